What follows belongs to an exercise in optimizing a design on an open flow for small area; a production flow would make more cautious choices.
Function was checked by simulation only, so behaviour that the tests miss may differ from the original.
Order is by start time. A run may have started before the one above it ended, and the first run may already hold edits.
The series may have gaps, and a smaller design here may also do less where the tests do not look.
Power is estimated from default activity; no workload was simulated.

**config.mk**
```make
export PLATFORM = sky130hd
export DESIGN_NAME = col216_core
export DESIGN_NICKNAME = col216_core
export VERILOG_FILES = /design/flow/design.v
export SDC_FILE = /design/flow/constraint.sdc
export NUM_CORES = 4
export LEC_CHECK = 0
export CAP_MARGIN = 20
export CORE_MARGIN = 2
export CORE_UTILIZATION = 55
export CTS_BUF_LIST = sky130_fd_sc_hd__clkbuf_8
export CTS_CLUSTER_DIAMETER = 50
export CTS_CLUSTER_SIZE = 16
export PLACE_DENSITY = 0.7
export SLEW_MARGIN = 20
export SYNTH_HIERARCHICAL = 1
```
**constraint.sdc**
```tcl
create_clock -name core_clock -period 14.0 [get_ports {clk}]
set_input_delay 2.8000 -clock core_clock [delete_from_list [all_inputs] [get_ports {clk}]]
set_output_delay 2.8000 -clock core_clock [all_outputs]
set_load 0.01 [all_outputs]
```
**design.v**
```verilog
module col216_core (
    input  wire        clk,
    input  wire        rst,           
    input  wire [18:0] prog_len,      
    output wire        imem_en,
    output wire [17:0] imem_addr,
    input  wire [31:0] imem_rdata,
    output wire        dmem_re,
    output wire        dmem_we,
    output wire [17:0] dmem_addr,
    output wire [31:0] dmem_wdata,
    input  wire [31:0] dmem_rdata,
    output wire        wb_en,
    output wire [4:0]  wb_reg,
    output wire [31:0] wb_data,
    output wire        retire_valid,
    output wire [17:0] retire_idx,
    output wire        done,
    output wire [2:0]  status,
    output wire [18:0] err_idx
);
    localparam [3:0] C_ADD  = 4'b0000,
                     C_MUL  = 4'b0001,
                     C_SUB  = 4'b0100,
                     C_SLT  = 4'b0101,
                     C_BEQ  = 4'b0110,
                     C_BNE  = 4'b0111,
                     C_ADDI = 4'b1000,
                     C_LW   = 4'b1001,
                     C_SW   = 4'b1010,
                     C_J    = 4'b1011;
    reg [18:0] pc;
    reg        ifid_v;
    reg [3:0]  ifid_c;
    reg [25:0] ifid_f;
    reg        idex_v;
    reg [17:0] idex_idx;
    reg [3:0]  idex_c;
    reg [4:0]  idex_dest;
    reg [4:0]  idex_rs;
    reg [4:0]  idex_rt;
    reg        idex_sm, idex_sw;    
    reg        idex_tm, idex_tw;    
    reg [18:0] idex_f;       
    reg        idex_ok;      
    reg        exmem_v;
    reg [17:0] exmem_idx;
    reg [4:0]  exmem_dest;
    reg [31:0] exmem_res;    
    reg [17:0] exmem_addr;   
    reg        exmem_lw;     
    reg        exmem_sw;     
    reg        exmem_bad;    
    reg        memwb_v;
    reg [17:0] memwb_idx;
    reg [4:0]  memwb_dest;
    reg [31:0] memwb_res;
    reg [2:0]  st;           
    reg [18:0] err_at;       
    wire halted = ~&st;
    wire mem_limit = prog_len[18] & (|prog_len[17:0]);
    reg pc_lt;
    integer k;
    always @(*) begin
        pc_lt = 1'b0;
        for (k = 0; k < 19; k = k + 1)
            pc_lt = (~pc[k] & prog_len[k]) | (~(pc[k] ^ prog_len[k]) & pc_lt);
    end
    wire drained = ~pc_lt & ~ifid_v & ~idex_v & ~exmem_v & ~memwb_v;
    wire running = ~halted & ~drained & ~mem_limit;
    wire wb_write = memwb_v & (|memwb_dest);
    wire        mem_fault = exmem_bad;
    wire [31:0] mem_res   = exmem_lw ? dmem_rdata : exmem_res;
    wire e_mul  = (idex_c == C_MUL);
    wire e_binv = (idex_c[3:2] == 2'b01);
    wire e_imm  = (idex_c[3:2] == 2'b10) & (idex_c[1:0] != 2'b11);
    wire e_slt  = (idex_c == C_SLT);
    wire e_lw   = (idex_c == C_LW);
    wire e_sw   = (idex_c == C_SW);
    wire e_br   = (idex_c[3:1] == 3'b011);
    wire e_bne  = (idex_c == C_BNE);
    wire e_j    = (idex_c == C_J);
    wire e_ctl  = e_br | e_j;
    wire s_mem = idex_sm;
    wire s_wb  = idex_sw;
    wire t_mem = idex_tm;
    wire t_wb  = idex_tw;
    wire s_p_wb = s_wb & ~s_mem;
    wire s_p_rf = ~(s_mem | s_wb);
    wire t_p_wb = t_wb & ~t_mem;
    wire t_p_rf = ~(t_mem | t_wb);
    wire [32*32-1:0] rf;
    wire [31:0] rf_wd = memwb_res & {32{~rst}};
    assign rf[31:0] = 32'd0;
    genvar gi;
    generate
        for (gi = 1; gi < 32; gi = gi + 1) begin : g_rf
            reg [31:0] q;
            wire we = rst | (wb_write & (memwb_dest == gi));
            always @(posedge clk)
                q <= ({32{we}} & rf_wd) | ({32{~we}} & q);
            assign rf[32*gi +: 32] = q;
        end
    endgenerate
    wire [32:0] sel_a, sel_b;
    assign sel_a[0] = s_mem;
    assign sel_a[1] = s_p_wb;
    assign sel_b[0] = t_mem;
    assign sel_b[1] = t_p_wb;
    genvar gr, gb;
    generate
        for (gr = 1; gr < 32; gr = gr + 1) begin : g_sel
            assign sel_a[gr + 1] = s_p_rf & (idex_rs == gr);
            assign sel_b[gr + 1] = t_p_rf & (idex_rt == gr);
        end
    endgenerate
    wire [31:0] idex_a, idex_b;
    generate
        for (gb = 0; gb < 32; gb = gb + 1) begin : g_rd
            wire [32:0] col;
            assign col[0] = exmem_res[gb];
            assign col[1] = memwb_res[gb];
            for (gr = 1; gr < 32; gr = gr + 1) begin : g_c
                assign col[gr + 1] = rf[32*gr + gb];
            end
            col216_rd u_a (.s(sel_a), .d(col), .y(idex_a[gb]));
            col216_rd u_b (.s(sel_b), .d(col), .y(idex_b[gb]));
        end
    endgenerate
    wire [31:0] ma = idex_a;
    wire [31:0] mb = idex_b;
    wire [31:0] mr0, mr1;
    wire pp0_0 = ~(ma[0] & mb[0]);
    wire pp0_1 = ~(ma[1] & mb[0]);
    wire pp0_2 = ~(ma[2] & mb[0]);
    wire pp0_3 = ~(ma[3] & mb[0]);
    wire pp0_4 = ~(ma[4] & mb[0]);
    wire pp0_5 = ~(ma[5] & mb[0]);
    wire pp0_6 = ~(ma[6] & mb[0]);
    wire pp0_7 = ~(ma[7] & mb[0]);
    wire pp0_8 = ~(ma[8] & mb[0]);
    wire pp0_9 = ~(ma[9] & mb[0]);
    wire pp0_10 = ~(ma[10] & mb[0]);
    wire pp0_11 = ~(ma[11] & mb[0]);
    wire pp0_12 = ~(ma[12] & mb[0]);
    wire pp0_13 = ~(ma[13] & mb[0]);
    wire pp0_14 = ~(ma[14] & mb[0]);
    wire pp0_15 = ~(ma[15] & mb[0]);
    wire pp0_16 = ~(ma[16] & mb[0]);
    wire pp0_17 = ~(ma[17] & mb[0]);
    wire pp0_18 = ~(ma[18] & mb[0]);
    wire pp0_19 = ~(ma[19] & mb[0]);
    wire pp0_20 = ~(ma[20] & mb[0]);
    wire pp0_21 = ~(ma[21] & mb[0]);
    wire pp0_22 = ~(ma[22] & mb[0]);
    wire pp0_23 = ~(ma[23] & mb[0]);
    wire pp0_24 = ~(ma[24] & mb[0]);
    wire pp0_25 = ~(ma[25] & mb[0]);
    wire pp0_26 = ~(ma[26] & mb[0]);
    wire pp0_27 = ~(ma[27] & mb[0]);
    wire pp0_28 = ~(ma[28] & mb[0]);
    wire pp0_29 = ~(ma[29] & mb[0]);
    wire pp0_30 = ~(ma[30] & mb[0]);
    wire pp0_31 = ~(ma[31] & mb[0]);
    wire pp1_0 = ~(ma[0] & mb[1]);
    wire pp1_1 = ~(ma[1] & mb[1]);
    wire pp1_2 = ~(ma[2] & mb[1]);
    wire pp1_3 = ~(ma[3] & mb[1]);
    wire pp1_4 = ~(ma[4] & mb[1]);
    wire pp1_5 = ~(ma[5] & mb[1]);
    wire pp1_6 = ~(ma[6] & mb[1]);
    wire pp1_7 = ~(ma[7] & mb[1]);
    wire pp1_8 = ~(ma[8] & mb[1]);
    wire pp1_9 = ~(ma[9] & mb[1]);
    wire pp1_10 = ~(ma[10] & mb[1]);
    wire pp1_11 = ~(ma[11] & mb[1]);
    wire pp1_12 = ~(ma[12] & mb[1]);
    wire pp1_13 = ~(ma[13] & mb[1]);
    wire pp1_14 = ~(ma[14] & mb[1]);
    wire pp1_15 = ~(ma[15] & mb[1]);
    wire pp1_16 = ~(ma[16] & mb[1]);
    wire pp1_17 = ~(ma[17] & mb[1]);
    wire pp1_18 = ~(ma[18] & mb[1]);
    wire pp1_19 = ~(ma[19] & mb[1]);
    wire pp1_20 = ~(ma[20] & mb[1]);
    wire pp1_21 = ~(ma[21] & mb[1]);
    wire pp1_22 = ~(ma[22] & mb[1]);
    wire pp1_23 = ~(ma[23] & mb[1]);
    wire pp1_24 = ~(ma[24] & mb[1]);
    wire pp1_25 = ~(ma[25] & mb[1]);
    wire pp1_26 = ~(ma[26] & mb[1]);
    wire pp1_27 = ~(ma[27] & mb[1]);
    wire pp1_28 = ~(ma[28] & mb[1]);
    wire pp1_29 = ~(ma[29] & mb[1]);
    wire pp1_30 = ~(ma[30] & mb[1]);
    wire pp2_0 = ~(ma[0] & mb[2]);
    wire pp2_1 = ~(ma[1] & mb[2]);
    wire pp2_2 = ~(ma[2] & mb[2]);
    wire pp2_3 = ~(ma[3] & mb[2]);
    wire pp2_4 = ~(ma[4] & mb[2]);
    wire pp2_5 = ~(ma[5] & mb[2]);
    wire pp2_6 = ~(ma[6] & mb[2]);
    wire pp2_7 = ~(ma[7] & mb[2]);
    wire pp2_8 = ~(ma[8] & mb[2]);
    wire pp2_9 = ~(ma[9] & mb[2]);
    wire pp2_10 = ~(ma[10] & mb[2]);
    wire pp2_11 = ~(ma[11] & mb[2]);
    wire pp2_12 = ~(ma[12] & mb[2]);
    wire pp2_13 = ~(ma[13] & mb[2]);
    wire pp2_14 = ~(ma[14] & mb[2]);
    wire pp2_15 = ~(ma[15] & mb[2]);
    wire pp2_16 = ~(ma[16] & mb[2]);
    wire pp2_17 = ~(ma[17] & mb[2]);
    wire pp2_18 = ~(ma[18] & mb[2]);
    wire pp2_19 = ~(ma[19] & mb[2]);
    wire pp2_20 = ~(ma[20] & mb[2]);
    wire pp2_21 = ~(ma[21] & mb[2]);
    wire pp2_22 = ~(ma[22] & mb[2]);
    wire pp2_23 = ~(ma[23] & mb[2]);
    wire pp2_24 = ~(ma[24] & mb[2]);
    wire pp2_25 = ~(ma[25] & mb[2]);
    wire pp2_26 = ~(ma[26] & mb[2]);
    wire pp2_27 = ~(ma[27] & mb[2]);
    wire pp2_28 = ~(ma[28] & mb[2]);
    wire pp2_29 = ~(ma[29] & mb[2]);
    wire pp3_0 = ~(ma[0] & mb[3]);
    wire pp3_1 = ~(ma[1] & mb[3]);
    wire pp3_2 = ~(ma[2] & mb[3]);
    wire pp3_3 = ~(ma[3] & mb[3]);
    wire pp3_4 = ~(ma[4] & mb[3]);
    wire pp3_5 = ~(ma[5] & mb[3]);
    wire pp3_6 = ~(ma[6] & mb[3]);
    wire pp3_7 = ~(ma[7] & mb[3]);
    wire pp3_8 = ~(ma[8] & mb[3]);
    wire pp3_9 = ~(ma[9] & mb[3]);
    wire pp3_10 = ~(ma[10] & mb[3]);
    wire pp3_11 = ~(ma[11] & mb[3]);
    wire pp3_12 = ~(ma[12] & mb[3]);
    wire pp3_13 = ~(ma[13] & mb[3]);
    wire pp3_14 = ~(ma[14] & mb[3]);
    wire pp3_15 = ~(ma[15] & mb[3]);
    wire pp3_16 = ~(ma[16] & mb[3]);
    wire pp3_17 = ~(ma[17] & mb[3]);
    wire pp3_18 = ~(ma[18] & mb[3]);
    wire pp3_19 = ~(ma[19] & mb[3]);
    wire pp3_20 = ~(ma[20] & mb[3]);
    wire pp3_21 = ~(ma[21] & mb[3]);
    wire pp3_22 = ~(ma[22] & mb[3]);
    wire pp3_23 = ~(ma[23] & mb[3]);
    wire pp3_24 = ~(ma[24] & mb[3]);
    wire pp3_25 = ~(ma[25] & mb[3]);
    wire pp3_26 = ~(ma[26] & mb[3]);
    wire pp3_27 = ~(ma[27] & mb[3]);
    wire pp3_28 = ~(ma[28] & mb[3]);
    wire pp4_0 = ~(ma[0] & mb[4]);
    wire pp4_1 = ~(ma[1] & mb[4]);
    wire pp4_2 = ~(ma[2] & mb[4]);
    wire pp4_3 = ~(ma[3] & mb[4]);
    wire pp4_4 = ~(ma[4] & mb[4]);
    wire pp4_5 = ~(ma[5] & mb[4]);
    wire pp4_6 = ~(ma[6] & mb[4]);
    wire pp4_7 = ~(ma[7] & mb[4]);
    wire pp4_8 = ~(ma[8] & mb[4]);
    wire pp4_9 = ~(ma[9] & mb[4]);
    wire pp4_10 = ~(ma[10] & mb[4]);
    wire pp4_11 = ~(ma[11] & mb[4]);
    wire pp4_12 = ~(ma[12] & mb[4]);
    wire pp4_13 = ~(ma[13] & mb[4]);
    wire pp4_14 = ~(ma[14] & mb[4]);
    wire pp4_15 = ~(ma[15] & mb[4]);
    wire pp4_16 = ~(ma[16] & mb[4]);
    wire pp4_17 = ~(ma[17] & mb[4]);
    wire pp4_18 = ~(ma[18] & mb[4]);
    wire pp4_19 = ~(ma[19] & mb[4]);
    wire pp4_20 = ~(ma[20] & mb[4]);
    wire pp4_21 = ~(ma[21] & mb[4]);
    wire pp4_22 = ~(ma[22] & mb[4]);
    wire pp4_23 = ~(ma[23] & mb[4]);
    wire pp4_24 = ~(ma[24] & mb[4]);
    wire pp4_25 = ~(ma[25] & mb[4]);
    wire pp4_26 = ~(ma[26] & mb[4]);
    wire pp4_27 = ~(ma[27] & mb[4]);
    wire pp5_0 = ~(ma[0] & mb[5]);
    wire pp5_1 = ~(ma[1] & mb[5]);
    wire pp5_2 = ~(ma[2] & mb[5]);
    wire pp5_3 = ~(ma[3] & mb[5]);
    wire pp5_4 = ~(ma[4] & mb[5]);
    wire pp5_5 = ~(ma[5] & mb[5]);
    wire pp5_6 = ~(ma[6] & mb[5]);
    wire pp5_7 = ~(ma[7] & mb[5]);
    wire pp5_8 = ~(ma[8] & mb[5]);
    wire pp5_9 = ~(ma[9] & mb[5]);
    wire pp5_10 = ~(ma[10] & mb[5]);
    wire pp5_11 = ~(ma[11] & mb[5]);
    wire pp5_12 = ~(ma[12] & mb[5]);
    wire pp5_13 = ~(ma[13] & mb[5]);
    wire pp5_14 = ~(ma[14] & mb[5]);
    wire pp5_15 = ~(ma[15] & mb[5]);
    wire pp5_16 = ~(ma[16] & mb[5]);
    wire pp5_17 = ~(ma[17] & mb[5]);
    wire pp5_18 = ~(ma[18] & mb[5]);
    wire pp5_19 = ~(ma[19] & mb[5]);
    wire pp5_20 = ~(ma[20] & mb[5]);
    wire pp5_21 = ~(ma[21] & mb[5]);
    wire pp5_22 = ~(ma[22] & mb[5]);
    wire pp5_23 = ~(ma[23] & mb[5]);
    wire pp5_24 = ~(ma[24] & mb[5]);
    wire pp5_25 = ~(ma[25] & mb[5]);
    wire pp5_26 = ~(ma[26] & mb[5]);
    wire pp6_0 = ~(ma[0] & mb[6]);
    wire pp6_1 = ~(ma[1] & mb[6]);
    wire pp6_2 = ~(ma[2] & mb[6]);
    wire pp6_3 = ~(ma[3] & mb[6]);
    wire pp6_4 = ~(ma[4] & mb[6]);
    wire pp6_5 = ~(ma[5] & mb[6]);
    wire pp6_6 = ~(ma[6] & mb[6]);
    wire pp6_7 = ~(ma[7] & mb[6]);
    wire pp6_8 = ~(ma[8] & mb[6]);
    wire pp6_9 = ~(ma[9] & mb[6]);
    wire pp6_10 = ~(ma[10] & mb[6]);
    wire pp6_11 = ~(ma[11] & mb[6]);
    wire pp6_12 = ~(ma[12] & mb[6]);
    wire pp6_13 = ~(ma[13] & mb[6]);
    wire pp6_14 = ~(ma[14] & mb[6]);
    wire pp6_15 = ~(ma[15] & mb[6]);
    wire pp6_16 = ~(ma[16] & mb[6]);
    wire pp6_17 = ~(ma[17] & mb[6]);
    wire pp6_18 = ~(ma[18] & mb[6]);
    wire pp6_19 = ~(ma[19] & mb[6]);
    wire pp6_20 = ~(ma[20] & mb[6]);
    wire pp6_21 = ~(ma[21] & mb[6]);
    wire pp6_22 = ~(ma[22] & mb[6]);
    wire pp6_23 = ~(ma[23] & mb[6]);
    wire pp6_24 = ~(ma[24] & mb[6]);
    wire pp6_25 = ~(ma[25] & mb[6]);
    wire pp7_0 = ~(ma[0] & mb[7]);
    wire pp7_1 = ~(ma[1] & mb[7]);
    wire pp7_2 = ~(ma[2] & mb[7]);
    wire pp7_3 = ~(ma[3] & mb[7]);
    wire pp7_4 = ~(ma[4] & mb[7]);
    wire pp7_5 = ~(ma[5] & mb[7]);
    wire pp7_6 = ~(ma[6] & mb[7]);
    wire pp7_7 = ~(ma[7] & mb[7]);
    wire pp7_8 = ~(ma[8] & mb[7]);
    wire pp7_9 = ~(ma[9] & mb[7]);
    wire pp7_10 = ~(ma[10] & mb[7]);
    wire pp7_11 = ~(ma[11] & mb[7]);
    wire pp7_12 = ~(ma[12] & mb[7]);
    wire pp7_13 = ~(ma[13] & mb[7]);
    wire pp7_14 = ~(ma[14] & mb[7]);
    wire pp7_15 = ~(ma[15] & mb[7]);
    wire pp7_16 = ~(ma[16] & mb[7]);
    wire pp7_17 = ~(ma[17] & mb[7]);
    wire pp7_18 = ~(ma[18] & mb[7]);
    wire pp7_19 = ~(ma[19] & mb[7]);
    wire pp7_20 = ~(ma[20] & mb[7]);
    wire pp7_21 = ~(ma[21] & mb[7]);
    wire pp7_22 = ~(ma[22] & mb[7]);
    wire pp7_23 = ~(ma[23] & mb[7]);
    wire pp7_24 = ~(ma[24] & mb[7]);
    wire pp8_0 = ~(ma[0] & mb[8]);
    wire pp8_1 = ~(ma[1] & mb[8]);
    wire pp8_2 = ~(ma[2] & mb[8]);
    wire pp8_3 = ~(ma[3] & mb[8]);
    wire pp8_4 = ~(ma[4] & mb[8]);
    wire pp8_5 = ~(ma[5] & mb[8]);
    wire pp8_6 = ~(ma[6] & mb[8]);
    wire pp8_7 = ~(ma[7] & mb[8]);
    wire pp8_8 = ~(ma[8] & mb[8]);
    wire pp8_9 = ~(ma[9] & mb[8]);
    wire pp8_10 = ~(ma[10] & mb[8]);
    wire pp8_11 = ~(ma[11] & mb[8]);
    wire pp8_12 = ~(ma[12] & mb[8]);
    wire pp8_13 = ~(ma[13] & mb[8]);
    wire pp8_14 = ~(ma[14] & mb[8]);
    wire pp8_15 = ~(ma[15] & mb[8]);
    wire pp8_16 = ~(ma[16] & mb[8]);
    wire pp8_17 = ~(ma[17] & mb[8]);
    wire pp8_18 = ~(ma[18] & mb[8]);
    wire pp8_19 = ~(ma[19] & mb[8]);
    wire pp8_20 = ~(ma[20] & mb[8]);
    wire pp8_21 = ~(ma[21] & mb[8]);
    wire pp8_22 = ~(ma[22] & mb[8]);
    wire pp8_23 = ~(ma[23] & mb[8]);
    wire pp9_0 = ~(ma[0] & mb[9]);
    wire pp9_1 = ~(ma[1] & mb[9]);
    wire pp9_2 = ~(ma[2] & mb[9]);
    wire pp9_3 = ~(ma[3] & mb[9]);
    wire pp9_4 = ~(ma[4] & mb[9]);
    wire pp9_5 = ~(ma[5] & mb[9]);
    wire pp9_6 = ~(ma[6] & mb[9]);
    wire pp9_7 = ~(ma[7] & mb[9]);
    wire pp9_8 = ~(ma[8] & mb[9]);
    wire pp9_9 = ~(ma[9] & mb[9]);
    wire pp9_10 = ~(ma[10] & mb[9]);
    wire pp9_11 = ~(ma[11] & mb[9]);
    wire pp9_12 = ~(ma[12] & mb[9]);
    wire pp9_13 = ~(ma[13] & mb[9]);
    wire pp9_14 = ~(ma[14] & mb[9]);
    wire pp9_15 = ~(ma[15] & mb[9]);
    wire pp9_16 = ~(ma[16] & mb[9]);
    wire pp9_17 = ~(ma[17] & mb[9]);
    wire pp9_18 = ~(ma[18] & mb[9]);
    wire pp9_19 = ~(ma[19] & mb[9]);
    wire pp9_20 = ~(ma[20] & mb[9]);
    wire pp9_21 = ~(ma[21] & mb[9]);
    wire pp9_22 = ~(ma[22] & mb[9]);
    wire pp10_0 = ~(ma[0] & mb[10]);
    wire pp10_1 = ~(ma[1] & mb[10]);
    wire pp10_2 = ~(ma[2] & mb[10]);
    wire pp10_3 = ~(ma[3] & mb[10]);
    wire pp10_4 = ~(ma[4] & mb[10]);
    wire pp10_5 = ~(ma[5] & mb[10]);
    wire pp10_6 = ~(ma[6] & mb[10]);
    wire pp10_7 = ~(ma[7] & mb[10]);
    wire pp10_8 = ~(ma[8] & mb[10]);
    wire pp10_9 = ~(ma[9] & mb[10]);
    wire pp10_10 = ~(ma[10] & mb[10]);
    wire pp10_11 = ~(ma[11] & mb[10]);
    wire pp10_12 = ~(ma[12] & mb[10]);
    wire pp10_13 = ~(ma[13] & mb[10]);
    wire pp10_14 = ~(ma[14] & mb[10]);
    wire pp10_15 = ~(ma[15] & mb[10]);
    wire pp10_16 = ~(ma[16] & mb[10]);
    wire pp10_17 = ~(ma[17] & mb[10]);
    wire pp10_18 = ~(ma[18] & mb[10]);
    wire pp10_19 = ~(ma[19] & mb[10]);
    wire pp10_20 = ~(ma[20] & mb[10]);
    wire pp10_21 = ~(ma[21] & mb[10]);
    wire pp11_0 = ~(ma[0] & mb[11]);
    wire pp11_1 = ~(ma[1] & mb[11]);
    wire pp11_2 = ~(ma[2] & mb[11]);
    wire pp11_3 = ~(ma[3] & mb[11]);
    wire pp11_4 = ~(ma[4] & mb[11]);
    wire pp11_5 = ~(ma[5] & mb[11]);
    wire pp11_6 = ~(ma[6] & mb[11]);
    wire pp11_7 = ~(ma[7] & mb[11]);
    wire pp11_8 = ~(ma[8] & mb[11]);
    wire pp11_9 = ~(ma[9] & mb[11]);
    wire pp11_10 = ~(ma[10] & mb[11]);
    wire pp11_11 = ~(ma[11] & mb[11]);
    wire pp11_12 = ~(ma[12] & mb[11]);
    wire pp11_13 = ~(ma[13] & mb[11]);
    wire pp11_14 = ~(ma[14] & mb[11]);
    wire pp11_15 = ~(ma[15] & mb[11]);
    wire pp11_16 = ~(ma[16] & mb[11]);
    wire pp11_17 = ~(ma[17] & mb[11]);
    wire pp11_18 = ~(ma[18] & mb[11]);
    wire pp11_19 = ~(ma[19] & mb[11]);
    wire pp11_20 = ~(ma[20] & mb[11]);
    wire pp12_0 = ~(ma[0] & mb[12]);
    wire pp12_1 = ~(ma[1] & mb[12]);
    wire pp12_2 = ~(ma[2] & mb[12]);
    wire pp12_3 = ~(ma[3] & mb[12]);
    wire pp12_4 = ~(ma[4] & mb[12]);
    wire pp12_5 = ~(ma[5] & mb[12]);
    wire pp12_6 = ~(ma[6] & mb[12]);
    wire pp12_7 = ~(ma[7] & mb[12]);
    wire pp12_8 = ~(ma[8] & mb[12]);
    wire pp12_9 = ~(ma[9] & mb[12]);
    wire pp12_10 = ~(ma[10] & mb[12]);
    wire pp12_11 = ~(ma[11] & mb[12]);
    wire pp12_12 = ~(ma[12] & mb[12]);
    wire pp12_13 = ~(ma[13] & mb[12]);
    wire pp12_14 = ~(ma[14] & mb[12]);
    wire pp12_15 = ~(ma[15] & mb[12]);
    wire pp12_16 = ~(ma[16] & mb[12]);
    wire pp12_17 = ~(ma[17] & mb[12]);
    wire pp12_18 = ~(ma[18] & mb[12]);
    wire pp12_19 = ~(ma[19] & mb[12]);
    wire pp13_0 = ~(ma[0] & mb[13]);
    wire pp13_1 = ~(ma[1] & mb[13]);
    wire pp13_2 = ~(ma[2] & mb[13]);
    wire pp13_3 = ~(ma[3] & mb[13]);
    wire pp13_4 = ~(ma[4] & mb[13]);
    wire pp13_5 = ~(ma[5] & mb[13]);
    wire pp13_6 = ~(ma[6] & mb[13]);
    wire pp13_7 = ~(ma[7] & mb[13]);
    wire pp13_8 = ~(ma[8] & mb[13]);
    wire pp13_9 = ~(ma[9] & mb[13]);
    wire pp13_10 = ~(ma[10] & mb[13]);
    wire pp13_11 = ~(ma[11] & mb[13]);
    wire pp13_12 = ~(ma[12] & mb[13]);
    wire pp13_13 = ~(ma[13] & mb[13]);
    wire pp13_14 = ~(ma[14] & mb[13]);
    wire pp13_15 = ~(ma[15] & mb[13]);
    wire pp13_16 = ~(ma[16] & mb[13]);
    wire pp13_17 = ~(ma[17] & mb[13]);
    wire pp13_18 = ~(ma[18] & mb[13]);
    wire pp14_0 = ~(ma[0] & mb[14]);
    wire pp14_1 = ~(ma[1] & mb[14]);
    wire pp14_2 = ~(ma[2] & mb[14]);
    wire pp14_3 = ~(ma[3] & mb[14]);
    wire pp14_4 = ~(ma[4] & mb[14]);
    wire pp14_5 = ~(ma[5] & mb[14]);
    wire pp14_6 = ~(ma[6] & mb[14]);
    wire pp14_7 = ~(ma[7] & mb[14]);
    wire pp14_8 = ~(ma[8] & mb[14]);
    wire pp14_9 = ~(ma[9] & mb[14]);
    wire pp14_10 = ~(ma[10] & mb[14]);
    wire pp14_11 = ~(ma[11] & mb[14]);
    wire pp14_12 = ~(ma[12] & mb[14]);
    wire pp14_13 = ~(ma[13] & mb[14]);
    wire pp14_14 = ~(ma[14] & mb[14]);
    wire pp14_15 = ~(ma[15] & mb[14]);
    wire pp14_16 = ~(ma[16] & mb[14]);
    wire pp14_17 = ~(ma[17] & mb[14]);
    wire pp15_0 = ~(ma[0] & mb[15]);
    wire pp15_1 = ~(ma[1] & mb[15]);
    wire pp15_2 = ~(ma[2] & mb[15]);
    wire pp15_3 = ~(ma[3] & mb[15]);
    wire pp15_4 = ~(ma[4] & mb[15]);
    wire pp15_5 = ~(ma[5] & mb[15]);
    wire pp15_6 = ~(ma[6] & mb[15]);
    wire pp15_7 = ~(ma[7] & mb[15]);
    wire pp15_8 = ~(ma[8] & mb[15]);
    wire pp15_9 = ~(ma[9] & mb[15]);
    wire pp15_10 = ~(ma[10] & mb[15]);
    wire pp15_11 = ~(ma[11] & mb[15]);
    wire pp15_12 = ~(ma[12] & mb[15]);
    wire pp15_13 = ~(ma[13] & mb[15]);
    wire pp15_14 = ~(ma[14] & mb[15]);
    wire pp15_15 = ~(ma[15] & mb[15]);
    wire pp15_16 = ~(ma[16] & mb[15]);
    wire pp16_0 = ~(ma[0] & mb[16]);
    wire pp16_1 = ~(ma[1] & mb[16]);
    wire pp16_2 = ~(ma[2] & mb[16]);
    wire pp16_3 = ~(ma[3] & mb[16]);
    wire pp16_4 = ~(ma[4] & mb[16]);
    wire pp16_5 = ~(ma[5] & mb[16]);
    wire pp16_6 = ~(ma[6] & mb[16]);
    wire pp16_7 = ~(ma[7] & mb[16]);
    wire pp16_8 = ~(ma[8] & mb[16]);
    wire pp16_9 = ~(ma[9] & mb[16]);
    wire pp16_10 = ~(ma[10] & mb[16]);
    wire pp16_11 = ~(ma[11] & mb[16]);
    wire pp16_12 = ~(ma[12] & mb[16]);
    wire pp16_13 = ~(ma[13] & mb[16]);
    wire pp16_14 = ~(ma[14] & mb[16]);
    wire pp16_15 = ~(ma[15] & mb[16]);
    wire pp17_0 = ~(ma[0] & mb[17]);
    wire pp17_1 = ~(ma[1] & mb[17]);
    wire pp17_2 = ~(ma[2] & mb[17]);
    wire pp17_3 = ~(ma[3] & mb[17]);
    wire pp17_4 = ~(ma[4] & mb[17]);
    wire pp17_5 = ~(ma[5] & mb[17]);
    wire pp17_6 = ~(ma[6] & mb[17]);
    wire pp17_7 = ~(ma[7] & mb[17]);
    wire pp17_8 = ~(ma[8] & mb[17]);
    wire pp17_9 = ~(ma[9] & mb[17]);
    wire pp17_10 = ~(ma[10] & mb[17]);
    wire pp17_11 = ~(ma[11] & mb[17]);
    wire pp17_12 = ~(ma[12] & mb[17]);
    wire pp17_13 = ~(ma[13] & mb[17]);
    wire pp17_14 = ~(ma[14] & mb[17]);
    wire pp18_0 = ~(ma[0] & mb[18]);
    wire pp18_1 = ~(ma[1] & mb[18]);
    wire pp18_2 = ~(ma[2] & mb[18]);
    wire pp18_3 = ~(ma[3] & mb[18]);
    wire pp18_4 = ~(ma[4] & mb[18]);
    wire pp18_5 = ~(ma[5] & mb[18]);
    wire pp18_6 = ~(ma[6] & mb[18]);
    wire pp18_7 = ~(ma[7] & mb[18]);
    wire pp18_8 = ~(ma[8] & mb[18]);
    wire pp18_9 = ~(ma[9] & mb[18]);
    wire pp18_10 = ~(ma[10] & mb[18]);
    wire pp18_11 = ~(ma[11] & mb[18]);
    wire pp18_12 = ~(ma[12] & mb[18]);
    wire pp18_13 = ~(ma[13] & mb[18]);
    wire pp19_0 = ~(ma[0] & mb[19]);
    wire pp19_1 = ~(ma[1] & mb[19]);
    wire pp19_2 = ~(ma[2] & mb[19]);
    wire pp19_3 = ~(ma[3] & mb[19]);
    wire pp19_4 = ~(ma[4] & mb[19]);
    wire pp19_5 = ~(ma[5] & mb[19]);
    wire pp19_6 = ~(ma[6] & mb[19]);
    wire pp19_7 = ~(ma[7] & mb[19]);
    wire pp19_8 = ~(ma[8] & mb[19]);
    wire pp19_9 = ~(ma[9] & mb[19]);
    wire pp19_10 = ~(ma[10] & mb[19]);
    wire pp19_11 = ~(ma[11] & mb[19]);
    wire pp19_12 = ~(ma[12] & mb[19]);
    wire pp20_0 = ~(ma[0] & mb[20]);
    wire pp20_1 = ~(ma[1] & mb[20]);
    wire pp20_2 = ~(ma[2] & mb[20]);
    wire pp20_3 = ~(ma[3] & mb[20]);
    wire pp20_4 = ~(ma[4] & mb[20]);
    wire pp20_5 = ~(ma[5] & mb[20]);
    wire pp20_6 = ~(ma[6] & mb[20]);
    wire pp20_7 = ~(ma[7] & mb[20]);
    wire pp20_8 = ~(ma[8] & mb[20]);
    wire pp20_9 = ~(ma[9] & mb[20]);
    wire pp20_10 = ~(ma[10] & mb[20]);
    wire pp20_11 = ~(ma[11] & mb[20]);
    wire pp21_0 = ~(ma[0] & mb[21]);
    wire pp21_1 = ~(ma[1] & mb[21]);
    wire pp21_2 = ~(ma[2] & mb[21]);
    wire pp21_3 = ~(ma[3] & mb[21]);
    wire pp21_4 = ~(ma[4] & mb[21]);
    wire pp21_5 = ~(ma[5] & mb[21]);
    wire pp21_6 = ~(ma[6] & mb[21]);
    wire pp21_7 = ~(ma[7] & mb[21]);
    wire pp21_8 = ~(ma[8] & mb[21]);
    wire pp21_9 = ~(ma[9] & mb[21]);
    wire pp21_10 = ~(ma[10] & mb[21]);
    wire pp22_0 = ~(ma[0] & mb[22]);
    wire pp22_1 = ~(ma[1] & mb[22]);
    wire pp22_2 = ~(ma[2] & mb[22]);
    wire pp22_3 = ~(ma[3] & mb[22]);
    wire pp22_4 = ~(ma[4] & mb[22]);
    wire pp22_5 = ~(ma[5] & mb[22]);
    wire pp22_6 = ~(ma[6] & mb[22]);
    wire pp22_7 = ~(ma[7] & mb[22]);
    wire pp22_8 = ~(ma[8] & mb[22]);
    wire pp22_9 = ~(ma[9] & mb[22]);
    wire pp23_0 = ~(ma[0] & mb[23]);
    wire pp23_1 = ~(ma[1] & mb[23]);
    wire pp23_2 = ~(ma[2] & mb[23]);
    wire pp23_3 = ~(ma[3] & mb[23]);
    wire pp23_4 = ~(ma[4] & mb[23]);
    wire pp23_5 = ~(ma[5] & mb[23]);
    wire pp23_6 = ~(ma[6] & mb[23]);
    wire pp23_7 = ~(ma[7] & mb[23]);
    wire pp23_8 = ~(ma[8] & mb[23]);
    wire pp24_0 = ~(ma[0] & mb[24]);
    wire pp24_1 = ~(ma[1] & mb[24]);
    wire pp24_2 = ~(ma[2] & mb[24]);
    wire pp24_3 = ~(ma[3] & mb[24]);
    wire pp24_4 = ~(ma[4] & mb[24]);
    wire pp24_5 = ~(ma[5] & mb[24]);
    wire pp24_6 = ~(ma[6] & mb[24]);
    wire pp24_7 = ~(ma[7] & mb[24]);
    wire pp25_0 = ~(ma[0] & mb[25]);
    wire pp25_1 = ~(ma[1] & mb[25]);
    wire pp25_2 = ~(ma[2] & mb[25]);
    wire pp25_3 = ~(ma[3] & mb[25]);
    wire pp25_4 = ~(ma[4] & mb[25]);
    wire pp25_5 = ~(ma[5] & mb[25]);
    wire pp25_6 = ~(ma[6] & mb[25]);
    wire pp26_0 = ~(ma[0] & mb[26]);
    wire pp26_1 = ~(ma[1] & mb[26]);
    wire pp26_2 = ~(ma[2] & mb[26]);
    wire pp26_3 = ~(ma[3] & mb[26]);
    wire pp26_4 = ~(ma[4] & mb[26]);
    wire pp26_5 = ~(ma[5] & mb[26]);
    wire pp27_0 = ~(ma[0] & mb[27]);
    wire pp27_1 = ~(ma[1] & mb[27]);
    wire pp27_2 = ~(ma[2] & mb[27]);
    wire pp27_3 = ~(ma[3] & mb[27]);
    wire pp27_4 = ~(ma[4] & mb[27]);
    wire pp28_0 = ~(ma[0] & mb[28]);
    wire pp28_1 = ~(ma[1] & mb[28]);
    wire pp28_2 = ~(ma[2] & mb[28]);
    wire pp28_3 = ~(ma[3] & mb[28]);
    wire pp29_0 = ~(ma[0] & mb[29]);
    wire pp29_1 = ~(ma[1] & mb[29]);
    wire pp29_2 = ~(ma[2] & mb[29]);
    wire pp30_0 = ~(ma[0] & mb[30]);
    wire pp30_1 = ~(ma[1] & mb[30]);
    wire pp31_0 = ~(ma[0] & mb[31]);
    wire hs0 = ~(pp0_28 ^ pp10_18);
    wire hc0 = pp0_28 | pp10_18;
    wire fs1, fc1;
    col216_fa u_fs1 (.a(pp0_29), .b(pp10_19), .c(pp11_18), .s(fs1), .co(fc1));
    wire hs2 = ~(pp12_17 ^ pp13_16);
    wire hc2 = pp12_17 | pp13_16;
    wire fs3, fc3;
    col216_fa u_fs3 (.a(pp0_30), .b(pp10_20), .c(pp11_19), .s(fs3), .co(fc3));
    wire fs4, fc4;
    col216_fa u_fs4 (.a(pp12_18), .b(pp13_17), .c(pp14_16), .s(fs4), .co(fc4));
    wire hs5 = ~(pp15_15 ^ pp16_14);
    wire hc5 = pp15_15 | pp16_14;
    wire fs6, fc6;
    col216_fa u_fs6 (.a(pp0_31), .b(pp10_21), .c(pp11_20), .s(fs6), .co(fc6));
    wire fs7, fc7;
    col216_fa u_fs7 (.a(pp12_19), .b(pp13_18), .c(pp14_17), .s(fs7), .co(fc7));
    wire fs8, fc8;
    col216_fa u_fs8 (.a(pp15_16), .b(pp16_15), .c(pp17_14), .s(fs8), .co(fc8));
    wire hs9 = ~(pp18_13 ^ pp19_12);
    wire hs10 = ~(pp0_19 ^ pp10_9);
    wire hc10 = pp0_19 | pp10_9;
    wire fs11, fc11;
    col216_fa u_fs11 (.a(pp0_20), .b(pp10_10), .c(pp11_9), .s(fs11), .co(fc11));
    wire hs12 = ~(pp12_8 ^ pp13_7);
    wire hc12 = pp12_8 | pp13_7;
    wire fs13, fc13;
    col216_fa u_fs13 (.a(pp0_21), .b(pp10_11), .c(pp11_10), .s(fs13), .co(fc13));
    wire fs14, fc14;
    col216_fa u_fs14 (.a(pp12_9), .b(pp13_8), .c(pp14_7), .s(fs14), .co(fc14));
    wire hs15 = ~(pp15_6 ^ pp16_5);
    wire hc15 = pp15_6 | pp16_5;
    wire fs16, fc16;
    col216_fa u_fs16 (.a(pp0_22), .b(pp10_12), .c(pp11_11), .s(fs16), .co(fc16));
    wire fs17, fc17;
    col216_fa u_fs17 (.a(pp12_10), .b(pp13_9), .c(pp14_8), .s(fs17), .co(fc17));
    wire fs18, fc18;
    col216_fa u_fs18 (.a(pp15_7), .b(pp16_6), .c(pp17_5), .s(fs18), .co(fc18));
    wire hs19 = ~(pp18_4 ^ pp19_3);
    wire hc19 = pp18_4 | pp19_3;
    wire fs20, fc20;
    col216_fa u_fs20 (.a(pp0_23), .b(pp10_13), .c(pp11_12), .s(fs20), .co(fc20));
    wire fs21, fc21;
    col216_fa u_fs21 (.a(pp12_11), .b(pp13_10), .c(pp14_9), .s(fs21), .co(fc21));
    wire fs22, fc22;
    col216_fa u_fs22 (.a(pp15_8), .b(pp16_7), .c(pp17_6), .s(fs22), .co(fc22));
    wire fs23, fc23;
    col216_fa u_fs23 (.a(pp18_5), .b(pp19_4), .c(pp1_22), .s(fs23), .co(fc23));
    wire hs24 = ~(pp20_3 ^ pp21_2);
    wire hc24 = pp20_3 | pp21_2;
    wire fs25, fc25;
    col216_fa u_fs25 (.a(pp0_24), .b(pp10_14), .c(pp11_13), .s(fs25), .co(fc25));
    wire fs26, fc26;
    col216_fa u_fs26 (.a(pp12_12), .b(pp13_11), .c(pp14_10), .s(fs26), .co(fc26));
    wire fs27, fc27;
    col216_fa u_fs27 (.a(pp15_9), .b(pp16_8), .c(pp17_7), .s(fs27), .co(fc27));
    wire fs28, fc28;
    col216_fa u_fs28 (.a(pp18_6), .b(pp19_5), .c(pp1_23), .s(fs28), .co(fc28));
    wire fs29, fc29;
    col216_fa u_fs29 (.a(pp20_4), .b(pp21_3), .c(pp22_2), .s(fs29), .co(fc29));
    wire hs30 = ~(pp23_1 ^ pp24_0);
    wire hc30 = pp23_1 | pp24_0;
    wire fs31, fc31;
    col216_fa u_fs31 (.a(pp0_25), .b(pp10_15), .c(pp11_14), .s(fs31), .co(fc31));
    wire fs32, fc32;
    col216_fa u_fs32 (.a(pp12_13), .b(pp13_12), .c(pp14_11), .s(fs32), .co(fc32));
    wire fs33, fc33;
    col216_fa u_fs33 (.a(pp15_10), .b(pp16_9), .c(pp17_8), .s(fs33), .co(fc33));
    wire fs34, fc34;
    col216_fa u_fs34 (.a(pp18_7), .b(pp19_6), .c(pp1_24), .s(fs34), .co(fc34));
    wire fs35, fc35;
    col216_fa u_fs35 (.a(pp20_5), .b(pp21_4), .c(pp22_3), .s(fs35), .co(fc35));
    wire fs36, fc36;
    col216_fa u_fs36 (.a(pp23_2), .b(pp24_1), .c(pp25_0), .s(fs36), .co(fc36));
    wire hs37 = ~(pp2_23 ^ pp3_22);
    wire hc37 = pp2_23 | pp3_22;
    wire fs38, fc38;
    col216_fa u_fs38 (.a(pp0_26), .b(pp10_16), .c(pp11_15), .s(fs38), .co(fc38));
    wire fs39, fc39;
    col216_fa u_fs39 (.a(pp12_14), .b(pp13_13), .c(pp14_12), .s(fs39), .co(fc39));
    wire fs40, fc40;
    col216_fa u_fs40 (.a(pp15_11), .b(pp16_10), .c(pp17_9), .s(fs40), .co(fc40));
    wire fs41, fc41;
    col216_fa u_fs41 (.a(pp18_8), .b(pp19_7), .c(pp1_25), .s(fs41), .co(fc41));
    wire fs42, fc42;
    col216_fa u_fs42 (.a(pp20_6), .b(pp21_5), .c(pp22_4), .s(fs42), .co(fc42));
    wire fs43, fc43;
    col216_fa u_fs43 (.a(pp23_3), .b(pp24_2), .c(pp25_1), .s(fs43), .co(fc43));
    wire fs44, fc44;
    col216_fa u_fs44 (.a(pp26_0), .b(pp2_24), .c(pp3_23), .s(fs44), .co(fc44));
    wire hs45 = ~(pp4_22 ^ pp5_21);
    wire hc45 = pp4_22 | pp5_21;
    wire fs46, fc46;
    col216_fa u_fs46 (.a(pp0_27), .b(pp10_17), .c(pp11_16), .s(fs46), .co(fc46));
    wire fs47, fc47;
    col216_fa u_fs47 (.a(pp12_15), .b(pp13_14), .c(pp14_13), .s(fs47), .co(fc47));
    wire fs48, fc48;
    col216_fa u_fs48 (.a(pp15_12), .b(pp16_11), .c(pp17_10), .s(fs48), .co(fc48));
    wire fs49, fc49;
    col216_fa u_fs49 (.a(pp18_9), .b(pp19_8), .c(pp1_26), .s(fs49), .co(fc49));
    wire fs50, fc50;
    col216_fa u_fs50 (.a(pp20_7), .b(pp21_6), .c(pp22_5), .s(fs50), .co(fc50));
    wire fs51, fc51;
    col216_fa u_fs51 (.a(pp23_4), .b(pp24_3), .c(pp25_2), .s(fs51), .co(fc51));
    wire fs52, fc52;
    col216_fa u_fs52 (.a(pp26_1), .b(pp27_0), .c(pp2_25), .s(fs52), .co(fc52));
    wire fs53, fc53;
    col216_fa u_fs53 (.a(pp3_24), .b(pp4_23), .c(pp5_22), .s(fs53), .co(fc53));
    wire hs54 = ~(pp6_21 ^ pp7_20);
    wire hc54 = pp6_21 | pp7_20;
    wire fs55, fc55;
    col216_fa u_fs55 (.a(pp11_17), .b(pp12_16), .c(pp13_15), .s(fs55), .co(fc55));
    wire fs56, fc56;
    col216_fa u_fs56 (.a(pp14_14), .b(pp15_13), .c(pp16_12), .s(fs56), .co(fc56));
    wire fs57, fc57;
    col216_fa u_fs57 (.a(pp17_11), .b(pp18_10), .c(pp19_9), .s(fs57), .co(fc57));
    wire fs58, fc58;
    col216_fa u_fs58 (.a(pp1_27), .b(pp20_8), .c(pp21_7), .s(fs58), .co(fc58));
    wire fs59, fc59;
    col216_fa u_fs59 (.a(pp22_6), .b(pp23_5), .c(pp24_4), .s(fs59), .co(fc59));
    wire fs60, fc60;
    col216_fa u_fs60 (.a(pp25_3), .b(pp26_2), .c(pp27_1), .s(fs60), .co(fc60));
    wire fs61, fc61;
    col216_fa u_fs61 (.a(pp28_0), .b(pp2_26), .c(pp3_25), .s(fs61), .co(fc61));
    wire fs62, fc62;
    col216_fa u_fs62 (.a(pp4_24), .b(pp5_23), .c(pp6_22), .s(fs62), .co(fc62));
    wire fs63, fc63;
    col216_fa u_fs63 (.a(pp7_21), .b(pp8_20), .c(pp9_19), .s(fs63), .co(fc63));
    wire fs64, fc64;
    col216_fa u_fs64 (.a(pp14_15), .b(pp15_14), .c(pp16_13), .s(fs64), .co(fc64));
    wire fs65, fc65;
    col216_fa u_fs65 (.a(pp17_12), .b(pp18_11), .c(pp19_10), .s(fs65), .co(fc65));
    wire fs66, fc66;
    col216_fa u_fs66 (.a(pp1_28), .b(pp20_9), .c(pp21_8), .s(fs66), .co(fc66));
    wire fs67, fc67;
    col216_fa u_fs67 (.a(pp22_7), .b(pp23_6), .c(pp24_5), .s(fs67), .co(fc67));
    wire fs68, fc68;
    col216_fa u_fs68 (.a(pp25_4), .b(pp26_3), .c(pp27_2), .s(fs68), .co(fc68));
    wire fs69, fc69;
    col216_fa u_fs69 (.a(pp28_1), .b(pp29_0), .c(pp2_27), .s(fs69), .co(fc69));
    wire fs70, fc70;
    col216_fa u_fs70 (.a(pp3_26), .b(pp4_25), .c(pp5_24), .s(fs70), .co(fc70));
    wire fs71, fc71;
    col216_fa u_fs71 (.a(pp6_23), .b(pp7_22), .c(pp8_21), .s(fs71), .co(fc71));
    wire fs72, fc72;
    col216_fa u_fs72 (.a(pp9_20), .b(hc0), .c(hs2), .s(fs72), .co(fc72));
    wire fs73, fc73;
    col216_fa u_fs73 (.a(pp17_13), .b(pp18_12), .c(pp19_11), .s(fs73), .co(fc73));
    wire fs74, fc74;
    col216_fa u_fs74 (.a(pp1_29), .b(pp20_10), .c(pp21_9), .s(fs74), .co(fc74));
    wire fs75, fc75;
    col216_fa u_fs75 (.a(pp22_8), .b(pp23_7), .c(pp24_6), .s(fs75), .co(fc75));
    wire fs76, fc76;
    col216_fa u_fs76 (.a(pp25_5), .b(pp26_4), .c(pp27_3), .s(fs76), .co(fc76));
    wire fs77, fc77;
    col216_fa u_fs77 (.a(pp28_2), .b(pp29_1), .c(pp2_28), .s(fs77), .co(fc77));
    wire fs78, fc78;
    col216_fa u_fs78 (.a(pp30_0), .b(pp3_27), .c(pp4_26), .s(fs78), .co(fc78));
    wire fs79, fc79;
    col216_fa u_fs79 (.a(pp5_25), .b(pp6_24), .c(pp7_23), .s(fs79), .co(fc79));
    wire fs80, fc80;
    col216_fa u_fs80 (.a(pp8_22), .b(pp9_21), .c(hc2), .s(fs80), .co(fc80));
    wire fs81, fc81;
    col216_fa u_fs81 (.a(hs5), .b(fc1), .c(fs3), .s(fs81), .co(fc81));
    wire fs82, fc82;
    col216_fa u_fs82 (.a(pp1_30), .b(pp20_11), .c(pp21_10), .s(fs82), .co(fc82));
    wire fs83, fc83;
    col216_fa u_fs83 (.a(pp22_9), .b(pp23_8), .c(pp24_7), .s(fs83), .co(fc83));
    wire fs84, fc84;
    col216_fa u_fs84 (.a(pp25_6), .b(pp26_5), .c(pp27_4), .s(fs84), .co(fc84));
    wire fs85, fc85;
    col216_fa u_fs85 (.a(pp28_3), .b(pp29_2), .c(pp2_29), .s(fs85), .co(fc85));
    wire fs86, fc86;
    col216_fa u_fs86 (.a(pp30_1), .b(pp31_0), .c(pp3_28), .s(fs86), .co(fc86));
    wire fs87, fc87;
    col216_fa u_fs87 (.a(pp4_27), .b(pp5_26), .c(pp6_25), .s(fs87), .co(fc87));
    wire fs88, fc88;
    col216_fa u_fs88 (.a(pp7_24), .b(pp8_23), .c(pp9_22), .s(fs88), .co(fc88));
    wire fs89, fc89;
    col216_fa u_fs89 (.a(hc5), .b(hs9), .c(fc3), .s(fs89), .co(fc89));
    wire fs90, fc90;
    col216_fa u_fs90 (.a(fc4), .b(fs6), .c(fs7), .s(fs90), .co(fc90));
    wire hs91 = ~(pp0_13 ^ pp10_3);
    wire hc91 = pp0_13 | pp10_3;
    wire fs92, fc92;
    col216_fa u_fs92 (.a(pp0_14), .b(pp10_4), .c(pp11_3), .s(fs92), .co(fc92));
    wire hs93 = ~(pp12_2 ^ pp13_1);
    wire hc93 = pp12_2 | pp13_1;
    wire fs94, fc94;
    col216_fa u_fs94 (.a(pp0_15), .b(pp10_5), .c(pp11_4), .s(fs94), .co(fc94));
    wire fs95, fc95;
    col216_fa u_fs95 (.a(pp12_3), .b(pp13_2), .c(pp14_1), .s(fs95), .co(fc95));
    wire hs96 = ~(pp15_0 ^ pp1_14);
    wire hc96 = pp15_0 | pp1_14;
    wire fs97, fc97;
    col216_fa u_fs97 (.a(pp0_16), .b(pp10_6), .c(pp11_5), .s(fs97), .co(fc97));
    wire fs98, fc98;
    col216_fa u_fs98 (.a(pp12_4), .b(pp13_3), .c(pp14_2), .s(fs98), .co(fc98));
    wire fs99, fc99;
    col216_fa u_fs99 (.a(pp15_1), .b(pp16_0), .c(pp1_15), .s(fs99), .co(fc99));
    wire hs100 = ~(pp2_14 ^ pp3_13);
    wire hc100 = pp2_14 | pp3_13;
    wire fs101, fc101;
    col216_fa u_fs101 (.a(pp0_17), .b(pp10_7), .c(pp11_6), .s(fs101), .co(fc101));
    wire fs102, fc102;
    col216_fa u_fs102 (.a(pp12_5), .b(pp13_4), .c(pp14_3), .s(fs102), .co(fc102));
    wire fs103, fc103;
    col216_fa u_fs103 (.a(pp15_2), .b(pp16_1), .c(pp17_0), .s(fs103), .co(fc103));
    wire fs104, fc104;
    col216_fa u_fs104 (.a(pp1_16), .b(pp2_15), .c(pp3_14), .s(fs104), .co(fc104));
    wire hs105 = ~(pp4_13 ^ pp5_12);
    wire hc105 = pp4_13 | pp5_12;
    wire fs106, fc106;
    col216_fa u_fs106 (.a(pp0_18), .b(pp10_8), .c(pp11_7), .s(fs106), .co(fc106));
    wire fs107, fc107;
    col216_fa u_fs107 (.a(pp12_6), .b(pp13_5), .c(pp14_4), .s(fs107), .co(fc107));
    wire fs108, fc108;
    col216_fa u_fs108 (.a(pp15_3), .b(pp16_2), .c(pp17_1), .s(fs108), .co(fc108));
    wire fs109, fc109;
    col216_fa u_fs109 (.a(pp18_0), .b(pp1_17), .c(pp2_16), .s(fs109), .co(fc109));
    wire fs110, fc110;
    col216_fa u_fs110 (.a(pp3_15), .b(pp4_14), .c(pp5_13), .s(fs110), .co(fc110));
    wire hs111 = ~(pp6_12 ^ pp7_11);
    wire hc111 = pp6_12 | pp7_11;
    wire fs112, fc112;
    col216_fa u_fs112 (.a(pp11_8), .b(pp12_7), .c(pp13_6), .s(fs112), .co(fc112));
    wire fs113, fc113;
    col216_fa u_fs113 (.a(pp14_5), .b(pp15_4), .c(pp16_3), .s(fs113), .co(fc113));
    wire fs114, fc114;
    col216_fa u_fs114 (.a(pp17_2), .b(pp18_1), .c(pp19_0), .s(fs114), .co(fc114));
    wire fs115, fc115;
    col216_fa u_fs115 (.a(pp1_18), .b(pp2_17), .c(pp3_16), .s(fs115), .co(fc115));
    wire fs116, fc116;
    col216_fa u_fs116 (.a(pp4_15), .b(pp5_14), .c(pp6_13), .s(fs116), .co(fc116));
    wire fs117, fc117;
    col216_fa u_fs117 (.a(pp7_12), .b(pp8_11), .c(pp9_10), .s(fs117), .co(fc117));
    wire fs118, fc118;
    col216_fa u_fs118 (.a(pp14_6), .b(pp15_5), .c(pp16_4), .s(fs118), .co(fc118));
    wire fs119, fc119;
    col216_fa u_fs119 (.a(pp17_3), .b(pp18_2), .c(pp19_1), .s(fs119), .co(fc119));
    wire fs120, fc120;
    col216_fa u_fs120 (.a(pp1_19), .b(pp20_0), .c(pp2_18), .s(fs120), .co(fc120));
    wire fs121, fc121;
    col216_fa u_fs121 (.a(pp3_17), .b(pp4_16), .c(pp5_15), .s(fs121), .co(fc121));
    wire fs122, fc122;
    col216_fa u_fs122 (.a(pp6_14), .b(pp7_13), .c(pp8_12), .s(fs122), .co(fc122));
    wire fs123, fc123;
    col216_fa u_fs123 (.a(pp9_11), .b(hc10), .c(hs12), .s(fs123), .co(fc123));
    wire fs124, fc124;
    col216_fa u_fs124 (.a(pp17_4), .b(pp18_3), .c(pp19_2), .s(fs124), .co(fc124));
    wire fs125, fc125;
    col216_fa u_fs125 (.a(pp1_20), .b(pp20_1), .c(pp21_0), .s(fs125), .co(fc125));
    wire fs126, fc126;
    col216_fa u_fs126 (.a(pp2_19), .b(pp3_18), .c(pp4_17), .s(fs126), .co(fc126));
    wire fs127, fc127;
    col216_fa u_fs127 (.a(pp5_16), .b(pp6_15), .c(pp7_14), .s(fs127), .co(fc127));
    wire fs128, fc128;
    col216_fa u_fs128 (.a(pp8_13), .b(pp9_12), .c(hc12), .s(fs128), .co(fc128));
    wire fs129, fc129;
    col216_fa u_fs129 (.a(hs15), .b(fc11), .c(fs13), .s(fs129), .co(fc129));
    wire fs130, fc130;
    col216_fa u_fs130 (.a(pp1_21), .b(pp20_2), .c(pp21_1), .s(fs130), .co(fc130));
    wire fs131, fc131;
    col216_fa u_fs131 (.a(pp22_0), .b(pp2_20), .c(pp3_19), .s(fs131), .co(fc131));
    wire fs132, fc132;
    col216_fa u_fs132 (.a(pp4_18), .b(pp5_17), .c(pp6_16), .s(fs132), .co(fc132));
    wire fs133, fc133;
    col216_fa u_fs133 (.a(pp7_15), .b(pp8_14), .c(pp9_13), .s(fs133), .co(fc133));
    wire fs134, fc134;
    col216_fa u_fs134 (.a(hc15), .b(hs19), .c(fc13), .s(fs134), .co(fc134));
    wire fs135, fc135;
    col216_fa u_fs135 (.a(fc14), .b(fs16), .c(fs17), .s(fs135), .co(fc135));
    wire fs136, fc136;
    col216_fa u_fs136 (.a(pp22_1), .b(pp23_0), .c(pp2_21), .s(fs136), .co(fc136));
    wire fs137, fc137;
    col216_fa u_fs137 (.a(pp3_20), .b(pp4_19), .c(pp5_18), .s(fs137), .co(fc137));
    wire fs138, fc138;
    col216_fa u_fs138 (.a(pp6_17), .b(pp7_16), .c(pp8_15), .s(fs138), .co(fc138));
    wire fs139, fc139;
    col216_fa u_fs139 (.a(pp9_14), .b(hc19), .c(hs24), .s(fs139), .co(fc139));
    wire fs140, fc140;
    col216_fa u_fs140 (.a(fc16), .b(fc17), .c(fc18), .s(fs140), .co(fc140));
    wire fs141, fc141;
    col216_fa u_fs141 (.a(fs20), .b(fs21), .c(fs22), .s(fs141), .co(fc141));
    wire fs142, fc142;
    col216_fa u_fs142 (.a(pp2_22), .b(pp3_21), .c(pp4_20), .s(fs142), .co(fc142));
    wire fs143, fc143;
    col216_fa u_fs143 (.a(pp5_19), .b(pp6_18), .c(pp7_17), .s(fs143), .co(fc143));
    wire fs144, fc144;
    col216_fa u_fs144 (.a(pp8_16), .b(pp9_15), .c(hc24), .s(fs144), .co(fc144));
    wire fs145, fc145;
    col216_fa u_fs145 (.a(hs30), .b(fc20), .c(fc21), .s(fs145), .co(fc145));
    wire fs146, fc146;
    col216_fa u_fs146 (.a(fc22), .b(fc23), .c(fs25), .s(fs146), .co(fc146));
    wire fs147, fc147;
    col216_fa u_fs147 (.a(fs26), .b(fs27), .c(fs28), .s(fs147), .co(fc147));
    wire fs148, fc148;
    col216_fa u_fs148 (.a(pp4_21), .b(pp5_20), .c(pp6_19), .s(fs148), .co(fc148));
    wire fs149, fc149;
    col216_fa u_fs149 (.a(pp7_18), .b(pp8_17), .c(pp9_16), .s(fs149), .co(fc149));
    wire fs150, fc150;
    col216_fa u_fs150 (.a(hc30), .b(hs37), .c(fc25), .s(fs150), .co(fc150));
    wire fs151, fc151;
    col216_fa u_fs151 (.a(fc26), .b(fc27), .c(fc28), .s(fs151), .co(fc151));
    wire fs152, fc152;
    col216_fa u_fs152 (.a(fc29), .b(fs31), .c(fs32), .s(fs152), .co(fc152));
    wire fs153, fc153;
    col216_fa u_fs153 (.a(fs33), .b(fs34), .c(fs35), .s(fs153), .co(fc153));
    wire fs154, fc154;
    col216_fa u_fs154 (.a(pp6_20), .b(pp7_19), .c(pp8_18), .s(fs154), .co(fc154));
    wire fs155, fc155;
    col216_fa u_fs155 (.a(pp9_17), .b(hc37), .c(hs45), .s(fs155), .co(fc155));
    wire fs156, fc156;
    col216_fa u_fs156 (.a(fc31), .b(fc32), .c(fc33), .s(fs156), .co(fc156));
    wire fs157, fc157;
    col216_fa u_fs157 (.a(fc34), .b(fc35), .c(fc36), .s(fs157), .co(fc157));
    wire fs158, fc158;
    col216_fa u_fs158 (.a(fs38), .b(fs39), .c(fs40), .s(fs158), .co(fc158));
    wire fs159, fc159;
    col216_fa u_fs159 (.a(fs41), .b(fs42), .c(fs43), .s(fs159), .co(fc159));
    wire fs160, fc160;
    col216_fa u_fs160 (.a(pp8_19), .b(pp9_18), .c(hc45), .s(fs160), .co(fc160));
    wire fs161, fc161;
    col216_fa u_fs161 (.a(hs54), .b(fc38), .c(fc39), .s(fs161), .co(fc161));
    wire fs162, fc162;
    col216_fa u_fs162 (.a(fc40), .b(fc41), .c(fc42), .s(fs162), .co(fc162));
    wire fs163, fc163;
    col216_fa u_fs163 (.a(fc43), .b(fc44), .c(fs46), .s(fs163), .co(fc163));
    wire fs164, fc164;
    col216_fa u_fs164 (.a(fs47), .b(fs48), .c(fs49), .s(fs164), .co(fc164));
    wire fs165, fc165;
    col216_fa u_fs165 (.a(fs50), .b(fs51), .c(fs52), .s(fs165), .co(fc165));
    wire fs166, fc166;
    col216_fa u_fs166 (.a(hc54), .b(hs0), .c(fc46), .s(fs166), .co(fc166));
    wire fs167, fc167;
    col216_fa u_fs167 (.a(fc47), .b(fc48), .c(fc49), .s(fs167), .co(fc167));
    wire fs168, fc168;
    col216_fa u_fs168 (.a(fc50), .b(fc51), .c(fc52), .s(fs168), .co(fc168));
    wire fs169, fc169;
    col216_fa u_fs169 (.a(fc53), .b(fs55), .c(fs56), .s(fs169), .co(fc169));
    wire fs170, fc170;
    col216_fa u_fs170 (.a(fs57), .b(fs58), .c(fs59), .s(fs170), .co(fc170));
    wire fs171, fc171;
    col216_fa u_fs171 (.a(fs60), .b(fs61), .c(fs62), .s(fs171), .co(fc171));
    wire fs172, fc172;
    col216_fa u_fs172 (.a(fc55), .b(fc56), .c(fc57), .s(fs172), .co(fc172));
    wire fs173, fc173;
    col216_fa u_fs173 (.a(fc58), .b(fc59), .c(fc60), .s(fs173), .co(fc173));
    wire fs174, fc174;
    col216_fa u_fs174 (.a(fc61), .b(fc62), .c(fc63), .s(fs174), .co(fc174));
    wire fs175, fc175;
    col216_fa u_fs175 (.a(fs1), .b(fs64), .c(fs65), .s(fs175), .co(fc175));
    wire fs176, fc176;
    col216_fa u_fs176 (.a(fs66), .b(fs67), .c(fs68), .s(fs176), .co(fc176));
    wire fs177, fc177;
    col216_fa u_fs177 (.a(fs69), .b(fs70), .c(fs71), .s(fs177), .co(fc177));
    wire fs178, fc178;
    col216_fa u_fs178 (.a(fc64), .b(fc65), .c(fc66), .s(fs178), .co(fc178));
    wire fs179, fc179;
    col216_fa u_fs179 (.a(fc67), .b(fc68), .c(fc69), .s(fs179), .co(fc179));
    wire fs180, fc180;
    col216_fa u_fs180 (.a(fc70), .b(fc71), .c(fs4), .s(fs180), .co(fc180));
    wire fs181, fc181;
    col216_fa u_fs181 (.a(fs73), .b(fs74), .c(fs75), .s(fs181), .co(fc181));
    wire fs182, fc182;
    col216_fa u_fs182 (.a(fs76), .b(fs77), .c(fs78), .s(fs182), .co(fc182));
    wire fs183, fc183;
    col216_fa u_fs183 (.a(fs79), .b(fc72), .c(fs80), .s(fs183), .co(fc183));
    wire fs184, fc184;
    col216_fa u_fs184 (.a(fc73), .b(fc74), .c(fc75), .s(fs184), .co(fc184));
    wire fs185, fc185;
    col216_fa u_fs185 (.a(fc76), .b(fc77), .c(fc78), .s(fs185), .co(fc185));
    wire fs186, fc186;
    col216_fa u_fs186 (.a(fc79), .b(fs8), .c(fs82), .s(fs186), .co(fc186));
    wire fs187, fc187;
    col216_fa u_fs187 (.a(fs83), .b(fs84), .c(fs85), .s(fs187), .co(fc187));
    wire fs188, fc188;
    col216_fa u_fs188 (.a(fs86), .b(fs87), .c(fs88), .s(fs188), .co(fc188));
    wire fs189, fc189;
    col216_fa u_fs189 (.a(fc80), .b(fs89), .c(fc81), .s(fs189), .co(fc189));
    wire hs190 = ~(pp0_9 ^ pp1_8);
    wire hc190 = pp0_9 | pp1_8;
    wire fs191, fc191;
    col216_fa u_fs191 (.a(pp0_10), .b(pp10_0), .c(pp1_9), .s(fs191), .co(fc191));
    wire hs192 = ~(pp2_8 ^ pp3_7);
    wire hc192 = pp2_8 | pp3_7;
    wire fs193, fc193;
    col216_fa u_fs193 (.a(pp0_11), .b(pp10_1), .c(pp11_0), .s(fs193), .co(fc193));
    wire fs194, fc194;
    col216_fa u_fs194 (.a(pp1_10), .b(pp2_9), .c(pp3_8), .s(fs194), .co(fc194));
    wire hs195 = ~(pp4_7 ^ pp5_6);
    wire hc195 = pp4_7 | pp5_6;
    wire fs196, fc196;
    col216_fa u_fs196 (.a(pp0_12), .b(pp10_2), .c(pp11_1), .s(fs196), .co(fc196));
    wire fs197, fc197;
    col216_fa u_fs197 (.a(pp12_0), .b(pp1_11), .c(pp2_10), .s(fs197), .co(fc197));
    wire fs198, fc198;
    col216_fa u_fs198 (.a(pp3_9), .b(pp4_8), .c(pp5_7), .s(fs198), .co(fc198));
    wire hs199 = ~(pp6_6 ^ pp7_5);
    wire hc199 = pp6_6 | pp7_5;
    wire fs200, fc200;
    col216_fa u_fs200 (.a(pp11_2), .b(pp12_1), .c(pp13_0), .s(fs200), .co(fc200));
    wire fs201, fc201;
    col216_fa u_fs201 (.a(pp1_12), .b(pp2_11), .c(pp3_10), .s(fs201), .co(fc201));
    wire fs202, fc202;
    col216_fa u_fs202 (.a(pp4_9), .b(pp5_8), .c(pp6_7), .s(fs202), .co(fc202));
    wire fs203, fc203;
    col216_fa u_fs203 (.a(pp7_6), .b(pp8_5), .c(pp9_4), .s(fs203), .co(fc203));
    wire fs204, fc204;
    col216_fa u_fs204 (.a(pp14_0), .b(pp1_13), .c(pp2_12), .s(fs204), .co(fc204));
    wire fs205, fc205;
    col216_fa u_fs205 (.a(pp3_11), .b(pp4_10), .c(pp5_9), .s(fs205), .co(fc205));
    wire fs206, fc206;
    col216_fa u_fs206 (.a(pp6_8), .b(pp7_7), .c(pp8_6), .s(fs206), .co(fc206));
    wire fs207, fc207;
    col216_fa u_fs207 (.a(pp9_5), .b(hc91), .c(hs93), .s(fs207), .co(fc207));
    wire fs208, fc208;
    col216_fa u_fs208 (.a(pp2_13), .b(pp3_12), .c(pp4_11), .s(fs208), .co(fc208));
    wire fs209, fc209;
    col216_fa u_fs209 (.a(pp5_10), .b(pp6_9), .c(pp7_8), .s(fs209), .co(fc209));
    wire fs210, fc210;
    col216_fa u_fs210 (.a(pp8_7), .b(pp9_6), .c(hc93), .s(fs210), .co(fc210));
    wire fs211, fc211;
    col216_fa u_fs211 (.a(hs96), .b(fc92), .c(fs94), .s(fs211), .co(fc211));
    wire fs212, fc212;
    col216_fa u_fs212 (.a(pp4_12), .b(pp5_11), .c(pp6_10), .s(fs212), .co(fc212));
    wire fs213, fc213;
    col216_fa u_fs213 (.a(pp7_9), .b(pp8_8), .c(pp9_7), .s(fs213), .co(fc213));
    wire fs214, fc214;
    col216_fa u_fs214 (.a(hc96), .b(hs100), .c(fc94), .s(fs214), .co(fc214));
    wire fs215, fc215;
    col216_fa u_fs215 (.a(fc95), .b(fs97), .c(fs98), .s(fs215), .co(fc215));
    wire fs216, fc216;
    col216_fa u_fs216 (.a(pp6_11), .b(pp7_10), .c(pp8_9), .s(fs216), .co(fc216));
    wire fs217, fc217;
    col216_fa u_fs217 (.a(pp9_8), .b(hc100), .c(hs105), .s(fs217), .co(fc217));
    wire fs218, fc218;
    col216_fa u_fs218 (.a(fc97), .b(fc98), .c(fc99), .s(fs218), .co(fc218));
    wire fs219, fc219;
    col216_fa u_fs219 (.a(fs101), .b(fs102), .c(fs103), .s(fs219), .co(fc219));
    wire fs220, fc220;
    col216_fa u_fs220 (.a(pp8_10), .b(pp9_9), .c(hc105), .s(fs220), .co(fc220));
    wire fs221, fc221;
    col216_fa u_fs221 (.a(hs111), .b(fc101), .c(fc102), .s(fs221), .co(fc221));
    wire fs222, fc222;
    col216_fa u_fs222 (.a(fc103), .b(fc104), .c(fs106), .s(fs222), .co(fc222));
    wire fs223, fc223;
    col216_fa u_fs223 (.a(fs107), .b(fs108), .c(fs109), .s(fs223), .co(fc223));
    wire fs224, fc224;
    col216_fa u_fs224 (.a(hc111), .b(hs10), .c(fc106), .s(fs224), .co(fc224));
    wire fs225, fc225;
    col216_fa u_fs225 (.a(fc107), .b(fc108), .c(fc109), .s(fs225), .co(fc225));
    wire fs226, fc226;
    col216_fa u_fs226 (.a(fc110), .b(fs112), .c(fs113), .s(fs226), .co(fc226));
    wire fs227, fc227;
    col216_fa u_fs227 (.a(fs114), .b(fs115), .c(fs116), .s(fs227), .co(fc227));
    wire fs228, fc228;
    col216_fa u_fs228 (.a(fc112), .b(fc113), .c(fc114), .s(fs228), .co(fc228));
    wire fs229, fc229;
    col216_fa u_fs229 (.a(fc115), .b(fc116), .c(fc117), .s(fs229), .co(fc229));
    wire fs230, fc230;
    col216_fa u_fs230 (.a(fs11), .b(fs118), .c(fs119), .s(fs230), .co(fc230));
    wire fs231, fc231;
    col216_fa u_fs231 (.a(fs120), .b(fs121), .c(fs122), .s(fs231), .co(fc231));
    wire fs232, fc232;
    col216_fa u_fs232 (.a(fc118), .b(fc119), .c(fc120), .s(fs232), .co(fc232));
    wire fs233, fc233;
    col216_fa u_fs233 (.a(fc121), .b(fc122), .c(fs124), .s(fs233), .co(fc233));
    wire fs234, fc234;
    col216_fa u_fs234 (.a(fs125), .b(fs126), .c(fs127), .s(fs234), .co(fc234));
    wire fs235, fc235;
    col216_fa u_fs235 (.a(fs14), .b(fc123), .c(fs128), .s(fs235), .co(fc235));
    wire fs236, fc236;
    col216_fa u_fs236 (.a(fc124), .b(fc125), .c(fc126), .s(fs236), .co(fc236));
    wire fs237, fc237;
    col216_fa u_fs237 (.a(fc127), .b(fs130), .c(fs131), .s(fs237), .co(fc237));
    wire fs238, fc238;
    col216_fa u_fs238 (.a(fs132), .b(fs133), .c(fs18), .s(fs238), .co(fc238));
    wire fs239, fc239;
    col216_fa u_fs239 (.a(fc128), .b(fs134), .c(fc129), .s(fs239), .co(fc239));
    wire fs240, fc240;
    col216_fa u_fs240 (.a(fc130), .b(fc131), .c(fc132), .s(fs240), .co(fc240));
    wire fs241, fc241;
    col216_fa u_fs241 (.a(fc133), .b(fs136), .c(fs137), .s(fs241), .co(fc241));
    wire fs242, fc242;
    col216_fa u_fs242 (.a(fs138), .b(fs23), .c(fs139), .s(fs242), .co(fc242));
    wire fs243, fc243;
    col216_fa u_fs243 (.a(fc134), .b(fs140), .c(fc135), .s(fs243), .co(fc243));
    wire fs244, fc244;
    col216_fa u_fs244 (.a(fc136), .b(fc137), .c(fc138), .s(fs244), .co(fc244));
    wire fs245, fc245;
    col216_fa u_fs245 (.a(fs142), .b(fs143), .c(fs29), .s(fs245), .co(fc245));
    wire fs246, fc246;
    col216_fa u_fs246 (.a(fc139), .b(fs144), .c(fc140), .s(fs246), .co(fc246));
    wire fs247, fc247;
    col216_fa u_fs247 (.a(fs145), .b(fc141), .c(fs146), .s(fs247), .co(fc247));
    wire fs248, fc248;
    col216_fa u_fs248 (.a(fc142), .b(fc143), .c(fs148), .s(fs248), .co(fc248));
    wire fs249, fc249;
    col216_fa u_fs249 (.a(fs149), .b(fs36), .c(fc144), .s(fs249), .co(fc249));
    wire fs250, fc250;
    col216_fa u_fs250 (.a(fc145), .b(fs150), .c(fs151), .s(fs250), .co(fc250));
    wire fs251, fc251;
    col216_fa u_fs251 (.a(fc146), .b(fc147), .c(fs152), .s(fs251), .co(fc251));
    wire fs252, fc252;
    col216_fa u_fs252 (.a(fc148), .b(fc149), .c(fs154), .s(fs252), .co(fc252));
    wire fs253, fc253;
    col216_fa u_fs253 (.a(fs44), .b(fs155), .c(fc150), .s(fs253), .co(fc253));
    wire fs254, fc254;
    col216_fa u_fs254 (.a(fc151), .b(fs156), .c(fs157), .s(fs254), .co(fc254));
    wire fs255, fc255;
    col216_fa u_fs255 (.a(fc152), .b(fc153), .c(fs158), .s(fs255), .co(fc255));
    wire fs256, fc256;
    col216_fa u_fs256 (.a(fc154), .b(fs53), .c(fc155), .s(fs256), .co(fc256));
    wire fs257, fc257;
    col216_fa u_fs257 (.a(fs160), .b(fc156), .c(fc157), .s(fs257), .co(fc257));
    wire fs258, fc258;
    col216_fa u_fs258 (.a(fs161), .b(fs162), .c(fc158), .s(fs258), .co(fc258));
    wire fs259, fc259;
    col216_fa u_fs259 (.a(fc159), .b(fs163), .c(fs164), .s(fs259), .co(fc259));
    wire fs260, fc260;
    col216_fa u_fs260 (.a(fs63), .b(fc160), .c(fc161), .s(fs260), .co(fc260));
    wire fs261, fc261;
    col216_fa u_fs261 (.a(fc162), .b(fs166), .c(fs167), .s(fs261), .co(fc261));
    wire fs262, fc262;
    col216_fa u_fs262 (.a(fs168), .b(fc163), .c(fc164), .s(fs262), .co(fc262));
    wire fs263, fc263;
    col216_fa u_fs263 (.a(fc165), .b(fs169), .c(fs170), .s(fs263), .co(fc263));
    wire fs264, fc264;
    col216_fa u_fs264 (.a(fs72), .b(fc166), .c(fc167), .s(fs264), .co(fc264));
    wire fs265, fc265;
    col216_fa u_fs265 (.a(fc168), .b(fs172), .c(fs173), .s(fs265), .co(fc265));
    wire fs266, fc266;
    col216_fa u_fs266 (.a(fs174), .b(fc169), .c(fc170), .s(fs266), .co(fc266));
    wire fs267, fc267;
    col216_fa u_fs267 (.a(fc171), .b(fs175), .c(fs176), .s(fs267), .co(fc267));
    wire fs268, fc268;
    col216_fa u_fs268 (.a(fc172), .b(fc173), .c(fc174), .s(fs268), .co(fc268));
    wire fs269, fc269;
    col216_fa u_fs269 (.a(fs178), .b(fs179), .c(fc175), .s(fs269), .co(fc269));
    wire fs270, fc270;
    col216_fa u_fs270 (.a(fc176), .b(fc177), .c(fs180), .s(fs270), .co(fc270));
    wire fs271, fc271;
    col216_fa u_fs271 (.a(fs181), .b(fs182), .c(fs81), .s(fs271), .co(fc271));
    wire fs272, fc272;
    col216_fa u_fs272 (.a(fc178), .b(fc179), .c(fs184), .s(fs272), .co(fc272));
    wire fs273, fc273;
    col216_fa u_fs273 (.a(fs185), .b(fc180), .c(fc181), .s(fs273), .co(fc273));
    wire fs274, fc274;
    col216_fa u_fs274 (.a(fc182), .b(fs186), .c(fs187), .s(fs274), .co(fc274));
    wire fs275, fc275;
    col216_fa u_fs275 (.a(fs188), .b(fs90), .c(fc183), .s(fs275), .co(fc275));
    wire hs276 = ~(pp0_6 ^ pp1_5);
    wire hc276 = pp0_6 | pp1_5;
    wire fs277, fc277;
    col216_fa u_fs277 (.a(pp0_7), .b(pp1_6), .c(pp2_5), .s(fs277), .co(fc277));
    wire hs278 = ~(pp3_4 ^ pp4_3);
    wire hc278 = pp3_4 | pp4_3;
    wire fs279, fc279;
    col216_fa u_fs279 (.a(pp0_8), .b(pp1_7), .c(pp2_6), .s(fs279), .co(fc279));
    wire fs280, fc280;
    col216_fa u_fs280 (.a(pp3_5), .b(pp4_4), .c(pp5_3), .s(fs280), .co(fc280));
    wire hs281 = ~(pp6_2 ^ pp7_1);
    wire hc281 = pp6_2 | pp7_1;
    wire fs282, fc282;
    col216_fa u_fs282 (.a(pp2_7), .b(pp3_6), .c(pp4_5), .s(fs282), .co(fc282));
    wire fs283, fc283;
    col216_fa u_fs283 (.a(pp5_4), .b(pp6_3), .c(pp7_2), .s(fs283), .co(fc283));
    wire fs284, fc284;
    col216_fa u_fs284 (.a(pp8_1), .b(pp9_0), .c(hs190), .s(fs284), .co(fc284));
    wire fs285, fc285;
    col216_fa u_fs285 (.a(pp4_6), .b(pp5_5), .c(pp6_4), .s(fs285), .co(fc285));
    wire fs286, fc286;
    col216_fa u_fs286 (.a(pp7_3), .b(pp8_2), .c(pp9_1), .s(fs286), .co(fc286));
    wire fs287, fc287;
    col216_fa u_fs287 (.a(hc190), .b(hs192), .c(fs191), .s(fs287), .co(fc287));
    wire fs288, fc288;
    col216_fa u_fs288 (.a(pp6_5), .b(pp7_4), .c(pp8_3), .s(fs288), .co(fc288));
    wire fs289, fc289;
    col216_fa u_fs289 (.a(pp9_2), .b(hc192), .c(hs195), .s(fs289), .co(fc289));
    wire fs290, fc290;
    col216_fa u_fs290 (.a(fc191), .b(fs193), .c(fs194), .s(fs290), .co(fc290));
    wire fs291, fc291;
    col216_fa u_fs291 (.a(pp8_4), .b(pp9_3), .c(hc195), .s(fs291), .co(fc291));
    wire fs292, fc292;
    col216_fa u_fs292 (.a(hs199), .b(fc193), .c(fc194), .s(fs292), .co(fc292));
    wire fs293, fc293;
    col216_fa u_fs293 (.a(fs196), .b(fs197), .c(fs198), .s(fs293), .co(fc293));
    wire fs294, fc294;
    col216_fa u_fs294 (.a(hc199), .b(hs91), .c(fc196), .s(fs294), .co(fc294));
    wire fs295, fc295;
    col216_fa u_fs295 (.a(fc197), .b(fc198), .c(fs200), .s(fs295), .co(fc295));
    wire fs296, fc296;
    col216_fa u_fs296 (.a(fs201), .b(fs202), .c(fs203), .s(fs296), .co(fc296));
    wire fs297, fc297;
    col216_fa u_fs297 (.a(fc200), .b(fc201), .c(fc202), .s(fs297), .co(fc297));
    wire fs298, fc298;
    col216_fa u_fs298 (.a(fc203), .b(fs204), .c(fs205), .s(fs298), .co(fc298));
    wire fs299, fc299;
    col216_fa u_fs299 (.a(fs206), .b(fs92), .c(fs207), .s(fs299), .co(fc299));
    wire fs300, fc300;
    col216_fa u_fs300 (.a(fc204), .b(fc205), .c(fc206), .s(fs300), .co(fc300));
    wire fs301, fc301;
    col216_fa u_fs301 (.a(fs208), .b(fs209), .c(fs95), .s(fs301), .co(fc301));
    wire fs302, fc302;
    col216_fa u_fs302 (.a(fc207), .b(fs210), .c(fs211), .s(fs302), .co(fc302));
    wire fs303, fc303;
    col216_fa u_fs303 (.a(fc208), .b(fc209), .c(fs212), .s(fs303), .co(fc303));
    wire fs304, fc304;
    col216_fa u_fs304 (.a(fs213), .b(fs99), .c(fc210), .s(fs304), .co(fc304));
    wire fs305, fc305;
    col216_fa u_fs305 (.a(fs214), .b(fc211), .c(fs215), .s(fs305), .co(fc305));
    wire fs306, fc306;
    col216_fa u_fs306 (.a(fc212), .b(fc213), .c(fs104), .s(fs306), .co(fc306));
    wire fs307, fc307;
    col216_fa u_fs307 (.a(fs216), .b(fs217), .c(fc214), .s(fs307), .co(fc307));
    wire fs308, fc308;
    col216_fa u_fs308 (.a(fs218), .b(fc215), .c(fs219), .s(fs308), .co(fc308));
    wire fs309, fc309;
    col216_fa u_fs309 (.a(fc216), .b(fs110), .c(fc217), .s(fs309), .co(fc309));
    wire fs310, fc310;
    col216_fa u_fs310 (.a(fs220), .b(fc218), .c(fs221), .s(fs310), .co(fc310));
    wire fs311, fc311;
    col216_fa u_fs311 (.a(fc219), .b(fs222), .c(fs223), .s(fs311), .co(fc311));
    wire fs312, fc312;
    col216_fa u_fs312 (.a(fs117), .b(fc220), .c(fc221), .s(fs312), .co(fc312));
    wire fs313, fc313;
    col216_fa u_fs313 (.a(fs224), .b(fs225), .c(fc222), .s(fs313), .co(fc313));
    wire fs314, fc314;
    col216_fa u_fs314 (.a(fc223), .b(fs226), .c(fs227), .s(fs314), .co(fc314));
    wire fs315, fc315;
    col216_fa u_fs315 (.a(fs123), .b(fc224), .c(fc225), .s(fs315), .co(fc315));
    wire fs316, fc316;
    col216_fa u_fs316 (.a(fs228), .b(fs229), .c(fc226), .s(fs316), .co(fc316));
    wire fs317, fc317;
    col216_fa u_fs317 (.a(fc227), .b(fs230), .c(fs231), .s(fs317), .co(fc317));
    wire fs318, fc318;
    col216_fa u_fs318 (.a(fc228), .b(fc229), .c(fs232), .s(fs318), .co(fc318));
    wire fs319, fc319;
    col216_fa u_fs319 (.a(fc230), .b(fc231), .c(fs129), .s(fs319), .co(fc319));
    wire fs320, fc320;
    col216_fa u_fs320 (.a(fs233), .b(fs234), .c(fs235), .s(fs320), .co(fc320));
    wire fs321, fc321;
    col216_fa u_fs321 (.a(fc232), .b(fs236), .c(fc233), .s(fs321), .co(fc321));
    wire fs322, fc322;
    col216_fa u_fs322 (.a(fc234), .b(fs135), .c(fs237), .s(fs322), .co(fc322));
    wire fs323, fc323;
    col216_fa u_fs323 (.a(fs238), .b(fc235), .c(fs239), .s(fs323), .co(fc323));
    wire fs324, fc324;
    col216_fa u_fs324 (.a(fc236), .b(fs240), .c(fc237), .s(fs324), .co(fc324));
    wire fs325, fc325;
    col216_fa u_fs325 (.a(fc238), .b(fs141), .c(fs241), .s(fs325), .co(fc325));
    wire fs326, fc326;
    col216_fa u_fs326 (.a(fs242), .b(fc239), .c(fs243), .s(fs326), .co(fc326));
    wire fs327, fc327;
    col216_fa u_fs327 (.a(fc240), .b(fs244), .c(fc241), .s(fs327), .co(fc327));
    wire fs328, fc328;
    col216_fa u_fs328 (.a(fs147), .b(fs245), .c(fc242), .s(fs328), .co(fc328));
    wire fs329, fc329;
    col216_fa u_fs329 (.a(fc243), .b(fs246), .c(fs247), .s(fs329), .co(fc329));
    wire fs330, fc330;
    col216_fa u_fs330 (.a(fc244), .b(fc245), .c(fs153), .s(fs330), .co(fc330));
    wire fs331, fc331;
    col216_fa u_fs331 (.a(fs248), .b(fs249), .c(fc246), .s(fs331), .co(fc331));
    wire fs332, fc332;
    col216_fa u_fs332 (.a(fc247), .b(fs250), .c(fs251), .s(fs332), .co(fc332));
    wire fs333, fc333;
    col216_fa u_fs333 (.a(fc248), .b(fs159), .c(fs252), .s(fs333), .co(fc333));
    wire fs334, fc334;
    col216_fa u_fs334 (.a(fc249), .b(fc250), .c(fs253), .s(fs334), .co(fc334));
    wire fs335, fc335;
    col216_fa u_fs335 (.a(fc251), .b(fs254), .c(fs255), .s(fs335), .co(fc335));
    wire fs336, fc336;
    col216_fa u_fs336 (.a(fc252), .b(fs165), .c(fs256), .s(fs336), .co(fc336));
    wire fs337, fc337;
    col216_fa u_fs337 (.a(fc253), .b(fc254), .c(fs257), .s(fs337), .co(fc337));
    wire fs338, fc338;
    col216_fa u_fs338 (.a(fc255), .b(fs258), .c(fs259), .s(fs338), .co(fc338));
    wire fs339, fc339;
    col216_fa u_fs339 (.a(fs171), .b(fc256), .c(fc257), .s(fs339), .co(fc339));
    wire fs340, fc340;
    col216_fa u_fs340 (.a(fc258), .b(fs260), .c(fc259), .s(fs340), .co(fc340));
    wire fs341, fc341;
    col216_fa u_fs341 (.a(fs261), .b(fs262), .c(fs263), .s(fs341), .co(fc341));
    wire fs342, fc342;
    col216_fa u_fs342 (.a(fs177), .b(fc260), .c(fc261), .s(fs342), .co(fc342));
    wire fs343, fc343;
    col216_fa u_fs343 (.a(fc262), .b(fs264), .c(fc263), .s(fs343), .co(fc343));
    wire fs344, fc344;
    col216_fa u_fs344 (.a(fs265), .b(fs266), .c(fs267), .s(fs344), .co(fc344));
    wire fs345, fc345;
    col216_fa u_fs345 (.a(fs183), .b(fc264), .c(fc265), .s(fs345), .co(fc345));
    wire fs346, fc346;
    col216_fa u_fs346 (.a(fc266), .b(fs268), .c(fc267), .s(fs346), .co(fc346));
    wire fs347, fc347;
    col216_fa u_fs347 (.a(fs269), .b(fs270), .c(fs271), .s(fs347), .co(fc347));
    wire fs348, fc348;
    col216_fa u_fs348 (.a(fc268), .b(fc269), .c(fc270), .s(fs348), .co(fc348));
    wire fs349, fc349;
    col216_fa u_fs349 (.a(fc271), .b(fs272), .c(fs189), .s(fs349), .co(fc349));
    wire fs350, fc350;
    col216_fa u_fs350 (.a(fs273), .b(fs274), .c(fs275), .s(fs350), .co(fc350));
    wire hs351 = ~(pp0_4 ^ pp1_3);
    wire hc351 = pp0_4 | pp1_3;
    wire fs352, fc352;
    col216_fa u_fs352 (.a(pp0_5), .b(pp1_4), .c(pp2_3), .s(fs352), .co(fc352));
    wire hs353 = ~(pp3_2 ^ pp4_1);
    wire hc353 = pp3_2 | pp4_1;
    wire fs354, fc354;
    col216_fa u_fs354 (.a(pp2_4), .b(pp3_3), .c(pp4_2), .s(fs354), .co(fc354));
    wire fs355, fc355;
    col216_fa u_fs355 (.a(pp5_1), .b(pp6_0), .c(hs276), .s(fs355), .co(fc355));
    wire fs356, fc356;
    col216_fa u_fs356 (.a(pp5_2), .b(pp6_1), .c(pp7_0), .s(fs356), .co(fc356));
    wire fs357, fc357;
    col216_fa u_fs357 (.a(hc276), .b(hs278), .c(fs277), .s(fs357), .co(fc357));
    wire fs358, fc358;
    col216_fa u_fs358 (.a(pp8_0), .b(hc278), .c(hs281), .s(fs358), .co(fc358));
    wire fs359, fc359;
    col216_fa u_fs359 (.a(fc277), .b(fs279), .c(fs280), .s(fs359), .co(fc359));
    wire fs360, fc360;
    col216_fa u_fs360 (.a(hc281), .b(fc279), .c(fc280), .s(fs360), .co(fc360));
    wire fs361, fc361;
    col216_fa u_fs361 (.a(fs282), .b(fs283), .c(fs284), .s(fs361), .co(fc361));
    wire fs362, fc362;
    col216_fa u_fs362 (.a(fc282), .b(fc283), .c(fs285), .s(fs362), .co(fc362));
    wire fs363, fc363;
    col216_fa u_fs363 (.a(fs286), .b(fc284), .c(fs287), .s(fs363), .co(fc363));
    wire fs364, fc364;
    col216_fa u_fs364 (.a(fc285), .b(fc286), .c(fs288), .s(fs364), .co(fc364));
    wire fs365, fc365;
    col216_fa u_fs365 (.a(fs289), .b(fc287), .c(fs290), .s(fs365), .co(fc365));
    wire fs366, fc366;
    col216_fa u_fs366 (.a(fc288), .b(fc289), .c(fs291), .s(fs366), .co(fc366));
    wire fs367, fc367;
    col216_fa u_fs367 (.a(fs292), .b(fc290), .c(fs293), .s(fs367), .co(fc367));
    wire fs368, fc368;
    col216_fa u_fs368 (.a(fc291), .b(fc292), .c(fs294), .s(fs368), .co(fc368));
    wire fs369, fc369;
    col216_fa u_fs369 (.a(fc293), .b(fs295), .c(fs296), .s(fs369), .co(fc369));
    wire fs370, fc370;
    col216_fa u_fs370 (.a(fc294), .b(fs297), .c(fc295), .s(fs370), .co(fc370));
    wire fs371, fc371;
    col216_fa u_fs371 (.a(fc296), .b(fs298), .c(fs299), .s(fs371), .co(fc371));
    wire fs372, fc372;
    col216_fa u_fs372 (.a(fc297), .b(fs300), .c(fc298), .s(fs372), .co(fc372));
    wire fs373, fc373;
    col216_fa u_fs373 (.a(fs301), .b(fc299), .c(fs302), .s(fs373), .co(fc373));
    wire fs374, fc374;
    col216_fa u_fs374 (.a(fc300), .b(fc301), .c(fs303), .s(fs374), .co(fc374));
    wire fs375, fc375;
    col216_fa u_fs375 (.a(fs304), .b(fc302), .c(fs305), .s(fs375), .co(fc375));
    wire fs376, fc376;
    col216_fa u_fs376 (.a(fc303), .b(fs306), .c(fc304), .s(fs376), .co(fc376));
    wire fs377, fc377;
    col216_fa u_fs377 (.a(fs307), .b(fc305), .c(fs308), .s(fs377), .co(fc377));
    wire fs378, fc378;
    col216_fa u_fs378 (.a(fc306), .b(fs309), .c(fc307), .s(fs378), .co(fc378));
    wire fs379, fc379;
    col216_fa u_fs379 (.a(fc308), .b(fs310), .c(fs311), .s(fs379), .co(fc379));
    wire fs380, fc380;
    col216_fa u_fs380 (.a(fc309), .b(fc310), .c(fs312), .s(fs380), .co(fc380));
    wire fs381, fc381;
    col216_fa u_fs381 (.a(fc311), .b(fs313), .c(fs314), .s(fs381), .co(fc381));
    wire fs382, fc382;
    col216_fa u_fs382 (.a(fc312), .b(fc313), .c(fs315), .s(fs382), .co(fc382));
    wire fs383, fc383;
    col216_fa u_fs383 (.a(fc314), .b(fs316), .c(fs317), .s(fs383), .co(fc383));
    wire fs384, fc384;
    col216_fa u_fs384 (.a(fc315), .b(fc316), .c(fc317), .s(fs384), .co(fc384));
    wire fs385, fc385;
    col216_fa u_fs385 (.a(fs318), .b(fs319), .c(fs320), .s(fs385), .co(fc385));
    wire fs386, fc386;
    col216_fa u_fs386 (.a(fc318), .b(fc319), .c(fs321), .s(fs386), .co(fc386));
    wire fs387, fc387;
    col216_fa u_fs387 (.a(fs322), .b(fc320), .c(fs323), .s(fs387), .co(fc387));
    wire fs388, fc388;
    col216_fa u_fs388 (.a(fc321), .b(fc322), .c(fs324), .s(fs388), .co(fc388));
    wire fs389, fc389;
    col216_fa u_fs389 (.a(fs325), .b(fc323), .c(fs326), .s(fs389), .co(fc389));
    wire fs390, fc390;
    col216_fa u_fs390 (.a(fc324), .b(fc325), .c(fs327), .s(fs390), .co(fc390));
    wire fs391, fc391;
    col216_fa u_fs391 (.a(fs328), .b(fc326), .c(fs329), .s(fs391), .co(fc391));
    wire fs392, fc392;
    col216_fa u_fs392 (.a(fc327), .b(fs330), .c(fc328), .s(fs392), .co(fc392));
    wire fs393, fc393;
    col216_fa u_fs393 (.a(fs331), .b(fc329), .c(fs332), .s(fs393), .co(fc393));
    wire fs394, fc394;
    col216_fa u_fs394 (.a(fc330), .b(fs333), .c(fc331), .s(fs394), .co(fc394));
    wire fs395, fc395;
    col216_fa u_fs395 (.a(fs334), .b(fc332), .c(fs335), .s(fs395), .co(fc395));
    wire fs396, fc396;
    col216_fa u_fs396 (.a(fc333), .b(fs336), .c(fc334), .s(fs396), .co(fc396));
    wire fs397, fc397;
    col216_fa u_fs397 (.a(fs337), .b(fc335), .c(fs338), .s(fs397), .co(fc397));
    wire fs398, fc398;
    col216_fa u_fs398 (.a(fc336), .b(fc337), .c(fs339), .s(fs398), .co(fc398));
    wire fs399, fc399;
    col216_fa u_fs399 (.a(fc338), .b(fs340), .c(fs341), .s(fs399), .co(fc399));
    wire fs400, fc400;
    col216_fa u_fs400 (.a(fc339), .b(fc340), .c(fs342), .s(fs400), .co(fc400));
    wire fs401, fc401;
    col216_fa u_fs401 (.a(fc341), .b(fs343), .c(fs344), .s(fs401), .co(fc401));
    wire fs402, fc402;
    col216_fa u_fs402 (.a(fc342), .b(fc343), .c(fs345), .s(fs402), .co(fc402));
    wire fs403, fc403;
    col216_fa u_fs403 (.a(fc344), .b(fs346), .c(fs347), .s(fs403), .co(fc403));
    wire fs404, fc404;
    col216_fa u_fs404 (.a(fc345), .b(fc346), .c(fc347), .s(fs404), .co(fc404));
    wire fs405, fc405;
    col216_fa u_fs405 (.a(fs348), .b(fs349), .c(fs350), .s(fs405), .co(fc405));
    wire hs406 = ~(pp0_3 ^ pp1_2);
    wire hc406 = pp0_3 | pp1_2;
    wire fs407, fc407;
    col216_fa u_fs407 (.a(pp2_2), .b(pp3_1), .c(pp4_0), .s(fs407), .co(fc407));
    wire fs408, fc408;
    col216_fa u_fs408 (.a(pp5_0), .b(hc351), .c(hs353), .s(fs408), .co(fc408));
    wire fs409, fc409;
    col216_fa u_fs409 (.a(hc353), .b(fc352), .c(fs354), .s(fs409), .co(fc409));
    wire fs410, fc410;
    col216_fa u_fs410 (.a(fc354), .b(fs356), .c(fc355), .s(fs410), .co(fc410));
    wire fs411, fc411;
    col216_fa u_fs411 (.a(fc356), .b(fs358), .c(fc357), .s(fs411), .co(fc411));
    wire fs412, fc412;
    col216_fa u_fs412 (.a(fc358), .b(fs360), .c(fc359), .s(fs412), .co(fc412));
    wire fs413, fc413;
    col216_fa u_fs413 (.a(fc360), .b(fs362), .c(fc361), .s(fs413), .co(fc413));
    wire fs414, fc414;
    col216_fa u_fs414 (.a(fc362), .b(fs364), .c(fc363), .s(fs414), .co(fc414));
    wire fs415, fc415;
    col216_fa u_fs415 (.a(fc364), .b(fs366), .c(fc365), .s(fs415), .co(fc415));
    wire fs416, fc416;
    col216_fa u_fs416 (.a(fc366), .b(fc367), .c(fs368), .s(fs416), .co(fc416));
    wire fs417, fc417;
    col216_fa u_fs417 (.a(fc368), .b(fc369), .c(fs370), .s(fs417), .co(fc417));
    wire fs418, fc418;
    col216_fa u_fs418 (.a(fc370), .b(fs372), .c(fc371), .s(fs418), .co(fc418));
    wire fs419, fc419;
    col216_fa u_fs419 (.a(fc372), .b(fs374), .c(fc373), .s(fs419), .co(fc419));
    wire fs420, fc420;
    col216_fa u_fs420 (.a(fc374), .b(fs376), .c(fc375), .s(fs420), .co(fc420));
    wire fs421, fc421;
    col216_fa u_fs421 (.a(fc376), .b(fs378), .c(fc377), .s(fs421), .co(fc421));
    wire fs422, fc422;
    col216_fa u_fs422 (.a(fc378), .b(fs380), .c(fc379), .s(fs422), .co(fc422));
    wire fs423, fc423;
    col216_fa u_fs423 (.a(fc380), .b(fs382), .c(fc381), .s(fs423), .co(fc423));
    wire fs424, fc424;
    col216_fa u_fs424 (.a(fc382), .b(fc383), .c(fs384), .s(fs424), .co(fc424));
    wire fs425, fc425;
    col216_fa u_fs425 (.a(fc384), .b(fs386), .c(fc385), .s(fs425), .co(fc425));
    wire fs426, fc426;
    col216_fa u_fs426 (.a(fc386), .b(fs388), .c(fc387), .s(fs426), .co(fc426));
    wire fs427, fc427;
    col216_fa u_fs427 (.a(fc388), .b(fs390), .c(fc389), .s(fs427), .co(fc427));
    wire fs428, fc428;
    col216_fa u_fs428 (.a(fc390), .b(fs392), .c(fc391), .s(fs428), .co(fc428));
    wire fs429, fc429;
    col216_fa u_fs429 (.a(fc392), .b(fs394), .c(fc393), .s(fs429), .co(fc429));
    wire fs430, fc430;
    col216_fa u_fs430 (.a(fc394), .b(fs396), .c(fc395), .s(fs430), .co(fc430));
    wire fs431, fc431;
    col216_fa u_fs431 (.a(fc396), .b(fs398), .c(fc397), .s(fs431), .co(fc431));
    wire fs432, fc432;
    col216_fa u_fs432 (.a(fc398), .b(fs400), .c(fc399), .s(fs432), .co(fc432));
    wire fs433, fc433;
    col216_fa u_fs433 (.a(fc400), .b(fs402), .c(fc401), .s(fs433), .co(fc433));
    wire fs434, fc434;
    col216_fa u_fs434 (.a(fc402), .b(fc403), .c(fs404), .s(fs434), .co(fc434));
    wire hs435 = ~(pp0_2 ^ pp1_1);
    wire hc435 = pp0_2 | pp1_1;
    wire fs436, fc436;
    col216_fa u_fs436 (.a(pp2_1), .b(pp3_0), .c(hs406), .s(fs436), .co(fc436));
    wire fs437, fc437;
    col216_fa u_fs437 (.a(hc406), .b(hs351), .c(fs407), .s(fs437), .co(fc437));
    wire fs438, fc438;
    col216_fa u_fs438 (.a(fc407), .b(fs352), .c(fs408), .s(fs438), .co(fc438));
    wire fs439, fc439;
    col216_fa u_fs439 (.a(fc408), .b(fs355), .c(fs409), .s(fs439), .co(fc439));
    wire fs440, fc440;
    col216_fa u_fs440 (.a(fc409), .b(fs357), .c(fs410), .s(fs440), .co(fc440));
    wire fs441, fc441;
    col216_fa u_fs441 (.a(fs359), .b(fc410), .c(fs411), .s(fs441), .co(fc441));
    wire fs442, fc442;
    col216_fa u_fs442 (.a(fs361), .b(fc411), .c(fs412), .s(fs442), .co(fc442));
    wire fs443, fc443;
    col216_fa u_fs443 (.a(fc412), .b(fs363), .c(fs413), .s(fs443), .co(fc443));
    wire fs444, fc444;
    col216_fa u_fs444 (.a(fs365), .b(fc413), .c(fs414), .s(fs444), .co(fc444));
    wire fs445, fc445;
    col216_fa u_fs445 (.a(fs367), .b(fc414), .c(fs415), .s(fs445), .co(fc445));
    wire fs446, fc446;
    col216_fa u_fs446 (.a(fs369), .b(fc415), .c(fs416), .s(fs446), .co(fc446));
    wire fs447, fc447;
    col216_fa u_fs447 (.a(fs371), .b(fc416), .c(fs417), .s(fs447), .co(fc447));
    wire fs448, fc448;
    col216_fa u_fs448 (.a(fc417), .b(fs373), .c(fs418), .s(fs448), .co(fc448));
    wire fs449, fc449;
    col216_fa u_fs449 (.a(fs375), .b(fc418), .c(fs419), .s(fs449), .co(fc449));
    wire fs450, fc450;
    col216_fa u_fs450 (.a(fs377), .b(fc419), .c(fs420), .s(fs450), .co(fc450));
    wire fs451, fc451;
    col216_fa u_fs451 (.a(fs379), .b(fc420), .c(fs421), .s(fs451), .co(fc451));
    wire fs452, fc452;
    col216_fa u_fs452 (.a(fs381), .b(fc421), .c(fs422), .s(fs452), .co(fc452));
    wire fs453, fc453;
    col216_fa u_fs453 (.a(fs383), .b(fc422), .c(fs423), .s(fs453), .co(fc453));
    wire fs454, fc454;
    col216_fa u_fs454 (.a(fs385), .b(fc423), .c(fs424), .s(fs454), .co(fc454));
    wire fs455, fc455;
    col216_fa u_fs455 (.a(fc424), .b(fs387), .c(fs425), .s(fs455), .co(fc455));
    wire fs456, fc456;
    col216_fa u_fs456 (.a(fs389), .b(fc425), .c(fs426), .s(fs456), .co(fc456));
    wire fs457, fc457;
    col216_fa u_fs457 (.a(fs391), .b(fc426), .c(fs427), .s(fs457), .co(fc457));
    wire fs458, fc458;
    col216_fa u_fs458 (.a(fs393), .b(fc427), .c(fs428), .s(fs458), .co(fc458));
    wire fs459, fc459;
    col216_fa u_fs459 (.a(fs395), .b(fc428), .c(fs429), .s(fs459), .co(fc459));
    wire fs460, fc460;
    col216_fa u_fs460 (.a(fs397), .b(fc429), .c(fs430), .s(fs460), .co(fc460));
    wire fs461, fc461;
    col216_fa u_fs461 (.a(fs399), .b(fc430), .c(fs431), .s(fs461), .co(fc461));
    wire fs462, fc462;
    col216_fa u_fs462 (.a(fs401), .b(fc431), .c(fs432), .s(fs462), .co(fc462));
    wire fs463, fc463;
    col216_fa u_fs463 (.a(fs403), .b(fc432), .c(fs433), .s(fs463), .co(fc463));
    wire fs464, fc464;
    col216_fa u_fs464 (.a(fs405), .b(fc433), .c(fs434), .s(fs464), .co(fc464));
    assign mr0[0] = ~pp0_0;
    assign mr1[0] = 1'b0;
    assign mr0[1] = ~pp0_1;
    assign mr1[1] = ~pp1_0;
    assign mr0[2] = ~pp2_0;
    assign mr1[2] = ~hs435;
    assign mr0[3] = ~hc435;
    assign mr1[3] = ~fs436;
    assign mr0[4] = ~fc436;
    assign mr1[4] = ~fs437;
    assign mr0[5] = ~fc437;
    assign mr1[5] = ~fs438;
    assign mr0[6] = ~fc438;
    assign mr1[6] = ~fs439;
    assign mr0[7] = ~fc439;
    assign mr1[7] = ~fs440;
    assign mr0[8] = ~fc440;
    assign mr1[8] = ~fs441;
    assign mr0[9] = ~fc441;
    assign mr1[9] = ~fs442;
    assign mr0[10] = ~fc442;
    assign mr1[10] = ~fs443;
    assign mr0[11] = ~fc443;
    assign mr1[11] = ~fs444;
    assign mr0[12] = ~fc444;
    assign mr1[12] = ~fs445;
    assign mr0[13] = ~fc445;
    assign mr1[13] = ~fs446;
    assign mr0[14] = ~fc446;
    assign mr1[14] = ~fs447;
    assign mr0[15] = ~fc447;
    assign mr1[15] = ~fs448;
    assign mr0[16] = ~fc448;
    assign mr1[16] = ~fs449;
    assign mr0[17] = ~fc449;
    assign mr1[17] = ~fs450;
    assign mr0[18] = ~fc450;
    assign mr1[18] = ~fs451;
    assign mr0[19] = ~fc451;
    assign mr1[19] = ~fs452;
    assign mr0[20] = ~fc452;
    assign mr1[20] = ~fs453;
    assign mr0[21] = ~fc453;
    assign mr1[21] = ~fs454;
    assign mr0[22] = ~fc454;
    assign mr1[22] = ~fs455;
    assign mr0[23] = ~fc455;
    assign mr1[23] = ~fs456;
    assign mr0[24] = ~fc456;
    assign mr1[24] = ~fs457;
    assign mr0[25] = ~fc457;
    assign mr1[25] = ~fs458;
    assign mr0[26] = ~fc458;
    assign mr1[26] = ~fs459;
    assign mr0[27] = ~fc459;
    assign mr1[27] = ~fs460;
    assign mr0[28] = ~fc460;
    assign mr1[28] = ~fs461;
    assign mr0[29] = ~fc461;
    assign mr1[29] = ~fs462;
    assign mr0[30] = ~fc462;
    assign mr1[30] = ~fs463;
    assign mr0[31] = ~fc463;
    assign mr1[31] = ~fs464;
    wire [31:0] bsel = e_imm ? {{16{idex_f[15]}}, idex_f[15:0]} : idex_b;
    wire [31:0] ax = e_mul ? mr0 : idex_a;
    wire [31:0] ay = e_mul ? mr1 : (bsel ^ {32{e_binv}});
    wire [31:0] ag = ax & ay;
    wire [31:0] ap = ax ^ ay;
    wire [32:0] ac;
    assign ac[0] = e_binv;
    wire ag0c = ag[0] | (ap[0] & e_binv);
    wire [31:0] agx = {ag[31:1], ag0c};
    wire bg1 = agx[1] | (ap[1] & agx[0]);
    wire bp1 = ap[1] & ap[0];
    wire bg2 = agx[3] | (ap[3] & agx[2]);
    wire bp2 = ap[3] & ap[2];
    wire bg3 = agx[5] | (ap[5] & agx[4]);
    wire bp3 = ap[5] & ap[4];
    wire bg4 = agx[7] | (ap[7] & agx[6]);
    wire bp4 = ap[7] & ap[6];
    wire bg5 = agx[9] | (ap[9] & agx[8]);
    wire bp5 = ap[9] & ap[8];
    wire bg6 = agx[11] | (ap[11] & agx[10]);
    wire bp6 = ap[11] & ap[10];
    wire bg7 = agx[13] | (ap[13] & agx[12]);
    wire bp7 = ap[13] & ap[12];
    wire bg8 = agx[15] | (ap[15] & agx[14]);
    wire bp8 = ap[15] & ap[14];
    wire bg9 = agx[17] | (ap[17] & agx[16]);
    wire bp9 = ap[17] & ap[16];
    wire bg10 = agx[19] | (ap[19] & agx[18]);
    wire bp10 = ap[19] & ap[18];
    wire bg11 = agx[21] | (ap[21] & agx[20]);
    wire bp11 = ap[21] & ap[20];
    wire bg12 = agx[23] | (ap[23] & agx[22]);
    wire bp12 = ap[23] & ap[22];
    wire bg13 = agx[25] | (ap[25] & agx[24]);
    wire bp13 = ap[25] & ap[24];
    wire bg14 = agx[27] | (ap[27] & agx[26]);
    wire bp14 = ap[27] & ap[26];
    wire bg15 = agx[29] | (ap[29] & agx[28]);
    wire bp15 = ap[29] & ap[28];
    wire bg16 = agx[31] | (ap[31] & agx[30]);
    wire bp16 = ap[31] & ap[30];
    wire bg17 = bg2 | (bp2 & bg1);
    wire bp17 = bp2 & bp1;
    wire bg18 = bg4 | (bp4 & bg3);
    wire bp18 = bp4 & bp3;
    wire bg19 = bg6 | (bp6 & bg5);
    wire bp19 = bp6 & bp5;
    wire bg20 = bg8 | (bp8 & bg7);
    wire bp20 = bp8 & bp7;
    wire bg21 = bg10 | (bp10 & bg9);
    wire bp21 = bp10 & bp9;
    wire bg22 = bg12 | (bp12 & bg11);
    wire bp22 = bp12 & bp11;
    wire bg23 = bg14 | (bp14 & bg13);
    wire bp23 = bp14 & bp13;
    wire bg24 = bg16 | (bp16 & bg15);
    wire bp24 = bp16 & bp15;
    wire bg25 = bg18 | (bp18 & bg17);
    wire bp25 = bp18 & bp17;
    wire bg26 = bg20 | (bp20 & bg19);
    wire bp26 = bp20 & bp19;
    wire bg27 = bg22 | (bp22 & bg21);
    wire bp27 = bp22 & bp21;
    wire bg28 = bg24 | (bp24 & bg23);
    wire bp28 = bp24 & bp23;
    wire bg29 = bg26 | (bp26 & bg25);
    wire bp29 = bp26 & bp25;
    wire bg30 = bg28 | (bp28 & bg27);
    wire bp30 = bp28 & bp27;
    wire bg31 = bg30 | (bp30 & bg29);
    wire bp31 = bp30 & bp29;
    wire bg32 = bg27 | (bp27 & bg29);
    wire bp32 = bp27 & bp29;
    wire bg33 = bg19 | (bp19 & bg25);
    wire bp33 = bp19 & bp25;
    wire bg34 = bg21 | (bp21 & bg29);
    wire bp34 = bp21 & bp29;
    wire bg35 = bg23 | (bp23 & bg32);
    wire bp35 = bp23 & bp32;
    wire bg36 = bg3 | (bp3 & bg17);
    wire bp36 = bp3 & bp17;
    wire bg37 = bg5 | (bp5 & bg25);
    wire bp37 = bp5 & bp25;
    wire bg38 = bg7 | (bp7 & bg33);
    wire bp38 = bp7 & bp33;
    wire bg39 = bg9 | (bp9 & bg29);
    wire bp39 = bp9 & bp29;
    wire bg40 = bg11 | (bp11 & bg34);
    wire bp40 = bp11 & bp34;
    wire bg41 = bg13 | (bp13 & bg32);
    wire bp41 = bp13 & bp32;
    wire bg42 = bg15 | (bp15 & bg35);
    wire bp42 = bp15 & bp35;
    wire bg43 = agx[2] | (ap[2] & bg1);
    wire bp43 = ap[2] & bp1;
    wire bg44 = agx[4] | (ap[4] & bg17);
    wire bp44 = ap[4] & bp17;
    wire bg45 = agx[6] | (ap[6] & bg36);
    wire bp45 = ap[6] & bp36;
    wire bg46 = agx[8] | (ap[8] & bg25);
    wire bp46 = ap[8] & bp25;
    wire bg47 = agx[10] | (ap[10] & bg37);
    wire bp47 = ap[10] & bp37;
    wire bg48 = agx[12] | (ap[12] & bg33);
    wire bp48 = ap[12] & bp33;
    wire bg49 = agx[14] | (ap[14] & bg38);
    wire bp49 = ap[14] & bp38;
    wire bg50 = agx[16] | (ap[16] & bg29);
    wire bp50 = ap[16] & bp29;
    wire bg51 = agx[18] | (ap[18] & bg39);
    wire bp51 = ap[18] & bp39;
    wire bg52 = agx[20] | (ap[20] & bg34);
    wire bp52 = ap[20] & bp34;
    wire bg53 = agx[22] | (ap[22] & bg40);
    wire bp53 = ap[22] & bp40;
    wire bg54 = agx[24] | (ap[24] & bg32);
    wire bp54 = ap[24] & bp32;
    wire bg55 = agx[26] | (ap[26] & bg41);
    wire bp55 = ap[26] & bp41;
    wire bg56 = agx[28] | (ap[28] & bg35);
    wire bp56 = ap[28] & bp35;
    wire bg57 = agx[30] | (ap[30] & bg42);
    wire bp57 = ap[30] & bp42;
    assign ac[1] = agx[0];
    assign ac[2] = bg1;
    assign ac[3] = bg43;
    assign ac[4] = bg17;
    assign ac[5] = bg44;
    assign ac[6] = bg36;
    assign ac[7] = bg45;
    assign ac[8] = bg25;
    assign ac[9] = bg46;
    assign ac[10] = bg37;
    assign ac[11] = bg47;
    assign ac[12] = bg33;
    assign ac[13] = bg48;
    assign ac[14] = bg38;
    assign ac[15] = bg49;
    assign ac[16] = bg29;
    assign ac[17] = bg50;
    assign ac[18] = bg39;
    assign ac[19] = bg51;
    assign ac[20] = bg34;
    assign ac[21] = bg52;
    assign ac[22] = bg40;
    assign ac[23] = bg53;
    assign ac[24] = bg32;
    assign ac[25] = bg54;
    assign ac[26] = bg41;
    assign ac[27] = bg55;
    assign ac[28] = bg35;
    assign ac[29] = bg56;
    assign ac[30] = bg42;
    assign ac[31] = bg57;
    assign ac[32] = bg31;
    wire [31:0] sum = ap ^ ac[31:0];
    wire lt     = (idex_a[31] ^ idex_b[31]) ? idex_a[31] : sum[31];
    wire eq     = (idex_a == idex_b);
    wire taken  = e_j | (e_br & (eq ^ e_bne));
    wire redirect = idex_v & e_ctl & idex_ok & taken;
    wire ex_fault = idex_v & e_ctl & ~idex_ok;
    wire a_hi   = idex_a[31] ^ idex_f[15] ^ ac[32];
    wire a_ok   = ~a_hi & ~(|sum[31:20]) & ~(|sum[1:0]);
    wire [31:0] ex_res = e_slt ? {31'd0, lt} : sum;
    wire [4:0] rs = ifid_f[25:21];
    wire [4:0] rt = ifid_f[20:16];
    wire [4:0] rd = ifid_f[15:11];
    wire d_rtype  = (ifid_c[3] == 1'b0) & (ifid_c[1] == 1'b0);
    wire d_itype  = (ifid_c == C_ADDI) | (ifid_c == C_LW);
    wire d_br     = (ifid_c[3:1] == 3'b011);
    wire d_j      = (ifid_c == C_J);
    wire d_use_rs = ~d_j;
    wire d_use_rt = d_rtype | d_br | (ifid_c == C_SW);
    wire [4:0] d_dest = d_rtype ? rd : (d_itype ? rt : 5'd0);
    wire s_ex  = (idex_dest == rs) & (|rs);
    wire t_ex  = (idex_dest == rt) & (|rt);
    wire s_mx  = (exmem_dest == rs) & (|rs);
    wire t_mx  = (exmem_dest == rt) & (|rt);
    wire load_use = ifid_v & idex_v & (idex_c == C_LW) &
                    ((d_use_rs & s_ex) | (d_use_rt & t_ex));
    wire stall = load_use;    
    reg [19:0] bt;
    reg        btc;
    integer m;
    always @(*) begin
        btc = 1'b0;
        for (m = 0; m < 20; m = m + 1) begin
            bt[m] = (m < 19 ? pc[m] : 1'b0) ^ ifid_f[m < 16 ? m : 15] ^ btc;
            btc   = ((m < 19 ? pc[m] : 1'b0) & ifid_f[m < 16 ? m : 15]) |
                    (((m < 19 ? pc[m] : 1'b0) ^ ifid_f[m < 16 ? m : 15]) & btc);
        end
    end
    wire [18:0] d_f  = d_br ? bt[18:0] : ifid_f[18:0];
    wire        d_hi = d_j ? (|ifid_f[25:19]) : bt[19];
    reg f_le;
    integer n;
    always @(*) begin
        f_le = 1'b1;
        for (n = 0; n < 19; n = n + 1)
            f_le = (~d_f[n] & prog_len[n]) | (~(d_f[n] ^ prog_len[n]) & f_le);
    end
    wire d_ok = ~d_hi & f_le;
    reg [17:0] d_idx;
    reg        bz;
    integer q2;
    always @(*) begin
        bz = 1'b1;
        for (q2 = 0; q2 < 18; q2 = q2 + 1) begin
            d_idx[q2] = pc[q2] ^ bz;
            bz = bz & ~pc[q2];
        end
    end
    wire idex_n_v = ifid_v & ~redirect & ~stall;
    wire [5:0] iop = imem_rdata[31:26];
    wire [5:0] ifn = imem_rdata[5:0];
    wire       ish = (imem_rdata[10:6] == 5'd0);
    reg  [3:0] i_c;
    reg        i_ok;
    always @(*) begin
        i_ok = 1'b1;
        i_c  = C_ADD;
        if      (iop == 6'h00 && ish && ifn == 6'h20) i_c = C_ADD;
        else if (iop == 6'h00 && ish && ifn == 6'h22) i_c = C_SUB;
        else if (iop == 6'h00 && ish && ifn == 6'h2A) i_c = C_SLT;
        else if (iop == 6'h1C && ish && ifn == 6'h02) i_c = C_MUL;
        else if (iop == 6'h04) i_c = C_BEQ;
        else if (iop == 6'h05) i_c = C_BNE;
        else if (iop == 6'h02) i_c = C_J;
        else if (iop == 6'h23) i_c = C_LW;
        else if (iop == 6'h2B) i_c = C_SW;
        else if (iop == 6'h08) i_c = C_ADDI;
        else i_ok = 1'b0;
    end
    wire fetch    = ~redirect & ~stall & pc_lt;
    wire if_fault = fetch & ~i_ok;
    wire any_fault = mem_fault | ex_fault | if_fault;
    reg [18:0] pc_inc;
    reg        ic;
    integer q3;
    always @(*) begin
        ic = 1'b1;
        for (q3 = 0; q3 < 19; q3 = q3 + 1) begin
            pc_inc[q3] = pc[q3] ^ ic;
            ic = ic & pc[q3];
        end
    end
    always @(posedge clk) begin
        if (rst) begin
            ifid_v  <= 1'b0;
            idex_v  <= 1'b0;
            exmem_v <= 1'b0;
            memwb_v <= 1'b0;
            exmem_lw  <= 1'b0;
            exmem_sw  <= 1'b0;
            exmem_bad <= 1'b0;
        end else begin
            ifid_v  <= stall ? ifid_v : fetch;
            idex_v  <= idex_n_v;
            exmem_v <= idex_v;
            memwb_v <= exmem_v;
            exmem_lw  <= idex_v & e_lw & a_ok;
            exmem_sw  <= idex_v & e_sw & a_ok;
            exmem_bad <= idex_v & (e_lw | e_sw) & ~a_ok;
        end
    end
    always @(posedge clk) begin
        if (rst)
            pc <= 19'd0;
        else if (redirect)
            pc <= idex_f;
        else if (fetch)
            pc <= pc_inc;
    end
    always @(posedge clk) begin
        if (!stall) begin
            ifid_c <= i_c;
            ifid_f <= imem_rdata[25:0];
        end
    end
    always @(posedge clk) begin
        idex_idx  <= d_idx;
        idex_c    <= ifid_c;
        idex_dest <= d_dest;
        idex_rs   <= rs;
        idex_rt   <= rt;
        idex_sm   <= idex_v & s_ex;
        idex_sw   <= exmem_v & s_mx;
        idex_tm   <= idex_v & t_ex;
        idex_tw   <= exmem_v & t_mx;
        idex_f    <= d_f;
        idex_ok   <= d_ok;
        exmem_idx  <= idex_idx;
        exmem_dest <= idex_dest;
        exmem_res  <= e_sw ? idex_b : ex_res;
        exmem_addr <= sum[19:2];
        memwb_idx  <= exmem_idx;
        memwb_dest <= exmem_dest;
        memwb_res  <= mem_res;
    end
    always @(posedge clk) begin
        if (rst) begin
            st     <= 3'd7;
            err_at <= prog_len;
        end else if (running && any_fault) begin
            if (mem_fault) begin
                st     <= 3'd3;
                err_at <= {1'b0, exmem_idx};
            end else if (ex_fault) begin
                st     <= 3'd2;
                err_at <= {1'b0, idex_idx};
            end else begin
                st     <= 3'd4;
                err_at <= pc;
            end
        end
    end
    assign imem_en   = running & fetch;
    assign imem_addr = pc[17:0];
    assign dmem_re    = running & exmem_lw;
    assign dmem_we    = running & exmem_sw;
    assign dmem_addr  = exmem_addr;
    assign dmem_wdata = exmem_res;
    assign wb_en        = running & wb_write;
    assign wb_reg       = memwb_dest;
    assign wb_data      = memwb_res;
    assign retire_valid = running & memwb_v;
    assign retire_idx   = memwb_idx;
    assign done    = halted | mem_limit | drained;
    assign status  = halted    ? st :
                     mem_limit ? 3'd5 :
                     drained   ? 3'd0 : 3'd7;
    assign err_idx = err_at;
endmodule
module col216_rd (
    input  wire [32:0] s,
    input  wire [32:0] d,
    output wire        y
);
    wire [10:0] t;
    genvar i;
    generate
        for (i = 0; i < 11; i = i + 1) begin : g
            col216_aoi3 u (.s(s[3*i +: 3]), .d(d[3*i +: 3]), .y(t[i]));
        end
    endgenerate
    assign y = ~&t;
endmodule
module col216_aoi3 (
    input  wire [2:0] s,
    input  wire [2:0] d,
    output wire       y
);
    assign y = ~|(s & d);
endmodule
module col216_fa (
    input  wire a,
    input  wire b,
    input  wire c,
    output wire s,
    output wire co
);
    assign s  = a ^ b ^ c;
    assign co = (a & b) | (a & c) | (b & c);
endmodule
```
**run.sh**
```bash
#!/bin/bash
# synth_recipe.tcl (not shown) runs the flow's synth.tcl, then flattens the netlist and writes it again
# the make line also repeats each setting of config.mk as NAME=value (left out here)
make -C /OpenROAD-flow-scripts/flow DESIGN_CONFIG=/design/flow/config.mk WORK_HOME=/design/flow/orfs CLKGATE_MAP_FILE= SYNTH_SCRIPT=/design/flow/synth_recipe.tcl finish
```
==> results.yml, run 1 <==
cts:
  cts.sink_count: 1259
  cts_htree_levels: 3
  cts_resized: 0
  post_cts_setup_buffer_count: 0
  total_clock_buffers_created_by_cts: 114
  clock_tree.buffer_depth: 3
  tritoncts: "built"
  cts.root.buffer_cell: "clkbuf_8"
  clkLatencyLatePin_ns: 0.93
  cts.clk_slew.worst_paths_ns: 0.10
  hold_buffers: 0
routing:
  drtIter0Drc: 11100
  firstDrtPassIters: 14
  overall_via_count_from_detail_route: 50500
  average_via_count_per_standard_cell: 7.58
  postRouteWirelength_um: 252000
  antenna_left: 0
  average_detailed_routed_wire_length_per_instance_um: 37.9
  post-route-drc-count: 0
yosys:
  async_reset_ff_share_pct: 0
  seq_area_frac_synth_pct: 54.3
  synth-edff-count: 1041
  post_synth.cell_area_avg_um2: 13.8
  mappedNetlistArea_um2: 65600
  postSynthRegisterBits: 1259
  ys.warnings.count: 7
  ys_dominant_reg_cell: "edfxtp_1"
  post_synth_num_cell_types: 73
  post_synth_inst_count: 4763
timing:
  final_min_period_over_clock_period_pct: 79.4
  final-setup-viol-count: 0
  slew-limit-headroom_pct: 23.2
  hold_viol_final: 0
  worst-slew-pin-transition_ns: 1.15
  rsz0062_at_grt: "false"
  final.setup_skew_ns: 0.112
  period_minus_slack_ns: 11.12
  maxSlewViolCount: 0
  max_clock_freq_mhz: 89.9
  setup_total_negative_slack_ns: 0
final_layout:
  layout.cells.most_common: "edfxtp_1"
  layout.nets: 5724
  layout.cells.most_common_list: "edfxtp_1 (1041), a222oi_1 (704), nand2_1 (598), fa_1 (470), clkdlybuf4s50_1 (234)"
  fraction_of_layout_instances_using_a_drive_strength_above_1_pct: 10.7
  area_growth_syn_to_layout_pct: 11.4
worst_hold_path:
  worstHoldPathType: "flip-flop to flip-flop"
  hold_start: "idex_idx[13]$_DFF_P_"
  hold_end: "exmem_idx[13]$_DFF_P_"
  hold-path-cell-count: 0
worst_setup_path:
  timing.reg2reg.worst_path_depth: 31
  crit_path_class: "flip-flop to output port"
  worstSetupPathDepth: 19
  cp_common_cell: "buf_4"
  critical_path.cell_chain: "buf_4 > nor3_1 > nand3_1 > nor2_4 > buf_4 > a222oi_1 > nand4_1 > or3_1 > buf_4 > ha_1 > nor4_1 > nand4_1 > nor4bb_1 > a41oi_1 > o221ai_4 > buf_4 > nand2b_1 > nor2_1 > clkdlybuf4s50_1"
  timing.critical_path.max_delay_family: "simple AND/OR/NAND/NOR gates"
  cp.arrival_ns: 8.32
  timing.critical_path.slowest_stage_cell: "or3_1"
  path_buf_inv: 5
  timing.rr.end: "exmem_lw$_SDFF_PP0_"
  timing.critical_path.from_type: "flip-flop"
  critical_path.max_fanout: 44
  worst-endpoint-required_ns: 11.20
  critical_path.reg2reg.startpoint: "idex_sm$_DFF_P_"
  r2r_slack_ns: 2.99
  slowest_delay_ns: 0.84
  endpoint_kind: "output port"
global_route:
  first_global_vias: 49900
  antenna_found_initial: 21
  gr-usage-all-layers_pct: 40.9
  grt.overflow.total: 0
  wire_length_of_the_first_global_routing_pass_um: 354000
  grt_max_degree: 97
placement:
  portBuffers: 235
  place.detailed.hpwl_um: 165000
  gpl.final_weighted_congestion: 0.984
floorplanning:
  chipWidth_um: 349
  start_util_pct: 55.5
  die_area_um2: 122000
  die-height_um: 349
  core_area_um2: 118000
  num_io_pins: 236
  row_count: 126
power_and_ir_drop:
  part_of_the_power_in_the_clock_network_pct: 16.4
  combinationalPowerShare_pct: 45.1
  total_power_mw: 14.7
  power_switching_mw: 6.05
  power_density_nw_per_um2: 202
  cell_internal_pwr_mw: 8.70
  power.leakage_nw: 24.6
  max-vdd-ir-drop_mv: 0.372
  seq_power_share_pct: 38.5
  power.share.switching_pct: 41.0
job:
  maxCapViolations: 0
run_status:
  run_status: "finished clean"
==> Yosys cell counts (70+ instances only) <==
cell type | number | share of area, %
nand2_1 | 610 | 3.5
nor2_1 | 121 | 0.69
a222oi_1 | 704 | 11
nand4_1 | 135 | 1.3
o21ai_0 | 90 | 0.69
inv_1 | 170 | 0.97
dfxtp_1 | 218 | 6.6
nand3_1 | 86 | 0.66
ha_1 | 145 | 2.8
fa_1 | 470 | 14
clkbuf_1 | 162 | 0.93
edfxtp_1 | 1041 | 48
a21oi_1 | 70 | 0.53
buf_4 | 83 | 0.95
or3_1 | 71 | 0.68
==> stage by stage <==
step                      worst slack (ns)  util, %  instance area [um^2]  hold WS (ns)  instances
after floorplan                       4.67        -                 65600         0.331       4763
after global routing                  2.78     61.8                 73100         0.347       6657
after global placement                3.56     59.6                 70400         0.332       6442
final                                 2.88     61.8                 73100         0.326       6660
after CTS                             3.27     61.8                 73000         0.346       6652
after detailed placement              3.38     59.6                 70500         0.336       6443
==> routing by layer <==
layer,GRT usage [%],share of wire (%),vias to the layer above
met2,59.1,42,4912
met1,51.1,33,24800
li1,-,-,19600
met4,26.7,7.9,24
met3,16.0,17,1105
met5,0.392,0.077,-
==> cell families after synthesis <==
logic type / Yosys count / share of synthesized area [%]
muxes: 86 / 1.37
adders and majority gates: 616 / 17.1
AOI/OAI and AO/OA: 1012 / 13.8
buffers and inverters: 446 / 3.11
and+or+nand+nor: 1257 / 9.14
DFF: 1259 / 54.3
xor gates and xnor gates: 87 / 1.16
==> cell type report <==
class / instances / area [um^2]
inverter: 172 / 646
sequential: 1259 / 35600
multi-input combinational: 3058 / 28600
fill: 9038 / 45100
clock inverter: 89 / 896
clock buffer: 120 / 1650
tap: 1536 / 1920
timing repair buffer: 419 / 3760
antenna: 7 / 17.5
==> power groups by stage <==
| stage | clock [mW] | combinational (mW) | sequential, mW |
|---|---|---|---|
| finish | 2.42 | 6.65 | 5.67 |
| global route | 2.56 | 7.02 | 5.72 |
| CTS | 2.43 | 6.48 | 5.62 |
| detailed placement | 0 | 6.41 | 5.70 |
| global placement | 0 | 6.30 | 5.66 |
| floorplan | 0 | 3.75 | 5.41 |
==> how the worst max path moves through the flow <==
stage / startpoint / end / slack, ns
after detailed placement: idex_sm$_DFF_P_ / exmem_lw$_SDFF_PP0_ / 3.38
after global routing: idex_sm$_DFF_P_ / exmem_bad$_SDFF_PP0_ / 2.78
after global placement: idex_sm$_DFF_P_ / exmem_bad$_SDFF_PP0_ / 3.56
after CTS: idex_sm$_DFF_P_ / imem_en / 3.27
final: idex_sm$_DFF_P_ / imem_en / 2.88
after floorplan: idex_tm$_DFF_P_ / exmem_bad$_SDFF_PP0_ / 4.67
==> per-module statistics from Yosys (local to each module, per instance) <==
module	cells inside	times used	flops+latches	area, um^2
col216_fa	1	435	0	20.0
col216_aoi3	1	704	0	10.0
col216_core	3368	1	1259	48400
col216_rd	4	64	0	23.8
--- run 2: outline of the changes from run 1 ---
design.v: 2017 -> 1690 lines; modules unchanged: 3
  col216_core: edited, 1986 -> 1622 lines, shown in part
  col216_bpp: new, 12 lines
  col216_ao22: new, 9 lines
  col216_xnor2: new, 7 lines
  col216_hold: new, 9 lines
==> module col216_core, changes in run 2, first 48 of 2503 lines <==
@@ -97,8 +97,14 @@
         for (gi = 1; gi < 32; gi = gi + 1) begin : g_rf
             reg [31:0] q;
             wire we = rst | (wb_write & (memwb_dest == gi));
+            wire keep = ~we;
+            wire [31:0] qn;
+            genvar gh;
+            for (gh = 0; gh < 32; gh = gh + 1) begin : g_h
+                col216_hold u_h (.we(we), .keep(keep), .d(rf_wd[gh]), .q(q[gh]), .y(qn[gh]));
+            end
             always @(posedge clk)
-                q <= ({32{we}} & rf_wd) | ({32{~we}} & q);
+                q <= qn;
             assign rf[32*gi +: 32] = q;
         end
     endgenerate
@@ -130,1527 +136,1157 @@
     wire [31:0] ma = idex_a;
     wire [31:0] mb = idex_b;
     wire [31:0] mr0, mr1;
-    wire pp0_0 = ~(ma[0] & mb[0]);
-    wire pp0_1 = ~(ma[1] & mb[0]);
-    wire pp0_2 = ~(ma[2] & mb[0]);
-    wire pp0_3 = ~(ma[3] & mb[0]);
-    wire pp0_4 = ~(ma[4] & mb[0]);
-    wire pp0_5 = ~(ma[5] & mb[0]);
-    wire pp0_6 = ~(ma[6] & mb[0]);
-    wire pp0_7 = ~(ma[7] & mb[0]);
-    wire pp0_8 = ~(ma[8] & mb[0]);
-    wire pp0_9 = ~(ma[9] & mb[0]);
-    wire pp0_10 = ~(ma[10] & mb[0]);
-    wire pp0_11 = ~(ma[11] & mb[0]);
-    wire pp0_12 = ~(ma[12] & mb[0]);
-    wire pp0_13 = ~(ma[13] & mb[0]);
-    wire pp0_14 = ~(ma[14] & mb[0]);
-    wire pp0_15 = ~(ma[15] & mb[0]);
-    wire pp0_16 = ~(ma[16] & mb[0]);
-    wire pp0_17 = ~(ma[17] & mb[0]);
-    wire pp0_18 = ~(ma[18] & mb[0]);
-    wire pp0_19 = ~(ma[19] & mb[0]);
-    wire pp0_20 = ~(ma[20] & mb[0]);
-    wire pp0_21 = ~(ma[21] & mb[0]);
-    wire pp0_22 = ~(ma[22] & mb[0]);
-    wire pp0_23 = ~(ma[23] & mb[0]);
-    wire pp0_24 = ~(ma[24] & mb[0]);
-    wire pp0_25 = ~(ma[25] & mb[0]);
-    wire pp0_26 = ~(ma[26] & mb[0]);
-    wire pp0_27 = ~(ma[27] & mb[0]);
==> module col216_bpp as of run 2 <==
module col216_bpp (
    input  wire one,
    input  wire two,
    input  wire neg,
    input  wire a1,
    input  wire a0,
    output wire pn
);
    wire y;
    col216_ao22 u_s (.a(one), .b(a1), .c(two), .d(a0), .y(y));
    col216_xnor2 u_x (.a(y), .b(neg), .y(pn));
endmodule
==> module col216_ao22 as of run 2 <==
module col216_ao22 (
    input  wire a,
    input  wire b,
    input  wire c,
    input  wire d,
    output wire y
);
    assign y = (a & b) | (c & d);
endmodule
==> module col216_xnor2 as of run 2 <==
module col216_xnor2 (
    input  wire a,
    input  wire b,
    output wire y
);
    assign y = ~(a ^ b);
endmodule
==> module col216_hold as of run 2 <==
module col216_hold (
    input  wire we,
    input  wire keep,
    input  wire d,
    input  wire q,
    output wire y
);
    assign y = (we & d) | (keep & q);
endmodule
==> results.yml, run 2 <==
run_status:
  run_status: "finished clean"
final_layout:
  layout.nets: 6472
  largest_reg_flops: 992
  fraction_of_layout_instances_using_a_drive_strength_above_1_pct: 9.71
  area_of_all_placed_cells_without_fillers_um2: 70600
  layout.cells.most_common_list: "a22o_1 (1284), dfxtp_1 (1207), a222oi_1 (704), xnor2_1 (337), fa_1 (245)"
  registers.top_by_ff_count: "g_rf.q"
  layout.cells.most_common: "a22o_1"
  reg.largest.list: "g_rf.q (992), exmem_res (32), memwb_res (32)"
  fillCellCount: 9328
  area_growth_syn_to_layout_pct: 12.8
cts:
  cts.sink_count: 1259
  cts_htree_levels: 3
  total_clock_buffers_created_by_cts: 112
  cts.clk_slew.worst_paths_ns: 0.10
  hold_buffers: 0
  tritoncts: "built"
  clkLatencyLatePin_ns: 0.89
  post_cts_setup_buffer_count: 0
  clock_tree.buffer_depth: 3
  cts.root.buffer_cell: "clkbuf_8"
  cts_resized: 0
global_route:
  grt_util_met2_pct: 63.1
  global_route.usage.met1_pct: 57.9
  grt.overflow.total: 0
  gr-usage-all-layers_pct: 45.7
  grt-busiest-layer: "met2"
  wire_length_of_the_first_global_routing_pass_um: 395000
  grt_max_degree: 98
  global_route.usage.met3_pct: 22.0
  first_global_vias: 56000
  antenna_found_initial: 26
worst_setup_path:
  worstSetupPathDepth: 17
  r2r_slack_ns: 3.29
  cp.arrival_ns: 8.34
  critical_path.reg2reg.startpoint: "idex_tm$_DFF_P_"
  timing.critical_path.slowest_stage_cell: "dfxtp_1"
  timing.rr.end: "exmem_bad$_SDFF_PP0_"
  crit_path_class: "flip-flop to output port"
  critical_path.max_fanout: 21
  worst-endpoint-required_ns: 11.20
  path_buf_inv: 4
  critical_path.cell_chain: "nand2b_1 > nand2b_1 > nor2_2 > buf_4 > a222oi_1 > nand3_1 > or3_1 > buf_4 > xor2_1 > nor4_1 > nand4_1 > or3_1 > a21oi_2 > nor3_4 > buf_4 > and2_1 > clkdlybuf4s50_1"
  slowest_delay_ns: 0.86
  setup.worst_path.start: "idex_rs[1]$_DFF_P_"
  critical_path_end: "imem_en"
  timing.critical_path.max_delay_family: "simple AND/OR/NAND/NOR gates"
  timing.critical_path.from_type: "flip-flop"
  cp_common_cell: "buf_4"
  endpoint_kind: "output port"
  timing.reg2reg.worst_path_depth: 33
timing:
  slew-limit-headroom_pct: 23.6
  max_clock_freq_mhz: 89.7
  setup_total_negative_slack_ns: 0
  hold_viol_final: 0
  final.setup_skew_ns: 0.0957
  rsz0062_at_grt: "false"
  worst-slew-pin-transition_ns: 1.15
  final-setup-viol-count: 0
  period_minus_slack_ns: 11.14
  maxSlewViolCount: 0
  final_min_period_over_clock_period_pct: 79.6
  hold_slack_ns: 0.348
floorplanning:
  core_area_um2: 113000
  start_util_pct: 55.6
  num_io_pins: 236
  row_count: 123
  chipWidth_um: 341
  die-height_um: 341
  die_area_um2: 117000
routing:
  average_via_count_per_standard_cell: 7.79
  post-route-drc-count: 0
  drtIter0Drc: 13400
  average_detailed_routed_wire_length_per_instance_um: 36.3
  postRouteWirelength_um: 277000
  firstDrtPassIters: 15
  overall_via_count_from_detail_route: 59400
  antenna_left: 0
yosys:
  mappedNetlistArea_um2: 62600
  seq_area_frac_synth_pct: 41.0
  synth_largest_type_area_fraction_pct: 38.7
  synthDominantAreaCellType: "dfxtp_1"
  netlist_top_cells_count: "a22o_1 (1284), dfxtp_1 (1210), a222oi_1 (704), xnor2_1 (337), fa_1 (245)"
  postSynthRegisterBits: 1259
  post_synth_inst_count: 5593
  cell_with_the_most_instances_after_synthesis: "a22o_1"
  ys_top_cells_by_area: "dfxtp_1 (39%), a22o_1 (18%), a222oi_1 (11%), fa_1 (7.8%), xnor2_1 (4.7%)"
  async_reset_ff_share_pct: 0
  ys.warnings.count: 7
  post_synth.cell_area_avg_um2: 11.2
  post_synth_num_cell_types: 73
  ys_dominant_reg_cell: "dfxtp_1"
  synth-edff-count: 49
worst_hold_path:
  worstHoldPathType: "flip-flop to flip-flop"
placement:
  portBuffers: 235
  place.detailed.hpwl_um: 176000
  placedInstanceArea_um2: 68100
  gpl.final_weighted_congestion: 0.982
power_and_ir_drop:
  power_density_nw_per_um2: 187
  power.leakage_nw: 26.5
  max-vdd-ir-drop_mv: 0.195
job:
  maxCapViolations: 0
## run 2: changes by cell type after synthesis, moves of 96 or more
cell	delta
a22o_1	+1263
dfxtp_1	+992
edfxtp_1	-992
nand2_1	-406
xnor2_1	+278
fa_1	-225
clkbuf_1	-96
## run 2: area by class of cell
type	count	area, um^2	area share [%]
Inverter	247	927	1.31
Tap cell	1500	1880	2.66
Timing Repair Buffer	458	4020	5.70
Sequential cell	1259	25700	36.4
Clock inverter	71	707	1.00
Multi-Input combinational cell	3935	35600	50.4
Antenna cell	29	72.6	0.103
Clock buffer	126	1730	2.46
## run 2: report_power, final
group | internal [mW] | total [mW] | leakage, nW | switching [mW]
Clock | 0.986 | 2.39 | 1.29 | 1.41
Sequential | 4.37 | 5.15 | 10.5 | 0.781
Combinational | 2.39 | 5.63 | 14.7 | 3.25
## run 2: worst min-delay path by stage
stage                          start               endpoint  slack, ns  cells past startpoint
2_1_floorplan    idex_idx[0]$_DFF_P_   exmem_idx[0]$_DFF_P_       0.33                      0
3_3_place_gp     idex_idx[0]$_DFF_P_   exmem_idx[0]$_DFF_P_       0.33                      0
3_5_place_dp   exmem_idx[12]$_DFF_P_  memwb_idx[12]$_DFF_P_       0.34                      0
4_1_cts          idex_idx[8]$_DFF_P_   exmem_idx[8]$_DFF_P_       0.35                      0
5_1_grt          idex_idx[8]$_DFF_P_   exmem_idx[8]$_DFF_P_       0.35                      0
6_report        exmem_idx[5]$_DFF_P_   memwb_idx[5]$_DFF_P_       0.35                      0
## run 2: worst reg2reg max path: cells and delay by family (launching register included)
family | cells | cell delay, ns
compound gates | 9 | 2.47
fa+ha+maj | 6 | 2.33
flops | 1 | 0.46
xor+xnor | 2 | 0.32
buf+inv | 6 | 1.68
simple gates | 10 | 3.36
## run 2: metal layers
| metal | routed length, um | up-vias |
|---|---|---|
| li1 | - | 24000 |
| met1 | 98200 | 28700 |
| met2 | 110000 | 5484 |
| met3 | 49000 | 1212 |
| met4 | 20000 | 20 |
| met5 | 171 | - |
## run 2: per-module statistics from Yosys (local to each module, per instance), a selection
module        cells inside  cell area (um^2)  flip-flops and latches  times used
col216_aoi3              1              10.0                       0         704
col216_hold              1              8.76                       0         992
col216_core           2887             36400                    1259           1
col216_xnor2             1              8.76                       0         272
col216_rd                4              23.8                       0          64
col216_ao22              1              8.76                       0         272
col216_fa                1              20.0                       0         210
## run 2: logic make-up after synthesis
kind of cell,after synthesis,synth area share [%]
AO/OA/AOI/OAI,2258,31.9
XOR/XNOR,394,5.51
adder cells (fa/ha/maj),375,10.4
buffers and inverters,414,3.03
flip-flops,1259,41.0
multiplexers,103,1.71
other,1,0.00599
AND/OR/NAND/NOR,789,6.40
## run 2: per-stage QoR
stage	instances	power (mW)	worst slack (ns)	utilization [%]
2_1_floorplan	5608	8.35	3.34	-
3_3_place_gp	7399	10.5	3.60	60.4
3_5_place_dp	7399	10.5	3.57	60.4
4_1_cts	7596	12.9	3.39	62.6
5_1_grt	7599	13.8	2.92	62.6
6_report	7625	13.2	2.86	62.7
==> inputs of run 3 (changes only) <==
==> flow/run.sh (new file) <==
#!/bin/bash
# The standard layout (standard.sh: unchanged synthesis and steps), with two
# changes:
#  * the buffers that buffer_ports puts on every input and output port are
#    sky130_fd_sc_hd__buf_1 instead of the flow's default pick;
set -euo pipefail
bash standard.sh \
  "BUFFER_PORTS_ARGS=-buffer_cell sky130_fd_sc_hd__buf_1" \
  "CTS_ARGS=-sink_clustering_enable -repair_clock_nets -sink_clustering_size 16 -sink_clustering_max_diameter 50 -buf_list sky130_fd_sc_hd__clkbuf_8 -dont_use_dummy_load" \
  finish > flow_make.log 2>&1
==> standard.sh (new file) <==
#!/bin/bash
# synth_recipe.tcl (not shown) runs the flow's synth.tcl, then flattens the netlist and writes it again
# the make line also repeats each setting of config.mk as NAME=value (left out here)
make -C /OpenROAD-flow-scripts/flow DESIGN_CONFIG=/design/flow/config.mk WORK_HOME=/design/flow/orfs CLKGATE_MAP_FILE= SYNTH_SCRIPT=/design/flow/synth_recipe.tcl "${@:-finish}"
removed: run.sh
==> results.yml, run 3 <==
run_status:
  run_status: "finished clean"
global_route:
  antenna_found_initial: 26
  grt.overflow.total: 0
  grt_max_degree: 60
  wire_length_of_the_first_global_routing_pass_um: 389000
  gr-usage-all-layers_pct: 45.0
  first_global_vias: 55600
worst_setup_path:
  slowest_delay_ns: 0.87
  cp.arrival_ns: 11.21
  timing.critical_path.max_delay_family: "simple AND/OR/NAND/NOR gates"
  worst-endpoint-required_ns: 14.70
  critical_path.max_fanout: 30
  cp_common_cell: "fa_1"
  timing.critical_path.slowest_stage_cell: "a2111oi_2"
  timing.critical_path.from_type: "flip-flop"
  path_buf_inv: 3
  endpoint_kind: "flip-flop"
  crit_path_class: "flip-flop to flip-flop"
routing:
  post-route-drc-count: 0
  firstDrtPassIters: 15
  postRouteWirelength_um: 273000
  average_detailed_routed_wire_length_per_instance_um: 36.3
  drtIter0Drc: 13200
  average_via_count_per_standard_cell: 7.83
  overall_via_count_from_detail_route: 58900
  antenna_left: 0
placement:
  place.detailed.hpwl_um: 174000
  dp_worst_setup_slack_ns: 3.98
  gpl.final_weighted_congestion: 1.03
  portBuffers: 235
yosys:
  yosys.area_share.adder_pct: 10.4
  synthDominantAreaCellType: "dfxtp_1"
  synth-xor-area-share_pct: 5.51
  netlist_top_cells_count: "a22o_1 (1284), dfxtp_1 (1210), a222oi_1 (704), xnor2_1 (337), fa_1 (245)"
  simple_gate_share_of_the_synthesized_area_pct: 6.40
  ys_dominant_reg_cell: "dfxtp_1"
  synth_largest_type_area_fraction_pct: 38.7
  seq_area_frac_synth_pct: 41.0
  synth-edff-count: 49
  postSynthRegisterBits: 1259
  post_synth_inst_count: 5593
  post_synth.cell_area_avg_um2: 11.2
  ys_top_cells_by_area: "dfxtp_1 (39%), a22o_1 (18%), a222oi_1 (11%), fa_1 (7.8%), xnor2_1 (4.7%)"
  synth_comb_area_leader: "compound AO/OA/AOI/OAI gates"
  ys.warnings.count: 7
  post_synth_num_cell_types: 73
  mappedNetlistArea_um2: 62600
  async_reset_ff_share_pct: 0
  multiplexer_share_of_the_synthesized_area_pct: 1.71
  compound_cell_area_share_of_the_yosys_netlist_pct: 31.9
  cell_with_the_most_instances_after_synthesis: "a22o_1"
timing:
  setup_total_negative_slack_ns: 0
  rsz0062_at_grt: "false"
  worst-slew-pin-transition_ns: 1.18
  max_clock_freq_mhz: 95.2
  slew-limit-headroom_pct: 20.8
  final-setup-viol-count: 0
  period_minus_slack_ns: 10.50
  final.setup_skew_ns: 0.123
  hold_viol_final: 0
  maxSlewViolCount: 0
  final_critical_path_setup_slack_ns: 3.50
  final_min_period_over_clock_period_pct: 75.0
final_layout:
  area_growth_syn_to_layout_pct: 9.09
  reg.largest.list: "g_rf.q (992), exmem_res (32), memwb_res (32)"
  seqCellArea_um2: 25700
  fraction_of_layout_instances_using_a_drive_strength_above_1_pct: 8.60
  layout.cells.most_common: "a22o_1"
  registers.top_by_ff_count: "g_rf.q"
  multi_input_area_um2: 35600
  layout.nets: 6476
  largest_reg_flops: 992
  fillCellCount: 9500
  layout.cells.most_common_list: "a22o_1 (1284), dfxtp_1 (1207), a222oi_1 (704), xnor2_1 (337), fa_1 (245)"
cts:
  cts.clk_slew.worst_paths_ns: 0.08
  clkLatencyLatePin_ns: 0.87
  total_clock_buffers_created_by_cts: 111
  hold_buffers: 0
  cts.root.buffer_cell: "clkbuf_8"
  cts.sink_count: 1259
  clock_tree.buffer_depth: 3
  cts_resized: 0
  cts_htree_levels: 3
  post_cts_setup_buffer_count: 0
  tritoncts: "built"
floorplanning:
  core_area_um2: 113000
  num_io_pins: 236
  die-height_um: 341
  start_util_pct: 55.6
  chipWidth_um: 341
  die_area_um2: 117000
  row_count: 123
power_and_ir_drop:
  power.leakage_nw: 25.4
  cell_internal_pwr_mw: 7.35
  max-vdd-ir-drop_mv: 0.242
  part_of_the_power_in_the_clock_network_pct: 15.0
  power_switching_mw: 5.35
  seq_power_share_pct: 40.5
  power_density_nw_per_um2: 186
  combinationalPowerShare_pct: 44.5
  power.share.switching_pct: 42.1
worst_hold_path:
  worstHoldPathType: "flip-flop to flip-flop"
job:
  maxCapViolations: 0
-- run 3: cell counts after synthesis --
No cell type changed its count.
-- run 3: area by class of cell --
class	instances	area share, %
Tap cell	1500	2.75
Inverter	247	1.36
Multi-Input combinational cell	3935	52.2
Timing Repair Buffer	463	3.81
Clock buffer	111	2.24
Sequential cell	1259	37.6
Antenna cell	9	0.0330
-- run 3: cells by family (layout without fill, tap and decap cells) --
family | after synthesis | after routing
flops | 1259 | 1259
mux | 103 | 103
simple gates | 789 | 789
other cells | 1 | 25
compound gates | 2258 | 2258
xor+xnor | 394 | 394
fa+ha+maj | 375 | 375
buf+inv | 414 | 821
-- run 3: path summary, 6_finish.rpt --
check	start	to	slack, ns	cells after the start
setup / recovery	idex_tm$_DFF_P_	exmem_bad$_SDFF_PP0_	3.50	29
hold / removal	exmem_idx[16]$_DFF_P_	memwb_idx[16]$_DFF_P_	0.34	0
setup reg to reg	idex_tm$_DFF_P_	exmem_bad$_SDFF_PP0_	3.50	29
hold reg to reg	exmem_idx[16]$_DFF_P_	memwb_idx[16]$_DFF_P_	0.34	0
-- run 3: per-module statistics from Yosys (local to each module, per instance), a selection --
module | flops+latches | area, um^2 | cells inside
col216_rd | 0 | 23.8 | 4
col216_hold | 0 | 8.76 | 1
col216_aoi3 | 0 | 10.0 | 1
col216_xnor2 | 0 | 8.76 | 1
col216_fa | 0 | 20.0 | 1
col216_ao22 | 0 | 8.76 | 1
col216_core | 1259 | 36400 | 2887
-- run 3: stage by stage --
step	cells	power [mW]	util (%)	cell area, um^2	hold WS, ns
after floorplan	5608	8.35	-	62700	0.331
after global placement	7403	10.5	59.2	66700	0.335
after detailed placement	7403	10.6	59.2	66700	0.337
after CTS	7514	12.5	60.6	68300	0.351
after global routing	7518	13.3	60.6	68300	0.352
final	7524	12.7	60.6	68300	0.343
-- run 3: power groups by stage --
stage               Clock, mW  Sequential (mW)  Combinational, mW
floorplan                   0             4.87               3.48
global route             2.02             5.20               6.05
detailed placement          0             5.15               5.45
finish                   1.90             5.14               5.66
global placement            0             5.14               5.40
CTS                      1.90             5.08               5.51
-- run 3: metal layers --
layer | up-vias | routed length (um) | track usage (%)
met5 | - | 397 | 1.67
li1 | 23900 | - | -
met4 | 36 | 19600 | 25.3
met2 | 5399 | 108000 | 62.4
met3 | 1152 | 48100 | 20.7
met1 | 28500 | 97200 | 57.5

-- re-timing with driven ports --
The flow's constraints put no driver on any port. The routed layouts listed below were extracted and timed again, unchanged, in two steps.
Step 1 sets driving cells, clkbuf_16 on the clock port and buf_2 on the other inputs (assumed; they add their load-dependent delay and slew).
Step 2 also shifts input and output timing later by t, the mid clock arrival at the registers, as if the neighbouring blocks saw the same clock.
Three values: ideal, step 1, step 2; two values: the first two.
| run | shift t [ns] | slack for setup (ns) | worst hold slack (ns) | latest minus earliest clock arrival (ns) |
|---|---|---|---|---|
| run 1 | 0.954 | 2.881 / 2.804 / 2.994 | 0.326 / 0.326 / 0.326 | 0.112 / 0.112 |
| run 2 | 0.906 | 2.855 / 2.790 / 3.290 | 0.348 / 0.348 / 0.348 | 0.095 / 0.095 |
| run 3 | 0.882 | 3.497 / 3.497 / 3.497 | 0.343 / 0.343 / 0.343 | 0.123 / 0.124 |
After both steps every run listed still meets setup and hold.
